What follows belongs to an exercise in optimizing a design on an open flow for small area, a short achievable clock period and few clock cycles per item; a production flow would make more cautious choices.
RTL that was checked went through simulation tests only; none was proved equivalent to the original.
Order is by start time. A run may have started before the one above it ended, and the first run may already hold edits.
Not every run is shown, and edits may drop behaviour that the tests do not exercise.
Function not checked in runs 6 and 16: the RTL went through the layout flow alone.
Power is estimated from default activity; no workload was simulated.

==> design.v <==
module ddc_bit_reader (
    input  wire        clk,
    input  wire        rst,           
    input  wire        clr,           
    input  wire [14:0] chunk_size,
    input  wire        rd_start,      
    input  wire [5:0]  rd_n,
    output reg         rd_done,       
    output reg  [31:0] rd_val,
    output wire        src_req,
    output wire [15:0] src_chunk,
    output wire [14:0] src_off,
    input  wire        src_ack,
    input  wire [7:0]  src_data
);
    reg [39:0] acc;       
    reg [5:0]  cnt;       
    reg [15:0] ch_idx;
    reg [14:0] ch_off;
    reg        active;
    reg [5:0]  n;
    wire have_bits = (cnt >= n);
    assign src_req   = active && !have_bits;
    assign src_chunk = ch_idx;
    assign src_off   = ch_off;
    wire [5:0]  rest    = cnt - n;
    wire [39:0] shifted = acc >> rest;
    wire [39:0] keep    = (40'd1 << rest) - 40'd1;
    wire [14:0] off_inc = ch_off + 15'd1;
    always @(posedge clk) begin
        if (rst || clr) begin
            acc     <= 40'd0;
            cnt     <= 6'd0;
            ch_idx  <= 16'd0;
            ch_off  <= 15'd0;
            active  <= 1'b0;
            n       <= 6'd0;
            rd_done <= 1'b0;
            rd_val  <= 32'd0;
        end else begin
            rd_done <= 1'b0;
            if (!active) begin
                if (rd_start) begin
                    if (rd_n == 6'd0) begin
                        rd_done <= 1'b1;
                        rd_val  <= 32'd0;
                    end else begin
                        active <= 1'b1;
                        n      <= rd_n;
                    end
                end
            end else if (have_bits) begin
                rd_val  <= shifted[31:0];
                acc     <= acc & keep;
                cnt     <= rest;
                rd_done <= 1'b1;
                active  <= 1'b0;
            end else if (src_ack) begin
                acc <= {acc[31:0], src_data};
                cnt <= cnt + 6'd8;
                if (off_inc == chunk_size) begin
                    ch_off <= 15'd0;
                    ch_idx <= ch_idx + 16'd1;
                end else begin
                    ch_off <= off_inc;
                end
            end
        end
    end
endmodule
module ddc_decoder (
    input  wire        clk,
    input  wire        rst,               
    input  wire [1:0]  cfg_channels,      
    input  wire [5:0]  cfg_block_bits,    
    input  wire [5:0]  cfg_bpc0,          
    input  wire [5:0]  cfg_bpc1,
    input  wire [5:0]  cfg_bpc2,
    input  wire [5:0]  cfg_bpm0,          
    input  wire [5:0]  cfg_bpm1,
    input  wire [5:0]  cfg_bpm2,
    input  wire        cfg_high_adaptive,
    input  wire [14:0] cfg_chunk_size,    
    input  wire        cmd_valid,
    input  wire [1:0]  cmd_op,            
    input  wire [31:0] cmd_count,
    output wire        busy,
    output wire        src_req,
    output wire [15:0] src_chunk,
    output wire [14:0] src_off,
    input  wire        src_ack,
    input  wire [7:0]  src_data,
    output wire        frm_valid,
    output wire [63:0] frm_data,
    input  wire        frm_ready
);
    localparam S_IDLE     = 3'd0,
               S_FRAME    = 3'd1,
               S_HDR_RUN  = 3'd2,
               S_HDR_METH = 3'd3,
               S_HDR_BASE = 3'd4,
               S_CHAN     = 3'd5,
               S_CHAN_RD  = 3'd6,
               S_EMIT     = 3'd7;
    reg [2:0]  state;
    reg [31:0] remaining;
    reg [32:0] blk_cnt;
    reg [1:0]  c;
    reg        first_frame;
    reg [5:0]  width  [0:2];
    reg [31:0] base   [0:2];
    reg        adapt  [0:2];
    reg [63:0] out_acc;
    reg [31:0] win_start;       
    wire cmd_reset  = cmd_valid && (state == S_IDLE) && (cmd_op == 2'd1);
    wire cmd_decode = cmd_valid && (state == S_IDLE) && (cmd_op == 2'd2);
    assign busy      = (state != S_IDLE);
    assign frm_valid = (state == S_EMIT);
    assign frm_data  = out_acc;
    reg         rd_start;
    reg  [5:0]  rd_n;
    wire        rd_done;
    wire [31:0] rd_val;
    ddc_bit_reader u_reader (
        .clk(clk), .rst(rst), .clr(cmd_reset),
        .chunk_size(cfg_chunk_size),
        .rd_start(rd_start), .rd_n(rd_n),
        .rd_done(rd_done), .rd_val(rd_val),
        .src_req(src_req), .src_chunk(src_chunk), .src_off(src_off),
        .src_ack(src_ack), .src_data(src_data)
    );
    reg [5:0] bpc_c, bpm_c, bpc_n, bpm_n;
    always @(*) begin
        case (c)
            2'd0:    begin bpc_c = cfg_bpc0; bpm_c = cfg_bpm0; bpc_n = cfg_bpc1; bpm_n = cfg_bpm1; end
            2'd1:    begin bpc_c = cfg_bpc1; bpm_c = cfg_bpm1; bpc_n = cfg_bpc2; bpm_n = cfg_bpm2; end
            default: begin bpc_c = cfg_bpc2; bpm_c = cfg_bpm2; bpc_n = cfg_bpc2; bpm_n = cfg_bpm2; end
        endcase
    end
    wire last_chan = ({1'b0, c} + 3'd1 >= {1'b0, cfg_channels});
    wire [31:0] m         = rd_val;
    wire        m_const   = (m == {26'd0, bpc_c});
    wire        m_high    = (m >  {26'd0, bpc_c});
    wire [31:0] m_minus   = m - {26'd0, bpc_c};
    wire [5:0]  m_width   = m_high ? m_minus[5:0] : m[5:0];
    wire        m_adapt   = (m == 32'd0) ? 1'b0 :
                            (m_high ? cfg_high_adaptive : !cfg_high_adaptive);
    wire [5:0]  w_c     = width[c];
    wire [31:0] base_c  = base[c];
    wire        adapt_c = adapt[c];
    wire        no_read = (w_c == 6'd0) || (adapt_c && first_frame);
    wire [32:0] win_width  = 33'd1 << w_c;
    wire [31:0] half_width = win_width[32:1];
    wire [32:0] chan_range = 33'd1 << bpc_c;
    wire [32:0] max_start  = chan_range - win_width;
    wire [31:0] sub_val    = base_c - half_width;
    wire [31:0] clamped    = ({1'b0, sub_val} > max_start) ? max_start[31:0] : sub_val;
    wire [31:0] adapt_start = (half_width < base_c) ? clamped : 32'd0;
    wire [31:0] rd_sum = win_start + rd_val;
    function [63:0] pack;
        input [63:0] acc;
        input [5:0]  bits;
        input [31:0] v;
        begin
            pack = (acc << bits) | {32'd0, v};
        end
    endfunction
    integer i;
    always @(posedge clk) begin
        rd_start <= 1'b0;
        if (rst) begin
            state       <= S_IDLE;
            remaining   <= 32'd0;
            blk_cnt     <= 33'd0;
            c           <= 2'd0;
            first_frame <= 1'b0;
            out_acc     <= 64'd0;
            win_start   <= 32'd0;
            rd_n        <= 6'd0;
            for (i = 0; i < 3; i = i + 1) begin
                width[i] <= 6'd0;
                base[i]  <= 32'd0;
                adapt[i] <= 1'b0;
            end
        end else begin
            case (state)
                S_IDLE: begin
                    if (cmd_reset) begin
                        blk_cnt     <= 33'd0;
                        first_frame <= 1'b0;
                        out_acc     <= 64'd0;
                        for (i = 0; i < 3; i = i + 1) begin
                            width[i] <= 6'd0;
                            base[i]  <= 32'd0;
                            adapt[i] <= 1'b0;
                        end
                    end else if (cmd_decode) begin
                        remaining <= cmd_count;
                        state     <= S_FRAME;
                    end
                end
                S_FRAME: begin
                    c       <= 2'd0;
                    out_acc <= 64'd0;
                    if (remaining == 32'd0) begin
                        state <= S_IDLE;
                    end else if (blk_cnt == 33'd0) begin
                        rd_start <= 1'b1;
                        rd_n     <= cfg_block_bits;
                        state    <= S_HDR_RUN;
                    end else begin
                        state <= S_CHAN;
                    end
                end
                S_HDR_RUN: begin
                    if (rd_done) begin
                        blk_cnt  <= {1'b0, rd_val} + 33'd1;
                        rd_start <= 1'b1;
                        rd_n     <= cfg_bpm0;
                        state    <= S_HDR_METH;
                    end
                end
                S_HDR_METH: begin
                    if (rd_done) begin
                        width[c] <= m_width;
                        adapt[c] <= m_adapt;
                        if (m_const) begin
                            base[c]  <= 32'd0;
                            width[c] <= 6'd0;
                            adapt[c] <= 1'b0;
                            if (last_chan) begin
                                first_frame <= 1'b1;
                                c           <= 2'd0;
                                state       <= S_CHAN;
                            end else begin
                                c        <= c + 2'd1;
                                rd_start <= 1'b1;
                                rd_n     <= bpm_n;
                            end
                        end else begin
                            rd_start <= 1'b1;
                            rd_n     <= bpc_c;
                            state    <= S_HDR_BASE;
                        end
                    end
                end
                S_HDR_BASE: begin
                    if (rd_done) begin
                        base[c] <= rd_val;
                        if (last_chan) begin
                            first_frame <= 1'b1;
                            c           <= 2'd0;
                            state       <= S_CHAN;
                        end else begin
                            c        <= c + 2'd1;
                            rd_start <= 1'b1;
                            rd_n     <= bpm_n;
                            state    <= S_HDR_METH;
                        end
                    end
                end
                S_CHAN: begin
                    if (no_read) begin
                        out_acc <= pack(out_acc, bpc_c, base_c);
                        if (last_chan) begin
                            state <= S_EMIT;
                        end else begin
                            c <= c + 2'd1;
                        end
                    end else begin
                        win_start <= adapt_c ? adapt_start : base_c;
                        rd_start  <= 1'b1;
                        rd_n      <= w_c;
                        state     <= S_CHAN_RD;
                    end
                end
                S_CHAN_RD: begin
                    if (rd_done) begin
                        if (adapt_c)
                            base[c] <= rd_sum;
                        out_acc <= pack(out_acc, bpc_c, rd_sum);
                        if (last_chan) begin
                            state <= S_EMIT;
                        end else begin
                            c     <= c + 2'd1;
                            state <= S_CHAN;
                        end
                    end
                end
                S_EMIT: begin
                    if (frm_ready) begin
                        first_frame <= 1'b0;
                        blk_cnt     <= blk_cnt - 33'd1;
                        remaining   <= remaining - 32'd1;
                        state       <= S_FRAME;
                    end
                end
                default: state <= S_IDLE;
            endcase
        end
    end
endmodule
==> run.sh <==
#!/bin/bash
# synth_recipe.tcl (not shown) runs the flow's synth.tcl, then flattens the netlist and writes it again
# the make line also repeats each setting of config.mk as NAME=value (left out here)
make -C /OpenROAD-flow-scripts/flow DESIGN_CONFIG=/design/flow/config.mk WORK_HOME=/design/flow/orfs CLKGATE_MAP_FILE= SYNTH_SCRIPT=/design/flow/synth_recipe.tcl finish
==> config.mk <==
export PLATFORM = sky130hd
export DESIGN_NAME = ddc_decoder
export DESIGN_NICKNAME = ddc_decoder
export VERILOG_FILES = /design/flow/design.v
export SDC_FILE = /design/flow/constraint.sdc
export NUM_CORES = 4
export LEC_CHECK = 0
export CAP_MARGIN = 20
export CORE_MARGIN = 2
export CORE_UTILIZATION = 40
export PLACE_DENSITY = 0.6
export SLEW_MARGIN = 20
==> constraint.sdc <==
create_clock -name core_clock -period 12.0 [get_ports {clk}]
set_input_delay 2.4000 -clock core_clock [delete_from_list [all_inputs] [get_ports {clk}]]
set_output_delay 2.4000 -clock core_clock [all_outputs]
set_load 0.01 [all_outputs]
==> results of run 1 <==
-- cells in the mapped netlist, drive strengths merged, types with 21 or more instances --
library cell,instances
o21a,31
a211oi,70
and3,56
nand2b,34
a31oi,23
or3,36
xor2,74
buf,71
a21o,36
a21oi,416
nand2,517
a221oi,35
nor2b,51
o31ai,21
o21ai,280
edfxtp,156
o211ai,32
nand3,123
xnor2,90
o22ai,43
clkbuf,220
nor3,105
and2,34
dfxtp,293
a22oi,92
mux2i,214
nand4,33
nor2,537
mux4,65
inv,113
ha,155
nor4,43
-- stage by stage --
stage / instances / util, % / instance area (µm²) / hold WS (ns)
2_1_floorplan: 4360 / - / 34800 / 0.445
3_3_place_gp: 5517 / 43.9 / 38000 / 0.461
3_5_place_dp: 5517 / 43.9 / 38000 / 0.464
4_1_cts: 5616 / 46.0 / 39800 / 0.473
5_1_grt: 5616 / 46.0 / 39800 / 0.506
6_report: 5616 / 46.0 / 39800 / 0.472
-- layer usage --
layer,vias to the layer above,global-route usage [%]
met1,16865,43.2
met5,-,0
met4,2,11.1
met2,1853,45.0
li1,16168,-
met3,261,5.41
-- worst max-delay path, delay by kind of cell --
kind                     cells  cell delay [ns]
XOR/XNOR                     1             0.13
AO/OA/AOI/OAI                9             2.55
AND/OR/NAND/NOR             11             2.94
adder cells (fa/ha/maj)      3             1.00
buffers and inverters        3             1.09
multiplexers                 2             0.51
-- worst min-delay path by stage --
stage,from,slack (ns),cells past startpoint,endpoint
final,blk_cnt[22],0.47,2,blk_cnt[22]
after global routing,blk_cnt[12],0.51,2,blk_cnt[12]
after CTS,blk_cnt[22],0.47,2,blk_cnt[22]
after detailed placement,blk_cnt[22],0.46,2,blk_cnt[22]
after global placement,blk_cnt[22],0.46,2,blk_cnt[22]
after floorplan,blk_cnt[22],0.44,2,blk_cnt[22]
-- report_power, final --
group / internal (mW) / switching (mW)
clock: 0.978 / 0.717
combinational: 1.51 / 2.89
sequential: 1.63 / 0.0565
total: 4.11 / 3.66
-- cell type report --
| type | instances | area [µm²] |
|---|---|---|
| Sequential cell | 449 | 10600 |
| Tap cell | 1155 | 1450 |
| Fill cell | 8644 | 46700 |
| Clock inverter | 23 | 293 |
| Timing Repair Buffer | 293 | 2710 |
| Multi-Input combinational cell | 3503 | 22800 |
| Inverter | 117 | 439 |
| Clock buffer | 76 | 1500 |
-- state kept, by name, indices dropped and copies added, names as in the netlist, 24 cells and up, named ones only --
| signal | count |
|---|---|
| remaining | 32 |
| base | 128 |
| u_reader.acc | 40 |
| blk_cnt | 33 |
| win_start | 32 |
| out_acc | 64 |
| width | 24 |
| u_reader.rd_val | 32 |
-- cells by family (layout without fill, tap and decap cells) --
family	count (synthesis)	count (layout)	share of synthesized area [%]
and+or+nand+nor	1619	1619	21.2
AOI/OAI and AO/OA	1261	1261	22.9
DFF	449	449	30.3
buffers and inverters	408	509	4.63
muxes	298	298	11.0
xor gates and xnor gates	164	164	4.12
adders and majority gates	161	161	5.88
==> reports/results.ini, run 1 <==
[routing]
drc_errors=0
ant_nets=0
wl_met2_um=59400
highest_layer=met5
drt-met1-wl_um=60300
drtIter0Drc=4346
wl_met3_um=14200
vias_per_cell=6.26
wl_um=140000
first_pass_iters=7
num_vias=35149
wl_per_cell_um=24.9

[placement]
port_buffers=204
dp_hpwl_um=104000
gp_congestion=1.01
pre_cts_ws_ns=1.35

[layout]
mostFrequentLayoutCell=nor2_1
diodes=0
final_cell_mix=533 x nor2_1, 515 x nand2_1, 414 x a21oi_1, 291 x dfxtp_1, 275 x o21ai_0
syn_to_final_growth_pct=14.2
drive_above_1_share_pct=7.24
fin_nets=4684

[grt]
grt_max_degree=87
grt_antenna_before_repair=4
grt_pass1_vias=32133
grt_pass1_wl_um=208000
grt_usage_pct=30.1
grt-ovfl-total=0

[synth]
synth.largest_area_cell=dfxtp_1
synth_seq_cells=449
synth_top_area_share_pct=16.8
ys.flop_type=dfxtp_1
seq_area_frac_synth_pct=30.3
synth.area.top_cells=dfxtp_1 17%, edfxtp_1 13%, mux2i_1 6.1%
avgSynthCellArea_um2=7.99
ys_types=96
syn-num-nets=4627
synth_area_mm2=0.0348
yosys_warnings=2
synth_edf_count=156
synth_cells=4360
async_flop_share_pct=0

[sta]
setup-tns-final_ns=0
skew_ns=0.0219
max_freq_mhz=98.4
maxSlewHeadroom_pct=13.1
slew_viol_final=0
worst_pin_slew_ns=1.29
fin_crit_sh_pct=84.7
setup_viol=0
fin_ws_ns=1.84
grt_setup_unrepaired=no
fin_crit_ns=10.16
hold_viol_final=0

[worst_setup_path]
crit_arrival_ns=10.67
crit_fanout=48
rr_worst_depth=31
cpPeakStageDelay_ns=0.67
crit_top_cell=o21ai_0
crit_path_start=cfg_bpc0[4]
worst-r2r-setup-slack_ns=2.90
startpoint_type=primary input
path_class=primary input to flop
critPathCapture=win_start[1]
end_kind=flop
rr_startpoint=c[1]
cpMaxStageDelayCell=nor2_1
r2r-end=win_start[1]
required_ns=12.50

[clock_network]
cts_tree=done
clockRootBuffer=clkbuf_16
clkLatencyLatePin_ns=0.64
cts_buffer_depth=3
cts_hold_buffers=0
cts-resized-gates=0
cts_buffers=53
htree_levels=2
clk_pin_slew_ns=0.07
cts_sinks=449
postCtsSetupBuffers=0

[hold_path]
hp-class=flop to flop

[die]
core_mm2=0.0865
die_area_mm2=0.0895
die_x_um=299
placementRows=108
start_util_pct=40.3
die_h_um=299
io_pins=205

[power]
power.total_mw=7.77
ir_drop_mv=0.295
powerDensity_mw_per_mm2=195
leakage_nw=15.0

[status]
run_status=timing/DRC/antenna clean

[run]
drv_cap=0

Testbench counts, summed over its fixed seeds: cycles 430,187, frames 28,800.
==> run 2: changes to the inputs <==
==> design.v (replaced) <==
module ddc_bit_reader (
    input  wire        clk,
    input  wire        rst,           
    input  wire        clr,           
    input  wire [14:0] chunk_size,
    input  wire [5:0]  rd_n,          
    input  wire        rd_take,       
    output wire        rd_ok,         
    output wire [31:0] rd_val,        
    output reg         src_req,
    output reg  [15:0] src_chunk,
    output reg  [14:0] src_off,
    input  wire        src_ack,
    input  wire [7:0]  src_data
);
    reg [39:0] acc;
    reg [5:0]  cnt;
    reg        flush;      
    assign rd_ok = (cnt >= rd_n);
    wire [5:0]  pos     = cnt - rd_n;
    wire [39:0] shifted = acc >> pos;
    wire [31:0] keep    = ~(32'hFFFFFFFF << rd_n);
    assign rd_val = shifted[31:0] & keep;
    wire        got     = src_req && src_ack;
    wire        fill    = got && !flush;
    wire [5:0]  cnt_dec = cnt - (rd_take ? rd_n : 6'd0);
    wire [5:0]  cnt_nxt = cnt_dec + (fill ? 6'd8 : 6'd0);
    wire [14:0] off_inc = src_off + 15'd1;
    always @(posedge clk) begin
        if (rst) begin
            cnt       <= 6'd0;
            flush     <= 1'b0;
            src_req   <= 1'b0;
            src_chunk <= 16'd0;
            src_off   <= 15'd0;
        end else if (clr) begin
            cnt <= 6'd0;
            if (src_req && !src_ack) begin
                flush <= 1'b1;
            end else begin
                src_req   <= 1'b1;
                src_chunk <= 16'd0;
                src_off   <= 15'd0;
            end
        end else begin
            cnt <= cnt_nxt;
            if (got) begin
                flush <= 1'b0;
                if (flush) begin
                    src_chunk <= 16'd0;
                    src_off   <= 15'd0;
                end else if (off_inc == chunk_size) begin
                    src_off   <= 15'd0;
                    src_chunk <= src_chunk + 16'd1;
                end else begin
                    src_off   <= off_inc;
                end
                src_req <= flush || (cnt_nxt <= 6'd32);
            end else if (!src_req) begin
                src_req <= (cnt_nxt <= 6'd32);
            end
        end
    end
    always @(posedge clk)
        if (fill) acc <= {acc[31:0], src_data};
endmodule
module ddc_decoder (
    input  wire        clk,
    input  wire        rst,               
    input  wire [1:0]  cfg_channels,      
    input  wire [5:0]  cfg_block_bits,    
    input  wire [5:0]  cfg_bpc0,          
    input  wire [5:0]  cfg_bpc1,
    input  wire [5:0]  cfg_bpc2,
    input  wire [5:0]  cfg_bpm0,          
    input  wire [5:0]  cfg_bpm1,
    input  wire [5:0]  cfg_bpm2,
    input  wire        cfg_high_adaptive,
    input  wire [14:0] cfg_chunk_size,    
    input  wire        cmd_valid,
    input  wire [1:0]  cmd_op,            
    input  wire [31:0] cmd_count,
    output reg         busy,
    output wire        src_req,
    output wire [15:0] src_chunk,
    output wire [14:0] src_off,
    input  wire        src_ack,
    input  wire [7:0]  src_data,
    output reg         frm_valid,
    output wire [63:0] frm_data,
    input  wire        frm_ready
);
    localparam P_RUN  = 2'd0,
               P_METH = 2'd1,
               P_BASE = 2'd2,
               P_CHAN = 2'd3;
    reg [1:0]  phase;
    reg [1:0]  c;
    reg [31:0] remaining;       
    reg [31:0] run_left;        
    reg        first_frame;
    reg [5:0]  width  [0:2];
    reg [31:0] base   [0:2];
    reg        adapt  [0:2];
    reg [63:0] out_acc;
    wire cmd_acc    = cmd_valid && !busy;
    wire cmd_reset  = cmd_acc && (cmd_op == 2'd1);
    wire cmd_decode = cmd_acc && (cmd_op == 2'd2);
    assign frm_data = out_acc;
    reg [5:0] bpc_c, bpm_c;
    always @(*) begin
        case (c)
            2'd0:    begin bpc_c = cfg_bpc0; bpm_c = cfg_bpm0; end
            2'd1:    begin bpc_c = cfg_bpc1; bpm_c = cfg_bpm1; end
            default: begin bpc_c = cfg_bpc2; bpm_c = cfg_bpm2; end
        endcase
    end
    wire last_chan = ({1'b0, c} + 3'd1 >= {1'b0, cfg_channels});
    wire [5:0]  w_c     = width[c];
    wire [31:0] base_c  = base[c];
    wire        adapt_c = adapt[c];
    wire        no_read = (w_c == 6'd0) || (adapt_c && first_frame);
    reg  [5:0]  rd_n;
    always @(*) begin
        case (phase)
            P_RUN:   rd_n = cfg_block_bits;
            P_METH:  rd_n = bpm_c;
            P_BASE:  rd_n = bpc_c;
            default: rd_n = no_read ? 6'd0 : w_c;
        endcase
    end
    wire        rd_ok;
    wire [31:0] rd_val;
    wire        active = (remaining != 32'd0);
    wire        stall  = (phase == P_CHAN) && frm_valid && !frm_ready;
    wire        step   = active && rd_ok && !stall;
    ddc_bit_reader u_reader (
        .clk(clk), .rst(rst), .clr(cmd_reset),
        .chunk_size(cfg_chunk_size),
        .rd_n(rd_n), .rd_take(step), .rd_ok(rd_ok), .rd_val(rd_val),
        .src_req(src_req), .src_chunk(src_chunk), .src_off(src_off),
        .src_ack(src_ack), .src_data(src_data)
    );
    wire [6:0]  m       = rd_val[6:0];
    wire [6:0]  bpc7    = {1'b0, bpc_c};
    wire        m_const = (m == bpc7);
    wire        m_high  = (m > bpc7);
    wire [6:0]  m_minus = m - bpc7;
    wire [5:0]  m_width = m_const ? 6'd0 : m_high ? m_minus[5:0] : m[5:0];
    wire        m_adapt = !m_const && (m != 7'd0) && (m_high ? cfg_high_adaptive : !cfg_high_adaptive);
    wire [31:0] mask_w   = ~(32'hFFFFFFFF << w_c);           
    wire [31:0] mask_w1  = {1'b0, mask_w[31:1]};             
    wire [31:0] half     = mask_w ^ mask_w1;                 
    wire [31:0] mask_bpc = ~(32'hFFFFFFFF << bpc_c);
    wire [31:0] max_start = mask_bpc & ~mask_w;              
    wire        b_lo  = ((base_c & ~mask_w) == 32'd0) &&
                        (((base_c & half) == 32'd0) || ((base_c & mask_w1) == 32'd0));
    wire        b_hi  = ((base_c & mask_bpc & ~mask_w1) == (mask_bpc & ~mask_w1)) &&
                        ((base_c & mask_w1) != 32'd0);
    wire        r_top = ((rd_val & half) != 32'd0);
    wire [31:0] op    = adapt_c ? ((rd_val ^ half) | (r_top ? 32'd0 : ~mask_w)) : rd_val;
    wire [31:0] sum   = base_c + op;
    wire [31:0] value = no_read ? base_c :
                        !adapt_c ? sum :
                        b_lo ? rd_val :
                        b_hi ? (max_start | rd_val) : sum;
    wire [63:0] shifted = (c == 2'd0) ? 64'd0 : (out_acc << bpc_c);
    wire [63:0] packd   = shifted | {32'd0, value};
    always @(posedge clk) begin
        if (rst) begin
            phase       <= P_RUN;
            c           <= 2'd0;
            remaining   <= 32'd0;
            busy        <= 1'b0;
            frm_valid   <= 1'b0;
        end else begin
            if (frm_valid && frm_ready)
                frm_valid <= 1'b0;
            if (cmd_reset) begin
                phase <= P_RUN;
                c     <= 2'd0;
            end
            if (cmd_decode) begin
                remaining <= cmd_count;
                busy      <= (cmd_count != 32'd0);
            end else if (frm_valid && frm_ready && !active) begin
                busy <= 1'b0;
            end
            if (step) begin
                case (phase)
                    P_RUN: begin
                        run_left <= rd_val;
                        c        <= 2'd0;
                        phase    <= P_METH;
                    end
                    P_METH: begin
                        width[c] <= m_width;
                        adapt[c] <= m_adapt;
                        if (m_const) begin
                            base[c] <= 32'd0;
                            if (last_chan) begin
                                first_frame <= 1'b1;
                                c           <= 2'd0;
                                phase       <= P_CHAN;
                            end else begin
                                c <= c + 2'd1;
                            end
                        end else begin
                            phase <= P_BASE;
                        end
                    end
                    P_BASE: begin
                        base[c] <= rd_val;
                        phase   <= P_METH;
                        if (last_chan) begin
                            first_frame <= 1'b1;
                            c           <= 2'd0;
                            phase       <= P_CHAN;
                        end else begin
                            c <= c + 2'd1;
                        end
                    end
                    default: begin
                        if (adapt_c && !no_read)
                            base[c] <= value;
                        out_acc <= packd;
                        if (last_chan) begin
                            frm_valid   <= 1'b1;
                            remaining   <= remaining - 32'd1;
                            first_frame <= 1'b0;
                            c           <= 2'd0;
                            if (run_left == 32'd0) begin
                                phase <= P_RUN;
                            end else begin
                                run_left <= run_left - 32'd1;
                            end
                        end else begin
                            c <= c + 2'd1;
                        end
                    end
                endcase
            end
        end
    end
endmodule
==> reports/results.ini, run 2 <==
[status]
run_status=timing/DRC/antenna clean  ; unchanged

[sta]
fin_crit_sh_pct=94.2  ; was 84.7%
grt_setup_unrepaired=no  ; unchanged
maxSlewHeadroom_pct=18.0  ; was 13.1%
hold_viol_final=0  ; unchanged
skew_ns=0.0269  ; was 0.0219 ns
max_freq_mhz=88.5  ; was 98.4 MHz
fin_crit_ns=11.30  ; was 10.16 ns
setup-tns-final_ns=0  ; unchanged
slew_viol_final=0  ; unchanged
worst_pin_slew_ns=1.22  ; was 1.29 ns
setup_viol=0  ; unchanged

[clock_network]
cts_buffers=41  ; was 53
clk_pin_slew_ns=0.06  ; was 0.07 ns
clockRootBuffer=clkbuf_16  ; unchanged
cts_buffer_depth=3  ; unchanged
clkLatencyLatePin_ns=0.59  ; was 0.64 ns
htree_levels=2  ; unchanged
cts_sinks=331  ; was 449
cts_tree=done  ; unchanged

[synth]
synth_seq_cells=331  ; was 449
synth_edf_count=254  ; was 156
synth_cells=3276  ; was 4,360
ys.flop_type=edfxtp_1  ; was dfxtp_1
ys_types=116  ; was 96
synth.largest_area_cell=edfxtp_1  ; was dfxtp_1
avgSynthCellArea_um2=8.48  ; was 7.99 µm²
yosysMostFrequentCell=nand2_1  ; was nor2_1
synth_common_cells=446 x nand2_1, 310 x nor2_1, 254 x edfxtp_1  ; was 535 x nor2_1, 515 x nand2_1, 415 x a21oi_1
seq_area_frac_synth_pct=33.0  ; was 30.3%
syn-num-nets=3487  ; was 4,627
async_flop_share_pct=0  ; unchanged
synth_top_area_share_pct=27.4  ; was 16.8%
yosys_warnings=2  ; unchanged
synth.area.top_cells=edfxtp_1 27%, mux2i_1 8.8%, nand2_1 6.0%  ; was dfxtp_1 17%, edfxtp_1 13%, mux2i_1 6.1%
synth_area_mm2=0.0278  ; was 0.0348 mm²

[worst_setup_path]
startpoint_type=primary input  ; unchanged
path_class=primary input to flop  ; unchanged
crit_top_cell=a21oi_1  ; was o21ai_0
end_kind=flop  ; unchanged
crit_arrival_ns=11.64  ; was 10.67 ns
rr_startpoint=c[1]  ; unchanged
rr_worst_depth=37  ; was 31
crit_fanout=45  ; was 48
crit_path_start=cfg_bpc2[0]  ; was cfg_bpc0[4]
required_ns=12.34  ; was 12.50 ns
cpPeakStageDelay_ns=0.47  ; was 0.67 ns
cpMaxStageDelayCell=fa_2  ; was nor2_1

[routing]
first_pass_iters=9  ; was 7
highest_layer=met4  ; was met5
drc_errors=0  ; unchanged
drt-met1-wl_um=46800  ; was 60,300 µm
vias_per_cell=6.24  ; was 6.26
wl_per_cell_um=26.3  ; was 24.9 µm
wl_met2_um=51500  ; was 59,400 µm
wl_um=116000  ; was 140,000 µm
ant_nets=0  ; unchanged
drtIter0Drc=2943  ; was 4,346
num_vias=27486  ; was 35,149
wl_met3_um=10600  ; was 14,200 µm

[layout]
drive_above_1_share_pct=9.40  ; was 7.24%
post-route-cell-area_mm2=0.0325  ; was 0.0398 mm²
syn_to_final_growth_pct=17.1  ; was 14.2%
fillers=6856  ; was 8,644
largest-register=base  ; unchanged
fin_nets=3647  ; was 4,684
largest_reg_flops=96  ; was 128
mostFrequentLayoutCell=nand2_1  ; was nor2_1
final_cell_mix=445 x nand2_1, 309 x nor2_1, 254 x edfxtp_1, 244 x mux2i_1, 242 x a21oi_1  ; was 533 x nor2_1, 515 x nand2_1, 414 x a21oi_1, 291 x dfxtp_1, 275 x o21ai_0
biggestRegsByFlops=base (96), out_acc (64), u_reader.acc (40)  ; was base (128), out_acc (64), u_reader.acc (40)

[placement]
port_buffers=204  ; unchanged
dp_hpwl_um=86800  ; was 104,000 µm
place_area_mm2=0.0311  ; was 0.0380 mm²
gp_congestion=1.10  ; was 1.01

[grt]
grt_pass1_vias=25959  ; was 32,133
grt_antenna_before_repair=0  ; was 4
grt_pass1_wl_um=171000  ; was 208,000 µm
grt-ovfl-total=0  ; unchanged
grt_max_degree=68  ; was 87
grt_usage_pct=31.7  ; was 30.1%

[hold_path]
hp-class=flop to flop  ; unchanged
hold_depth=0  ; was 2
hold_start=u_reader.acc[0]  ; was blk_cnt[22]

[die]
core_mm2=0.0687  ; was 0.0865 mm²
io_pins=205  ; unchanged
placementRows=96  ; was 108
die_x_um=268  ; was 299 µm
die_h_um=268  ; was 299 µm
start_util_pct=40.4  ; was 40.3%
die_area_mm2=0.0716  ; was 0.0895 mm²

[run]
drv_cap=0  ; unchanged

[run 2: changes by cell type in the layout (fill, tap and decap cells not counted), moves of 33 or more]
cell	change
mux4_2	-41
a22oi_1	-68
ha_1	-59
xor2_1	-34
dfxtp_1	-216
a21oi_1	-172
nand2_1	-70
o21ai_0	-88
edfxtp_1	+98
buf_4	+35
nor2_1	-224
inv_1	-33
[run 2: kinds of logic after synthesis]
kind of cell	count (synthesis)	synth area share (%)
AOI/OAI and AO/OA	896	21.3
DFF	331	33.0
and+or+nand+nor	1240	20.8
adders and majority gates	105	4.88
xor gates and xnor gates	110	3.52
buffers and inverters	302	4.67
muxes	292	11.8
[run 2: metrics by stage]
step                hold slack [ns]  worst slack (ns)  cells  util (%)
floorplan                     0.421              1.20   3276         -
global placement              0.444             0.350   4323      45.2
detailed placement            0.442             0.262   4323      45.2
CTS                           0.457             0.786   4399      47.3
global route                  0.465            0.0306   4400      47.4
finish                        0.451             0.698   4403      47.4
[run 2: critical path: cells and delay by family]
kind | cells | cell delay (ns)
adder cells (fa/ha/maj) | 5 | 1.52
AO/OA/AOI/OAI | 14 | 3.64
multiplexers | 2 | 0.52
AND/OR/NAND/NOR | 10 | 2.41
buffers and inverters | 6 | 1.10
[run 2: final cells by class]
type	instances	area (µm²)	share of cell area (%)
Antenna cell	3	7.51	0.0231
Clock buffer	50	1100	3.38
Clock inverter	26	334	1.03
Inverter	88	335	1.03
Multi-Input combinational cell	2643	17400	53.5
Sequential cell	331	9170	28.2
Tap cell	931	1160	3.58
Timing Repair Buffer	331	3020	9.27
[run 2: metal layers]
metal	track usage, %	vias to the layer above
met1	40.7	13132
met3	6.94	362
met4	17.0	0
met2	49.7	1384
met5	0	-
li1	-	12608
[run 2: worst paths after layout]
check	endpoint	slack, ns
setup reg to reg	base[2][30]	1.36
setup / recovery	base[2][30]	0.70
hold / removal	u_reader.acc[8]	0.45
hold reg to reg	u_reader.acc[8]	0.45
[run 2: what timing repair did]
action,in CTS,in global routing
endpoints found under the setup margin,0,6
resized for setup,0,3
hold buffers,0,0
hold endpoints to repair,0,0
setup buffers,0,1
Testbench counts for the RTL of run 2, summed over its fixed seeds: cycles 99,862, frames 28,800.
Power of run 2 is not shown: the default activity estimate is doubtful for this run.
==> run 3: changes to the inputs <==
==> design.v (replaced) <==
module ddc_bit_reader (
    input  wire        clk,
    input  wire        rst,           
    input  wire        clr,           
    input  wire [14:0] chunk_size,
    input  wire        room,          
    output wire        fill,          
    output reg  [39:0] acc,
    output reg         src_req,
    output reg  [15:0] src_chunk,
    output reg  [14:0] src_off,
    input  wire        src_ack,
    input  wire [7:0]  src_data
);
    reg         flush;     
    wire        got     = src_req && src_ack;
    assign      fill    = got && !flush;
    wire [14:0] off_inc = src_off + 15'd1;
    wire        wrap    = (off_inc == chunk_size);
    always @(posedge clk) begin
        if (rst) begin
            flush     <= 1'b0;
            src_req   <= 1'b0;
            src_chunk <= 16'd0;
            src_off   <= 15'd0;
        end else if (clr) begin
            if (src_req && !src_ack) begin
                flush <= 1'b1;
            end else begin
                src_req   <= 1'b1;
                src_chunk <= 16'd0;
                src_off   <= 15'd0;
            end
        end else if (got) begin
            flush   <= 1'b0;
            src_req <= flush || room;
            if (flush) begin
                src_chunk <= 16'd0;
                src_off   <= 15'd0;
            end else if (wrap) begin
                src_off   <= 15'd0;
                src_chunk <= src_chunk + 16'd1;
            end else begin
                src_off   <= off_inc;
            end
        end else if (!src_req) begin
            src_req <= room;
        end
    end
    always @(posedge clk)
        if (fill) acc <= {acc[31:0], src_data};
endmodule
module ddc_decoder (
    input  wire        clk,
    input  wire        rst,               
    input  wire [1:0]  cfg_channels,      
    input  wire [5:0]  cfg_block_bits,    
    input  wire [5:0]  cfg_bpc0,          
    input  wire [5:0]  cfg_bpc1,
    input  wire [5:0]  cfg_bpc2,
    input  wire [5:0]  cfg_bpm0,          
    input  wire [5:0]  cfg_bpm1,
    input  wire [5:0]  cfg_bpm2,
    input  wire        cfg_high_adaptive,
    input  wire [14:0] cfg_chunk_size,    
    input  wire        cmd_valid,
    input  wire [1:0]  cmd_op,            
    input  wire [31:0] cmd_count,
    output reg         busy,
    output wire        src_req,
    output wire [15:0] src_chunk,
    output wire [14:0] src_off,
    input  wire        src_ack,
    input  wire [7:0]  src_data,
    output reg         frm_valid,
    output wire [63:0] frm_data,
    input  wire        frm_ready
);
    localparam P_RUN  = 2'd0,
               P_METH = 2'd1,
               P_BASE = 2'd2,
               P_CHAN = 2'd3;
    reg [1:0]  phase;
    reg [1:0]  c;
    reg        first_frame;
    reg [31:0] remaining;       
    reg        active;          
    reg [31:0] run_left;        
    reg        run_zero;        
    reg [5:0]  width  [0:2];
    reg [31:0] base   [0:2];
    reg        adapt  [0:2];
    reg [63:0] out_acc;
    reg [5:0]  cnt;             
    reg [5:0]  n_r;             
    reg signed [6:0] pos;       
    reg [5:0]  bpc_r;           
    reg        last_r;          
    wire cmd_acc    = cmd_valid && !busy;
    wire cmd_reset  = cmd_acc && (cmd_op == 2'd1);
    wire cmd_decode = cmd_acc && (cmd_op == 2'd2);
    assign frm_data = out_acc;
    function [5:0] bpc_of;
        input [1:0] i;
        bpc_of = (i == 2'd0) ? cfg_bpc0 : (i == 2'd1) ? cfg_bpc1 : cfg_bpc2;
    endfunction
    function [5:0] bpm_of;
        input [1:0] i;
        bpm_of = (i == 2'd0) ? cfg_bpm0 : (i == 2'd1) ? cfg_bpm1 : cfg_bpm2;
    endfunction
    wire        fill;
    wire [39:0] acc;
    reg         room;
    ddc_bit_reader u_reader (
        .clk(clk), .rst(rst), .clr(cmd_reset),
        .chunk_size(cfg_chunk_size), .room(room),
        .fill(fill), .acc(acc),
        .src_req(src_req), .src_chunk(src_chunk), .src_off(src_off),
        .src_ack(src_ack), .src_data(src_data)
    );
    wire        stall = (phase == P_CHAN) && frm_valid && !frm_ready;
    wire        step  = active && !pos[6] && !stall;
    wire [39:0] sh      = acc >> pos[5:0];
    wire [31:0] mask_n  = ~(32'hFFFFFFFF << n_r);            
    wire [31:0] mask_n1 = {1'b0, mask_n[31:1]};              
    wire [31:0] half    = mask_n ^ mask_n1;                  
    wire [31:0] field   = sh[31:0] & mask_n;
    wire [5:0]  top_i   = cnt - 6'd1;
    wire [63:0] acc_pad = {24'd0, acc};
    wire        r_top   = acc_pad[top_i];                    
    wire [6:0]  m       = field[6:0];
    wire [6:0]  bpc7    = {1'b0, bpc_r};
    wire        m_const = (m == bpc7);
    wire        m_high  = (m > bpc7);
    wire [6:0]  m_minus = m - bpc7;
    wire [5:0]  m_width = m_const ? 6'd0 : m_high ? m_minus[5:0] : m[5:0];
    wire        m_adapt = !m_const && (m != 7'd0) && (m_high ? cfg_high_adaptive : !cfg_high_adaptive);
    wire [31:0] base_c   = base[c];
    wire        adapt_c  = adapt[c];
    wire        no_read  = (n_r == 6'd0);
    wire [31:0] mask_bpc = ~(32'hFFFFFFFF << bpc_r);
    wire [31:0] hi_mask  = mask_bpc & ~mask_n1;
    wire [31:0] max_start = mask_bpc & ~mask_n;              
    wire        b_lo  = ((base_c & ~mask_n) == 32'd0) &&
                        (((base_c & half) == 32'd0) || ((base_c & mask_n1) == 32'd0));
    wire        b_hi  = ((base_c & hi_mask) == hi_mask) && ((base_c & mask_n1) != 32'd0);
    wire [31:0] op    = adapt_c ? ((sh[31:0] & mask_n1) | (~mask_n1 & {32{~r_top}})) : field;
    wire [31:0] sum   = base_c + op;
    wire [31:0] value = no_read ? base_c :
                        !adapt_c ? sum :
                        b_lo ? field :
                        b_hi ? (max_start | field) : sum;
    wire [63:0] shifted = (c == 2'd0) ? 64'd0 : (out_acc << bpc_r);
    wire [63:0] packd   = shifted | {32'd0, value};
    reg  [1:0]  phase_s, c_s;
    reg         first_s;
    reg  [5:0]  n_s;
    always @(*) begin
        phase_s = phase;
        c_s     = c;
        first_s = first_frame;
        n_s     = 6'd0;
        case (phase)
            P_RUN: begin
                phase_s = P_METH;
                c_s     = 2'd0;
                n_s     = cfg_bpm0;
            end
            P_METH: begin
                if (m_const) begin
                    if (last_r) begin
                        phase_s = P_CHAN;
                        c_s     = 2'd0;
                        first_s = 1'b1;
                        n_s     = ((c == 2'd0) || adapt[0]) ? 6'd0 : width[0];
                    end else begin
                        c_s = c + 2'd1;
                        n_s = bpm_of(c + 2'd1);
                    end
                end else begin
                    phase_s = P_BASE;
                    n_s     = bpc_r;
                end
            end
            P_BASE: begin
                if (last_r) begin
                    phase_s = P_CHAN;
                    c_s     = 2'd0;
                    first_s = 1'b1;
                    n_s     = adapt[0] ? 6'd0 : width[0];
                end else begin
                    phase_s = P_METH;
                    c_s     = c + 2'd1;
                    n_s     = bpm_of(c + 2'd1);
                end
            end
            default: begin
                if (last_r) begin
                    c_s     = 2'd0;
                    first_s = 1'b0;
                    if (run_zero) begin
                        phase_s = P_RUN;
                        n_s     = cfg_block_bits;
                    end else begin
                        n_s     = width[0];
                    end
                end else begin
                    c_s = c + 2'd1;
                    n_s = (first_frame && adapt[c + 2'd1]) ? 6'd0 : width[c + 2'd1];
                end
            end
        endcase
    end
    wire [6:0] pos_s   = pos - {1'b0, n_s};
    wire [6:0] pos_pre = step ? pos_s : pos;
    wire [5:0] cnt_pre = step ? pos[5:0] : cnt;
    wire [6:0] pos_nx  = pos_pre + (fill ? 7'd8 : 7'd0);
    wire [5:0] cnt_nx  = cnt_pre + (fill ? 6'd8 : 6'd0);
    always @(*) room = (cnt_nx <= 6'd32);
    wire complete = step && (phase == P_CHAN) && last_r;
    always @(posedge clk) begin
        if (rst || cmd_reset) begin
            phase  <= P_RUN;
            c      <= 2'd0;
            cnt    <= 6'd0;
            n_r    <= cfg_block_bits;
            pos    <= -{1'b0, cfg_block_bits};
            bpc_r  <= cfg_bpc0;
            last_r <= (cfg_channels <= 2'd1);
        end else begin
            cnt <= cnt_nx;
            pos <= pos_nx;
            if (step) begin
                phase  <= phase_s;
                c      <= c_s;
                n_r    <= n_s;
                bpc_r  <= bpc_of(c_s);
                last_r <= ({1'b0, c_s} + 3'd1 >= {1'b0, cfg_channels});
            end
        end
    end
    always @(posedge clk) begin
        if (rst) begin
            remaining <= 32'd0;
            active    <= 1'b0;
            busy      <= 1'b0;
            frm_valid <= 1'b0;
        end else begin
            if (cmd_decode) begin
                remaining <= cmd_count;
                active    <= (cmd_count != 32'd0);
                busy      <= (cmd_count != 32'd0);
            end else if (frm_valid && frm_ready && !active) begin
                busy <= 1'b0;
            end
            if (complete) begin
                remaining <= remaining - 32'd1;
                active    <= (remaining != 32'd1);
                frm_valid <= 1'b1;
            end else if (frm_valid && frm_ready) begin
                frm_valid <= 1'b0;
            end
        end
    end
    always @(posedge clk) begin
        if (step) begin
            first_frame <= first_s;
            case (phase)
                P_RUN: begin
                    run_left <= field;
                    run_zero <= (field == 32'd0);
                end
                P_METH: begin
                    width[c] <= m_width;
                    adapt[c] <= m_adapt;
                    if (m_const)
                        base[c] <= 32'd0;
                end
                P_BASE: begin
                    base[c] <= field;
                end
                default: begin
                    if (adapt_c && !no_read)
                        base[c] <= value;
                    out_acc <= packd;
                    if (last_r) begin
                        run_left <= run_left - 32'd1;
                        run_zero <= (run_left == 32'd1);
                    end
                end
            endcase
        end
    end
endmodule
==> reports/results.ini, run 3 <==
[routing]
first_pass_iters=10  ; was 9
wl_um=112000  ; was 116,000 µm
drtIter0Drc=3031  ; was 2,943
drc_errors=0  ; unchanged
num_vias=27449  ; was 27,486
wl_per_cell_um=25.7  ; was 26.3 µm
ant_nets=0  ; unchanged
vias_per_cell=6.31  ; was 6.24

[hold_path]
hp-class=flop to flop  ; unchanged
hold_depth=1  ; was 0
hold_start=remaining[31]  ; was u_reader.acc[0]
min_to=remaining[31]  ; was u_reader.acc[8]

[clock_network]
cts-resized-gates=0  ; unchanged
cts_buffers=44  ; was 41
cts_hold_buffers=0  ; unchanged
cts_tree=done  ; unchanged
htree_levels=2  ; unchanged
clockRootBuffer=clkbuf_16  ; unchanged
cts_buffer_depth=3  ; unchanged
postCtsSetupBuffers=0  ; unchanged
clk_pin_slew_ns=0.06  ; about the same
cts_sinks=355  ; was 331
clkLatencyLatePin_ns=0.61  ; was 0.59 ns

[die]
die_h_um=270  ; was 268 µm
placementRows=97  ; was 96
core_mm2=0.0701  ; was 0.0687 mm²
die_x_um=270  ; was 268 µm
die_area_mm2=0.0730  ; was 0.0716 mm²
start_util_pct=40.4  ; about the same
io_pins=205  ; unchanged

[placement]
gp_congestion=1.04  ; was 1.10
pre_cts_ws_ns=4.42  ; was 0.262 ns
dp_hpwl_um=82100  ; was 86,800 µm
port_buffers=204  ; unchanged
dpl.cell_count=4270  ; was 4,323

[worst_setup_path]
path_buf_inv=3  ; was 6
path_delay_family=compound AO/OA/AOI/OAI gates  ; unchanged
crit_fanout=38  ; was 45
rr_startpoint=pos[3]  ; was c[1]
cpMaxStageDelayCell=clkinv_1  ; was fa_2
rr_worst_depth=28  ; was 37
required_ns=12.46  ; was 12.34 ns
crit_arrival_ns=8.24  ; was 11.64 ns
worst-r2r-setup-slack_ns=4.22  ; was 1.36 ns
cpPeakStageDelay_ns=0.94  ; was 0.47 ns
end_kind=flop  ; unchanged
r2r-end=pos[6]  ; was base[2][30]
startpoint_type=flop  ; was primary input
path_class=flop to flop  ; was primary input to flop

[synth]
synth_cells=3284  ; was 3,276
synth_area_mm2=0.0283  ; was 0.0278 mm²
seq_area_frac_synth_pct=34.6  ; was 33.0%
yosysMostFrequentCell=nand2_1  ; unchanged
synth_top_area_share_pct=28.7  ; was 27.4%
ys_types=89  ; was 116
synth.area.top_cells=edfxtp_1 29%, mux4_2 6.7%, dfxtp_1 5.9%  ; was edfxtp_1 27%, mux2i_1 8.8%, nand2_1 6.0%
synth_edf_count=271  ; was 254
synth.largest_area_cell=edfxtp_1  ; unchanged
async_flop_share_pct=0  ; unchanged
synth_seq_cells=355  ; was 331
yosys_warnings=2  ; unchanged
ys.flop_type=edfxtp_1  ; unchanged
avgSynthCellArea_um2=8.63  ; was 8.48 µm²
syn-num-nets=3462  ; was 3,487
synth_common_cells=447 x nand2_1, 334 x nor2_1, 271 x edfxtp_1  ; was 446 x nand2_1, 310 x nor2_1, 254 x edfxtp_1

[power]
power_frac_comb_pct=32.1
power_frac_clock_pct=33.7
netSwitchingFraction_pct=34.7
leakage_nw=11.5
seqPwrFrac_pct=34.2
p_switching_mw=1.41
powerDensity_mw_per_mm2=124
ir_drop_mv=0.0858
p_int_mw=2.64

[layout]
final_cells=4352  ; was 4,403
mostFrequentLayoutCell=nand2_1  ; unchanged
drive_above_1_share_pct=9.59  ; was 9.40%
final_cell_mix=447 x nand2_1, 332 x nor2_1, 271 x edfxtp_1, 249 x o21ai_0, 235 x a21oi_1  ; was 445 x nand2_1, 309 x nor2_1, 254 x edfxtp_1, 244 x mux2i_1, 242 x a21oi_1
largest_reg_flops=96  ; unchanged
biggestRegsByFlops=base (96), out_acc (64), u_reader.acc (40)  ; unchanged
fin_nets=3555  ; was 3,647
largest-register=base  ; unchanged
syn_to_final_growth_pct=15.4  ; was 17.1%

[grt]
grt_pass1_vias=25550  ; was 25,959
grt-ovfl-total=0  ; unchanged
grt_max_degree=80  ; was 68
grt_pass1_wl_um=166000  ; was 171,000 µm
use_met1_pct=38.9  ; was 40.7%
gr-usage-met2_pct=46.6  ; was 49.7%
grt_antenna_before_repair=2  ; was 0
top_usage_layer=met2  ; unchanged
grt_usage_pct=29.5  ; was 31.7%
use_met3_pct=5.77  ; was 6.94%

[sta]
fin_crit_sh_pct=64.9  ; was 94.2%
fin_ws_ns=4.22  ; was 0.698 ns
max_freq_mhz=128  ; was 88.5 MHz
slew_viol_final=0  ; unchanged
setup-tns-final_ns=0  ; unchanged
skew_ns=0.0421  ; was 0.0269 ns
setup_viol=0  ; unchanged
maxSlewHeadroom_pct=23.8  ; was 18.0%
worst_pin_slew_ns=1.13  ; was 1.22 ns
grt_setup_unrepaired=no  ; unchanged
hold_viol_final=0  ; unchanged
fin_crit_ns=7.78  ; was 11.30 ns

[run]
drv_cap=0  ; unchanged

[status]
run_status=timing/DRC/antenna clean  ; unchanged

[run 3: cell count changes after synthesis, sizes merged, moves of 27 or more]
cell	change
mux2i	-98
mux4	+60
nand3	-59
o21ai	+50
clkbuf	+49
ha	-31
buf	-30
mux2	+27
[run 3: worst max-delay path by stage]
stage,startpoint,endpoint,slack [ns],cells after the start
after global routing,pos[3],pos[6],3.66,28
after detailed placement,pos[3],pos[6],4.42,28
final,pos[3],pos[6],4.22,28
after global placement,pos[3],pos[6],4.61,28
after CTS,pos[3],pos[6],4.37,28
after floorplan,pos[0],pos[6],5.49,30
[run 3: routing by layer]
| metal | routed length, µm | vias up |
|---|---|---|
| li1 | - | 12473 |
| met1 | 45600 | 13075 |
| met2 | 49800 | 1567 |
| met3 | 10300 | 330 |
| met4 | 6140 | 4 |
| met5 | 27 | - |
[run 3: worst register-to-register path: cells and delay by family (launching register included)]
| kind | cells | cell delay, ns |
|---|---|---|
| AO/OA/AOI/OAI | 11 | 2.02 |
| buffers and inverters | 3 | 1.60 |
| AND/OR/NAND/NOR | 6 | 1.56 |
| multiplexers | 3 | 1.17 |
| adder cells (fa/ha/maj) | 3 | 0.70 |
| flip-flops | 1 | 0.31 |
| XOR/XNOR | 2 | 0.29 |
[run 3: layout make-up]
| type | instances | area (µm²) |
|---|---|---|
| Clock inverter | 25 | 272 |
| Antenna cell | 1 | 2.50 |
| Timing Repair Buffer | 280 | 2620 |
| Fill cell | 6955 | 37400 |
| Tap cell | 940 | 1180 |
| Clock buffer | 55 | 1190 |
| Inverter | 83 | 312 |
| Multi-Input combinational cell | 2613 | 17300 |
| Sequential cell | 355 | 9820 |
[run 3: logic make-up after synthesis]
family	synth area share, %
DFF	34.6
buffers and inverters	4.35
adders and majority gates	3.24
xor gates and xnor gates	3.06
and+or+nand+nor	19.6
AOI/OAI and AO/OA	21.2
muxes	13.8
[run 3: metrics by stage]
stage	area, µm²	hold slack, ns	util [%]	total power, mW
CTS	32700	0.471	46.6	4.03
global route	32700	0.502	46.6	4.20
detailed placement	31200	0.459	44.5	2.65
floorplan	28300	0.438	-	2.24
global placement	31200	0.454	44.5	2.66
finish	32700	0.476	46.6	4.05
[run 3: power by group through the flow]
| stage | sequential (mW) | clock, mW | combinational (mW) |
|---|---|---|---|
| 2_1_floorplan | 1.41 | 0 | 0.830 |
| 3_3_place_gp | 1.41 | 0 | 1.25 |
| 3_5_place_dp | 1.41 | 0 | 1.24 |
| 4_1_cts | 1.38 | 1.39 | 1.25 |
| 5_1_grt | 1.39 | 1.43 | 1.38 |
| 6_report | 1.38 | 1.37 | 1.30 |
Testbench counts for the RTL of run 3, summed over its fixed seeds: cycles 99,862, frames 28,800.
==> run 4: changes to the inputs <==
--- a/design.v
+++ b/design.v
@@ -94,7 +94,11 @@
     reg [5:0]  cnt;             
     reg [5:0]  n_r;             
     reg signed [6:0] pos;       
+    reg [31:0] fld;             
+    reg        fld_top;         
+    reg        fld_ok;          
     reg [5:0]  bpc_r;           
+    reg [4:0]  bpc_m1;          
     reg        last_r;          
     wire cmd_acc    = cmd_valid && !busy;
     wire cmd_reset  = cmd_acc && (cmd_op == 2'd1);
@@ -119,15 +123,12 @@
         .src_ack(src_ack), .src_data(src_data)
     );
     wire        stall = (phase == P_CHAN) && frm_valid && !frm_ready;
-    wire        step  = active && !pos[6] && !stall;
-    wire [39:0] sh      = acc >> pos[5:0];
+    wire        step  = fld_ok && active && !stall;
     wire [31:0] mask_n  = ~(32'hFFFFFFFF << n_r);            
     wire [31:0] mask_n1 = {1'b0, mask_n[31:1]};              
     wire [31:0] half    = mask_n ^ mask_n1;                  
-    wire [31:0] field   = sh[31:0] & mask_n;
-    wire [5:0]  top_i   = cnt - 6'd1;
-    wire [63:0] acc_pad = {24'd0, acc};
-    wire        r_top   = acc_pad[top_i];                    
+    wire [31:0] field   = fld;                               
+    wire        r_top   = fld_top;
     wire [6:0]  m       = field[6:0];
     wire [6:0]  bpc7    = {1'b0, bpc_r};
     wire        m_const = (m == bpc7);
@@ -144,17 +145,38 @@
     wire        b_lo  = ((base_c & ~mask_n) == 32'd0) &&
                         (((base_c & half) == 32'd0) || ((base_c & mask_n1) == 32'd0));
     wire        b_hi  = ((base_c & hi_mask) == hi_mask) && ((base_c & mask_n1) != 32'd0);
-    wire [31:0] op    = adapt_c ? ((sh[31:0] & mask_n1) | (~mask_n1 & {32{~r_top}})) : field;
+    wire [31:0] op    = adapt_c ? ((fld & mask_n1) | (~mask_n1 & {32{~r_top}})) : field;
     wire [31:0] sum   = base_c + op;
-    wire [31:0] value = no_read ? base_c :
+    wire [31:0] value = (phase == P_METH) ? 32'd0 :
+                        (phase == P_BASE) ? field :
+                        no_read ? base_c :
                         !adapt_c ? sum :
                         b_lo ? field :
                         b_hi ? (max_start | field) : sum;
-    wire [63:0] shifted = (c == 2'd0) ? 64'd0 : (out_acc << bpc_r);
+    wire [63:0] out_sh1 = {out_acc[62:0], 1'b0};
+    wire [63:0] shifted = (c == 2'd0) ? 64'd0 : (out_sh1 << bpc_m1);
     wire [63:0] packd   = shifted | {32'd0, value};
     reg  [1:0]  phase_s, c_s;
     reg         first_s;
     reg  [5:0]  n_s;
+    reg  [5:0]  n_k, n_b;
+    always @(*) begin
+        n_k = n_b;
+        case (phase)
+            P_RUN:   n_b = cfg_bpm0;
+            P_METH: begin
+                n_b = bpc_r;
+                if (last_r)
+                    n_k = ((c == 2'd0) || adapt[0]) ? 6'd0 : width[0];
+                else
+                    n_k = bpm_of(c + 2'd1);
+            end
+            P_BASE:  n_b = last_r ? (adapt[0] ? 6'd0 : width[0]) : bpm_of(c + 2'd1);
+            default: n_b = last_r ? (run_zero ? cfg_block_bits : width[0]) :
+                           (first_frame && adapt[c + 2'd1]) ? 6'd0 : width[c + 2'd1];
+        endcase
+        if (phase != P_METH) n_k = n_b;
+    end
     always @(*) begin
         phase_s = phase;
         c_s     = c;
@@ -211,7 +233,18 @@
             end
         endcase
     end
-    wire [6:0] pos_s   = pos - {1'b0, n_s};
+    wire [6:0]  pos_k   = pos - {1'b0, n_k};
+    wire [6:0]  pos_b   = pos - {1'b0, n_b};
+    wire        is_k    = (phase == P_METH) && m_const;
+    wire [6:0]  pos_s   = is_k ? pos_k : pos_b;
+    wire [5:0]  n_cut   = fld_ok ? (is_k ? n_k : n_b) : n_r;
+    wire [31:0] mask_c  = ~(32'hFFFFFFFF << n_cut);
+    wire [6:0]  cut_pos = fld_ok ? pos_s : pos;
+    wire [6:0]  cut_top = fld_ok ? pos - 7'd1 : {1'b0, cnt} - 7'd1;
+    wire [39:0] cut     = acc >> cut_pos[5:0];
+    wire [63:0] acc_pad = {24'd0, acc};
+    wire        cut_msb = acc_pad[cut_top[5:0]];
+    wire        cut_ok  = !cut_pos[6];
     wire [6:0] pos_pre = step ? pos_s : pos;
     wire [5:0] cnt_pre = step ? pos[5:0] : cnt;
     wire [6:0] pos_nx  = pos_pre + (fill ? 7'd8 : 7'd0);
@@ -226,15 +259,23 @@
             n_r    <= cfg_block_bits;
             pos    <= -{1'b0, cfg_block_bits};
             bpc_r  <= cfg_bpc0;
+            bpc_m1 <= cfg_bpc0[4:0] - 5'd1;
             last_r <= (cfg_channels <= 2'd1);
+            fld_ok <= 1'b0;
         end else begin
             cnt <= cnt_nx;
             pos <= pos_nx;
+            if (step || !fld_ok) begin
+                fld     <= cut[31:0] & mask_c;
+                fld_top <= cut_msb;
+                fld_ok  <= cut_ok;
+            end
             if (step) begin
                 phase  <= phase_s;
                 c      <= c_s;
-                n_r    <= n_s;
+                n_r    <= is_k ? n_k : n_b;
                 bpc_r  <= bpc_of(c_s);
+                bpc_m1 <= bpc_of(c_s) - 6'd1;
                 last_r <= ({1'b0, c_s} + 3'd1 >= {1'b0, cfg_channels});
             end
         end
@@ -262,6 +303,12 @@
             end
         end
     end
+    wire base_we = (phase == P_METH) ? m_const :
+                   (phase == P_BASE) ? 1'b1 :
+                   (phase == P_CHAN) ? (adapt_c && !no_read) : 1'b0;
+    always @(posedge clk)
+        if (step && base_we)
+            base[c] <= value;
     always @(posedge clk) begin
         if (step) begin
             first_frame <= first_s;
@@ -273,15 +320,9 @@
                 P_METH: begin
                     width[c] <= m_width;
                     adapt[c] <= m_adapt;
-                    if (m_const)
-                        base[c] <= 32'd0;
-                end
-                P_BASE: begin
-                    base[c] <= field;
                 end
+                P_BASE: ;
                 default: begin
-                    if (adapt_c && !no_read)
-                        base[c] <= value;
                     out_acc <= packd;
                     if (last_r) begin
                         run_left <= run_left - 32'd1;
==> reports/results.ini, run 4 <==
[clock_network]
cts_buffers=46  ; was 44
cts_tree=done  ; unchanged
clkLatencyLatePin_ns=0.62  ; was 0.61 ns
clockRootBuffer=clkbuf_16  ; unchanged
cts_buffer_depth=3  ; unchanged
cts_hold_buffers=0  ; unchanged
postCtsSetupBuffers=0  ; unchanged
clk_pin_slew_ns=0.07  ; was 0.06 ns
cts-resized-gates=0  ; unchanged
htree_levels=2  ; unchanged
cts_sinks=394  ; was 355

[sta]
fin_crit_ns=6.34  ; was 7.78 ns
grt_setup_unrepaired=no  ; unchanged
setup-tns-final_ns=0  ; unchanged
fin_crit_sh_pct=52.8  ; was 64.9%
max_freq_mhz=158  ; was 128 MHz
hold_viol_final=0  ; unchanged
setup_viol=0  ; unchanged
fin_ws_ns=5.66  ; was 4.22 ns
slew_viol_final=0  ; unchanged
maxSlewHeadroom_pct=24.7  ; was 23.8%
skew_ns=0.0260  ; was 0.0421 ns
hold_ws_ns=0.480  ; was 0.476 ns
worst_pin_slew_ns=1.11  ; was 1.13 ns

[synth]
synth_top_area_share_pct=31.2  ; was 28.7%
synth_common_cells=363 x nand2_1, 309 x edfxtp_1, 293 x nor2_1  ; was 447 x nand2_1, 334 x nor2_1, 271 x edfxtp_1
synth.largest_area_cell=edfxtp_1  ; unchanged
ys.flop_type=edfxtp_1  ; unchanged
ys_types=96  ; was 89
synth_area_mm2=0.0297  ; was 0.0283 mm²
async_flop_share_pct=0  ; unchanged
synth_cells=3269  ; was 3,284
synth.area.top_cells=edfxtp_1 31%, mux2i_1 7.6%, dfxtp_1 5.7%  ; was edfxtp_1 29%, mux4_2 6.7%, dfxtp_1 5.9%
avgSynthCellArea_um2=9.09  ; was 8.63 µm²
yosys_warnings=2  ; unchanged
synth_edf_count=309  ; was 271
syn-num-nets=3454  ; was 3,462
seq_area_frac_synth_pct=37.0  ; was 34.6%
yosysMostFrequentCell=nand2_1  ; unchanged
synth_seq_cells=394  ; was 355

[die]
die_x_um=277  ; was 270 µm
die_h_um=277  ; was 270 µm
core_mm2=0.0732  ; was 0.0701 mm²
start_util_pct=40.6  ; was 40.4%
placementRows=99  ; was 97
io_pins=205  ; unchanged
die_area_mm2=0.0765  ; was 0.0730 mm²

[placement]
dp_hpwl_um=83100  ; was 82,100 µm
pre_cts_ws_ns=5.13  ; was 4.42 ns
gp_congestion=1.05  ; was 1.04
port_buffers=204  ; unchanged

[power]
power_frac_comb_pct=27.0  ; was 32.1%
ir_drop_mv=0.0984  ; was 0.0858 mV
power_frac_clock_pct=35.3  ; was 33.7%
leakage_nw=12.4  ; was 11.5 nW
netSwitchingFraction_pct=33.5  ; was 34.7%
powerDensity_mw_per_mm2=127  ; was 124 mW/mm²
p_switching_mw=1.46  ; was 1.41 mW
p_int_mw=2.90  ; was 2.64 mW
seqPwrFrac_pct=37.7  ; was 34.2%

[layout]
final_cell_mix=363 x nand2_1, 309 x edfxtp_1, 292 x nor2_1, 226 x a21oi_1, 221 x mux2i_1  ; was 447 x nand2_1, 332 x nor2_1, 271 x edfxtp_1, 249 x o21ai_0, 235 x a21oi_1
fin_util_pct=46.9  ; was 46.6%
fin_nets=3554  ; was 3,555
regArea_mm2=0.0110  ; was 0.00982 mm²
syn_to_final_growth_pct=15.7  ; was 15.4%
largest_reg_flops=96  ; unchanged
drive_above_1_share_pct=9.30  ; was 9.59%
biggestRegsByFlops=base (96), out_acc (64), u_reader.acc (40)  ; unchanged
largest-register=base  ; unchanged
fillers=7018  ; was 6,955
multi_input_area_mm2=0.0175  ; was 0.0173 mm²
mostFrequentLayoutCell=nand2_1  ; unchanged

[hold_path]
hp-class=flop to flop  ; unchanged

[worst_setup_path]
path_class=flop to flop  ; unchanged
required_ns=12.39  ; was 12.46 ns
startpoint_type=flop  ; unchanged
crit_fanout=21  ; was 38
crit_arrival_ns=6.72  ; was 8.24 ns
end_kind=flop  ; unchanged

[run]
drv_cap=0  ; unchanged

[routing]
drc_errors=0  ; unchanged
wl_um=113000  ; was 112,000 µm
vias_per_cell=6.37  ; was 6.31
drtIter0Drc=3178  ; was 3,031
num_vias=27818  ; was 27,449
wl_per_cell_um=25.9  ; was 25.7 µm
ant_nets=0  ; unchanged
first_pass_iters=8  ; was 10

[grt]
grt_max_degree=74  ; was 80
grt_pass1_vias=26366  ; was 25,550
grt_antenna_before_repair=2  ; unchanged
grt_pass1_wl_um=169000  ; was 166,000 µm
grt-ovfl-total=0  ; unchanged
grt_usage_pct=28.5  ; was 29.5%

[status]
run_status=timing/DRC/antenna clean  ; unchanged

[run 4: cells by family after synthesis]
logic type	Yosys count	synth area share, %
AOI/OAI and AO/OA	948	21.0
buffers and inverters	322	4.26
DFF	394	37.0
adders and majority gates	78	3.39
xor gates and xnor gates	109	3.26
and+or+nand+nor	1089	17.1
muxes	329	14.0
[run 4: critical path: stages (launching register included)]
cell and delay [ns]:
edfxtp_1 0.89, buf_4 0.38, inv_1 0.23, o31ai_1 0.89, nor3_1 0.12, nor4_1 0.35, nand4_1 0.19, nor4bb_4 0.78
buf_4 0.35, and2_1 0.73, o21ai_4 0.28, a221o_1 0.47, a221oi_2 0.42
[run 4: final timing paths]
kind         cells after the start  slack, ns  startpoint          end
max                             12       5.66      n_r[2]  base[0][12]
min reg2reg                      2       0.48      cnt[1]       cnt[1]
max reg2reg                     12       5.66      n_r[2]  base[0][12]
min                              2       0.48      cnt[1]       cnt[1]
[run 4: per-layer routing]
layer  vias up  routed length [µm]  GRT usage [%]
li1      12630                   -              -
met1     13362               48000           39.0
met2      1537               49500           44.0
met3       287               10200           5.25
met4         2                5490           12.8
met5         -                  13              0
[run 4: final cells by class]
class,count,area share (%)
Multi-Input combinational cell,2553,51.1
Sequential cell,394,32.0
Timing Repair Buffer,281,7.69
Tap cell,959,3.49
Clock buffer,51,3.40
Clock inverter,35,1.36
Inverter,93,1.02
Antenna cell,2,0.0146
[run 4: metrics by stage]
step	cell area (µm²)	cells	total power, mW
2_1_floorplan	29700	3269	2.41
3_3_place_gp	32700	4277	2.80
3_5_place_dp	32700	4277	2.80
4_1_cts	34300	4363	4.33
5_1_grt	34400	4366	4.51
6_report	34400	4368	4.35
[run 4: power groups by stage]
| stage | registers (mW) | logic [mW] | clock network [mW] |
|---|---|---|---|
| 5_1_grt | 1.64 | 1.26 | 1.60 |
| 6_report | 1.64 | 1.18 | 1.54 |
| 4_1_cts | 1.64 | 1.14 | 1.56 |
| 2_1_floorplan | 1.63 | 0.785 | 0 |
| 3_5_place_dp | 1.67 | 1.13 | 0 |
| 3_3_place_gp | 1.67 | 1.13 | 0 |
Testbench counts for the RTL of run 4, summed over its fixed seeds: cycles 100,371, frames 28,800.
==> run 5: changes to the inputs <==
--- a/config.mk
+++ b/config.mk
@@ -7,6 +7,7 @@
 export LEC_CHECK = 0
 export CAP_MARGIN = 20
 export CORE_MARGIN = 2
-export CORE_UTILIZATION = 40
-export PLACE_DENSITY = 0.6
+export CORE_UTILIZATION = 55
+export PLACE_DENSITY = 0.7
+export SETUP_SLACK_MARGIN = 5
 export SLEW_MARGIN = 20
==> reports/results.ini, run 5 <==
[status]
run_status=timing/DRC/antenna clean  ; unchanged

[clock_network]
cts_tree=done  ; unchanged
cts_buffer_depth=3  ; unchanged
clkLatencyLatePin_ns=0.61  ; was 0.62 ns
cts-resized-gates=0  ; unchanged
clk_pin_slew_ns=0.06  ; was 0.07 ns
cts_sinks=394  ; unchanged
cts_hold_buffers=0  ; unchanged
postCtsSetupBuffers=0  ; unchanged
htree_levels=2  ; unchanged
clockRootBuffer=clkbuf_16  ; unchanged
cts_buffers=44  ; was 46

[synth]
synth_cells=3269  ; unchanged
synth_common_cells=363 x nand2_1, 309 x edfxtp_1, 293 x nor2_1  ; unchanged
synth_top_area_share_pct=31.2  ; unchanged
async_flop_share_pct=0  ; unchanged
synth.area.top_cells=edfxtp_1 31%, mux2i_1 7.6%, dfxtp_1 5.7%  ; unchanged
synth_seq_cells=394  ; unchanged
synth_edf_count=309  ; unchanged
syn-num-nets=3454  ; unchanged
ys.flop_type=edfxtp_1  ; unchanged
ys_types=96  ; unchanged
synth.largest_area_cell=edfxtp_1  ; unchanged
yosys_warnings=2  ; unchanged
seq_area_frac_synth_pct=37.0  ; unchanged
synth_area_mm2=0.0297  ; unchanged
yosysMostFrequentCell=nand2_1  ; unchanged
avgSynthCellArea_um2=9.09  ; unchanged

[power]
netSwitchingFraction_pct=34.2  ; was 33.5%
power_frac_comb_pct=28.5  ; was 27.0%
ir_drop_mv=0.112  ; was 0.0984 mV
seqPwrFrac_pct=39.3  ; was 37.7%
p_int_mw=2.77  ; was 2.90 mW
power_frac_clock_pct=32.2  ; was 35.3%
leakage_nw=12.2  ; was 12.4 nW
p_switching_mw=1.44  ; was 1.46 mW
powerDensity_mw_per_mm2=125  ; was 127 mW/mm²

[run]
drv_cap=0  ; unchanged

[sta]
setup_viol=0  ; unchanged
skew_ns=0.0296  ; was 0.0260 ns
slew_viol_final=0  ; unchanged
maxSlewHeadroom_pct=22.9  ; was 24.7%
fin_crit_ns=6.54  ; was 6.34 ns
max_freq_mhz=153  ; was 158 MHz
grt_setup_unrepaired=no  ; unchanged
setup-tns-final_ns=0  ; unchanged
worst_pin_slew_ns=1.15  ; was 1.11 ns
hold_viol_final=0  ; unchanged
fin_crit_sh_pct=54.5  ; was 52.8%

[layout]
biggestRegsByFlops=base (96), out_acc (64), u_reader.acc (40)  ; unchanged
largest-register=base  ; unchanged
largest_reg_flops=96  ; unchanged
final_cell_mix=363 x nand2_1, 309 x edfxtp_1, 292 x nor2_1, 225 x a21oi_1, 221 x mux2i_1  ; was 363 x nand2_1, 309 x edfxtp_1, 292 x nor2_1, 226 x a21oi_1, 221 x mux2i_1
syn_to_final_growth_pct=13.5  ; was 15.7%
fin_util_pct=62.9  ; was 46.9%
final_cells=4086  ; was 4,368
mostFrequentLayoutCell=nand2_1  ; unchanged
drive_above_1_share_pct=8.83  ; was 9.30%
fin_nets=3539  ; was 3,554
post-route-cell-area_mm2=0.0337  ; was 0.0344 mm²

[worst_setup_path]
startpoint_type=flop  ; unchanged
path_cells=buf_4, buf_4, nor2b_1, a2111o_1, o2111ai_1, a2111oi_0, nand4_1, a211oi_2, a22oi_2, nor2_2, nor2_1, o32ai_1  ; was buf_4, inv_1, o31ai_1, nor3_1, nor4_1, nand4_1, nor4bb_4, buf_4, and2_1, o21ai_4, a221o_1, a221oi_2
crit_top_cell=buf_4  ; unchanged
path_buf_inv=2  ; was 3
cpMaxStageDelayCell=o32ai_1  ; was edfxtp_1
end_kind=flop  ; unchanged
required_ns=12.24  ; was 12.39 ns
path_delay_family=compound AO/OA/AOI/OAI gates  ; was simple AND/OR/NAND/NOR gates
cpPeakStageDelay_ns=0.93  ; was 0.89 ns
path_class=flop to flop  ; unchanged
crit_fanout=49  ; was 21
crit_arrival_ns=6.78  ; was 6.72 ns

[grt]
grt_antenna_before_repair=1  ; was 2
grt_pass1_wl_um=176000  ; was 169,000 µm
grt_max_degree=76  ; was 74
grt_pass1_vias=27612  ; was 26,366
grt_usage_pct=41.6  ; was 28.5%
grt-ovfl-total=0  ; unchanged

[routing]
first_pass_iters=9  ; was 8
drt-met1-wl_um=43700  ; was 48,000 µm
highest_layer=met4  ; was met5
ant_nets=0  ; unchanged
num_vias=28879  ; was 27,818
wl_um=120000  ; was 113,000 µm
vias_per_cell=7.07  ; was 6.37
drc_errors=0  ; unchanged
wl_per_cell_um=29.3  ; was 25.9 µm
wl_met3_um=12600  ; was 10,200 µm
drtIter0Drc=3659  ; was 3,178
wl_met2_um=54100  ; was 49,500 µm

[hold_path]
hp-class=flop to flop  ; unchanged

[die]
die_h_um=236  ; was 277 µm
core_mm2=0.0536  ; was 0.0732 mm²
placementRows=85  ; was 99
die_area_mm2=0.0559  ; was 0.0765 mm²
die_x_um=236  ; was 277 µm
io_pins=205  ; unchanged
start_util_pct=55.4  ; was 40.6%

[placement]
port_buffers=204  ; unchanged
gp_congestion=1.05  ; about the same
dp_hpwl_um=87800  ; was 83,100 µm
place_area_mm2=0.0323  ; was 0.0327 mm²
dpl.cell_count=4002  ; was 4,277

## run 5: cell families after synthesis
kind of cell	count (synthesis)	synth area share, %
multiplexers	329	14.0
AND/OR/NAND/NOR	1089	17.1
AO/OA/AOI/OAI	948	21.0
XOR/XNOR	109	3.26
flip-flops	394	37.0
buffers and inverters	322	4.26
adder cells (fa/ha/maj)	78	3.39
## run 5: worst register-to-register path, delay by kind of cell, from the launching register on
family,cells,cell delay [ns]
DFF,1,0.31
and+or+nand+nor,4,1.43
AOI/OAI and AO/OA,6,3.58
buffers and inverters,2,0.87
## run 5: per-layer routing
metal / vias up / track usage, %
li1: 12600 / -
met2: 1987 / 65.5
met3: 471 / 9.75
met1: 13821 / 51.2
met4: 0 / 27.4
met5: - / 0
## run 5: power groups by stage
stage                     sequential (mW)  combinational, mW  clock (mW)
after floorplan                      1.63              0.785           0
after global placement               1.67               1.13           0
after detailed placement             1.68               1.15           0
after CTS                            1.65               1.15        1.36
after global routing                 1.65               1.26        1.41
final                                1.66               1.20        1.36
## run 5: cell type report
| cell class | count | area, µm² |
|---|---|---|
| inverter | 93 | 349 |
| fill | 4486 | 19900 |
| tap | 696 | 871 |
| clock inverter | 24 | 229 |
| multi-input combinational | 2553 | 17600 |
| sequential | 394 | 11000 |
| clock buffer | 56 | 1200 |
| timing repair buffer | 268 | 2530 |
| antenna | 2 | 5.00 |
## run 5: final timing paths
path,slack (ns),start,cells after the start,to
setup / recovery,5.46,flop,12,base[1][3]
hold / removal,0.48,pos[6],1,fld_ok
setup reg to reg,5.46,flop,12,base[1][3]
hold reg to reg,0.48,pos[6],1,fld_ok
## run 5: per-stage QoR
stage / hold slack, ns / power, mW / setup WS [ns]
2_1_floorplan: 0.442 / 2.41 / 6.01
3_3_place_gp: 0.454 / 2.80 / 5.15
3_5_place_dp: 0.469 / 2.82 / 5.10
4_1_cts: 0.482 / 4.16 / 5.71
5_1_grt: 0.507 / 4.33 / 5.43
6_report: 0.479 / 4.21 / 5.46
==> run 6: changes to the inputs <==
--- a/design.v
+++ b/design.v
@@ -16,7 +16,10 @@
     wire        got     = src_req && src_ack;
     assign      fill    = got && !flush;
     wire [14:0] off_inc = src_off + 15'd1;
-    wire        wrap    = (off_inc == chunk_size);
+    reg  [14:0] last_off;   
+    always @(posedge clk)
+        last_off <= chunk_size - 15'd1;
+    wire        wrap    = (src_off == last_off);
     always @(posedge clk) begin
         if (rst) begin
             flush     <= 1'b0;
@@ -104,13 +107,27 @@
     wire cmd_reset  = cmd_acc && (cmd_op == 2'd1);
     wire cmd_decode = cmd_acc && (cmd_op == 2'd2);
     assign frm_data = out_acc;
+    reg [5:0]  bpc0_q, bpc1_q, bpc2_q, bpm0_q, bpm1_q, bpm2_q, bb_q;
+    reg [1:0]  chans_q;
+    reg        ha_q;
+    always @(posedge clk) begin
+        bpc0_q  <= cfg_bpc0;
+        bpc1_q  <= cfg_bpc1;
+        bpc2_q  <= cfg_bpc2;
+        bpm0_q  <= cfg_bpm0;
+        bpm1_q  <= cfg_bpm1;
+        bpm2_q  <= cfg_bpm2;
+        bb_q    <= cfg_block_bits;
+        chans_q <= cfg_channels;
+        ha_q    <= cfg_high_adaptive;
+    end
     function [5:0] bpc_of;
         input [1:0] i;
-        bpc_of = (i == 2'd0) ? cfg_bpc0 : (i == 2'd1) ? cfg_bpc1 : cfg_bpc2;
+        bpc_of = (i == 2'd0) ? bpc0_q : (i == 2'd1) ? bpc1_q : bpc2_q;
     endfunction
     function [5:0] bpm_of;
         input [1:0] i;
-        bpm_of = (i == 2'd0) ? cfg_bpm0 : (i == 2'd1) ? cfg_bpm1 : cfg_bpm2;
+        bpm_of = (i == 2'd0) ? bpm0_q : (i == 2'd1) ? bpm1_q : bpm2_q;
     endfunction
     wire        fill;
     wire [39:0] acc;
@@ -135,7 +152,7 @@
     wire        m_high  = (m > bpc7);
     wire [6:0]  m_minus = m - bpc7;
     wire [5:0]  m_width = m_const ? 6'd0 : m_high ? m_minus[5:0] : m[5:0];
-    wire        m_adapt = !m_const && (m != 7'd0) && (m_high ? cfg_high_adaptive : !cfg_high_adaptive);
+    wire        m_adapt = !m_const && (m != 7'd0) && (m_high ? ha_q : !ha_q);
     wire [31:0] base_c   = base[c];
     wire        adapt_c  = adapt[c];
     wire        no_read  = (n_r == 6'd0);
@@ -163,7 +180,7 @@
     always @(*) begin
         n_k = n_b;
         case (phase)
-            P_RUN:   n_b = cfg_bpm0;
+            P_RUN:   n_b = bpm0_q;
             P_METH: begin
                 n_b = bpc_r;
                 if (last_r)
@@ -172,7 +189,7 @@
                     n_k = bpm_of(c + 2'd1);
             end
             P_BASE:  n_b = last_r ? (adapt[0] ? 6'd0 : width[0]) : bpm_of(c + 2'd1);
-            default: n_b = last_r ? (run_zero ? cfg_block_bits : width[0]) :
+            default: n_b = last_r ? (run_zero ? bb_q : width[0]) :
                            (first_frame && adapt[c + 2'd1]) ? 6'd0 : width[c + 2'd1];
         endcase
         if (phase != P_METH) n_k = n_b;
@@ -186,7 +203,7 @@
             P_RUN: begin
                 phase_s = P_METH;
                 c_s     = 2'd0;
-                n_s     = cfg_bpm0;
+                n_s     = bpm0_q;
             end
             P_METH: begin
                 if (m_const) begin
@@ -222,7 +239,7 @@
                     first_s = 1'b0;
                     if (run_zero) begin
                         phase_s = P_RUN;
-                        n_s     = cfg_block_bits;
+                        n_s     = bb_q;
                     end else begin
                         n_s     = width[0];
                     end
@@ -237,9 +254,9 @@
     wire [6:0]  pos_b   = pos - {1'b0, n_b};
     wire        is_k    = (phase == P_METH) && m_const;
     wire [6:0]  pos_s   = is_k ? pos_k : pos_b;
-    wire [5:0]  n_cut   = fld_ok ? (is_k ? n_k : n_b) : n_r;
+    wire [5:0]  n_cut   = fld_ok ? n_b : n_r;
     wire [31:0] mask_c  = ~(32'hFFFFFFFF << n_cut);
-    wire [6:0]  cut_pos = fld_ok ? pos_s : pos;
+    wire [6:0]  cut_pos = fld_ok ? pos_b : pos;
     wire [6:0]  cut_top = fld_ok ? pos - 7'd1 : {1'b0, cnt} - 7'd1;
     wire [39:0] cut     = acc >> cut_pos[5:0];
     wire [63:0] acc_pad = {24'd0, acc};
@@ -268,7 +285,7 @@
             if (step || !fld_ok) begin
                 fld     <= cut[31:0] & mask_c;
                 fld_top <= cut_msb;
-                fld_ok  <= cut_ok;
+                fld_ok  <= cut_ok && !(step && is_k);
             end
             if (step) begin
                 phase  <= phase_s;
@@ -276,7 +293,7 @@
                 n_r    <= is_k ? n_k : n_b;
                 bpc_r  <= bpc_of(c_s);
                 bpc_m1 <= bpc_of(c_s) - 6'd1;
-                last_r <= ({1'b0, c_s} + 3'd1 >= {1'b0, cfg_channels});
+                last_r <= ({1'b0, c_s} + 3'd1 >= {1'b0, chans_q});
             end
         end
     end
==> flow/run.sh (new file) <==
#!/bin/bash
set -euo pipefail
MARGIN=$(cat flow/setup_margin)
sed -E "s/SETUP_SLACK_MARGIN=[0-9.]+/SETUP_SLACK_MARGIN=${MARGIN}/" standard.sh > standard_margin.sh
grep -q "SETUP_SLACK_MARGIN=${MARGIN}" standard_margin.sh
bash standard_margin.sh > make_flow.log 2>&1 || { tail -40 make_flow.log; exit 1; }
tail -5 make_flow.log
==> flow/setup_margin (new file) <==
8
==> standard.sh (new file) <==
#!/bin/bash
# synth_recipe.tcl (not shown) runs the flow's synth.tcl, then flattens the netlist and writes it again
# the make line also repeats each setting of config.mk as NAME=value (left out here)
make -C /OpenROAD-flow-scripts/flow DESIGN_CONFIG=/design/flow/config.mk WORK_HOME=/design/flow/orfs CLKGATE_MAP_FILE= SYNTH_SCRIPT=/design/flow/synth_recipe.tcl "${@:-finish}"
--- a/config.mk
+++ b/config.mk
@@ -7,7 +7,7 @@
 export LEC_CHECK = 0
 export CAP_MARGIN = 20
 export CORE_MARGIN = 2
-export CORE_UTILIZATION = 55
-export PLACE_DENSITY = 0.7
+export CORE_UTILIZATION = 40
+export PLACE_DENSITY = 0.6
 export SETUP_SLACK_MARGIN = 5
 export SLEW_MARGIN = 20
removed: run.sh
==> reports/results.ini, run 6 <==
[routing]
drc_errors=0  ; unchanged
first_pass_iters=9  ; unchanged
vias_per_cell=6.34  ; was 7.07
ant_nets=0  ; unchanged
wl_per_cell_um=26.8  ; was 29.3 µm
num_vias=31223  ; was 28,879
wl_um=132000  ; was 120,000 µm
drtIter0Drc=3966  ; was 3,659

[placement]
dp_hpwl_um=86600  ; was 87,800 µm
port_buffers=204  ; unchanged
place_area_mm2=0.0344  ; was 0.0323 mm²
gp_congestion=1.06  ; was 1.05

[clock_network]
cts_buffers=51  ; was 44
cts_tree=done  ; unchanged
cts_hold_buffers=0  ; unchanged
clkLatencyLatePin_ns=0.63  ; was 0.61 ns
cts_buffer_depth=3  ; unchanged
cts_sinks=454  ; was 394
htree_levels=2  ; unchanged
clockRootBuffer=clkbuf_16  ; unchanged
clk_pin_slew_ns=0.06  ; about the same

[layout]
fin_nets=4031  ; was 3,539
biggestRegsByFlops=base (96), out_acc (64), u_reader.acc (40)  ; unchanged
mostFrequentLayoutCell=nand2_1  ; unchanged
drive_above_1_share_pct=27.0  ; was 8.83%
largest_reg_flops=96  ; unchanged
final_cell_mix=376 x nand2_1, 320 x nor2_1, 309 x edfxtp_1, 283 x buf_4, 191 x a21oi_1  ; was 363 x nand2_1, 309 x edfxtp_1, 292 x nor2_1, 225 x a21oi_1, 221 x mux2i_1
fin_util_pct=54.3  ; was 62.9%
post-route-cell-area_mm2=0.0419  ; was 0.0337 mm²
syn_to_final_growth_pct=34.7  ; was 13.5%
largest-register=base  ; unchanged

[grt]
grt-ovfl-total=0  ; unchanged
grt_pass1_vias=28363  ; was 27,612
grt_pass1_wl_um=186000  ; was 176,000 µm
grt_max_degree=75  ; was 76
grt_usage_pct=30.3  ; was 41.6%
grt_antenna_before_repair=4  ; was 1

[synth]
synth_common_cells=395 x nand2_1, 356 x nor2_1, 309 x edfxtp_1  ; was 363 x nand2_1, 309 x edfxtp_1, 293 x nor2_1
avgSynthCellArea_um2=9.17  ; was 9.09 µm²
synth.largest_area_cell=edfxtp_1  ; unchanged
ys.flop_type=edfxtp_1  ; unchanged
synth_cells=3396  ; was 3,269
seq_area_frac_synth_pct=39.1  ; was 37.0%
synth_edf_count=309  ; unchanged
ys_types=98  ; was 96
syn-num-nets=3589  ; was 3,454
synth_top_area_share_pct=29.8  ; was 31.2%
synth.area.top_cells=edfxtp_1 30%, dfxtp_1 9.3%, mux2i_1 6.1%  ; was edfxtp_1 31%, mux2i_1 7.6%, dfxtp_1 5.7%
synth_area_mm2=0.0311  ; was 0.0297 mm²
yosysMostFrequentCell=nand2_1  ; unchanged
yosys_warnings=2  ; unchanged
async_flop_share_pct=0  ; unchanged
synth_seq_cells=454  ; was 394

[die]
placementRows=102  ; was 85
die_h_um=283  ; was 236 µm
core_mm2=0.0772  ; was 0.0536 mm²
start_util_pct=40.3  ; was 55.4%
io_pins=205  ; unchanged
die_x_um=283  ; was 236 µm
die_area_mm2=0.0801  ; was 0.0559 mm²

[worst_setup_path]
path_cells=buf_12, mux2i_4, o21ai_4, buf_12, nand2_8, o21ai_2, o31ai_2, ha_2, fa_2, a21o_1, a31o_4, a211oi_4, buf_4, buf_6, nor4_4, o211ai_1, buf_4, o31ai_2, a21oi_2, xor2_2, a41oi_2, o21bai_1  ; was buf_4, buf_4, nor2b_1, a2111o_1, o2111ai_1, a2111oi_0, nand4_1, a211oi_2, a22oi_2, nor2_2, nor2_1, o32ai_1
path_delay_family=compound AO/OA/AOI/OAI gates  ; unchanged
crit_fanout=5  ; was 49
path_buf_inv=5  ; was 2
path_class=flop to flop  ; unchanged
cpMaxStageDelayCell=fa_2  ; was o32ai_1
startpoint_type=flop  ; unchanged
required_ns=12.35  ; was 12.24 ns
worst-r2r-setup-slack_ns=7.37  ; was 5.46 ns
crit_arrival_ns=4.98  ; was 6.78 ns
end_kind=flop  ; unchanged
cpPeakStageDelay_ns=0.38  ; was 0.93 ns

[sta]
setup-tns-final_ns=0  ; unchanged
hold_ws_ns=0.478  ; was 0.479 ns
maxSlewHeadroom_pct=17.8  ; was 22.9%
fin_crit_sh_pct=38.5  ; was 54.5%
max_freq_mhz=216  ; was 153 MHz
slew_viol_final=0  ; unchanged
grt_setup_unrepaired=yes  ; was no
worst_pin_slew_ns=1.23  ; was 1.15 ns
hold_viol_final=0  ; unchanged
setup_viol=0  ; unchanged
fin_crit_ns=4.63  ; was 6.54 ns
skew_ns=0.0395  ; was 0.0296 ns

[power]
power_frac_clock_pct=29.0  ; was 32.2%
netSwitchingFraction_pct=35.8  ; was 34.2%
ir_drop_mv=0.118  ; was 0.112 mV
powerDensity_mw_per_mm2=130  ; was 125 mW/mm²
p_int_mw=3.49  ; was 2.77 mW
leakage_nw=15.8  ; was 12.2 nW
power_frac_comb_pct=36.5  ; was 28.5%
p_switching_mw=1.95  ; was 1.44 mW
seqPwrFrac_pct=34.5  ; was 39.3%

[run]
drv_cap=0  ; unchanged

[hold_path]
hp-class=flop to flop  ; unchanged

[status]
run_status=timing/DRC/antenna clean  ; unchanged

==> run 6: cell count changes after synthesis, sizes merged, moves of 22 or more <==
cell and change:
a211oi -23, clkbuf -25, dfxtp +60, mux2i -32
nand2 +32, nand3 -22, nor2 +63, xor2 +26
==> run 6: logic make-up after synthesis <==
family          count (synthesis)  synth area share, %
simple gates                 1164                 17.1
compound gates                935                 19.6
flops                         454                 39.1
buf+inv                       317                 4.10
mux                           312                 12.9
xor+xnor                      128                 3.60
fa+ha+maj                      86                 3.58
==> run 6: metal layers <==
metal	wire length, µm	track usage (%)	up-vias	share of wire [%]
met5	24	0	-	0.018
met4	7730	13.9	4	5.9
met3	14300	6.80	489	11
met2	57700	46.5	1986	44
met1	52000	40.6	15093	39
li1	-	-	13651	-
==> run 6: cell type report <==
class,count,area (µm²)
Antenna cell,2,5.00
Inverter,106,422
Tap cell,1040,1300
Timing Repair Buffer,578,5630
Multi-Input combinational cell,2647,20700
Clock buffer,63,1350
Fill cell,6862,35300
Clock inverter,33,317
Sequential cell,454,12200
==> run 6: final timing paths <==
check,end,cells after the start,startpoint
max,out_acc[28],22,flop
min,cnt[1],2,cnt[1]
max reg2reg,out_acc[28],22,flop
min reg2reg,cnt[1],2,cnt[1]
==> run 6: stage by stage <==
| step | cells | setup slack, ns | total power [mW] |
|---|---|---|---|
| after detailed placement | 4488 | 5.67 | 3.29 |
| after floorplan | 3396 | 7.49 | 2.81 |
| after CTS | 4771 | 7.49 | 5.05 |
| final | 4923 | 7.37 | 5.44 |
| after global placement | 4488 | 5.77 | 3.29 |
| after global routing | 4922 | 7.27 | 5.60 |
==> run 6: power groups by stage <==
stage	sequential [mW]	combinational, mW	clock, mW
global placement	1.91	1.39	0
finish	1.88	1.98	1.58
global route	1.88	2.07	1.66
detailed placement	1.91	1.38	0
CTS	1.87	1.58	1.60
floorplan	1.86	0.956	0
==> run 6: what timing repair did <==
item / 4_1_cts / 5_1_grt
hold endpoints to repair: 0 / 0
cloned: 22 / 15
pin swaps: 64 / 113
setup buffers: 165 / 135
resized for setup: 348 / 382
setup endpoints to repair: 527 / 281
==> run 6: tightest hold or removal path: cells and delay by family (launching register included) <==
family,cells,cell delay (ns)
AO/OA/AOI/OAI,1,0.05
AND/OR/NAND/NOR,1,0.05
flip-flops,1,0.32
==> run 7: changes to the inputs <==
==> design.v (replaced) <==
module ddc_bit_reader (
    input  wire        clk,
    input  wire        rst,           
    input  wire        clr,           
    input  wire [14:0] chunk_size,
    input  wire        room,          
    output wire        fill,          
    output reg  [39:0] acc,
    output reg         src_req,
    output reg  [15:0] src_chunk,
    output reg  [14:0] src_off,
    input  wire        src_ack,
    input  wire [7:0]  src_data
);
    reg         flush;     
    wire        got     = src_req && src_ack;
    assign      fill    = got && !flush;
    wire [14:0] off_inc = src_off + 15'd1;
    reg         at_end;
    wire        wrap    = at_end;
    always @(posedge clk) begin
        at_end <= (off_inc == chunk_size);
        if (rst) begin
            flush     <= 1'b0;
            at_end    <= (chunk_size == 15'd1);
            src_req   <= 1'b0;
            src_chunk <= 16'd0;
            src_off   <= 15'd0;
        end else if (clr) begin
            if (src_req && !src_ack) begin
                flush <= 1'b1;
            end else begin
                src_req   <= 1'b1;
                src_chunk <= 16'd0;
                src_off   <= 15'd0;
                at_end    <= (chunk_size == 15'd1);
            end
        end else if (got) begin
            flush   <= 1'b0;
            src_req <= flush || room;
            if (flush) begin
                src_chunk <= 16'd0;
                src_off   <= 15'd0;
                at_end    <= (chunk_size == 15'd1);
            end else if (wrap) begin
                src_off   <= 15'd0;
                src_chunk <= src_chunk + 16'd1;
            end else begin
                src_off   <= off_inc;
            end
        end else if (!src_req) begin
            src_req <= room;
        end
    end
    always @(posedge clk)
        if (fill) acc <= {acc[31:0], src_data};
endmodule
module ddc_decoder (
    input  wire        clk,
    input  wire        rst,               
    input  wire [1:0]  cfg_channels,      
    input  wire [5:0]  cfg_block_bits,    
    input  wire [5:0]  cfg_bpc0,          
    input  wire [5:0]  cfg_bpc1,
    input  wire [5:0]  cfg_bpc2,
    input  wire [5:0]  cfg_bpm0,          
    input  wire [5:0]  cfg_bpm1,
    input  wire [5:0]  cfg_bpm2,
    input  wire        cfg_high_adaptive,
    input  wire [14:0] cfg_chunk_size,    
    input  wire        cmd_valid,
    input  wire [1:0]  cmd_op,            
    input  wire [31:0] cmd_count,
    output reg         busy,
    output wire        src_req,
    output wire [15:0] src_chunk,
    output wire [14:0] src_off,
    input  wire        src_ack,
    input  wire [7:0]  src_data,
    output reg         frm_valid,
    output wire [63:0] frm_data,
    input  wire        frm_ready
);
    localparam P_RUN  = 2'd0,
               P_METH = 2'd1,
               P_BASE = 2'd2,
               P_CHAN = 2'd3;
    reg [1:0]  phase;
    reg [1:0]  c;
    reg        first_frame;
    reg [31:0] remaining;       
    reg        active;          
    reg [31:0] run_left;        
    reg        run_zero;        
    reg [5:0]  width  [0:2];
    reg [31:0] base   [0:2];
    reg        adapt  [0:2];
    reg [63:0] out_acc;
    reg [5:0]  cnt;             
    reg [5:0]  n_r;             
    reg signed [6:0] pos;       
    reg [31:0] fld;             
    reg        fld_top;         
    reg        fld_ok;          
    reg [5:0]  bpc_r;           
    reg [4:0]  bpc_m1;          
    reg        last_r;          
    reg [5:0]  bpm_nx;          
    reg [5:0]  bb_q;            
    wire cmd_acc    = cmd_valid && !busy;
    wire cmd_reset  = cmd_acc && (cmd_op == 2'd1);
    wire cmd_decode = cmd_acc && (cmd_op == 2'd2);
    assign frm_data = out_acc;
    function [5:0] bpc_of;
        input [1:0] i;
        bpc_of = (i == 2'd0) ? cfg_bpc0 : (i == 2'd1) ? cfg_bpc1 : cfg_bpc2;
    endfunction
    function [5:0] bpm_of;
        input [1:0] i;
        bpm_of = (i == 2'd0) ? cfg_bpm0 : (i == 2'd1) ? cfg_bpm1 : cfg_bpm2;
    endfunction
    wire [4:0] bpc0_m1 = cfg_bpc0[4:0] - 5'd1;
    wire [4:0] bpc1_m1 = cfg_bpc1[4:0] - 5'd1;
    wire [4:0] bpc2_m1 = cfg_bpc2[4:0] - 5'd1;
    function [4:0] bpc_m1_of;
        input [1:0] i;
        bpc_m1_of = (i == 2'd0) ? bpc0_m1 : (i == 2'd1) ? bpc1_m1 : bpc2_m1;
    endfunction
    function last_of;
        input [1:0] i;
        last_of = (i == 2'd0) ? (cfg_channels <= 2'd1) :
                  (i == 2'd1) ? (cfg_channels <= 2'd2) : 1'b1;
    endfunction
    always @(posedge clk)
        bb_q <= cfg_block_bits;
    wire        fill;
    wire [39:0] acc;
    reg         room;
    ddc_bit_reader u_reader (
        .clk(clk), .rst(rst), .clr(cmd_reset),
        .chunk_size(cfg_chunk_size), .room(room),
        .fill(fill), .acc(acc),
        .src_req(src_req), .src_chunk(src_chunk), .src_off(src_off),
        .src_ack(src_ack), .src_data(src_data)
    );
    wire        stall = (phase == P_CHAN) && frm_valid && !frm_ready;
    reg         pre_done;
    wire        pre   = (phase == P_CHAN) && (c != 2'd0) && bpc_m1[4] && !pre_done && active;
    wire        step  = fld_ok && active && !stall && !pre;
    wire [31:0] mask_n  = ~(32'hFFFFFFFF << n_r);            
    wire [31:0] mask_n1 = {1'b0, mask_n[31:1]};              
    wire [31:0] half    = mask_n ^ mask_n1;                  
    wire [6:0]  m       = fld[6:0];
    wire [6:0]  bpc7    = {1'b0, bpc_r};
    wire        m_const = (m == bpc7);
    wire        m_high  = (m > bpc7);
    wire [6:0]  m_minus = m - bpc7;
    wire [5:0]  m_width = m_const ? 6'd0 : m_high ? m_minus[5:0] : m[5:0];
    wire        m_adapt = !m_const && (m != 7'd0) && (m_high ? cfg_high_adaptive : !cfg_high_adaptive);
    wire [31:0] base_c   = base[c];
    wire        adapt_c  = adapt[c];
    wire        rd_adapt = (phase == P_CHAN) && adapt_c && (n_r != 6'd0);
    wire [31:0] mask_bpc = ~(32'hFFFFFFFF << bpc_r);
    wire [31:0] hi_mask  = mask_bpc & ~mask_n1;
    wire [31:0] max_start = mask_bpc & ~mask_n;              
    wire        b_lo  = ((base_c & ~mask_n) == 32'd0) &&
                        (((base_c & half) == 32'd0) || ((base_c & mask_n1) == 32'd0));
    wire        b_hi  = ((base_c & hi_mask) == hi_mask) && ((base_c & mask_n1) != 32'd0);
    wire        chan  = (phase == P_CHAN);
    wire [31:0] add_a = chan ? base_c : 32'd0;
    wire [31:0] add_b = (phase == P_METH) ? 32'd0 :
                        rd_adapt ? ((fld & mask_n1) | (~mask_n1 & {32{~fld_top}})) : fld;
    wire [31:0] sum   = add_a + add_b;
    wire [31:0] value = (rd_adapt && b_lo) ? fld :
                        (rd_adapt && b_hi) ? (max_start | fld) : sum;
    wire [63:0] out_sh1 = {out_acc[62:0], 1'b0};
    wire [3:0]  amt4    = pre ? 4'd15 : bpc_m1[3:0];
    wire [63:0] shifted = (c == 2'd0) ? 64'd0 : (out_sh1 << amt4);
    wire [63:0] packd   = shifted | {32'd0, value};
    reg  [5:0]  n_k, n_b;
    reg  [1:0]  phase_n, c_n;
    reg         first_n;
    always @(*) begin
        n_k     = 6'd0;
        phase_n = phase;
        c_n     = c;
        first_n = first_frame;
        case (phase)
            P_RUN: begin
                n_b     = bpm_nx;
                phase_n = P_METH;
                c_n     = 2'd0;
            end
            P_METH: begin
                n_b = bpc_r;
                n_k = last_r ? (((c == 2'd0) || adapt[0]) ? 6'd0 : width[0]) : bpm_nx;
                if (m_const) begin
                    phase_n = last_r ? P_CHAN : P_METH;
                    c_n     = last_r ? 2'd0 : c + 2'd1;
                    first_n = last_r ? 1'b1 : first_frame;
                end else begin
                    phase_n = P_BASE;
                end
            end
            P_BASE: begin
                n_b     = last_r ? (adapt[0] ? 6'd0 : width[0]) : bpm_nx;
                phase_n = last_r ? P_CHAN : P_METH;
                c_n     = last_r ? 2'd0 : c + 2'd1;
                first_n = last_r ? 1'b1 : first_frame;
            end
            default: begin
                n_b     = last_r ? (run_zero ? bb_q : width[0]) :
                          (first_frame && adapt[c + 2'd1]) ? 6'd0 : width[c + 2'd1];
                phase_n = (last_r && run_zero) ? P_RUN : P_CHAN;
                c_n     = last_r ? 2'd0 : c + 2'd1;
                first_n = last_r ? 1'b0 : first_frame;
            end
        endcase
    end
    wire       is_k = (phase == P_METH) && m_const;
    wire [6:0]  pos_k   = pos - {1'b0, n_k};
    wire [6:0]  pos_b   = pos - {1'b0, n_b};
    wire [6:0]  pos_s   = is_k ? pos_k : pos_b;
    wire [5:0]  n_cut   = fld_ok ? n_b : n_r;
    wire [31:0] mask_c  = ~(32'hFFFFFFFF << n_cut);
    wire [6:0]  cut_pos = fld_ok ? pos_b : pos;
    wire [6:0]  cut_top = fld_ok ? pos - 7'd1 : {1'b0, cnt} - 7'd1;
    wire [39:0] cut     = acc >> cut_pos[5:0];
    wire [63:0] acc_pad = {24'd0, acc};
    wire        cut_msb = acc_pad[cut_top[5:0]];
    wire        cut_ok  = !cut_pos[6];
    wire [6:0] pos_pre = step ? pos_s : pos;
    wire [5:0] cnt_pre = step ? pos[5:0] : cnt;
    wire [6:0] pos_nx  = pos_pre + (fill ? 7'd8 : 7'd0);
    wire [5:0] cnt_nx  = cnt_pre + (fill ? 6'd8 : 6'd0);
    always @(*) room = (cnt_nx <= 6'd32);
    wire complete = step && chan && last_r;
    always @(posedge clk) begin
        if (rst || cmd_reset) begin
            phase  <= P_RUN;
            c      <= 2'd0;
            cnt    <= 6'd0;
            n_r    <= cfg_block_bits;
            pos    <= -{1'b0, cfg_block_bits};
            bpc_r  <= cfg_bpc0;
            bpc_m1 <= bpc0_m1;
            last_r <= (cfg_channels <= 2'd1);
            bpm_nx <= cfg_bpm0;
            fld_ok <= 1'b0;
        end else begin
            cnt <= cnt_nx;
            pos <= pos_nx;
            if (step || !fld_ok)
                fld_ok <= cut_ok && !(step && is_k);
            if (step) begin
                phase  <= phase_n;
                c      <= c_n;
                n_r    <= is_k ? n_k : n_b;
                bpc_r  <= bpc_of(c_n);
                bpc_m1 <= bpc_m1_of(c_n);
                last_r <= last_of(c_n);
                bpm_nx <= (phase_n == P_RUN) ? cfg_bpm0 : bpm_of(c_n + 2'd1);
            end
        end
    end
    always @(posedge clk) begin
        if (step || !fld_ok) begin
            fld     <= cut[31:0] & mask_c;
            fld_top <= cut_msb;
        end
    end
    always @(posedge clk) begin
        if (rst) begin
            remaining <= 32'd0;
            active    <= 1'b0;
            busy      <= 1'b0;
            frm_valid <= 1'b0;
        end else begin
            if (cmd_decode) begin
                remaining <= cmd_count;
                active    <= (cmd_count != 32'd0);
                busy      <= (cmd_count != 32'd0);
            end else if (frm_valid && frm_ready && !active) begin
                busy <= 1'b0;
            end
            if (complete) begin
                remaining <= remaining - 32'd1;
                active    <= (remaining != 32'd1);
                frm_valid <= 1'b1;
            end else if (frm_valid && frm_ready) begin
                frm_valid <= 1'b0;
            end
        end
    end
    wire base_we = (phase == P_METH) ? m_const :
                   (phase == P_BASE) ? 1'b1 :
                   chan ? rd_adapt : 1'b0;
    always @(posedge clk)
        if (step && base_we)
            base[c] <= value;
    always @(posedge clk) begin
        if (rst)
            pre_done <= 1'b0;
        else if (pre)
            pre_done <= 1'b1;
        else if (step)
            pre_done <= 1'b0;
        if (pre)
            out_acc <= shifted;
        if (step) begin
            first_frame <= first_n;
            case (phase)
                P_RUN: begin
                    run_left <= fld;
                    run_zero <= (fld == 32'd0);
                end
                P_METH: begin
                    width[c] <= m_width;
                    adapt[c] <= m_adapt;
                end
                P_BASE: ;
                default: begin
                    out_acc <= packd;
                    if (last_r) begin
                        run_left <= run_left - 32'd1;
                        run_zero <= (run_left == 32'd1);
                    end
                end
            endcase
        end
    end
endmodule
==> flow/setup_margin (replaced) <==
8.5
--- a/config.mk
+++ b/config.mk
@@ -11,3 +11,4 @@
 export PLACE_DENSITY = 0.6
 export SETUP_SLACK_MARGIN = 5
 export SLEW_MARGIN = 20
+export TNS_END_PERCENT = 0
==> reports/results.ini, run 7 <==
[clock_network]
cts_buffer_depth=3  ; unchanged
htree_levels=2  ; unchanged
cts_sinks=408  ; was 454
cts_buffers=47  ; was 51
clockRootBuffer=clkbuf_16  ; unchanged
clkLatencyLatePin_ns=0.61  ; was 0.63 ns
cts_tree=done  ; unchanged
cts_hold_buffers=0  ; unchanged
clk_pin_slew_ns=0.06  ; about the same

[die]
die_area_mm2=0.0744  ; was 0.0801 mm²
io_pins=205  ; unchanged
start_util_pct=40.4  ; was 40.3%
core_mm2=0.0715  ; was 0.0772 mm²
die_x_um=273  ; was 283 µm
die_h_um=273  ; was 283 µm
placementRows=98  ; was 102

[sta]
setup-tns-final_ns=0  ; unchanged
hold_viol_final=0  ; unchanged
fin_crit_ns=4.51  ; was 4.63 ns
grt_setup_unrepaired=yes  ; unchanged
maxSlewHeadroom_pct=35.3  ; was 17.8%
worst_pin_slew_ns=0.957  ; was 1.23 ns
skew_ns=0.0339  ; was 0.0395 ns
slew_viol_final=0  ; unchanged
fin_crit_sh_pct=37.6  ; was 38.5%
setup_viol=0  ; unchanged
hold_ws_ns=0.475  ; was 0.478 ns
max_freq_mhz=222  ; was 216 MHz

[routing]
wl_per_cell_um=26.0  ; was 26.8 µm
first_pass_iters=8  ; was 9
wl_um=114000  ; was 132,000 µm
drtIter0Drc=2807  ; was 3,966
vias_per_cell=6.35  ; was 6.34
drc_errors=0  ; unchanged
ant_nets=0  ; unchanged
num_vias=27684  ; was 31,223

[placement]
gp_congestion=1.03  ; was 1.06
dp_hpwl_um=79800  ; was 86,600 µm
port_buffers=204  ; unchanged

[synth]
synth_edf_count=251  ; was 309
synth_top_area_share_pct=26.1  ; was 29.8%
synth_seq_cells=408  ; was 454
synth_common_cells=306 x mux2i_1, 296 x nand2_1, 278 x nor2_1  ; was 395 x nand2_1, 356 x nor2_1, 309 x edfxtp_1
yosysMostFrequentCell=mux2i_1  ; was nand2_1
syn-num-nets=3360  ; was 3,589
ys_types=97  ; was 98
synth_area_mm2=0.0289  ; was 0.0311 mm²
synth.area.top_cells=edfxtp_1 26%, dfxtp_1 11%, mux2i_1 11%  ; was edfxtp_1 30%, dfxtp_1 9.3%, mux2i_1 6.1%
avgSynthCellArea_um2=9.08  ; was 9.17 µm²
yosys_warnings=2  ; unchanged
synth.largest_area_cell=edfxtp_1  ; unchanged
seq_area_frac_synth_pct=37.0  ; was 39.1%
synth_cells=3179  ; was 3,396
ys.flop_type=edfxtp_1  ; unchanged
async_flop_share_pct=0  ; unchanged

[grt]
grt_pass1_vias=26505  ; was 28,363
grt_max_degree=75  ; unchanged
grt_usage_pct=29.2  ; was 30.3%
grt_antenna_before_repair=1  ; was 4
grt_pass1_wl_um=168000  ; was 186,000 µm
grt-ovfl-total=0  ; unchanged

[status]
run_status=timing/DRC/antenna clean  ; unchanged

[worst_setup_path]
path_cells=buf_12, buf_4, mux2_4, mux2i_2, o22ai_1, nor4_1, nand4_1, and4bb_2, a21o_1, o22ai_1, inv_1  ; was buf_12, mux2i_4, o21ai_4, buf_12, nand2_8, o21ai_2, o31ai_2, ha_2, fa_2, a21o_1, a31o_4, a211oi_4, buf_4, buf_6, nor4_4, o211ai_1, buf_4, o31ai_2, a21oi_2, xor2_2, a41oi_2, o21bai_1
crit_top_cell=o22ai_1
path_buf_inv=3  ; was 5
path_delay_family=compound AO/OA/AOI/OAI gates  ; unchanged
crit_arrival_ns=4.80  ; was 4.98 ns
path_class=flop to flop  ; unchanged
startpoint_type=flop  ; unchanged
end_kind=flop  ; unchanged
cpMaxStageDelayCell=o22ai_1  ; was fa_2
crit_fanout=14  ; was 5
cpPeakStageDelay_ns=0.66  ; was 0.38 ns
required_ns=12.29  ; was 12.35 ns

[power]
ir_drop_mv=0.124  ; was 0.118 mV
leakage_nw=13.4  ; was 15.8 nW
powerDensity_mw_per_mm2=125  ; was 130 mW/mm²

[layout]
fin_nets=3552  ; was 4,031
largest-register=base  ; unchanged
biggestRegsByFlops=base (96), out_acc (64), u_reader.acc (40)  ; unchanged
largest_reg_flops=96  ; unchanged
drive_above_1_share_pct=15.2  ; was 27.0%
mostFrequentLayoutCell=nand2_1  ; unchanged
regArea_mm2=0.0107  ; was 0.0122 mm²
diodes=0  ; was 2
multi_input_area_mm2=0.0183  ; was 0.0207 mm²
final_cell_mix=288 x nand2_1, 274 x mux2i_1, 261 x nor2_1, 251 x edfxtp_1, 226 x a21oi_1  ; was 376 x nand2_1, 320 x nor2_1, 309 x edfxtp_1, 283 x buf_4, 191 x a21oi_1
syn_to_final_growth_pct=23.9  ; was 34.7%
fillers=6649  ; was 6,862

[hold_path]
hp-class=flop to flop  ; unchanged

[run]
drv_cap=0  ; unchanged

## run 7: cell families (layout without fill, tap and decap cells)
kind of cell               count (synthesis)  in the layout  share of synthesized area, %
xor gates and xnor gates                 118            118                          3.58
AOI/OAI and AO/OA                        926            926                          21.6
DFF                                      408            408                          37.0
and+or+nand+nor                         1001           1006                          16.5
buffers and inverters                    273            499                          3.87
muxes                                    379            379                          14.1
adders and majority gates                 74             74                          3.31
## run 7: layout make-up
type | instances | share of cell area [%]
inverter | 56 | 0.637
tap | 950 | 3.32
sequential | 408 | 29.9
clock inverter | 30 | 1.01
multi-input combinational | 2503 | 51.1
clock buffer | 58 | 3.58
timing repair buffer | 355 | 10.4
## run 7: report_power, final
| group | total (mW) | leakage, nW | internal, mW | switching (mW) |
|---|---|---|---|---|
| clock network | 1.55 | 0.805 | 0.931 | 0.615 |
| logic | 1.21 | 8.94 | 0.479 | 0.734 |
| registers | 1.71 | 3.69 | 1.59 | 0.113 |
## run 7: timing repair
item | in CTS | in global routing
gates cloned | 17 | 3
pin swaps | 49 | 22
hold endpoints to repair | 0 | 0
resized for setup | 199 | 70
setup buffers | 62 | 21
setup endpoints to repair | 607 | 614
## run 7: per-layer routing
layer,up-vias,GRT usage (%),part of all wire (%)
li1,12461,-,-
met1,13628,39.4,42
met2,1338,46.9,46
met3,255,3.98,7.3
met4,2,12.2,4.4
met5,-,0,0.011
## run 7: worst paths after layout
path,from,end,slack [ns],depth (start not counted)
max,flop,base[2][2],7.49,11
min,remaining[30],remaining[30],0.48,2
max reg2reg,flop,base[2][2],7.49,11
min reg2reg,remaining[30],remaining[30],0.48,2
## run 7: tightest hold or removal path: stages, from the launching register on
cell	delay, ns
dfxtp_1	0.31
nand3_1	0.06
a21oi_1	0.05
## run 7: metrics by stage
stage | instances | area [µm²] | util [%] | total power, mW | setup slack, ns
2_1_floorplan | 3179 | 29000 | - | 2.39 | 7.73
3_3_place_gp | 4168 | 31800 | 44.5 | 2.74 | 6.11
3_5_place_dp | 4168 | 31800 | 44.5 | 2.76 | 5.89
4_1_cts | 4335 | 35200 | 49.2 | 4.39 | 7.67
5_1_grt | 4360 | 35800 | 50.0 | 4.61 | 7.48
6_report | 4360 | 35800 | 50.0 | 4.46 | 7.49
Testbench counts for the RTL of run 7, summed over its fixed seeds: cycles 101,242, frames 28,800.
==> run 8: changes to the inputs <==
--- a/design.v
+++ b/design.v
@@ -144,9 +144,7 @@
         .src_ack(src_ack), .src_data(src_data)
     );
     wire        stall = (phase == P_CHAN) && frm_valid && !frm_ready;
-    reg         pre_done;
-    wire        pre   = (phase == P_CHAN) && (c != 2'd0) && bpc_m1[4] && !pre_done && active;
-    wire        step  = fld_ok && active && !stall && !pre;
+    wire        step  = fld_ok && active && !stall;
     wire [31:0] mask_n  = ~(32'hFFFFFFFF << n_r);            
     wire [31:0] mask_n1 = {1'b0, mask_n[31:1]};              
     wire [31:0] half    = mask_n ^ mask_n1;                  
@@ -174,8 +172,7 @@
     wire [31:0] value = (rd_adapt && b_lo) ? fld :
                         (rd_adapt && b_hi) ? (max_start | fld) : sum;
     wire [63:0] out_sh1 = {out_acc[62:0], 1'b0};
-    wire [3:0]  amt4    = pre ? 4'd15 : bpc_m1[3:0];
-    wire [63:0] shifted = (c == 2'd0) ? 64'd0 : (out_sh1 << amt4);
+    wire [63:0] shifted = (c == 2'd0) ? 64'd0 : (out_sh1 << bpc_m1);
     wire [63:0] packd   = shifted | {32'd0, value};
     reg  [5:0]  n_k, n_b;
     reg  [1:0]  phase_n, c_n;
@@ -299,14 +296,6 @@
         if (step && base_we)
             base[c] <= value;
     always @(posedge clk) begin
-        if (rst)
-            pre_done <= 1'b0;
-        else if (pre)
-            pre_done <= 1'b1;
-        else if (step)
-            pre_done <= 1'b0;
-        if (pre)
-            out_acc <= shifted;
         if (step) begin
             first_frame <= first_n;
             case (phase)
==> reports/results.ini, run 8 <==
[routing]
ant_nets=0  ; unchanged
num_vias=26788  ; was 27,684
drc_errors=0  ; unchanged
drtIter0Drc=2849  ; was 2,807
first_pass_iters=8  ; unchanged
wl_um=107000  ; was 114,000 µm
wl_per_cell_um=24.3  ; was 26.0 µm
vias_per_cell=6.09  ; was 6.35

[die]
io_pins=205  ; unchanged
core_mm2=0.0732  ; was 0.0715 mm²
placementRows=99  ; was 98
die_area_mm2=0.0764  ; was 0.0744 mm²
start_util_pct=40.5  ; was 40.4%
die_h_um=276  ; was 273 µm
die_x_um=276  ; was 273 µm

[clock_network]
cts_sinks=407  ; was 408
cts_hold_buffers=0  ; unchanged
clkLatencyLatePin_ns=0.61  ; about the same
clockRootBuffer=clkbuf_16  ; unchanged
htree_levels=2  ; unchanged
cts_buffer_depth=3  ; unchanged
clk_pin_slew_ns=0.07  ; was 0.06 ns
cts_buffers=48  ; was 47
cts_tree=done  ; unchanged

[synth]
async_flop_share_pct=0  ; unchanged
synth_top_area_share_pct=31.9  ; was 26.1%
syn-num-nets=3375  ; was 3,360
synth_seq_cells=407  ; was 408
avgSynthCellArea_um2=9.29  ; was 9.08 µm²
synth_common_cells=350 x nor2_1, 334 x nand2_1, 315 x edfxtp_1  ; was 306 x mux2i_1, 296 x nand2_1, 278 x nor2_1
yosysMostFrequentCell=nor2_1  ; was mux2i_1
ys.flop_type=edfxtp_1  ; unchanged
synth_edf_count=315  ; was 251
synth_cells=3194  ; was 3,179
ys_types=93  ; was 97
yosys_warnings=2  ; unchanged
synth.largest_area_cell=edfxtp_1  ; unchanged
synth.area.top_cells=edfxtp_1 32%, mux2i_1 8.3%, dfxtp_1 6.2%  ; was edfxtp_1 26%, dfxtp_1 11%, mux2i_1 11%
seq_area_frac_synth_pct=38.1  ; was 37.0%
synth_area_mm2=0.0297  ; was 0.0289 mm²

[layout]
multi_input_area_mm2=0.0179  ; was 0.0183 mm²
fin_nets=3580  ; was 3,552
largest_reg_flops=96  ; unchanged
post-route-cell-area_mm2=0.0361  ; was 0.0358 mm²
biggestRegsByFlops=base (96), out_acc (64), u_reader.acc (40)  ; unchanged
drive_above_1_share_pct=15.5  ; was 15.2%
fillers=6872  ; was 6,649
largest-register=base  ; unchanged
final_cell_mix=337 x nor2_1, 327 x nand2_1, 315 x edfxtp_1, 235 x mux2i_1, 221 x a21oi_1  ; was 288 x nand2_1, 274 x mux2i_1, 261 x nor2_1, 251 x edfxtp_1, 226 x a21oi_1
regArea_mm2=0.0113  ; was 0.0107 mm²
mostFrequentLayoutCell=nor2_1  ; was nand2_1
syn_to_final_growth_pct=21.7  ; was 23.9%

[worst_setup_path]
path_cells=buf_4, bufbuf_16, mux2_4, mux2i_1, nor3b_1, nor4_1, nand4_1, a211oi_2, buf_4, a21o_1, buf_4, or3_1, o31a_1  ; was buf_12, buf_4, mux2_4, mux2i_2, o22ai_1, nor4_1, nand4_1, and4bb_2, a21o_1, o22ai_1, inv_1
crit_top_cell=buf_4  ; was o22ai_1
crit_fanout=36  ; was 14
crit_arrival_ns=4.70  ; was 4.80 ns
required_ns=12.35  ; was 12.29 ns
cpPeakStageDelay_ns=0.82  ; was 0.66 ns
end_kind=flop  ; unchanged
cpMaxStageDelayCell=nor3b_1  ; was o22ai_1
path_class=flop to flop  ; unchanged
startpoint_type=flop  ; unchanged

[sta]
slew_viol_final=0  ; unchanged
hold_viol_final=0  ; unchanged
fin_crit_ns=4.35  ; was 4.51 ns
maxSlewHeadroom_pct=30.8  ; was 35.3%
hold_ws_ns=0.470  ; was 0.475 ns
setup_viol=0  ; unchanged
worst_pin_slew_ns=1.03  ; was 0.957 ns
grt_setup_unrepaired=yes  ; unchanged
skew_ns=0.0183  ; was 0.0339 ns
setup-tns-final_ns=0  ; unchanged
max_freq_mhz=230  ; was 222 MHz
fin_crit_sh_pct=36.3  ; was 37.6%

[hold_path]
hp-class=flop to flop  ; unchanged

[placement]
place_area_mm2=0.0325  ; was 0.0318 mm²
gp_congestion=1.01  ; was 1.03
port_buffers=204  ; unchanged
dp_hpwl_um=75400  ; was 79,800 µm

[power]
powerDensity_mw_per_mm2=126  ; was 125 mW/mm²
leakage_nw=13.6  ; was 13.4 nW
ir_drop_mv=0.0961  ; was 0.124 mV
power.total_mw=4.55  ; was 4.46 mW

[grt]
grt_pass1_wl_um=161000  ; was 168,000 µm
grt_usage_pct=27.0  ; was 29.2%
grt-ovfl-total=0  ; unchanged
grt_pass1_vias=25472  ; was 26,505
grt_max_degree=74  ; was 75
grt_antenna_before_repair=3  ; was 1

[status]
run_status=timing/DRC/antenna clean  ; unchanged

[run]
drv_cap=0  ; unchanged

run 8: metrics by stage:
stage | std cells | setup slack [ns] | util (%)
2_1_floorplan | 3194 | 7.84 | -
3_3_place_gp | 4197 | 6.62 | 44.3
3_5_place_dp | 4197 | 6.53 | 44.3
4_1_cts | 4385 | 7.91 | 49.0
5_1_grt | 4400 | 7.61 | 49.3
6_report | 4400 | 7.65 | 49.3
run 8: cells by family after synthesis:
family | count (synthesis) | share of synthesized area (%)
buffers and inverters | 276 | 3.98
adder cells (fa/ha/maj) | 74 | 3.22
AO/OA/AOI/OAI | 813 | 17.4
AND/OR/NAND/NOR | 1127 | 17.7
XOR/XNOR | 121 | 3.57
flip-flops | 407 | 38.1
multiplexers | 376 | 16.0
run 8: final timing paths:
check                                   start            end  slack, ns  depth (start not counted)
worst max register to register           flop    out_acc[12]       7.65                         13
worst min-delay path            remaining[31]  remaining[31]       0.47                          2
worst min register to register  remaining[31]  remaining[31]       0.47                          2
worst max-delay path                     flop    out_acc[12]       7.65                         13
run 8: report_power, final:
| part | switching (mW) | internal (mW) |
|---|---|---|
| combinational | 0.770 | 0.528 |
| sequential | 0.111 | 1.63 |
| clock | 0.648 | 0.860 |
| total | 1.53 | 3.02 |
run 8: layout make-up:
cell class	count	area share, %
Multi-Input combinational cell	2513	49.6
Sequential cell	407	31.4
Timing Repair Buffer	366	10.4
Clock buffer	50	3.35
Tap cell	959	3.32
Clock inverter	40	1.21
Inverter	63	0.686
Antenna cell	2	0.0139
run 8: critical path: cells and delay by family, from the launching register on:
family	cells	cell delay, ns
and+or+nand+nor	4	1.66
buffers and inverters	4	0.98
muxes	2	0.70
DFF	1	0.36
AOI/OAI and AO/OA	3	0.34
run 8: what timing repair did:
action,in CTS,in global routing
resized for setup,174,22
pin swaps,35,20
setup endpoints to repair,644,646
gates cloned,14,1
setup buffers,84,12
run 8: metal layers:
layer / global-route usage (%) / vias to the layer above / share of wire [%]
met5: 0 / - / 0.013
met4: 9.77 / 2 / 3.7
met3: 4.33 / 221 / 8.4
met2: 42.6 / 1299 / 45
met1: 37.4 / 12847 / 43
li1: - / 12419 / -
Testbench counts for the RTL of run 8, summed over its fixed seeds: cycles 101,244, frames 28,800.
==> run 9: changes to the inputs <==
--- a/design.v
+++ b/design.v
@@ -144,7 +144,9 @@
         .src_ack(src_ack), .src_data(src_data)
     );
     wire        stall = (phase == P_CHAN) && frm_valid && !frm_ready;
-    wire        step  = fld_ok && active && !stall;
+    reg         pre_done;
+    wire        pre   = (phase == P_CHAN) && (c != 2'd0) && bpc_m1[4] && !pre_done && active;
+    wire        step  = fld_ok && active && !stall && !pre;
     wire [31:0] mask_n  = ~(32'hFFFFFFFF << n_r);            
     wire [31:0] mask_n1 = {1'b0, mask_n[31:1]};              
     wire [31:0] half    = mask_n ^ mask_n1;                  
@@ -172,7 +174,8 @@
     wire [31:0] value = (rd_adapt && b_lo) ? fld :
                         (rd_adapt && b_hi) ? (max_start | fld) : sum;
     wire [63:0] out_sh1 = {out_acc[62:0], 1'b0};
-    wire [63:0] shifted = (c == 2'd0) ? 64'd0 : (out_sh1 << bpc_m1);
+    wire [3:0]  amt4    = pre ? 4'd15 : bpc_m1[3:0];
+    wire [63:0] shifted = (c == 2'd0) ? 64'd0 : (out_sh1 << amt4);
     wire [63:0] packd   = shifted | {32'd0, value};
     reg  [5:0]  n_k, n_b;
     reg  [1:0]  phase_n, c_n;
@@ -296,6 +299,14 @@
         if (step && base_we)
             base[c] <= value;
     always @(posedge clk) begin
+        if (rst)
+            pre_done <= 1'b0;
+        else if (pre)
+            pre_done <= 1'b1;
+        else if (step)
+            pre_done <= 1'b0;
+        if (pre)
+            out_acc <= shifted;
         if (step) begin
             first_frame <= first_n;
             case (phase)
--- a/config.mk
+++ b/config.mk
@@ -8,6 +8,8 @@
 export CAP_MARGIN = 20
 export CORE_MARGIN = 2
 export CORE_UTILIZATION = 40
+export CTS_CLUSTER_DIAMETER = 80
+export CTS_CLUSTER_SIZE = 30
 export PLACE_DENSITY = 0.6
 export SETUP_SLACK_MARGIN = 5
 export SLEW_MARGIN = 20
==> reports/results.ini, run 9 <==
[clock_network]
cts_hold_buffers=0  ; unchanged
htree_levels=1  ; was 2
clk_pin_slew_ns=0.11  ; was 0.07 ns
cts_tree=done  ; unchanged
clockRootBuffer=clkbuf_16  ; unchanged
cts_sinks=408  ; was 407
cts_buffer_depth=3  ; unchanged
clkLatencyLatePin_ns=0.64  ; was 0.61 ns
cts_buffers=27  ; was 48

[placement]
gp_congestion=1.03  ; was 1.01
port_buffers=204  ; unchanged
dp_hpwl_um=79800  ; was 75,400 µm
pre_cts_ws_ns=5.89  ; was 6.53 ns
dpl.cell_count=4168  ; was 4,197
place_area_mm2=0.0318  ; was 0.0325 mm²

[worst_setup_path]
startpoint_type=flop  ; unchanged
end_kind=flop  ; unchanged
crit_fanout=16  ; was 36
required_ns=12.37  ; was 12.35 ns
worst-r2r-setup-slack_ns=7.41  ; was 7.65 ns
crit_arrival_ns=4.95  ; was 4.70 ns
rr_worst_depth=10  ; was 13
r2r-end=base[1][2]  ; was out_acc[12]
path_class=flop to flop  ; unchanged

[synth]
synth_seq_cells=408  ; was 407
synth_area_mm2=0.0289  ; was 0.0297 mm²
synth_top_area_share_pct=26.1  ; was 31.9%
ys_types=97  ; was 93
ys.flop_type=edfxtp_1  ; unchanged
synth_compound_area_share_pct=21.6  ; was 17.4%
synth_common_cells=306 x mux2i_1, 296 x nand2_1, 278 x nor2_1  ; was 350 x nor2_1, 334 x nand2_1, 315 x edfxtp_1
synth_comb_area_leader=compound AO/OA/AOI/OAI gates  ; was simple AND/OR/NAND/NOR gates
synth-simple-area-share_pct=16.5  ; was 17.7%
avgSynthCellArea_um2=9.08  ; was 9.29 µm²
post_synth_mux_area_share_pct=14.1  ; was 16.0%
synth_fa_ha_area_share_pct=3.31  ; was 3.22%
synth_edf_count=251  ; was 315
yosysMostFrequentCell=mux2i_1  ; was nor2_1
yosys.area_share.xor_xnor_pct=3.58  ; was 3.57%
seq_area_frac_synth_pct=37.0  ; was 38.1%
async_flop_share_pct=0  ; unchanged
synth.area.top_cells=edfxtp_1 26%, dfxtp_1 11%, mux2i_1 11%  ; was edfxtp_1 32%, mux2i_1 8.3%, dfxtp_1 6.2%
syn-num-nets=3360  ; was 3,375
synth_cells=3179  ; was 3,194
yosys_warnings=2  ; unchanged
synth.largest_area_cell=edfxtp_1  ; unchanged

[power]
power.total_mw=3.99  ; was 4.55 mW
leakage_nw=13.0  ; was 13.6 nW
ir_drop_mv=0.116  ; was 0.0961 mV
powerDensity_mw_per_mm2=116  ; was 126 mW/mm²

[sta]
fin_crit_sh_pct=38.2  ; was 36.3%
max_freq_mhz=218  ; was 230 MHz
worst_pin_slew_ns=0.987  ; was 1.03 ns
grt_setup_unrepaired=yes  ; unchanged
skew_ns=0.0506  ; was 0.0183 ns
fin_crit_ns=4.59  ; was 4.35 ns
setup-tns-final_ns=0  ; unchanged
fin_ws_ns=7.41  ; was 7.65 ns
maxSlewHeadroom_pct=33.3  ; was 30.8%
hold_ws_ns=0.481  ; was 0.470 ns
setup_viol=0  ; unchanged
slew_viol_final=0  ; unchanged
hold_viol_final=0  ; unchanged

[layout]
fillers=6744  ; was 6,872
post-route-cell-area_mm2=0.0345  ; was 0.0361 mm²
largest_reg_flops=96  ; unchanged
biggestRegsByFlops=base (96), out_acc (64), u_reader.acc (40)  ; unchanged
mostFrequentLayoutCell=mux2i_1  ; was nor2_1
largest-register=base  ; unchanged
final_cell_mix=292 x mux2i_1, 289 x nand2_1, 262 x nor2_1, 251 x edfxtp_1, 228 x a21oi_1  ; was 337 x nor2_1, 327 x nand2_1, 315 x edfxtp_1, 235 x mux2i_1, 221 x a21oi_1
diodes=0  ; was 2
drive_above_1_share_pct=12.5  ; was 15.5%
final_cells=4300  ; was 4,400
syn_to_final_growth_pct=19.5  ; was 21.7%
fin_nets=3510  ; was 3,580
fin_util_pct=48.3  ; was 49.3%

[grt]
grt_pass1_wl_um=167000  ; was 161,000 µm
grt_max_degree=75  ; was 74
grt_antenna_before_repair=1  ; was 3
grt_usage_pct=28.8  ; was 27.0%
grt_pass1_vias=26214  ; was 25,472
grt-ovfl-total=0  ; unchanged

[die]
die_h_um=273  ; was 276 µm
io_pins=205  ; unchanged
placementRows=98  ; was 99
core_mm2=0.0715  ; was 0.0732 mm²
die_x_um=273  ; was 276 µm
die_area_mm2=0.0744  ; was 0.0764 mm²
start_util_pct=40.4  ; was 40.5%

[routing]
vias_per_cell=6.40  ; was 6.09
drtIter0Drc=2872  ; was 2,849
wl_per_cell_um=26.0  ; was 24.3 µm
first_pass_iters=7  ; was 8
wl_um=112000  ; was 107,000 µm
drc_errors=0  ; unchanged
ant_nets=0  ; unchanged
num_vias=27499  ; was 26,788

[hold_path]
hp-class=flop to flop  ; unchanged
hold_depth=2  ; unchanged
min_to=remaining[30]  ; was remaining[31]
hold_start=remaining[30]  ; was remaining[31]

[status]
run_status=timing/DRC/antenna clean  ; unchanged

[run]
drv_cap=0  ; unchanged

[run 9: changes by cell type in the layout (fill, tap and decap cells not counted), moves of 22 or more]
cell,before,now
a32o_1,4,27
buf_4,125,101
dfxtp_1,84,152
edfxtp_1,315,251
mux2i_1,235,292
mux4_2,69,13
nand2_1,327,289
nor2_1,337,262
o21ai_0,181,159
[run 9: power by group]
part / internal, mW / leakage (nW) / total, mW / switching (mW)
clock network: 0.501 / 0.503 / 1.12 / 0.614
logic: 0.452 / 8.77 / 1.17 / 0.715
registers: 1.59 / 3.69 / 1.71 / 0.116
[run 9: how the worst max path moves through the flow]
stage,start,end,cells after the start
after floorplan,frm_ready,run_left[0],6
after global routing,adapt[0],fld[1],17
after detailed placement,phase[0],out_acc[24],17
after CTS,flop,base[1][31],17
after global placement,phase[0],out_acc[24],17
final,flop,base[1][2],10
[run 9: logic make-up after synthesis]
family	count (synthesis)
XOR/XNOR	118
adder cells (fa/ha/maj)	74
AO/OA/AOI/OAI	926
AND/OR/NAND/NOR	1001
flip-flops	408
multiplexers	379
buffers and inverters	273
[run 9: worst max-delay path: stages (launching register included)]
cell	delay [ns]
dfxtp_4	0.41
bufbuf_16	0.33
mux2_2	0.36
mux2i_2	0.55
o22ai_1	0.26
nor4_4	0.42
nand4_1	0.31
and4bb_2	0.46
a21o_1	0.38
o22ai_1	0.65
inv_1	0.17
[run 9: cell type report]
class                      instances  area [µm²]  area share (%)
clock buffer                      28         701            2.03
clock inverter                    22         348            1.01
inverter                          56         220           0.638
multi-input combinational       2503       18000            52.0
sequential                       408       10700            31.0
tap                              950        1190            3.44
timing repair buffer             333        3410            9.88
[run 9: per-layer routing]
metal  vias up  share of wire, %  GRT usage [%]
met1     13591                42           39.4
met5         -            0.0081              0
met2      1314                46           46.7
met3       246               7.3           3.38
li1      12346                 -              -
met4         2               4.6           10.9
[run 9: timing repair]
item / in CTS / in global routing
endpoints found under the hold margin: 0 / 0
endpoints found under the setup margin: 606 / 607
pin swaps: 42 / 6
setup buffers: 60 / 6
gates cloned: 15 / 0
resized for setup: 160 / 28
Testbench counts for the RTL of run 9, summed over its fixed seeds: cycles 101,242, frames 28,800.
==> run 10: changes to the inputs <==
==> flow/run.sh (replaced) <==
#!/bin/bash
set -euo pipefail
MARGIN=$(cat flow/setup_margin)
export BUFFER_PORTS_ARGS="-buffer_cell $(cat flow/port_buffer)"
sed -E "s/SETUP_SLACK_MARGIN=[0-9.]+/SETUP_SLACK_MARGIN=${MARGIN}/" standard.sh > standard_margin.sh
grep -q "SETUP_SLACK_MARGIN=${MARGIN}" standard_margin.sh
bash standard_margin.sh > make_flow.log 2>&1 || { tail -40 make_flow.log; exit 1; }
grep -q "Inserted .* $(cat flow/port_buffer) input buffers" orfs/logs/*/ddc_decoder/base/3_3_place_gp.log
tail -5 make_flow.log
==> flow/port_buffer (new file) <==
sky130_fd_sc_hd__buf_1
==> reports/results.ini, run 10 <==
[status]
run_status=timing/DRC/antenna clean  ; unchanged

[sta]
worst_pin_slew_ns=1.03  ; was 0.987 ns
fin_crit_ns=4.35  ; was 4.59 ns
fin_ws_ns=7.65  ; was 7.41 ns
maxSlewHeadroom_pct=31.0  ; was 33.3%
hold_viol_final=0  ; unchanged
setup_viol=0  ; unchanged
fin_crit_sh_pct=36.2  ; was 38.2%
hold_ws_ns=0.476  ; was 0.481 ns
setup-tns-final_ns=0  ; unchanged
skew_ns=0.0375  ; was 0.0506 ns
slew_viol_final=0  ; unchanged
max_freq_mhz=230  ; was 218 MHz
grt_setup_unrepaired=yes  ; unchanged

[run]
drv_cap=0  ; unchanged

[worst_setup_path]
startpoint_type=flop  ; unchanged
end_kind=flop  ; unchanged
crit_arrival_ns=4.89  ; was 4.95 ns
crit_fanout=33  ; was 16
cpPeakStageDelay_ns=0.54  ; was 0.65 ns
path_class=flop to flop  ; unchanged
path_cells=buf_12, buf_4, and3_1, a21oi_1, o22ai_1, nor4_1, nand4_1, and4bb_4, a21oi_4, buf_6, mux2_2, o221a_1  ; was bufbuf_16, mux2_2, mux2i_2, o22ai_1, nor4_4, nand4_1, and4bb_2, a21o_1, o22ai_1, inv_1
cpMaxStageDelayCell=a21oi_1  ; was o22ai_1
required_ns=12.54  ; was 12.37 ns

[layout]
biggestRegsByFlops=base (96), out_acc (64), u_reader.acc (40)  ; unchanged
fin_nets=3567  ; was 3,510
drive_above_1_share_pct=15.6  ; was 12.5%
largest-register=base  ; unchanged
syn_to_final_growth_pct=18.5  ; was 19.5%
largest_reg_flops=96  ; unchanged
final_cell_mix=289 x nand2_1, 275 x mux2i_1, 265 x nor2_1, 251 x edfxtp_1, 219 x a21oi_1  ; was 292 x mux2i_1, 289 x nand2_1, 262 x nor2_1, 251 x edfxtp_1, 228 x a21oi_1
fin_util_pct=47.9  ; was 48.3%
post-route-cell-area_mm2=0.0342  ; was 0.0345 mm²
mostFrequentLayoutCell=nand2_1  ; was mux2i_1

[routing]
drc_errors=0  ; unchanged
ant_nets=0  ; unchanged
wl_um=108000  ; was 112,000 µm
drtIter0Drc=2882  ; was 2,872
first_pass_iters=6  ; was 7
num_vias=27124  ; was 27,499
vias_per_cell=6.22  ; was 6.40
wl_per_cell_um=24.7  ; was 26.0 µm

[die]
die_area_mm2=0.0744  ; unchanged
io_pins=205  ; unchanged
die_h_um=273  ; unchanged
core_mm2=0.0715  ; unchanged
die_x_um=273  ; unchanged
placementRows=98  ; unchanged
start_util_pct=40.4  ; unchanged

[grt]
grt_pass1_wl_um=161000  ; was 167,000 µm
grt_antenna_before_repair=5  ; was 1
grt_pass1_vias=25530  ; was 26,214
grt_max_degree=69  ; was 75
grt-ovfl-total=0  ; unchanged
grt_usage_pct=27.9  ; was 28.8%

[clock_network]
cts_buffer_depth=3  ; unchanged
clk_pin_slew_ns=0.10  ; was 0.11 ns
clkLatencyLatePin_ns=0.65  ; was 0.64 ns
clockRootBuffer=clkbuf_16  ; unchanged
cts_sinks=408  ; unchanged
cts_tree=done  ; unchanged
htree_levels=1  ; unchanged
cts_buffers=29  ; was 27

[synth]
syn-num-nets=3360  ; unchanged
synth_seq_cells=408  ; unchanged
async_flop_share_pct=0  ; unchanged
synth_edf_count=251  ; unchanged
synth.largest_area_cell=edfxtp_1  ; unchanged
yosysMostFrequentCell=mux2i_1  ; unchanged
synth.area.top_cells=edfxtp_1 26%, dfxtp_1 11%, mux2i_1 11%  ; unchanged
synth_area_mm2=0.0289  ; unchanged
yosys_warnings=2  ; unchanged
synth_cells=3179  ; unchanged
ys_types=97  ; unchanged
seq_area_frac_synth_pct=37.0  ; unchanged
ys.flop_type=edfxtp_1  ; unchanged
synth_common_cells=306 x mux2i_1, 296 x nand2_1, 278 x nor2_1  ; unchanged
synth_top_area_share_pct=26.1  ; unchanged
avgSynthCellArea_um2=9.08  ; unchanged

[placement]
place_area_mm2=0.0305  ; was 0.0318 mm²
dp_hpwl_um=75700  ; was 79,800 µm
gp_congestion=1.02  ; was 1.03
pre_cts_ws_ns=6.36  ; was 5.89 ns
port_buffers=204  ; unchanged

[power]
power_frac_comb_pct=29.7  ; was 29.3%
leakage_nw=12.8  ; was 13.0 nW
netSwitchingFraction_pct=36.6  ; was 36.2%
seqPwrFrac_pct=42.0  ; was 42.8%
power_frac_clock_pct=28.3  ; was 28.0%
p_int_mw=2.57  ; was 2.54 mW
powerDensity_mw_per_mm2=118  ; was 116 mW/mm²
p_switching_mw=1.48  ; was 1.44 mW
ir_drop_mv=0.118  ; was 0.116 mV

[hold_path]
hp-class=flop to flop  ; unchanged

[run 10: layer usage]
| metal | vias to the layer above | track usage, % | routed length, µm |
|---|---|---|---|
| met5 | - | 0 | 27 |
| met4 | 4 | 11.0 | 4650 |
| met3 | 279 | 4.28 | 8370 |
| met2 | 1256 | 43.2 | 47600 |
| met1 | 13085 | 39.1 | 47000 |
| li1 | 12500 | - | - |
[run 10: logic make-up after synthesis]
family | share of synthesized area [%]
adders and majority gates | 3.31
DFF | 37.0
xor gates and xnor gates | 3.58
AOI/OAI and AO/OA | 21.6
muxes | 14.1
and+or+nand+nor | 16.5
buffers and inverters | 3.87
[run 10: timing repair]
| action | in CTS | in global routing |
|---|---|---|
| hold endpoints to repair | 0 | 0 |
| setup endpoints to repair | 589 | 577 |
| gates cloned | 19 | 0 |
| hold buffers | 0 | 0 |
| gates resized for setup | 230 | 31 |
| pin swaps | 83 | 19 |
| setup buffers | 110 | 5 |
[run 10: power groups by stage]
| stage | Clock (mW) | Combinational (mW) | Sequential, mW |
|---|---|---|---|
| 2_1_floorplan | 0 | 0.726 | 1.66 |
| 3_3_place_gp | 0 | 1.00 | 1.73 |
| 3_5_place_dp | 0 | 1.00 | 1.73 |
| 4_1_cts | 1.17 | 1.16 | 1.70 |
| 5_1_grt | 1.22 | 1.28 | 1.70 |
| 6_report | 1.15 | 1.20 | 1.70 |
[run 10: final timing paths]
path                             start          to  slack, ns  depth (start not counted)
worst max-delay path            n_r[2]  out_acc[1]       7.65                         12
worst min-delay path            cnt[0]      cnt[0]       0.48                          2
worst max register to register  n_r[2]  out_acc[1]       7.65                         12
worst min register to register  cnt[0]      cnt[0]       0.48                          2
[run 10: critical path, delay by kind of cell, from the launching register on]
family	cells	cell delay (ns)
compound gates	4	1.09
mux	1	0.45
simple gates	4	1.57
flops	1	0.43
buf+inv	3	0.68
[run 10: cell type report]
type | count | area [µm²]
well taps | 950 | 1190
diodes | 4 | 10.0
inverters | 56 | 229
fillers | 6842 | 37300
clock buffers | 29 | 726
flip-flops and latches | 408 | 10700
repair buffers | 392 | 2840
clock inverters | 25 | 383
multi-input cells | 2499 | 18200
[run 10: through the flow]
| step | total power, mW | std cells |
|---|---|---|
| 2_1_floorplan | 2.39 | 3179 |
| 3_3_place_gp | 2.74 | 4170 |
| 3_5_place_dp | 2.74 | 4170 |
| 4_1_cts | 4.03 | 4353 |
| 5_1_grt | 4.21 | 4360 |
| 6_report | 4.05 | 4363 |
==> run 11: changes to the inputs <==
==> flow/setup_margin (replaced) <==
7.3
==> reports/results.ini, run 11 <==
[routing]
num_vias=26221  ; was 27,124
vias_per_cell=6.16  ; was 6.22
drtIter0Drc=2601  ; was 2,882
drc_errors=0  ; unchanged
wl_um=101000  ; was 108,000 µm
first_pass_iters=6  ; unchanged
ant_nets=0  ; unchanged
wl_per_cell_um=23.8  ; was 24.7 µm

[layout]
drive_above_1_share_pct=8.48  ; was 15.6%
biggestRegsByFlops=base (96), out_acc (64), u_reader.acc (40)  ; unchanged
largest-register=base  ; unchanged
multi_input_area_mm2=0.0174  ; was 0.0182 mm²
fillers=7064  ; was 6,842
mostFrequentLayoutCell=mux2i_1  ; was nand2_1
fin_nets=3459  ; was 3,567
largest_reg_flops=96  ; unchanged
final_cells=4254  ; was 4,363
fin_util_pct=44.9  ; was 47.9%
regArea_mm2=0.0107  ; about the same
final_cell_mix=304 x mux2i_1, 295 x nand2_1, 273 x nor2_1, 251 x edfxtp_1, 238 x a21oi_1  ; was 289 x nand2_1, 275 x mux2i_1, 265 x nor2_1, 251 x edfxtp_1, 219 x a21oi_1
syn_to_final_growth_pct=11.0  ; was 18.5%

[die]
io_pins=205  ; unchanged
start_util_pct=40.4  ; unchanged
die_area_mm2=0.0744  ; unchanged
die_x_um=273  ; unchanged
core_mm2=0.0715  ; unchanged
placementRows=98  ; unchanged
die_h_um=273  ; unchanged

[placement]
gp_congestion=1.08  ; was 1.02
port_buffers=204  ; unchanged
dp_hpwl_um=75600  ; was 75,700 µm
dpl.cell_count=4178  ; was 4,170

[worst_setup_path]
path_class=flop to flop  ; unchanged
required_ns=12.51  ; was 12.54 ns
end_kind=flop  ; unchanged
rr_worst_depth=11  ; was 12
path_cells=buf_8, mux2_1, mux2i_1, o22ai_1, nor4_1, nand4_1, and4bb_2, a21oi_4, buf_4, mux2_2, o221a_1  ; was buf_12, buf_4, and3_1, a21oi_1, o22ai_1, nor4_1, nand4_1, and4bb_4, a21oi_4, buf_6, mux2_2, o221a_1
crit_fanout=33  ; unchanged
critPathCapture=out_acc[1]  ; unchanged
crit_arrival_ns=5.26  ; was 4.89 ns
cpMaxStageDelayCell=mux2i_1  ; was a21oi_1
startpoint_type=flop  ; unchanged
cpPeakStageDelay_ns=0.65  ; was 0.54 ns
worst-r2r-setup-slack_ns=7.24  ; was 7.65 ns
r2r-end=out_acc[1]  ; unchanged

[clock_network]
cts_buffers=28  ; was 29
cts_tree=done  ; unchanged
clk_pin_slew_ns=0.11  ; was 0.10 ns
cts_buffer_depth=3  ; unchanged
clkLatencyLatePin_ns=0.64  ; was 0.65 ns
cts_hold_buffers=0  ; unchanged
cts_sinks=408  ; unchanged
htree_levels=1  ; unchanged
clockRootBuffer=clkbuf_16  ; unchanged

[power]
power_frac_clock_pct=28.7  ; was 28.3%
ir_drop_mv=0.106  ; was 0.118 mV
power.total_mw=3.85  ; was 4.05 mW
powerDensity_mw_per_mm2=120  ; was 118 mW/mm²
power_frac_comb_pct=27.1  ; was 29.7%
p_int_mw=2.48  ; was 2.57 mW
seqPwrFrac_pct=44.2  ; was 42.0%
leakage_nw=12.1  ; was 12.8 nW
p_switching_mw=1.38  ; was 1.48 mW
netSwitchingFraction_pct=35.7  ; was 36.6%

[synth]
ys.flop_type=edfxtp_1  ; unchanged
synth_seq_cells=408  ; unchanged
synth_top_area_share_pct=26.1  ; unchanged
avgSynthCellArea_um2=9.08  ; unchanged
yosysMostFrequentCell=mux2i_1  ; unchanged
synth_area_mm2=0.0289  ; unchanged
synth.largest_area_cell=edfxtp_1  ; unchanged
async_flop_share_pct=0  ; unchanged
syn-num-nets=3360  ; unchanged
seq_area_frac_synth_pct=37.0  ; unchanged
synth_cells=3179  ; unchanged
synth_common_cells=306 x mux2i_1, 296 x nand2_1, 278 x nor2_1  ; unchanged
synth_edf_count=251  ; unchanged
ys_types=97  ; unchanged
yosys_warnings=2  ; unchanged
synth.area.top_cells=edfxtp_1 26%, dfxtp_1 11%, mux2i_1 11%  ; unchanged

[grt]
grt_antenna_before_repair=0  ; was 5
grt_usage_pct=26.4  ; was 27.9%
grt_max_degree=75  ; was 69
grt_pass1_wl_um=154000  ; was 161,000 µm
grt-ovfl-total=0  ; unchanged
grt_pass1_vias=24593  ; was 25,530

[sta]
skew_ns=0.0388  ; was 0.0375 ns
maxSlewHeadroom_pct=31.3  ; was 31.0%
fin_crit_ns=4.76  ; was 4.35 ns
hold_ws_ns=0.476  ; about the same
fin_crit_sh_pct=39.6  ; was 36.2%
setup_viol=0  ; unchanged
setup-tns-final_ns=0  ; unchanged
worst_pin_slew_ns=1.03  ; about the same
hold_viol_final=0  ; unchanged
grt_setup_unrepaired=yes  ; unchanged
max_freq_mhz=210  ; was 230 MHz
slew_viol_final=0  ; unchanged

[run]
drv_cap=0  ; unchanged

[status]
run_status=timing/DRC/antenna clean  ; unchanged

[hold_path]
hp-class=flop to flop  ; unchanged

-- run 11: cell counts after synthesis --
Identical to the previous run, type by type.
-- run 11: power groups by stage --
stage | sequential [mW] | combinational (mW) | clock (mW)
2_1_floorplan | 1.66 | 0.721 | 0
3_3_place_gp | 1.74 | 0.997 | 0
3_5_place_dp | 1.74 | 0.996 | 0
4_1_cts | 1.70 | 1.02 | 1.13
5_1_grt | 1.71 | 1.14 | 1.18
6_report | 1.70 | 1.05 | 1.11
-- run 11: logic make-up after synthesis --
| family | synth area share [%] |
|---|---|
| multiplexers | 14.1 |
| buffers and inverters | 3.87 |
| adder cells (fa/ha/maj) | 3.31 |
| AO/OA/AOI/OAI | 21.6 |
| AND/OR/NAND/NOR | 16.5 |
| XOR/XNOR | 3.58 |
| flip-flops | 37.0 |
-- run 11: cell type report --
cell class	instances	area share, %
diodes	4	0.0312
clock buffers	30	2.27
clock inverters	22	0.936
inverters	56	0.671
multi-input cells	2498	54.2
flip-flops and latches	408	33.3
well taps	950	3.71
repair buffers	286	4.82
-- run 11: worst min path at each step --
stage	to	depth (start not counted)	from	slack [ns]
2_1_floorplan	remaining[30]	2	remaining[30]	0.44
3_3_place_gp	remaining[30]	2	remaining[30]	0.46
3_5_place_dp	remaining[30]	2	remaining[30]	0.46
4_1_cts	remaining[30]	2	remaining[30]	0.48
5_1_grt	out_acc[63]	1	out_acc[63]	0.51
6_report	remaining[30]	2	remaining[30]	0.48
-- run 11: what timing repair did --
action / in CTS / in global routing
setup endpoints to repair: 110 / 120
gates resized for setup: 40 / 18
pin swaps: 1 / 1
setup buffers: 3 / 13
gates cloned: 3 / 0
-- run 11: worst max-delay path: cells and delay by family (launching register included) --
family	cells	cell delay, ns
simple gates	3	1.47
mux	3	1.45
buf+inv	2	0.69
compound gates	3	0.61
flops	1	0.35
-- run 11: layer usage --
metal	part of all wire, %	up-vias	track usage [%]
met5	0	-	0
met4	3.5	0	8.33
met3	6.4	190	3.16
met1	44	12716	36.9
li1	-	12242	-
met2	46	1073	42.4
-- run 11: metrics by stage --
stage	area (µm²)	setup slack [ns]
global route	32100	7.12
detailed placement	30500	6.47
floorplan	28900	6.91
CTS	31800	7.27
global placement	30500	6.60
finish	32100	7.24
==> run 12: changes to the inputs <==
==> flow/setup_margin (replaced) <==
8.5
--- a/config.mk
+++ b/config.mk
@@ -7,10 +7,10 @@
 export LEC_CHECK = 0
 export CAP_MARGIN = 20
 export CORE_MARGIN = 2
-export CORE_UTILIZATION = 40
+export CORE_UTILIZATION = 50
 export CTS_CLUSTER_DIAMETER = 80
 export CTS_CLUSTER_SIZE = 30
-export PLACE_DENSITY = 0.6
+export PLACE_DENSITY = 0.65
 export SETUP_SLACK_MARGIN = 5
 export SLEW_MARGIN = 20
 export TNS_END_PERCENT = 0
==> reports/results.ini, run 12 <==
[layout]
regArea_mm2=0.0107  ; about the same
fillers=5114  ; was 7,064
biggestRegsByFlops=base (96), out_acc (64), u_reader.acc (40)  ; unchanged
final_cell_mix=291 x mux2i_1, 287 x nand2_1, 262 x nor2_1, 251 x edfxtp_1, 215 x a21oi_1  ; was 304 x mux2i_1, 295 x nand2_1, 273 x nor2_1, 251 x edfxtp_1, 238 x a21oi_1
largest_reg_flops=96  ; unchanged
syn_to_final_growth_pct=14.9  ; was 11.0%
mostFrequentLayoutCell=mux2i_1  ; unchanged
drive_above_1_share_pct=13.6  ; was 8.48%
fin_nets=3513  ; was 3,459
multi_input_area_mm2=0.0181  ; was 0.0174 mm²
largest-register=base  ; unchanged

[routing]
first_pass_iters=6  ; unchanged
ant_nets=0  ; unchanged
vias_per_cell=6.64  ; was 6.16
drc_errors=0  ; unchanged
drtIter0Drc=2737  ; was 2,601
num_vias=27361  ; was 26,221
wl_per_cell_um=26.4  ; was 23.8 µm
wl_um=109000  ; was 101,000 µm

[placement]
dp_hpwl_um=77600  ; was 75,600 µm
port_buffers=204  ; unchanged
gp_congestion=0.990  ; was 1.08

[sta]
fin_crit_sh_pct=37.7  ; was 39.6%
setup_viol=0  ; unchanged
slew_viol_final=0  ; unchanged
max_freq_mhz=221  ; was 210 MHz
hold_ws_ns=0.488  ; was 0.476 ns
maxSlewHeadroom_pct=22.9  ; was 31.3%
setup-tns-final_ns=0  ; unchanged
skew_ns=0.0260  ; was 0.0388 ns
worst_pin_slew_ns=1.14  ; was 1.03 ns
fin_crit_ns=4.52  ; was 4.76 ns
grt_setup_unrepaired=yes  ; unchanged
hold_viol_final=0  ; unchanged

[clock_network]
htree_levels=1  ; unchanged
clockRootBuffer=clkbuf_16  ; unchanged
clkLatencyLatePin_ns=0.62  ; was 0.64 ns
cts_sinks=408  ; unchanged
cts_buffer_depth=3  ; unchanged
cts_tree=done  ; unchanged
cts_buffers=27  ; was 28
clk_pin_slew_ns=0.11  ; about the same

[grt]
grt_pass1_wl_um=161000  ; was 154,000 µm
grt-ovfl-total=0  ; unchanged
grt_pass1_vias=25832  ; was 24,593
grt_antenna_before_repair=1  ; was 0
grt_usage_pct=34.9  ; was 26.4%
grt_max_degree=75  ; unchanged

[die]
start_util_pct=50.3  ; was 40.4%
placementRows=88  ; was 98
die_x_um=244  ; was 273 µm
die_h_um=244  ; was 273 µm
io_pins=205  ; unchanged
die_area_mm2=0.0597  ; was 0.0744 mm²
core_mm2=0.0574  ; was 0.0715 mm²

[worst_setup_path]
required_ns=12.35  ; was 12.51 ns
rr_startpoint=n_r[0]
crit_fanout=8  ; was 33
startpoint_type=flop  ; unchanged
end_kind=flop  ; unchanged
worst-r2r-setup-slack_ns=7.48  ; was 7.24 ns
path_class=flop to flop  ; unchanged
r2r-end=base[1][31]  ; was out_acc[1]
crit_arrival_ns=4.87  ; was 5.26 ns
rr_worst_depth=14  ; was 11

[synth]
synth.area.top_cells=edfxtp_1 26%, dfxtp_1 11%, mux2i_1 11%  ; unchanged
synth_top_area_share_pct=26.1  ; unchanged
synth.largest_area_cell=edfxtp_1  ; unchanged
yosys_warnings=2  ; unchanged
yosysMostFrequentCell=mux2i_1  ; unchanged
avgSynthCellArea_um2=9.08  ; unchanged
synth_area_mm2=0.0289  ; unchanged
seq_area_frac_synth_pct=37.0  ; unchanged
synth_cells=3179  ; unchanged
synth_seq_cells=408  ; unchanged
async_flop_share_pct=0  ; unchanged
ys_types=97  ; unchanged
syn-num-nets=3360  ; unchanged
synth_edf_count=251  ; unchanged
synth_common_cells=306 x mux2i_1, 296 x nand2_1, 278 x nor2_1  ; unchanged
ys.flop_type=edfxtp_1  ; unchanged

[run]
drv_cap=0  ; unchanged

[hold_path]
hp-class=flop to flop  ; unchanged
hold_depth=2  ; unchanged
hold_start=cnt[0]  ; was remaining[30]
min_to=cnt[0]  ; was remaining[30]

[power]
ir_drop_mv=0.153  ; was 0.106 mV
leakage_nw=12.5  ; was 12.1 nW
powerDensity_mw_per_mm2=119  ; was 120 mW/mm²

[status]
run_status=timing/DRC/antenna clean  ; unchanged

run 12: logic make-up (layout without fill, tap and decap cells):
kind of cell               count (synthesis)  after routing  share of synthesized area [%]
AOI/OAI and AO/OA                        926            926                           21.6
other                                      0              1                              0
muxes                                    379            379                           14.1
adders and majority gates                 74             74                           3.31
DFF                                      408            408                           37.0
xor gates and xnor gates                 118            118                           3.58
and+or+nand+nor                         1001           1002                           16.5
buffers and inverters                    273            446                           3.87
run 12: worst max path at each step:
stage / startpoint / to / slack, ns / cells past startpoint
floorplan: frm_ready / run_left[0] / 7.73 / 6
global placement: phase[0] / base[0][25] / 6.43 / 16
detailed placement: phase[0] / out_acc[24] / 6.34 / 17
CTS: n_r[4] / base[2][31] / 7.68 / 16
global route: phase[0] / fld[4] / 7.34 / 20
finish: n_r[0] / base[1][31] / 7.48 / 14
run 12: critical path, stage by stage, from the launching register on:
cell,delay (ns)
edfxtp_1,0.37
buf_4,0.20
buf_4,0.16
o311a_1,0.40
nor2_1,0.50
a21oi_1,0.15
a311oi_1,0.35
ha_1,0.40
and3_1,0.28
a31o_1,0.24
a41o_4,0.26
o41ai_4,0.42
nand3_1,0.15
a31oi_2,0.28
nor2_2,0.09
run 12: timing repair:
item,in CTS,in global routing
endpoints found under the hold margin,0,0
resized for setup,167,62
gates cloned,12,2
endpoints found under the setup margin,603,582
setup buffers,53,20
pin swaps,42,29
hold buffers,0,0
run 12: power breakdown:
group	switching [mW]	internal, mW
combinational	0.724	0.443
sequential	0.113	1.59
clock	0.593	0.481
total	1.43	2.51
run 12: final cells by class:
class | instances | share of cell area, %
timing repair buffer | 340 | 6.79
antenna | 1 | 0.00754
clock inverter | 23 | 0.972
tap | 765 | 2.88
sequential | 408 | 32.2
multi-input combinational | 2499 | 54.4
inverter | 56 | 0.686
clock buffer | 27 | 2.04
run 12: per-stage QoR:
step | cells | setup WS [ns] | cell area, µm² | utilization (%) | power [mW]
2_1_floorplan | 3179 | 7.73 | 29000 | - | 2.39
3_3_place_gp | 3981 | 6.43 | 30300 | 52.8 | 2.72
3_5_place_dp | 3981 | 6.34 | 30300 | 52.8 | 2.74
4_1_cts | 4096 | 7.68 | 32700 | 57.0 | 3.88
5_1_grt | 4119 | 7.34 | 33200 | 57.9 | 4.08
6_report | 4119 | 7.48 | 33200 | 57.9 | 3.94
run 12: layer usage:
metal / GRT usage [%] / wire length [µm] / vias up
li1: - / - / 12336
met1: 47.2 / 45300 / 13423
met2: 56.3 / 50100 / 1318
met3: 3.78 / 7690 / 284
met4: 16.2 / 5940 / 0
met5: 0 / 0 / -
==> run 13: changes to the inputs <==
==> flow/setup_margin (replaced) <==
7.7
==> config.mk (replaced) <==
export PLATFORM = sky130hd
export DESIGN_NAME = ddc_decoder
export DESIGN_NICKNAME = ddc_decoder
export VERILOG_FILES = /design/flow/design.v
export SDC_FILE = /design/flow/constraint.sdc
export NUM_CORES = 4
export LEC_CHECK = 0
export CAP_MARGIN = 10
export CORE_MARGIN = 2
export CORE_UTILIZATION = 40
export CTS_CLUSTER_DIAMETER = 80
export CTS_CLUSTER_SIZE = 30
export PLACE_DENSITY = 0.6
export SETUP_SLACK_MARGIN = 5
export SLEW_MARGIN = 10
export TNS_END_PERCENT = 0
==> reports/results.ini, run 13 <==
[clock_network]
cts_sinks=408  ; unchanged
cts_buffers=29  ; was 27
cts_buffer_depth=3  ; unchanged
clkLatencyLatePin_ns=0.64  ; was 0.62 ns
cts_tree=done  ; unchanged
clk_pin_slew_ns=0.11  ; about the same
clockRootBuffer=clkbuf_16  ; unchanged
htree_levels=1  ; unchanged

[sta]
hold_viol_final=0  ; unchanged
fin_crit_ns=4.44  ; was 4.52 ns
grt_setup_unrepaired=yes  ; unchanged
fin_crit_sh_pct=37.0  ; was 37.7%
setup_viol=0  ; unchanged
max_freq_mhz=225  ; was 221 MHz
setup-tns-final_ns=0  ; unchanged
maxSlewHeadroom_pct=24.7  ; was 22.9%
worst_pin_slew_ns=1.13  ; was 1.14 ns
skew_ns=0.0341  ; was 0.0260 ns
slew_viol_final=0  ; unchanged

[power]
power.total_mw=4.00  ; was 3.94 mW
seqPwrFrac_pct=42.6  ; was 43.2%
netSwitchingFraction_pct=36.6  ; was 36.3%
ir_drop_mv=0.155  ; was 0.153 mV
power_frac_clock_pct=29.1  ; was 27.2%
p_int_mw=2.54  ; was 2.51 mW
p_switching_mw=1.46  ; was 1.43 mW
power_frac_comb_pct=28.3  ; was 29.6%
powerDensity_mw_per_mm2=120  ; was 119 mW/mm²
leakage_nw=12.4  ; was 12.5 nW

[grt]
grt_max_degree=75  ; unchanged
grt_usage_pct=26.6  ; was 34.9%
grt_pass1_wl_um=155000  ; was 161,000 µm
grt_antenna_before_repair=2  ; was 1
grt-ovfl-total=0  ; unchanged
grt_pass1_vias=24695  ; was 25,832

[routing]
wl_um=105000  ; was 109,000 µm
first_pass_iters=6  ; unchanged
ant_nets=0  ; unchanged
vias_per_cell=6.20  ; was 6.64
wl_per_cell_um=24.4  ; was 26.4 µm
drtIter0Drc=2765  ; was 2,737
drc_errors=0  ; unchanged
num_vias=26642  ; was 27,361

[synth]
synth.area.top_cells=edfxtp_1 26%, dfxtp_1 11%, mux2i_1 11%  ; unchanged
synth.largest_area_cell=edfxtp_1  ; unchanged
yosysMostFrequentCell=mux2i_1  ; unchanged
synth_edf_count=251  ; unchanged
synth_top_area_share_pct=26.1  ; unchanged
synth_area_mm2=0.0289  ; unchanged
async_flop_share_pct=0  ; unchanged
seq_area_frac_synth_pct=37.0  ; unchanged
syn-num-nets=3360  ; unchanged
ys_types=97  ; unchanged
yosys_warnings=2  ; unchanged
ys.flop_type=edfxtp_1  ; unchanged
synth_seq_cells=408  ; unchanged
synth_cells=3179  ; unchanged
synth_common_cells=306 x mux2i_1, 296 x nand2_1, 278 x nor2_1  ; unchanged
avgSynthCellArea_um2=9.08  ; unchanged

[placement]
dp_hpwl_um=75100  ; was 77,600 µm
port_buffers=204  ; unchanged
gp_congestion=1.03  ; was 0.990

[worst_setup_path]
end_kind=flop  ; unchanged
path_class=flop to flop  ; unchanged
startpoint_type=flop  ; unchanged
crit_arrival_ns=4.98  ; was 4.87 ns
rr_startpoint=n_r[2]  ; was n_r[0]
rr_worst_depth=16  ; was 14
required_ns=12.54  ; was 12.35 ns
worst-r2r-setup-slack_ns=7.56  ; was 7.48 ns
crit_fanout=11  ; was 8
r2r-end=out_acc[24]  ; was base[1][31]
crit_path_start=n_r[2]  ; was n_r[0]

[hold_path]
min_to=remaining[30]  ; was cnt[0]
hold_depth=2  ; unchanged
hold_start=remaining[30]  ; was cnt[0]
hp-class=flop to flop  ; unchanged

[layout]
biggestRegsByFlops=base (96), out_acc (64), u_reader.acc (40)  ; unchanged
largest_reg_flops=96  ; unchanged
largest-register=base  ; unchanged
mostFrequentLayoutCell=nand2_1  ; was mux2i_1
multi_input_area_mm2=0.0180  ; was 0.0181 mm²
drive_above_1_share_pct=13.0  ; was 13.6%
regArea_mm2=0.0107  ; about the same
final_cell_mix=288 x nand2_1, 281 x mux2i_1, 264 x nor2_1, 251 x edfxtp_1, 227 x a21oi_1  ; was 291 x mux2i_1, 287 x nand2_1, 262 x nor2_1, 251 x edfxtp_1, 215 x a21oi_1
syn_to_final_growth_pct=15.3  ; was 14.9%
fin_nets=3504  ; was 3,513
fillers=6907  ; was 5,114

[die]
placementRows=98  ; was 88
die_x_um=273  ; was 244 µm
io_pins=205  ; unchanged
core_mm2=0.0715  ; was 0.0574 mm²
die_h_um=273  ; was 244 µm
die_area_mm2=0.0744  ; was 0.0597 mm²
start_util_pct=40.4  ; was 50.3%

[run]
drv_cap=0  ; unchanged

[status]
run_status=timing/DRC/antenna clean  ; unchanged

## run 13: cell counts after synthesis
Identical to the previous run, type by type.
## run 13: per-stage QoR
| step | cell area, µm² | setup WS [ns] | hold slack (ns) | util, % | std cells |
|---|---|---|---|---|---|
| after floorplan | 28900 | 7.50 | 0.443 | - | 3179 |
| after global placement | 30500 | 6.21 | 0.465 | 42.7 | 4175 |
| after detailed placement | 30500 | 6.10 | 0.461 | 42.7 | 4175 |
| after CTS | 32300 | 7.51 | 0.482 | 45.1 | 4255 |
| after global routing | 33300 | 7.49 | 0.506 | 46.6 | 4297 |
| final | 33300 | 7.56 | 0.483 | 46.6 | 4298 |
## run 13: kinds of logic after synthesis
| kind of cell | after synthesis | share of synthesized area, % |
|---|---|---|
| adders and majority gates | 74 | 3.31 |
| AOI/OAI and AO/OA | 926 | 21.6 |
| DFF | 408 | 37.0 |
| xor gates and xnor gates | 118 | 3.58 |
| buffers and inverters | 273 | 3.87 |
| and+or+nand+nor | 1001 | 16.5 |
| muxes | 379 | 14.1 |
## run 13: critical path, stage by stage, from the launching register on
cell and delay, ns:
edfxtp_1 0.44, buf_12 0.18, buf_4 0.16, or3_1 0.32
a21oi_1 0.37, buf_4 0.23, a21oi_1 0.07, a311oi_1 0.37
ha_2 0.37, o21a_1 0.14, a32o_2 0.33, a221oi_4 0.34
nor2_2 0.09, a311oi_2 0.30, xor2_1 0.23, a2bb2oi_2 0.11
o31a_1 0.29
## run 13: final cells by class
| class | count | share of cell area, % |
|---|---|---|
| diodes | 2 | 0.0150 |
| clock buffers | 30 | 2.25 |
| clock inverters | 24 | 1.12 |
| inverters | 56 | 0.680 |
| multi-input cells | 2499 | 54.2 |
| flip-flops and latches | 408 | 32.1 |
| well taps | 950 | 3.57 |
| repair buffers | 329 | 6.10 |
## run 13: how the worst max path moves through the flow
stage	endpoint	slack, ns
2_1_floorplan	base[2][0]	7.50
3_3_place_gp	out_acc[24]	6.21
3_5_place_dp	out_acc[24]	6.10
4_1_cts	fld[0]	7.51
5_1_grt	base[2][29]	7.49
6_report	out_acc[24]	7.56
## run 13: power groups by stage
stage	logic (mW)	clock network [mW]	registers (mW)
6_report	1.13	1.16	1.71
5_1_grt	1.21	1.24	1.71
4_1_cts	1.03	1.19	1.70
3_5_place_dp	0.993	0	1.74
3_3_place_gp	0.994	0	1.74
2_1_floorplan	0.723	0	1.66
## run 13: what timing repair did
action / 4_1_cts / 5_1_grt
hold buffers: 0 / 0
gates resized for setup: 77 / 146
endpoints found under the setup margin: 220 / 234
setup buffers: 20 / 36
pin swaps: 9 / 47
cloned: 6 / 5
## run 13: layer usage
metal	part of all wire [%]	up-vias	global-route usage [%]
li1	-	12328	-
met1	44	12927	37.3
met2	45	1156	42.3
met3	7.0	231	3.32
met4	3.8	0	9.17
met5	0	-	0
==> run 14: changes to the inputs <==
--- a/config.mk
+++ b/config.mk
@@ -5,12 +5,13 @@
 export SDC_FILE = /design/flow/constraint.sdc
 export NUM_CORES = 4
 export LEC_CHECK = 0
-export CAP_MARGIN = 10
+export CAP_MARGIN = 20
 export CORE_MARGIN = 2
 export CORE_UTILIZATION = 40
+export CTS_BUF_LIST = sky130_fd_sc_hd__clkbuf_8 sky130_fd_sc_hd__clkbuf_16
 export CTS_CLUSTER_DIAMETER = 80
 export CTS_CLUSTER_SIZE = 30
 export PLACE_DENSITY = 0.6
 export SETUP_SLACK_MARGIN = 5
-export SLEW_MARGIN = 10
+export SLEW_MARGIN = 20
 export TNS_END_PERCENT = 0
==> reports/results.ini, run 14 <==
[clock_network]
cts_buffer_depth=3  ; unchanged
clockRootBuffer=clkbuf_16  ; unchanged
clk_pin_slew_ns=0.11  ; about the same
htree_levels=1  ; unchanged
cts_buffers=29  ; unchanged
cts_tree=done  ; unchanged
clkLatencyLatePin_ns=0.65  ; was 0.64 ns
cts_sinks=408  ; unchanged

[synth]
synth_edf_count=251  ; unchanged
synth_area_mm2=0.0289  ; unchanged
async_flop_share_pct=0  ; unchanged
avgSynthCellArea_um2=9.08  ; unchanged
ys_types=97  ; unchanged
synth.area.top_cells=edfxtp_1 26%, dfxtp_1 11%, mux2i_1 11%  ; unchanged
yosysMostFrequentCell=mux2i_1  ; unchanged
ys.flop_type=edfxtp_1  ; unchanged
synth_seq_cells=408  ; unchanged
synth.largest_area_cell=edfxtp_1  ; unchanged
syn-num-nets=3360  ; unchanged
synth_cells=3179  ; unchanged
seq_area_frac_synth_pct=37.0  ; unchanged
yosys_warnings=2  ; unchanged
synth_top_area_share_pct=26.1  ; unchanged
synth_common_cells=306 x mux2i_1, 296 x nand2_1, 278 x nor2_1  ; unchanged

[sta]
max_freq_mhz=225  ; about the same
skew_ns=0.0347  ; was 0.0341 ns
setup_viol=0  ; unchanged
grt_setup_unrepaired=yes  ; unchanged
slew_viol_final=0  ; unchanged
fin_crit_ns=4.44  ; about the same
setup-tns-final_ns=0  ; unchanged
fin_crit_sh_pct=37.0  ; about the same
hold_viol_final=0  ; unchanged
maxSlewHeadroom_pct=29.2  ; was 24.7%
worst_pin_slew_ns=1.05  ; was 1.13 ns

[layout]
biggestRegsByFlops=base (96), out_acc (64), u_reader.acc (40)  ; unchanged
syn_to_final_growth_pct=15.3  ; about the same
largest_reg_flops=96  ; unchanged
drive_above_1_share_pct=13.1  ; was 13.0%
fillers=6907  ; unchanged
largest-register=base  ; unchanged
post-route-cell-area_mm2=0.0333  ; about the same
fin_util_pct=46.6  ; about the same
mostFrequentLayoutCell=nand2_1  ; unchanged
fin_nets=3505  ; was 3,504
final_cells=4299  ; was 4,298
final_cell_mix=288 x nand2_1, 281 x mux2i_1, 264 x nor2_1, 251 x edfxtp_1, 227 x a21oi_1  ; unchanged

[placement]
dp_hpwl_um=75100  ; unchanged
gp_congestion=1.03  ; unchanged
dpl.cell_count=4175  ; unchanged
port_buffers=204  ; unchanged
place_area_mm2=0.0305  ; unchanged

[grt]
grt_max_degree=75  ; unchanged
grt_usage_pct=26.6  ; unchanged
grt-ovfl-total=0  ; unchanged
grt_antenna_before_repair=2  ; unchanged
grt_pass1_vias=24695  ; unchanged
grt_pass1_wl_um=155000  ; unchanged

[worst_setup_path]
path_cells=buf_12, buf_4, or3_1, a21oi_1, buf_4, a21oi_1, a311oi_1, ha_2, o21a_1, a32o_2, a221oi_4, nor2_2, a311oi_2, xor2_1, a2bb2oi_2, o31a_1  ; unchanged
path_class=flop to flop  ; unchanged
end_kind=flop  ; unchanged
crit_fanout=11  ; unchanged
cpPeakStageDelay_ns=0.44  ; about the same
crit_arrival_ns=4.99  ; was 4.98 ns
rr_startpoint=n_r[2]  ; unchanged
crit_path_start=n_r[2]  ; unchanged
startpoint_type=flop  ; unchanged
cpMaxStageDelayCell=edfxtp_1  ; unchanged
required_ns=12.55  ; was 12.54 ns

[run]
drv_cap=0  ; unchanged

[power]
leakage_nw=12.4  ; about the same
ir_drop_mv=0.155  ; about the same
power.total_mw=4.00  ; about the same
powerDensity_mw_per_mm2=120  ; about the same

[die]
io_pins=205  ; unchanged
die_area_mm2=0.0744  ; unchanged
die_x_um=273  ; unchanged
start_util_pct=40.4  ; unchanged
die_h_um=273  ; unchanged
placementRows=98  ; unchanged
core_mm2=0.0715  ; unchanged

[routing]
vias_per_cell=6.20  ; about the same
ant_nets=0  ; unchanged
drc_errors=0  ; unchanged
wl_um=105000  ; about the same
wl_met2_um=47400  ; was 47,300 µm
first_pass_iters=8  ; was 6
wl_met3_um=7030  ; was 7350 µm
num_vias=26649  ; was 26,642
drt-met1-wl_um=46300  ; was 46,200 µm
drtIter0Drc=2736  ; was 2,765
wl_per_cell_um=24.3  ; was 24.4 µm
highest_layer=met4  ; unchanged

[hold_path]
hp-class=flop to flop  ; unchanged
hold_start=remaining[30]  ; unchanged

[status]
run_status=timing/DRC/antenna clean  ; unchanged

[run 14: cell families (layout without fill, tap and decap cells)]
logic type | count (synthesis) | count (layout) | synth area share (%)
compound gates | 926 | 926 | 21.6
fa+ha+maj | 74 | 74 | 3.31
buf+inv | 273 | 440 | 3.87
mux | 379 | 379 | 14.1
xor+xnor | 118 | 118 | 3.58
other cells | 0 | 2 | 0
simple gates | 1001 | 1002 | 16.5
flops | 408 | 408 | 37.0
[run 14: critical path: cells and delay by family, from the launching register on]
family                     cells  cell delay, ns
xor gates and xnor gates       1            0.23
buffers and inverters          3            0.58
adders and majority gates      1            0.36
and+or+nand+nor                2            0.41
DFF                            1            0.44
AOI/OAI and AO/OA              9            2.33
[run 14: per-layer routing]
| layer | vias up | track usage, % |
|---|---|---|
| met3 | 234 | 3.32 |
| met4 | 0 | 9.17 |
| met5 | - | 0 |
| met1 | 13017 | 37.3 |
| met2 | 1071 | 42.3 |
| li1 | 12327 | - |
[run 14: path summary, 6_finish.rpt]
check / slack (ns) / end / cells after the start
hold reg to reg: 0.48 / remaining[30] / 2
hold / removal: 0.48 / remaining[30] / 2
setup reg to reg: 7.56 / out_acc[24] / 16
setup / recovery: 7.56 / out_acc[24] / 16
[run 14: area by class of cell]
cell class                      count  area [µm²]  share of cell area, %
Inverter                           56         226                  0.680
Clock buffer                       30         751                   2.25
Tap cell                          950        1190                   3.57
Multi-Input combinational cell   2499       18000                   54.1
Antenna cell                        2        5.00                 0.0150
Clock inverter                     24         373                   1.12
Timing Repair Buffer              330        2040                   6.13
Sequential cell                   408       10700                   32.1
[run 14: timing repair]
item | 4_1_cts | 5_1_grt
hold buffers | 0 | 0
setup buffers | 20 | 36
gates cloned | 6 | 5
gates resized for setup | 77 | 146
endpoints found under the setup margin | 220 | 224
pin swaps | 9 | 47
[run 14: report_power, final]
group | internal [mW] | leakage (nW) | switching [mW] | total, mW
combinational | 0.429 | 8.15 | 0.703 | 1.13
sequential | 1.59 | 3.69 | 0.116 | 1.71
clock | 0.518 | 0.539 | 0.647 | 1.16
total | 2.54 | 12.4 | 1.47 | 4.00
[run 14: per-stage QoR]
stage                     hold WS (ns)  setup slack, ns
final                            0.483             7.56
after floorplan                  0.443             7.50
after global placement           0.465             6.21
after CTS                        0.482             7.51
after detailed placement         0.461             6.10
after global routing             0.506             7.49
==> run 15: changes to the inputs <==
==> flow/setup_margin (replaced) <==
8.0
--- a/config.mk
+++ b/config.mk
@@ -8,7 +8,6 @@
 export CAP_MARGIN = 20
 export CORE_MARGIN = 2
 export CORE_UTILIZATION = 40
-export CTS_BUF_LIST = sky130_fd_sc_hd__clkbuf_8 sky130_fd_sc_hd__clkbuf_16
 export CTS_CLUSTER_DIAMETER = 80
 export CTS_CLUSTER_SIZE = 30
 export PLACE_DENSITY = 0.6
==> reports/results.ini, run 15 <==
[status]
run_status=timing/DRC/antenna clean  ; unchanged

[synth]
synth_fa_ha_area_share_pct=3.31  ; unchanged
seq_area_frac_synth_pct=37.0  ; unchanged
avgSynthCellArea_um2=9.08  ; unchanged
synth_compound_area_share_pct=21.6  ; unchanged
synth_top_area_share_pct=26.1  ; unchanged
post_synth_mux_area_share_pct=14.1  ; unchanged
yosys_warnings=2  ; unchanged
ys.flop_type=edfxtp_1  ; unchanged
synth.largest_area_cell=edfxtp_1  ; unchanged
synth_cells=3179  ; unchanged
async_flop_share_pct=0  ; unchanged
syn-num-nets=3360  ; unchanged
synth_edf_count=251  ; unchanged
yosysMostFrequentCell=mux2i_1  ; unchanged
synth.area.top_cells=edfxtp_1 26%, dfxtp_1 11%, mux2i_1 11%  ; unchanged
synth_comb_area_leader=compound AO/OA/AOI/OAI gates  ; unchanged
synth_seq_cells=408  ; unchanged
synth_area_mm2=0.0289  ; unchanged
synth_common_cells=306 x mux2i_1, 296 x nand2_1, 278 x nor2_1  ; unchanged
yosys.area_share.xor_xnor_pct=3.58  ; unchanged
synth-simple-area-share_pct=16.5  ; unchanged
ys_types=97  ; unchanged

[power]
power_frac_clock_pct=28.3  ; was 29.1%
netSwitchingFraction_pct=36.6  ; about the same
p_int_mw=2.57  ; was 2.54 mW
ir_drop_mv=0.118  ; was 0.155 mV
power.total_mw=4.05  ; was 4.00 mW
power_frac_comb_pct=29.7  ; was 28.3%
leakage_nw=12.8  ; was 12.4 nW
p_switching_mw=1.48  ; was 1.47 mW
powerDensity_mw_per_mm2=118  ; was 120 mW/mm²
seqPwrFrac_pct=42.0  ; was 42.6%

[worst_setup_path]
r2r-end=out_acc[1]  ; was out_acc[24]
path_buf_inv=3  ; unchanged
rr_worst_depth=12  ; was 16
path_class=flop to flop  ; unchanged
path_cells=buf_12, buf_4, and3_1, a21oi_1, o22ai_1, nor4_1, nand4_1, and4bb_4, a21oi_4, buf_6, mux2_2, o221a_1  ; was buf_12, buf_4, or3_1, a21oi_1, buf_4, a21oi_1, a311oi_1, ha_2, o21a_1, a32o_2, a221oi_4, nor2_2, a311oi_2, xor2_1, a2bb2oi_2, o31a_1
startpoint_type=flop  ; unchanged
crit_arrival_ns=4.89  ; was 4.99 ns
end_kind=flop  ; unchanged
crit_fanout=33  ; was 11
required_ns=12.54  ; was 12.55 ns
path_delay_family=simple AND/OR/NAND/NOR gates  ; was compound AO/OA/AOI/OAI gates
cpMaxStageDelayCell=a21oi_1  ; was edfxtp_1
worst-r2r-setup-slack_ns=7.65  ; was 7.56 ns
cpPeakStageDelay_ns=0.54  ; was 0.44 ns
rr_startpoint=n_r[2]  ; unchanged

[placement]
dpl.cell_count=4170  ; was 4,175
gp_congestion=1.02  ; was 1.03
port_buffers=204  ; unchanged
dp_hpwl_um=75700  ; was 75,100 µm
pre_cts_ws_ns=6.36  ; was 6.10 ns

[routing]
ant_nets=0  ; unchanged
first_pass_iters=6  ; was 8
vias_per_cell=6.22  ; was 6.20
drc_errors=0  ; unchanged
num_vias=27124  ; was 26,649
wl_per_cell_um=24.7  ; was 24.3 µm
drtIter0Drc=2882  ; was 2,736
wl_um=108000  ; was 105,000 µm

[clock_network]
cts_tree=done  ; unchanged
clk_pin_slew_ns=0.10  ; was 0.11 ns
htree_levels=1  ; unchanged
cts_buffers=29  ; unchanged
clockRootBuffer=clkbuf_16  ; unchanged
cts_buffer_depth=3  ; unchanged
cts_sinks=408  ; unchanged
cts_hold_buffers=0  ; unchanged
clkLatencyLatePin_ns=0.65  ; about the same

[grt]
grt_pass1_wl_um=161000  ; was 155,000 µm
grt_pass1_vias=25530  ; was 24,695
grt_antenna_before_repair=5  ; was 2
grt-ovfl-total=0  ; unchanged
grt_max_degree=69  ; was 75
grt_usage_pct=27.9  ; was 26.6%

[sta]
maxSlewHeadroom_pct=31.0  ; was 29.2%
skew_ns=0.0375  ; was 0.0347 ns
fin_crit_ns=4.35  ; was 4.44 ns
fin_crit_sh_pct=36.2  ; was 37.0%
max_freq_mhz=230  ; was 225 MHz
slew_viol_final=0  ; unchanged
setup-tns-final_ns=0  ; unchanged
worst_pin_slew_ns=1.03  ; was 1.05 ns
setup_viol=0  ; unchanged
hold_viol_final=0  ; unchanged
grt_setup_unrepaired=yes  ; unchanged
fin_ws_ns=7.65  ; was 7.56 ns

[layout]
largest_reg_flops=96  ; unchanged
mostFrequentLayoutCell=nand2_1  ; unchanged
final_cell_mix=289 x nand2_1, 275 x mux2i_1, 265 x nor2_1, 251 x edfxtp_1, 219 x a21oi_1  ; was 288 x nand2_1, 281 x mux2i_1, 264 x nor2_1, 251 x edfxtp_1, 227 x a21oi_1
largest-register=base  ; unchanged
fillers=6842  ; was 6,907
syn_to_final_growth_pct=18.5  ; was 15.3%
final_cells=4363  ; was 4,299
fin_util_pct=47.9  ; was 46.6%
biggestRegsByFlops=base (96), out_acc (64), u_reader.acc (40)  ; unchanged
drive_above_1_share_pct=15.6  ; was 13.1%
fin_nets=3567  ; was 3,505

[run]
drv_cap=0  ; unchanged

[die]
die_x_um=273  ; unchanged
placementRows=98  ; unchanged
io_pins=205  ; unchanged
die_h_um=273  ; unchanged
core_mm2=0.0715  ; unchanged
die_area_mm2=0.0744  ; unchanged
start_util_pct=40.4  ; unchanged

[hold_path]
min_to=cnt[0]  ; was remaining[30]
hold_depth=2  ; unchanged
hold_start=cnt[0]  ; was remaining[30]
hp-class=flop to flop  ; unchanged

run 15: cell types whose count changed in the layout (fill, tap and decap cells not counted), sizes merged:
| cell | delta |
|---|---|
| and4bb | +1 |
| buf | +60 |
| bufbuf | +7 |
| clkbuf | -6 |
| clkinv | -2 |
| clkinvlp | +1 |
| diode | +2 |
| inv | +2 |
| nor2 | -1 |
run 15: tightest hold or removal path, stage by stage (launching register included):
cell,delay (ns)
dfxtp_1,0.33
nand2_1,0.05
a21oi_1,0.05
run 15: logic make-up (layout without fill, tap and decap cells):
| group | after synthesis | after routing |
|---|---|---|
| AND/OR/NAND/NOR | 1001 | 1002 |
| AO/OA/AOI/OAI | 926 | 926 |
| multiplexers | 379 | 379 |
| adder cells (fa/ha/maj) | 74 | 74 |
| XOR/XNOR | 118 | 118 |
| buffers and inverters | 273 | 502 |
| other | 0 | 4 |
| flip-flops | 408 | 408 |
run 15: how the worst max path moves through the flow:
stage,start,cells after the start,slack [ns],to
5_1_grt,flop,17,7.55,base[2][30]
3_5_place_dp,phase[0],17,6.36,base[0][31]
6_report,n_r[2],12,7.65,out_acc[1]
2_1_floorplan,frm_ready,6,7.73,run_left[0]
3_3_place_gp,phase[0],17,6.51,out_acc[24]
4_1_cts,flop,18,7.81,out_acc[24]
run 15: final cells by class:
type                            instances  area, µm²  share of cell area, %
Antenna cell                            4       10.0                 0.0292
Multi-Input combinational cell       2499      18200                   53.0
Timing Repair Buffer                  392       2840                   8.29
Clock buffer                           29        726                   2.12
Inverter                               56        229                  0.669
Sequential cell                       408      10700                   31.3
Clock inverter                         25        383                   1.12
Tap cell                              950       1190                   3.47
run 15: routing by layer:
layer / vias up / global-route usage, % / wire length, µm / share of wire, %
met5: - / 0 / 27 / 0.025
met2: 1256 / 43.2 / 47600 / 44
met1: 13085 / 39.1 / 47000 / 44
li1: 12500 / - / - / -
met3: 279 / 4.28 / 8370 / 7.8
met4: 4 / 11.0 / 4650 / 4.3
run 15: repair_timing:
item / CTS / global route
setup endpoints to repair: 344 / 307
setup buffers: 110 / 5
pin swaps: 83 / 19
gates cloned: 19 / 0
gates resized for setup: 230 / 31
run 15: metrics by stage:
| step | hold slack, ns | area (µm²) |
|---|---|---|
| after floorplan | 0.443 | 29000 |
| after global placement | 0.459 | 30500 |
| after detailed placement | 0.466 | 30500 |
| after CTS | 0.478 | 34000 |
| after global routing | 0.502 | 34200 |
| final | 0.476 | 34200 |
run 15: power by group through the flow:
| stage | sequential [mW] | combinational, mW | clock [mW] |
|---|---|---|---|
| finish | 1.70 | 1.20 | 1.15 |
| global route | 1.70 | 1.28 | 1.22 |
| CTS | 1.70 | 1.16 | 1.17 |
| detailed placement | 1.73 | 1.00 | 0 |
| global placement | 1.73 | 1.00 | 0 |
| floorplan | 1.66 | 0.726 | 0 |
==> run 16: changes to the inputs <==
--- a/design.v
+++ b/design.v
@@ -147,7 +147,7 @@
     reg         pre_done;
     wire        pre   = (phase == P_CHAN) && (c != 2'd0) && bpc_m1[4] && !pre_done && active;
     wire        step  = fld_ok && active && !stall && !pre;
-    wire [31:0] mask_n  = ~(32'hFFFFFFFF << n_r);            
+    reg  [31:0] mask_n;                                      
     wire [31:0] mask_n1 = {1'b0, mask_n[31:1]};              
     wire [31:0] half    = mask_n ^ mask_n1;                  
     wire [6:0]  m       = fld[6:0];
@@ -235,6 +235,10 @@
     wire [5:0] cnt_nx  = cnt_pre + (fill ? 6'd8 : 6'd0);
     always @(*) room = (cnt_nx <= 6'd32);
     wire complete = step && chan && last_r;
+    wire [5:0] n_r_nx = (rst || cmd_reset) ? cfg_block_bits : (is_k ? n_k : n_b);
+    always @(posedge clk)
+        if (rst || cmd_reset || step)
+            mask_n <= ~(32'hFFFFFFFF << n_r_nx);
     always @(posedge clk) begin
         if (rst || cmd_reset) begin
             phase  <= P_RUN;
==> flow/setup_margin (replaced) <==
7.7
==> reports/results.ini, run 16 <==
[sta]
worst_pin_slew_ns=1.10  ; was 1.03 ns
setup-tns-final_ns=0  ; unchanged
slew_viol_final=0  ; unchanged
hold_viol_final=0  ; unchanged
maxSlewHeadroom_pct=25.8  ; was 31.0%
grt_setup_unrepaired=yes  ; unchanged
hold_ws_ns=0.480  ; was 0.476 ns
setup_viol=0  ; unchanged
max_freq_mhz=218  ; was 230 MHz
fin_crit_sh_pct=38.2  ; was 36.2%
skew_ns=0.0467  ; was 0.0375 ns
fin_crit_ns=4.58  ; was 4.35 ns

[placement]
port_buffers=204  ; unchanged
dpl.cell_count=4339  ; was 4,170
gp_congestion=0.984  ; was 1.02
dp_hpwl_um=77200  ; was 75,700 µm

[synth]
yosys_warnings=2  ; unchanged
synth_seq_cells=439  ; was 408
synth_top_area_share_pct=27.7  ; was 26.1%
ys_types=100  ; was 97
synth.largest_area_cell=edfxtp_1  ; unchanged
synth_cells=3327  ; was 3,179
synth_common_cells=309 x nor2_1, 297 x mux2i_1, 282 x edfxtp_1  ; was 306 x mux2i_1, 296 x nand2_1, 278 x nor2_1
avgSynthCellArea_um2=9.19  ; was 9.08 µm²
synth_edf_count=282  ; was 251
async_flop_share_pct=0  ; unchanged
seq_area_frac_synth_pct=38.0  ; was 37.0%
synth_area_mm2=0.0306  ; was 0.0289 mm²
syn-num-nets=3508  ; was 3,360
yosysMostFrequentCell=nor2_1  ; was mux2i_1
synth.area.top_cells=edfxtp_1 28%, dfxtp_1 10%, mux2i_1 9.7%  ; was edfxtp_1 26%, dfxtp_1 11%, mux2i_1 11%
ys.flop_type=edfxtp_1  ; unchanged

[layout]
fin_nets=3628  ; was 3,567
largest_reg_flops=96  ; unchanged
mostFrequentLayoutCell=nor2_1  ; was nand2_1
largest-register=base  ; unchanged
final_cell_mix=301 x nor2_1, 293 x mux2i_1, 282 x edfxtp_1, 274 x nand2_1, 203 x buf_1  ; was 289 x nand2_1, 275 x mux2i_1, 265 x nor2_1, 251 x edfxtp_1, 219 x a21oi_1
syn_to_final_growth_pct=12.1  ; was 18.5%
biggestRegsByFlops=base (96), out_acc (64), u_reader.acc (40)  ; unchanged
drive_above_1_share_pct=11.1  ; was 15.6%
final_cells=4448  ; was 4,363

[hold_path]
min_to=remaining[3]  ; was cnt[0]
hp-class=flop to flop  ; unchanged
hold_depth=2  ; unchanged
hold_start=remaining[3]  ; was cnt[0]

[grt]
grt_pass1_vias=25644  ; was 25,530
grt_usage_pct=26.4  ; was 27.9%
grt_antenna_before_repair=5  ; unchanged
grt_max_degree=85  ; was 69
grt_pass1_wl_um=161000  ; about the same
grt-ovfl-total=0  ; unchanged

[routing]
first_pass_iters=5  ; was 6
drc_errors=0  ; unchanged
vias_per_cell=6.16  ; was 6.22
wl_um=107000  ; was 108,000 µm
ant_nets=0  ; unchanged
drtIter0Drc=3042  ; was 2,882
num_vias=27401  ; was 27,124
wl_per_cell_um=24.1  ; was 24.7 µm

[worst_setup_path]
end_kind=flop  ; unchanged
required_ns=12.54  ; about the same
cpPeakStageDelay_ns=0.57  ; was 0.54 ns
rr_worst_depth=18  ; was 12
worst-r2r-setup-slack_ns=7.42  ; was 7.65 ns
path_class=flop to flop  ; unchanged
crit_arrival_ns=5.12  ; was 4.89 ns
path_delay_family=compound AO/OA/AOI/OAI gates  ; was simple AND/OR/NAND/NOR gates
crit_fanout=4  ; was 33
rr_startpoint=n_r[3]  ; was n_r[2]
path_buf_inv=2  ; was 3
startpoint_type=flop  ; unchanged
cp.depth=18  ; was 12
path_cells=or4_4, o32ai_4, or2_4, buf_6, nor2_1, nor2_1, a211oi_2, ha_1, and3_1, a221o_1, o211ai_1, buf_4, a21oi_4, o211ai_1, a21boi_2, o21a_1, o31a_1, a221o_1  ; was buf_12, buf_4, and3_1, a21oi_1, o22ai_1, nor4_1, nand4_1, and4bb_4, a21oi_4, buf_6, mux2_2, o221a_1
cpMaxStageDelayCell=or4_4  ; was a21oi_1
r2r-end=out_acc[31]  ; was out_acc[1]

[die]
io_pins=205  ; unchanged
die_x_um=280  ; was 273 µm
core_mm2=0.0758  ; was 0.0715 mm²
die_h_um=280  ; was 273 µm
start_util_pct=40.3  ; was 40.4%
placementRows=101  ; was 98
die_area_mm2=0.0786  ; was 0.0744 mm²

[clock_network]
cts_sinks=439  ; was 408
cts_buffer_depth=3  ; unchanged
clkLatencyLatePin_ns=0.65  ; about the same
clockRootBuffer=clkbuf_16  ; unchanged
htree_levels=1  ; unchanged
cts_buffers=28  ; was 29
cts_tree=done  ; unchanged
clk_pin_slew_ns=0.10  ; about the same
cts_hold_buffers=0  ; unchanged

[power]
powerDensity_mw_per_mm2=121  ; was 118 mW/mm²
ir_drop_mv=0.119  ; was 0.118 mV
leakage_nw=12.8  ; about the same

[status]
run_status=timing/DRC/antenna clean  ; unchanged

[run]
drv_cap=0  ; unchanged

-- run 16: cell count changes in the layout (fill, tap and decap cells not counted), sizes merged, moves of 33 or more --
| cell | before | now |
|---|---|---|
| buf | 381 | 305 |
| inv | 71 | 114 |
| nor2b | 34 | 70 |
| o211ai | 17 | 52 |
| a21oi | 248 | 214 |
| nor2 | 278 | 311 |
-- run 16: cell type report --
type	instances	area, µm²
clock buffer	29	726
sequential	439	11600
fill	7423	41600
tap	978	1220
clock inverter	22	330
antenna	2	5.00
timing repair buffer	308	1660
multi-input combinational	2567	18300
inverter	103	394
-- run 16: worst reg2reg max path, stage by stage, from the launching register on --
cell and delay (ns):
edfxtp_1 0.41, or4_4 0.57, o32ai_4 0.28, or2_4 0.22, buf_6 0.12, nor2_1 0.06
nor2_1 0.13, a211oi_2 0.06, ha_1 0.36, and3_1 0.21, a221o_1 0.44, o211ai_1 0.24
buf_4 0.18, a21oi_4 0.07, o211ai_1 0.23, a21boi_2 0.11, o21a_1 0.17, o31a_1 0.32
a221o_1 0.31
-- run 16: report_power, final --
part           internal, mW  switching, mW
combinational         0.431          0.723
clock                 0.511          0.635
sequential             1.73          0.131
-- run 16: stage by stage --
step                      worst slack, ns  utilization, %  total power, mW  instance area, µm²
after global placement               6.24            42.4             2.93               32100
final                                7.42            45.2             4.16               34300
after CTS                            7.42            44.7             4.11               33900
after floorplan                      7.45               -             2.56               30600
after detailed placement             6.18            42.4             2.94               32100
after global routing                 7.22            45.2             4.32               34300
-- run 16: worst max path at each step --
stage	end	start
after floorplan	remaining[20]	frm_ready
after global placement	remaining[2]	frm_ready
after detailed placement	remaining[11]	frm_ready
after CTS	out_acc[28]	n_r[0]
after global routing	out_acc[31]	n_r[3]
final	out_acc[31]	n_r[3]
-- run 16: repair_timing --
item / 4_1_cts / 5_1_grt
pin swaps: 25 / 37
setup buffers: 29 / 18
cloned: 7 / 2
gates resized for setup: 93 / 47
endpoints found under the setup margin: 331 / 293
-- run 16: routing by layer --
layer  vias to the layer above  wire length, µm  GRT usage [%]
li1                      12754                -              -
met1                     13230            47300           37.7
met2                      1198            48100           41.1
met3                       219             7960           3.14
met4                         0             3950           9.16
met5                         -                0              0
-- run 16: cell families after synthesis --
| family | share of synthesized area [%] |
|---|---|
| AND/OR/NAND/NOR | 16.4 |
| buffers and inverters | 4.48 |
| XOR/XNOR | 3.75 |
| multiplexers | 13.5 |
| flip-flops | 38.0 |
| adder cells (fa/ha/maj) | 3.13 |
| AO/OA/AOI/OAI | 20.7 |
==> run 17: changes to the inputs <==
--- a/design.v
+++ b/design.v
@@ -147,7 +147,7 @@
     reg         pre_done;
     wire        pre   = (phase == P_CHAN) && (c != 2'd0) && bpc_m1[4] && !pre_done && active;
     wire        step  = fld_ok && active && !stall && !pre;
-    reg  [31:0] mask_n;                                      
+    wire [31:0] mask_n  = ~(32'hFFFFFFFF << n_r);            
     wire [31:0] mask_n1 = {1'b0, mask_n[31:1]};              
     wire [31:0] half    = mask_n ^ mask_n1;                  
     wire [6:0]  m       = fld[6:0];
@@ -235,10 +235,6 @@
     wire [5:0] cnt_nx  = cnt_pre + (fill ? 6'd8 : 6'd0);
     always @(*) room = (cnt_nx <= 6'd32);
     wire complete = step && chan && last_r;
-    wire [5:0] n_r_nx = (rst || cmd_reset) ? cfg_block_bits : (is_k ? n_k : n_b);
-    always @(posedge clk)
-        if (rst || cmd_reset || step)
-            mask_n <= ~(32'hFFFFFFFF << n_r_nx);
     always @(posedge clk) begin
         if (rst || cmd_reset) begin
             phase  <= P_RUN;
==> reports/results.ini, run 17 <==
[die]
io_pins=205  ; unchanged
core_mm2=0.0715  ; was 0.0758 mm²
die_x_um=273  ; was 280 µm
die_h_um=273  ; was 280 µm
die_area_mm2=0.0744  ; was 0.0786 mm²
placementRows=98  ; was 101
start_util_pct=40.4  ; was 40.3%

[status]
run_status=timing/DRC/antenna clean  ; unchanged

[sta]
fin_crit_sh_pct=37.0  ; was 38.2%
slew_viol_final=0  ; unchanged
setup-tns-final_ns=0  ; unchanged
skew_ns=0.0347  ; was 0.0467 ns
hold_ws_ns=0.483  ; was 0.480 ns
max_freq_mhz=225  ; was 218 MHz
worst_pin_slew_ns=1.05  ; was 1.10 ns
fin_crit_ns=4.44  ; was 4.58 ns
grt_setup_unrepaired=yes  ; unchanged
setup_viol=0  ; unchanged
hold_viol_final=0  ; unchanged
maxSlewHeadroom_pct=29.2  ; was 25.8%

[layout]
final_cell_mix=288 x nand2_1, 281 x mux2i_1, 264 x nor2_1, 251 x edfxtp_1, 227 x a21oi_1  ; was 301 x nor2_1, 293 x mux2i_1, 282 x edfxtp_1, 274 x nand2_1, 203 x buf_1
fin_nets=3505  ; was 3,628
biggestRegsByFlops=base (96), out_acc (64), u_reader.acc (40)  ; unchanged
largest-register=base  ; unchanged
drive_above_1_share_pct=13.1  ; was 11.1%
post-route-cell-area_mm2=0.0333  ; was 0.0343 mm²
syn_to_final_growth_pct=15.3  ; was 12.1%
final_cells=4299  ; was 4,448
largest_reg_flops=96  ; unchanged
mostFrequentLayoutCell=nand2_1  ; was nor2_1

[hold_path]
hp-class=flop to flop  ; unchanged

[synth]
synth.largest_area_cell=edfxtp_1  ; unchanged
synth_edf_count=251  ; was 282
seq_area_frac_synth_pct=37.0  ; was 38.0%
synth_cells=3179  ; was 3,327
avgSynthCellArea_um2=9.08  ; was 9.19 µm²
synth_area_mm2=0.0289  ; was 0.0306 mm²
synth_top_area_share_pct=26.1  ; was 27.7%
synth_common_cells=306 x mux2i_1, 296 x nand2_1, 278 x nor2_1  ; was 309 x nor2_1, 297 x mux2i_1, 282 x edfxtp_1
ys.flop_type=edfxtp_1  ; unchanged
synth_seq_cells=408  ; was 439
ys_types=97  ; was 100
async_flop_share_pct=0  ; unchanged
synth.area.top_cells=edfxtp_1 26%, dfxtp_1 11%, mux2i_1 11%  ; was edfxtp_1 28%, dfxtp_1 10%, mux2i_1 9.7%
syn-num-nets=3360  ; was 3,508
yosysMostFrequentCell=mux2i_1  ; was nor2_1
yosys_warnings=2  ; unchanged

[worst_setup_path]
crit_fanout=11  ; was 4
crit_arrival_ns=4.99  ; was 5.12 ns
end_kind=flop  ; unchanged
path_class=flop to flop  ; unchanged
required_ns=12.55  ; was 12.54 ns
startpoint_type=flop  ; unchanged
worst-r2r-setup-slack_ns=7.56  ; was 7.42 ns

[routing]
vias_per_cell=6.20  ; was 6.16
ant_nets=0  ; unchanged
drtIter0Drc=2736  ; was 3,042
first_pass_iters=8  ; was 5
wl_um=105000  ; was 107,000 µm
num_vias=26649  ; was 27,401
drc_errors=0  ; unchanged
wl_per_cell_um=24.3  ; was 24.1 µm

[clock_network]
cts_buffers=29  ; was 28
cts_sinks=408  ; was 439
cts_tree=done  ; unchanged
clk_pin_slew_ns=0.11  ; was 0.10 ns
clockRootBuffer=clkbuf_16  ; unchanged
cts_buffer_depth=3  ; unchanged
htree_levels=1  ; unchanged
clkLatencyLatePin_ns=0.65  ; about the same
cts_hold_buffers=0  ; unchanged

[grt]
grt_antenna_before_repair=2  ; was 5
grt_max_degree=75  ; was 85
grt_usage_pct=26.6  ; was 26.4%
grt_pass1_wl_um=155000  ; was 161,000 µm
grt-ovfl-total=0  ; unchanged
grt_pass1_vias=24695  ; was 25,644

[placement]
dp_hpwl_um=75100  ; was 77,200 µm
gp_congestion=1.03  ; was 0.984
dpl.cell_count=4175  ; was 4,339
place_area_mm2=0.0305  ; was 0.0321 mm²
port_buffers=204  ; unchanged

[power]
ir_drop_mv=0.155  ; was 0.119 mV
leakage_nw=12.4  ; was 12.8 nW
powerDensity_mw_per_mm2=120  ; was 121 mW/mm²
power.total_mw=4.00  ; was 4.16 mW

[run]
drv_cap=0  ; unchanged

==> run 17: changes by cell type in the layout (fill, tap and decap cells not counted), moves of 26 or more <==
cell | previous run | this run
edfxtp_1 | 282 | 251
a32o_1 | 1 | 27
inv_1 | 100 | 53
nor2b_1 | 70 | 33
nor2_1 | 301 | 264
o211ai_1 | 52 | 17
o2111ai_1 | 35 | 8
a21oi_1 | 201 | 227
==> run 17: metal layers <==
layer | global-route usage [%] | up-vias | share of wire [%]
met5 | 0 | - | 0
met4 | 9.17 | 0 | 3.8
met3 | 3.32 | 234 | 6.7
met2 | 42.3 | 1071 | 45
met1 | 37.3 | 13017 | 44
li1 | - | 12327 | -
==> run 17: power by group <==
group | total [mW] | internal [mW] | switching (mW)
Clock | 1.16 | 0.518 | 0.647
Sequential | 1.71 | 1.59 | 0.116
Combinational | 1.13 | 0.429 | 0.703
==> run 17: stage by stage <==
stage | utilization, % | worst slack, ns
after floorplan | - | 7.50
after global placement | 42.7 | 6.21
after detailed placement | 42.7 | 6.10
after CTS | 45.1 | 7.51
after global routing | 46.6 | 7.49
final | 46.6 | 7.56
==> run 17: final cells by class <==
cell class,count,area (µm²)
Antenna cell,2,5.00
Timing Repair Buffer,330,2040
Clock inverter,24,373
Inverter,56,226
Fill cell,6907,38200
Clock buffer,30,751
Multi-Input combinational cell,2499,18000
Tap cell,950,1190
Sequential cell,408,10700
==> run 17: path summary, 6_finish.rpt <==
kind	start	cells past startpoint	end
worst min register to register	remaining[30]	2	remaining[30]
worst max-delay path	n_r[2]	16	out_acc[24]
worst min-delay path	remaining[30]	2	remaining[30]
worst max register to register	n_r[2]	16	out_acc[24]
==> run 17: repair_timing <==
action                                 CTS  global route
resized for setup                       77           146
setup endpoints to repair              220           224
cloned                                   6             5
endpoints found under the hold margin    0             0
setup buffers                           20            36
pin swaps                                9            47
==> run 17: cell families (layout without fill, tap and decap cells) <==
| kind of cell | count (synthesis) | in the layout | share of synthesized area, % |
|---|---|---|---|
| XOR/XNOR | 118 | 118 | 3.58 |
| flip-flops | 408 | 408 | 37.0 |
| buffers and inverters | 273 | 440 | 3.87 |
| multiplexers | 379 | 379 | 14.1 |
| other | 0 | 2 | 0 |
| adder cells (fa/ha/maj) | 74 | 74 | 3.31 |
| AO/OA/AOI/OAI | 926 | 926 | 21.6 |
| AND/OR/NAND/NOR | 1001 | 1002 | 16.5 |
==> run 17: critical path: stages, from the launching register on <==
cell       delay (ns)
edfxtp_1         0.44
buf_12           0.18
buf_4            0.16
or3_1            0.32
a21oi_1          0.38
buf_4            0.24
a21oi_1          0.07
a311oi_1         0.37
ha_2             0.36
o21a_1           0.15
a32o_2           0.34
a221oi_4         0.33
nor2_2           0.09
a311oi_2         0.30
xor2_1           0.23
a2bb2oi_2        0.11
o31a_1           0.28
Testbench counts for the RTL of run 17, summed over its fixed seeds: cycles 101,242, frames 28,800.
==> run 18: changes to the inputs <==
==> flow/setup_margin (replaced) <==
7.5
==> reports/results.ini, run 18 <==
[worst_setup_path]
crit_fanout=33  ; was 11
end_kind=flop  ; unchanged
worst-r2r-setup-slack_ns=7.34  ; was 7.56 ns
crit_arrival_ns=5.17  ; was 4.99 ns
required_ns=12.51  ; was 12.55 ns
cpMaxStageDelayCell=mux2i_1  ; was edfxtp_1
r2r-end=out_acc[1]  ; was out_acc[24]
path_cells=buf_12, mux2_1, mux2i_1, o2111ai_1, nor4_1, nand4_1, and4bb_4, a21oi_4, buf_4, mux2_2, o221a_1  ; was buf_12, buf_4, or3_1, a21oi_1, buf_4, a21oi_1, a311oi_1, ha_2, o21a_1, a32o_2, a221oi_4, nor2_2, a311oi_2, xor2_1, a2bb2oi_2, o31a_1
rr_worst_depth=11  ; was 16
startpoint_type=flop  ; unchanged
path_buf_inv=2  ; was 3
path_class=flop to flop  ; unchanged
cpPeakStageDelay_ns=0.75  ; was 0.44 ns
path_delay_family=multiplexers  ; was compound AO/OA/AOI/OAI gates

[layout]
drive_above_1_share_pct=10.8  ; was 13.1%
fin_util_pct=45.7  ; was 46.6%
post-route-cell-area_mm2=0.0326  ; was 0.0333 mm²
fin_nets=3480  ; was 3,505
largest_reg_flops=96  ; unchanged
biggestRegsByFlops=base (96), out_acc (64), u_reader.acc (40)  ; unchanged
largest-register=base  ; unchanged
final_cell_mix=296 x mux2i_1, 290 x nand2_1, 268 x nor2_1, 251 x edfxtp_1, 233 x a21oi_1  ; was 288 x nand2_1, 281 x mux2i_1, 264 x nor2_1, 251 x edfxtp_1, 227 x a21oi_1
syn_to_final_growth_pct=13.0  ; was 15.3%
mostFrequentLayoutCell=mux2i_1  ; was nand2_1

[grt]
grt_pass1_vias=24417  ; was 24,695
grt_pass1_wl_um=153000  ; was 155,000 µm
grt-ovfl-total=0  ; unchanged
grt_antenna_before_repair=1  ; was 2
grt_max_degree=75  ; unchanged
grt_usage_pct=26.2  ; was 26.6%

[sta]
max_freq_mhz=215  ; was 225 MHz
slew_viol_final=0  ; unchanged
fin_ws_ns=7.34  ; was 7.56 ns
worst_pin_slew_ns=1.09  ; was 1.05 ns
hold_viol_final=0  ; unchanged
maxSlewHeadroom_pct=26.7  ; was 29.2%
grt_setup_unrepaired=yes  ; unchanged
skew_ns=0.0443  ; was 0.0347 ns
fin_crit_sh_pct=38.8  ; was 37.0%
setup-tns-final_ns=0  ; unchanged
setup_viol=0  ; unchanged
fin_crit_ns=4.66  ; was 4.44 ns

[die]
io_pins=205  ; unchanged
die_x_um=273  ; unchanged
die_h_um=273  ; unchanged
start_util_pct=40.4  ; unchanged
core_mm2=0.0715  ; unchanged
placementRows=98  ; unchanged
die_area_mm2=0.0744  ; unchanged

[placement]
place_area_mm2=0.0305  ; about the same
pre_cts_ws_ns=6.11  ; was 6.10 ns
port_buffers=204  ; unchanged
dp_hpwl_um=75200  ; was 75,100 µm
gp_congestion=1.03  ; about the same

[clock_network]
clockRootBuffer=clkbuf_16  ; unchanged
cts_tree=done  ; unchanged
cts_hold_buffers=0  ; unchanged
clkLatencyLatePin_ns=0.64  ; was 0.65 ns
htree_levels=1  ; unchanged
cts_buffer_depth=3  ; unchanged
cts_buffers=28  ; was 29
cts_sinks=408  ; unchanged
clk_pin_slew_ns=0.11  ; about the same

[synth]
ys.flop_type=edfxtp_1  ; unchanged
async_flop_share_pct=0  ; unchanged
synth_area_mm2=0.0289  ; unchanged
yosys_warnings=2  ; unchanged
yosysMostFrequentCell=mux2i_1  ; unchanged
ys_types=97  ; unchanged
synth_top_area_share_pct=26.1  ; unchanged
synth_common_cells=306 x mux2i_1, 296 x nand2_1, 278 x nor2_1  ; unchanged
synth.area.top_cells=edfxtp_1 26%, dfxtp_1 11%, mux2i_1 11%  ; unchanged
seq_area_frac_synth_pct=37.0  ; unchanged
synth_seq_cells=408  ; unchanged
synth.largest_area_cell=edfxtp_1  ; unchanged
synth_edf_count=251  ; unchanged
syn-num-nets=3360  ; unchanged
synth_cells=3179  ; unchanged
avgSynthCellArea_um2=9.08  ; unchanged

[routing]
ant_nets=0  ; unchanged
drc_errors=0  ; unchanged
wl_um=103000  ; was 105,000 µm
vias_per_cell=6.21  ; was 6.20
first_pass_iters=6  ; was 8
num_vias=26549  ; was 26,649
drtIter0Drc=2768  ; was 2,736
wl_per_cell_um=24.0  ; was 24.3 µm

[power]
power_frac_comb_pct=27.7  ; was 28.3%
power_frac_clock_pct=29.2  ; was 29.1%
p_int_mw=2.50  ; was 2.54 mW
p_switching_mw=1.43  ; was 1.47 mW
leakage_nw=12.2  ; was 12.4 nW
power.total_mw=3.94  ; was 4.00 mW
seqPwrFrac_pct=43.1  ; was 42.6%
powerDensity_mw_per_mm2=121  ; was 120 mW/mm²
netSwitchingFraction_pct=36.4  ; was 36.6%
ir_drop_mv=0.125  ; was 0.155 mV

[hold_path]
hp-class=flop to flop  ; unchanged
min_to=remaining[30]  ; unchanged
hold_depth=2  ; unchanged
hold_start=remaining[30]  ; unchanged

[run]
drv_cap=0  ; unchanged

[status]
run_status=timing/DRC/antenna clean  ; unchanged

==> run 18: stage by stage <==
| stage | hold WS [ns] | cells |
|---|---|---|
| 6_report | 0.480 | 4272 |
| 5_1_grt | 0.502 | 4271 |
| 4_1_cts | 0.480 | 4242 |
| 3_5_place_dp | 0.466 | 4175 |
| 3_3_place_gp | 0.457 | 4175 |
| 2_1_floorplan | 0.443 | 3179 |
==> run 18: kinds of logic (layout without fill, tap and decap cells) <==
family          Yosys count  after routing  synth area share, %
compound gates          926            926                 21.6
xor+xnor                118            118                 3.58
fa+ha+maj                74             74                 3.31
buf+inv                 273            415                 3.87
flops                   408            408                 37.0
mux                     379            379                 14.1
other cells               0              1                    0
simple gates           1001           1001                 16.5
==> run 18: cell type report <==
class	count	area, µm²
diodes	1	2.50
repair buffers	307	1730
inverters	56	219
fillers	7015	38900
clock buffers	30	751
flip-flops and latches	408	10700
clock inverters	22	358
multi-input cells	2498	17700
well taps	950	1190
==> run 18: timing repair <==
action	4_1_cts	5_1_grt
pin swaps	3	29
setup buffers	14	24
setup endpoints to repair	188	176
gates resized for setup	46	98
gates cloned	1	5
==> run 18: worst max-delay path by stage <==
stage / cells after the start / from / to
floorplan: 19 / phase[0] / out_acc[24]
global placement: 17 / phase[0] / out_acc[24]
detailed placement: 17 / phase[1] / out_acc[24]
CTS: 13 / bpc_r[2] / bpc_m1[4]
global route: 16 / n_r[2] / base[0][31]
finish: 11 / flop / out_acc[1]
==> run 18: power groups by stage <==
stage               logic, mW  clock network, mW  registers, mW
finish                   1.09               1.15           1.70
global route             1.18               1.22           1.70
CTS                      1.03               1.17           1.69
detailed placement       1.00                  0           1.73
global placement         1.00                  0           1.73
floorplan               0.723                  0           1.66
==> run 18: tightest hold or removal path: cells and delay by family, from the launching register on <==
family          cells  cell delay [ns]
simple gates        1             0.06
compound gates      1             0.05
flops               1             0.33
==> run 18: per-layer routing <==
layer,part of all wire (%),global-route usage (%),vias up
li1,-,-,12276
met1,45,37.2,12965
met2,45,41.3,1063
met3,6.0,2.72,245
met4,4.5,9.93,0
met5,0,0,-
==> run 19: changes to the inputs <==
--- a/design.v
+++ b/design.v
@@ -131,8 +131,11 @@
         last_of = (i == 2'd0) ? (cfg_channels <= 2'd1) :
                   (i == 2'd1) ? (cfg_channels <= 2'd2) : 1'b1;
     endfunction
-    always @(posedge clk)
-        bb_q <= cfg_block_bits;
+    reg        fold_q;          
+    always @(posedge clk) begin
+        bb_q   <= cfg_block_bits;
+        fold_q <= (cfg_channels >= 2'd2) && (cfg_bpc1 <= 6'd16);
+    end
     wire        fill;
     wire [39:0] acc;
     reg         room;
@@ -145,7 +148,8 @@
     );
     wire        stall = (phase == P_CHAN) && frm_valid && !frm_ready;
     reg         pre_done;
-    wire        pre   = (phase == P_CHAN) && (c != 2'd0) && bpc_m1[4] && !pre_done && active;
+    reg         fold_r;         
+    wire        pre   = (phase == P_CHAN) && (c != 2'd0) && bpc_m1[4] && !pre_done && active && !fold_r;
     wire        step  = fld_ok && active && !stall && !pre;
     wire [31:0] mask_n  = ~(32'hFFFFFFFF << n_r);            
     wire [31:0] mask_n1 = {1'b0, mask_n[31:1]};              
@@ -173,13 +177,17 @@
     wire [31:0] sum   = add_a + add_b;
     wire [31:0] value = (rd_adapt && b_lo) ? fld :
                         (rd_adapt && b_hi) ? (max_start | fld) : sum;
-    wire [63:0] out_sh1 = {out_acc[62:0], 1'b0};
+    wire [63:0] out_src = fold_r ? {32'd0, base[0]} : out_acc;
+    wire [63:0] out_sh1 = {out_src[62:0], 1'b0};
     wire [3:0]  amt4    = pre ? 4'd15 : bpc_m1[3:0];
     wire [63:0] shifted = (c == 2'd0) ? 64'd0 : (out_sh1 << amt4);
     wire [63:0] packd   = shifted | {32'd0, value};
     reg  [5:0]  n_k, n_b;
     reg  [1:0]  phase_n, c_n;
     reg         first_n;
+    wire        fold_first = fold_q && (adapt[0] || (width[0] == 6'd0));
+    wire        fold_later = fold_q && (width[0] == 6'd0);
+    wire [5:0]  n1_first   = adapt[1] ? 6'd0 : width[1];
     always @(*) begin
         n_k     = 6'd0;
         phase_n = phase;
@@ -193,26 +201,29 @@
             end
             P_METH: begin
                 n_b = bpc_r;
-                n_k = last_r ? (((c == 2'd0) || adapt[0]) ? 6'd0 : width[0]) : bpm_nx;
+                n_k = !last_r ? bpm_nx :
+                      fold_first ? ((c == 2'd1) ? 6'd0 : n1_first) :
+                      (((c == 2'd0) || adapt[0]) ? 6'd0 : width[0]);
                 if (m_const) begin
                     phase_n = last_r ? P_CHAN : P_METH;
-                    c_n     = last_r ? 2'd0 : c + 2'd1;
+                    c_n     = last_r ? {1'b0, fold_first} : c + 2'd1;
                     first_n = last_r ? 1'b1 : first_frame;
                 end else begin
                     phase_n = P_BASE;
                 end
             end
             P_BASE: begin
-                n_b     = last_r ? (adapt[0] ? 6'd0 : width[0]) : bpm_nx;
+                n_b     = !last_r ? bpm_nx :
+                          fold_first ? n1_first : (adapt[0] ? 6'd0 : width[0]);
                 phase_n = last_r ? P_CHAN : P_METH;
-                c_n     = last_r ? 2'd0 : c + 2'd1;
+                c_n     = last_r ? {1'b0, fold_first} : c + 2'd1;
                 first_n = last_r ? 1'b1 : first_frame;
             end
             default: begin
-                n_b     = last_r ? (run_zero ? bb_q : width[0]) :
+                n_b     = last_r ? (run_zero ? bb_q : fold_later ? width[1] : width[0]) :
                           (first_frame && adapt[c + 2'd1]) ? 6'd0 : width[c + 2'd1];
                 phase_n = (last_r && run_zero) ? P_RUN : P_CHAN;
-                c_n     = last_r ? 2'd0 : c + 2'd1;
+                c_n     = last_r ? {1'b0, !run_zero && fold_later} : c + 2'd1;
                 first_n = last_r ? 1'b0 : first_frame;
             end
         endcase
@@ -298,6 +309,14 @@
     always @(posedge clk)
         if (step && base_we)
             base[c] <= value;
+    wire fold_nx = (phase_n == P_CHAN) && (c_n == 2'd1) &&
+                   ((phase != P_CHAN) || last_r);
+    always @(posedge clk) begin
+        if (rst || cmd_reset)
+            fold_r <= 1'b0;
+        else if (step)
+            fold_r <= fold_nx;
+    end
     always @(posedge clk) begin
         if (rst)
             pre_done <= 1'b0;
==> flow/setup_margin (replaced) <==
7.7
==> reports/results.ini, run 19 <==
[sta]
slew_viol_final=0  ; unchanged
setup_viol=0  ; unchanged
hold_ws_ns=0.465  ; was 0.480 ns
max_freq_mhz=217  ; was 215 MHz
fin_crit_ns=4.60  ; was 4.66 ns
setup-tns-final_ns=0  ; unchanged
hold_viol_final=0  ; unchanged
skew_ns=0.0333  ; was 0.0443 ns
fin_crit_sh_pct=38.3  ; was 38.8%
grt_setup_unrepaired=yes  ; unchanged
maxSlewHeadroom_pct=28.6  ; was 26.7%
worst_pin_slew_ns=1.04  ; was 1.09 ns

[layout]
syn_to_final_growth_pct=14.6  ; was 13.0%
fin_nets=3728  ; was 3,480
diodes=0  ; was 1
biggestRegsByFlops=base (96), out_acc (64), u_reader.acc (40)  ; unchanged
final_cell_mix=332 x nand2_1, 306 x nor2_1, 258 x edfxtp_1, 236 x a21oi_1, 226 x o21ai_0  ; was 296 x mux2i_1, 290 x nand2_1, 268 x nor2_1, 251 x edfxtp_1, 233 x a21oi_1
fillers=7320  ; was 7,015
largest_reg_flops=96  ; unchanged
largest-register=base  ; unchanged
drive_above_1_share_pct=15.4  ; was 10.8%
mostFrequentLayoutCell=nand2_1  ; was mux2i_1

[die]
placementRows=101  ; was 98
io_pins=205  ; unchanged
die_h_um=281  ; was 273 µm
die_area_mm2=0.0788  ; was 0.0744 mm²
start_util_pct=40.4  ; about the same
die_x_um=281  ; was 273 µm
core_mm2=0.0759  ; was 0.0715 mm²

[routing]
num_vias=28930  ; was 26,549
wl_per_cell_um=24.5  ; was 24.0 µm
wl_um=113000  ; was 103,000 µm
first_pass_iters=6  ; unchanged
vias_per_cell=6.29  ; was 6.21
ant_nets=0  ; unchanged
drc_errors=0  ; unchanged
drtIter0Drc=3407  ; was 2,768

[worst_setup_path]
crit_arrival_ns=4.98  ; was 5.17 ns
cpMaxStageDelayCell=mux2i_2  ; was mux2i_1
rr_worst_depth=11  ; unchanged
path_class=flop to flop  ; unchanged
r2r-end=base[0][23]  ; was out_acc[1]
crit_top_cell=and2_1
path_cells=buf_12, inv_4, mux2i_2, o22ai_1, a2111oi_2, nand4_1, o21bai_4, and2_1, buf_4, o21bai_1, and2_1  ; was buf_12, mux2_1, mux2i_1, o2111ai_1, nor4_1, nand4_1, and4bb_4, a21oi_4, buf_4, mux2_2, o221a_1
worst-r2r-setup-slack_ns=7.40  ; was 7.34 ns
required_ns=12.38  ; was 12.51 ns
critPathCapture=base[0][23]  ; was out_acc[1]
cpPeakStageDelay_ns=0.86  ; was 0.75 ns
crit_fanout=49  ; was 33
end_kind=flop  ; unchanged
startpoint_type=flop  ; unchanged

[grt]
grt_usage_pct=27.6  ; was 26.2%
grt-ovfl-total=0  ; unchanged
grt_antenna_before_repair=0  ; was 1
grt_pass1_vias=27150  ; was 24,417
grt_pass1_wl_um=170000  ; was 153,000 µm
grt_max_degree=72  ; was 75

[clock_network]
cts_buffers=27  ; was 28
clkLatencyLatePin_ns=0.63  ; was 0.64 ns
cts_hold_buffers=0  ; unchanged
htree_levels=1  ; unchanged
cts_sinks=417  ; was 408
clockRootBuffer=clkbuf_16  ; unchanged
cts_buffer_depth=3  ; unchanged
clk_pin_slew_ns=0.10  ; was 0.11 ns
cts_tree=done  ; unchanged

[synth]
synth_edf_count=258  ; was 251
synth_cells=3398  ; was 3,179
synth_area_mm2=0.0306  ; was 0.0289 mm²
yosys_warnings=2  ; unchanged
ys_types=99  ; was 97
synth.largest_area_cell=edfxtp_1  ; unchanged
synth_seq_cells=417  ; was 408
synth.area.top_cells=edfxtp_1 25%, dfxtp_1 10%, mux2i_1 7.2%  ; was edfxtp_1 26%, dfxtp_1 11%, mux2i_1 11%
ys.flop_type=edfxtp_1  ; unchanged
synth_common_cells=339 x nand2_1, 317 x nor2_1, 258 x edfxtp_1  ; was 306 x mux2i_1, 296 x nand2_1, 278 x nor2_1
avgSynthCellArea_um2=9.02  ; was 9.08 µm²
async_flop_share_pct=0  ; unchanged
synth_top_area_share_pct=25.3  ; was 26.1%
yosysMostFrequentCell=nand2_1  ; was mux2i_1
seq_area_frac_synth_pct=35.7  ; was 37.0%
syn-num-nets=3581  ; was 3,360

[hold_path]
hp-class=flop to flop  ; unchanged

[power]
powerDensity_mw_per_mm2=115  ; was 121 mW/mm²
ir_drop_mv=0.112  ; was 0.125 mV
leakage_nw=12.6  ; was 12.2 nW

[placement]
dp_hpwl_um=81200  ; was 75,200 µm
gp_congestion=1.02  ; was 1.03
port_buffers=204  ; unchanged

[run]
drv_cap=0  ; unchanged

[status]
run_status=timing/DRC/antenna clean  ; unchanged

==> run 19: power by group <==
part / internal [mW] / switching (mW) / total [mW]
clock network: 0.510 / 0.617 / 1.13
registers: 1.63 / 0.103 / 1.73
logic: 0.453 / 0.715 / 1.17
==> run 19: cells by family (layout without fill, tap and decap cells) <==
logic type | after synthesis | after routing | synth area share, %
buffers and inverters | 312 | 480 | 4.12
AOI/OAI and AO/OA | 973 | 973 | 20.4
muxes | 361 | 361 | 15.5
xor gates and xnor gates | 114 | 114 | 3.26
adders and majority gates | 77 | 77 | 3.23
DFF | 417 | 417 | 35.7
and+or+nand+nor | 1144 | 1144 | 17.8
==> run 19: area by class of cell <==
type | count | area (µm²) | share of cell area (%)
Sequential cell | 417 | 10900 | 31.1
Timing Repair inverter | 1 | 5.00 | 0.0142
Tap cell | 1030 | 1290 | 3.67
Clock inverter | 19 | 329 | 0.937
Timing Repair Buffer | 355 | 2200 | 6.27
Multi-Input combinational cell | 2669 | 19400 | 55.1
Inverter | 74 | 287 | 0.816
Clock buffer | 31 | 713 | 2.03
==> run 19: worst min path at each step <==
stage | from | to | slack (ns) | cells past startpoint
2_1_floorplan | remaining[18] | remaining[18] | 0.44 | 2
3_3_place_gp | remaining[18] | remaining[18] | 0.45 | 2
3_5_place_dp | remaining[18] | remaining[18] | 0.46 | 2
4_1_cts | remaining[18] | remaining[18] | 0.47 | 2
5_1_grt | remaining[18] | remaining[18] | 0.52 | 2
6_report | remaining[18] | remaining[18] | 0.47 | 2
==> run 19: timing repair <==
action | CTS | global route
gates cloned | 8 | 1
setup buffers | 53 | 20
setup endpoints to repair | 211 | 209
pin swaps | 46 | 33
gates resized for setup | 173 | 60
==> run 19: critical path: cells and delay by family, from the launching register on <==
family / cells / cell delay, ns
AOI/OAI and AO/OA: 4 / 1.37
buffers and inverters: 3 / 0.86
and+or+nand+nor: 3 / 0.86
muxes: 1 / 0.86
DFF: 1 / 0.34
==> run 19: metal layers <==
metal	vias to the layer above	global-route usage, %	routed length, µm
li1	13148	-	-
met1	14029	38.4	47800
met2	1481	44.0	51000
met3	272	4.27	9440
met4	0	8.94	4340
met5	-	0	0
==> run 19: metrics by stage <==
| step | utilization [%] | std cells | power (mW) | cell area, µm² | setup WS [ns] |
|---|---|---|---|---|---|
| after floorplan | - | 3398 | 2.44 | 30700 | 7.45 |
| after global placement | 42.7 | 4464 | 2.79 | 32400 | 6.32 |
| after detailed placement | 42.7 | 4464 | 2.79 | 32400 | 6.18 |
| after CTS | 45.7 | 4575 | 3.99 | 34700 | 7.59 |
| after global routing | 46.3 | 4596 | 4.19 | 35100 | 7.33 |
| final | 46.3 | 4596 | 4.03 | 35100 | 7.40 |
Testbench counts for the RTL of run 19, summed over its fixed seeds: cycles 96,132, frames 28,800.
==> run 20: changes to the inputs <==
==> flow/setup_margin (replaced) <==
7.3
==> reports/results.ini, run 20 <==
[layout]
mostFrequentLayoutCell=nand2_1  ; unchanged
biggestRegsByFlops=base (96), out_acc (64), u_reader.acc (40)  ; unchanged
final_cell_mix=334 x nand2_1, 312 x nor2_1, 258 x edfxtp_1, 245 x a21oi_1, 237 x o21ai_0  ; was 332 x nand2_1, 306 x nor2_1, 258 x edfxtp_1, 236 x a21oi_1, 226 x o21ai_0
drive_above_1_share_pct=11.3  ; was 15.4%
largest-register=base  ; unchanged
diodes=0  ; unchanged
fin_nets=3667  ; was 3,728
fin_util_pct=44.8  ; was 46.3%
syn_to_final_growth_pct=11.0  ; was 14.6%
largest_reg_flops=96  ; unchanged
fillers=7511  ; was 7,320

[synth]
synth_seq_cells=417  ; unchanged
synth.area.top_cells=edfxtp_1 25%, dfxtp_1 10%, mux2i_1 7.2%  ; unchanged
seq_area_frac_synth_pct=35.7  ; unchanged
synth_common_cells=339 x nand2_1, 317 x nor2_1, 258 x edfxtp_1  ; unchanged
synth_cells=3398  ; unchanged
synth_top_area_share_pct=25.3  ; unchanged
synth_area_mm2=0.0306  ; unchanged
synth.largest_area_cell=edfxtp_1  ; unchanged
ys.flop_type=edfxtp_1  ; unchanged
avgSynthCellArea_um2=9.02  ; unchanged
yosysMostFrequentCell=nand2_1  ; unchanged
ys_types=99  ; unchanged
synth_edf_count=258  ; unchanged
yosys_warnings=2  ; unchanged
syn-num-nets=3581  ; unchanged
async_flop_share_pct=0  ; unchanged

[power]
netSwitchingFraction_pct=35.8  ; was 35.6%
seqPwrFrac_pct=44.1  ; was 43.0%
p_int_mw=2.55  ; was 2.59 mW
powerDensity_mw_per_mm2=117  ; was 115 mW/mm²
leakage_nw=12.2  ; was 12.6 nW
power_frac_comb_pct=26.6  ; was 29.0%
p_switching_mw=1.42  ; was 1.43 mW
power_frac_clock_pct=29.4  ; was 28.0%
ir_drop_mv=0.115  ; was 0.112 mV

[sta]
maxSlewHeadroom_pct=22.9  ; was 28.6%
max_freq_mhz=206  ; was 217 MHz
skew_ns=0.0471  ; was 0.0333 ns
setup_viol=0  ; unchanged
hold_ws_ns=0.466  ; was 0.465 ns
fin_crit_sh_pct=40.5  ; was 38.3%
hold_viol_final=0  ; unchanged
slew_viol_final=0  ; unchanged
worst_pin_slew_ns=1.15  ; was 1.04 ns
fin_crit_ns=4.87  ; was 4.60 ns
setup-tns-final_ns=0  ; unchanged
grt_setup_unrepaired=yes  ; unchanged

[clock_network]
cts_buffers=27  ; unchanged
clk_pin_slew_ns=0.10  ; about the same
cts_sinks=417  ; unchanged
cts_hold_buffers=0  ; unchanged
cts_tree=done  ; unchanged
clockRootBuffer=clkbuf_16  ; unchanged
htree_levels=1  ; unchanged
clkLatencyLatePin_ns=0.64  ; was 0.63 ns
cts_buffer_depth=3  ; unchanged

[worst_setup_path]
rr_worst_depth=9  ; was 11
cpMaxStageDelayCell=nor3_4  ; was mux2i_2
path_delay_family=simple AND/OR/NAND/NOR gates  ; was compound AO/OA/AOI/OAI gates
crit_top_cell=a21oi_1  ; was and2_1
startpoint_type=flop  ; unchanged
worst-r2r-setup-slack_ns=7.13  ; was 7.40 ns
crit_fanout=22  ; was 49
r2r-end=base[2][31]  ; was base[0][23]
end_kind=flop  ; unchanged
rr_startpoint=bpc_r[3]
crit_path_start=bpc_r[3]
crit_arrival_ns=5.21  ; was 4.98 ns
path_class=flop to flop  ; unchanged
required_ns=12.35  ; was 12.38 ns
cpPeakStageDelay_ns=0.95  ; was 0.86 ns
critPathCapture=base[2][31]  ; was base[0][23]
path_cells=or4_1, a21oi_1, nor3b_1, nor4_1, nand4_1, nor3_4, o21ai_0, a21oi_1, nor2_1  ; was buf_12, inv_4, mux2i_2, o22ai_1, a2111oi_2, nand4_1, o21bai_4, and2_1, buf_4, o21bai_1, and2_1
path_buf_inv=0  ; was 3
cp.depth=9  ; was 11

[routing]
vias_per_cell=6.27  ; was 6.29
num_vias=28457  ; was 28,930
drtIter0Drc=3434  ; was 3,407
ant_nets=0  ; unchanged
wl_per_cell_um=24.1  ; was 24.5 µm
drc_errors=0  ; unchanged
wl_um=109000  ; was 113,000 µm
first_pass_iters=7  ; was 6

[die]
die_h_um=281  ; unchanged
start_util_pct=40.4  ; unchanged
placementRows=101  ; unchanged
die_x_um=281  ; unchanged
io_pins=205  ; unchanged
die_area_mm2=0.0788  ; unchanged
core_mm2=0.0759  ; unchanged

[placement]
dp_hpwl_um=80700  ; was 81,200 µm
port_buffers=204  ; unchanged
gp_congestion=1.03  ; was 1.02

[grt]
grt_pass1_vias=26536  ; was 27,150
grt-ovfl-total=0  ; unchanged
grt_antenna_before_repair=0  ; unchanged
grt_pass1_wl_um=166000  ; was 170,000 µm
grt_max_degree=72  ; unchanged
grt_usage_pct=26.9  ; was 27.6%

[run]
drv_cap=0  ; unchanged

[status]
run_status=timing/DRC/antenna clean  ; unchanged

[hold_path]
hp-class=flop to flop  ; unchanged

==> run 20: cell counts after synthesis <==
No cell type changed its count.
==> run 20: worst min-delay path by stage <==
stage                     slack (ns)            end          start  cells past startpoint
final                           0.47  remaining[18]  remaining[18]                      2
after global routing            0.50         cnt[1]         cnt[1]                      2
after CTS                       0.47  remaining[18]  remaining[18]                      2
after detailed placement        0.46  remaining[18]  remaining[18]                      2
after global placement          0.45  remaining[18]  remaining[18]                      2
after floorplan                 0.44  remaining[18]  remaining[18]                      2
==> run 20: power groups by stage <==
| stage | registers [mW] | logic [mW] | clock network (mW) |
|---|---|---|---|
| final | 1.75 | 1.05 | 1.16 |
| after floorplan | 1.70 | 0.736 | 0 |
| after global placement | 1.78 | 1.00 | 0 |
| after detailed placement | 1.78 | 1.01 | 0 |
| after CTS | 1.74 | 1.02 | 1.19 |
| after global routing | 1.75 | 1.15 | 1.23 |
==> run 20: what timing repair did <==
| action | in CTS | in global routing |
|---|---|---|
| gates resized for setup | 38 | 43 |
| setup endpoints to repair | 150 | 157 |
| setup buffers | 7 | 10 |
| pin swaps | 3 | 11 |
| cloned | 3 | 0 |
==> run 20: logic make-up (layout without fill, tap and decap cells) <==
family | count (synthesis) | in the layout | share of synthesized area (%)
simple gates | 1144 | 1144 | 17.8
compound gates | 973 | 973 | 20.4
flops | 417 | 417 | 35.7
mux | 361 | 361 | 15.5
buf+inv | 312 | 419 | 4.12
xor+xnor | 114 | 114 | 3.26
fa+ha+maj | 77 | 77 | 3.23
==> run 20: per-layer routing <==
| layer | track usage [%] | part of all wire (%) | wire length, µm | up-vias |
|---|---|---|---|---|
| li1 | - | - | - | 13024 |
| met4 | 9.08 | 3.7 | 4080 | 0 |
| met5 | 0 | 0 | 0 | - |
| met1 | 37.6 | 43 | 46700 | 13778 |
| met3 | 3.60 | 8.4 | 9160 | 223 |
| met2 | 42.9 | 45 | 49500 | 1432 |
==> run 20: metrics by stage <==
stage | cell area [µm²] | power [mW] | cells | setup WS, ns
after floorplan | 30700 | 2.44 | 3398 | 6.81
after global placement | 32400 | 2.78 | 4464 | 6.20
after detailed placement | 32400 | 2.78 | 4465 | 6.11
after CTS | 33800 | 3.95 | 4525 | 7.14
after global routing | 34000 | 4.13 | 4535 | 7.05
final | 34000 | 3.97 | 4535 | 7.13
==> run 20: worst min-delay path: stages, from the launching register on <==
cell and delay, ns:
dfxtp_1 0.32, nand3_1 0.06, a21oi_1 0.05
==> run 20: area by class of cell <==
class / count / area [µm²] / area share, %
inverter: 74 / 280 / 0.824
tap: 1030 / 1290 / 3.79
multi-input combinational: 2669 / 18800 / 55.3
clock buffer: 30 / 751 / 2.21
clock inverter: 20 / 352 / 1.03
sequential: 417 / 10900 / 32.1
timing repair buffer: 295 / 1600 / 4.69
==> run 21: changes to the inputs <==
==> flow/setup_margin (replaced) <==
8.5
==> reports/results.ini, run 21 <==
[status]
run_status=timing/DRC/antenna clean  ; unchanged

[routing]
first_pass_iters=7  ; unchanged
vias_per_cell=6.26  ; was 6.27
ant_nets=0  ; unchanged
drc_errors=0  ; unchanged
wl_um=112000  ; was 109,000 µm
wl_per_cell_um=24.4  ; was 24.1 µm
num_vias=28808  ; was 28,457
drtIter0Drc=3508  ; was 3,434

[synth]
synth_edf_count=258  ; unchanged
synth.area.top_cells=edfxtp_1 25%, dfxtp_1 10%, mux2i_1 7.2%  ; unchanged
async_flop_share_pct=0  ; unchanged
synth_top_area_share_pct=25.3  ; unchanged
avgSynthCellArea_um2=9.02  ; unchanged
ys_types=99  ; unchanged
synth_area_mm2=0.0306  ; unchanged
synth_seq_cells=417  ; unchanged
synth_cells=3398  ; unchanged
seq_area_frac_synth_pct=35.7  ; unchanged
yosysMostFrequentCell=nand2_1  ; unchanged
yosys_warnings=2  ; unchanged
synth.largest_area_cell=edfxtp_1  ; unchanged
synth_common_cells=339 x nand2_1, 317 x nor2_1, 258 x edfxtp_1  ; unchanged
syn-num-nets=3581  ; unchanged
ys.flop_type=edfxtp_1  ; unchanged

[worst_setup_path]
crit_fanout=49  ; was 22
end_kind=flop  ; unchanged
required_ns=12.37  ; was 12.35 ns
worst-r2r-setup-slack_ns=7.46  ; was 7.13 ns
rr_worst_depth=9  ; unchanged
critPathCapture=base[0][30]  ; was base[2][31]
crit_arrival_ns=4.91  ; was 5.21 ns
r2r-end=base[0][30]  ; was base[2][31]
path_class=flop to flop  ; unchanged
startpoint_type=flop  ; unchanged

[sta]
hold_viol_final=0  ; unchanged
setup-tns-final_ns=0  ; unchanged
hold_ws_ns=0.474  ; was 0.466 ns
fin_crit_sh_pct=37.8  ; was 40.5%
skew_ns=0.0503  ; was 0.0471 ns
worst_pin_slew_ns=1.03  ; was 1.15 ns
grt_setup_unrepaired=yes  ; unchanged
setup_viol=0  ; unchanged
maxSlewHeadroom_pct=30.9  ; was 22.9%
fin_crit_ns=4.54  ; was 4.87 ns
max_freq_mhz=220  ; was 206 MHz
slew_viol_final=0  ; unchanged

[clock_network]
clk_pin_slew_ns=0.11  ; was 0.10 ns
cts_tree=done  ; unchanged
cts_buffer_depth=3  ; unchanged
cts_buffers=28  ; was 27
clkLatencyLatePin_ns=0.64  ; about the same
cts_hold_buffers=0  ; unchanged
htree_levels=1  ; unchanged
clockRootBuffer=clkbuf_16  ; unchanged
cts_sinks=417  ; unchanged

[layout]
biggestRegsByFlops=base (96), out_acc (64), u_reader.acc (40)  ; unchanged
mostFrequentLayoutCell=nand2_1  ; unchanged
fin_nets=3730  ; was 3,667
largest-register=base  ; unchanged
largest_reg_flops=96  ; unchanged
final_cell_mix=331 x nand2_1, 301 x nor2_1, 258 x edfxtp_1, 233 x a21oi_1, 226 x o21ai_0  ; was 334 x nand2_1, 312 x nor2_1, 258 x edfxtp_1, 245 x a21oi_1, 237 x o21ai_0
drive_above_1_share_pct=15.2  ; was 11.3%
diodes=0  ; unchanged
post-route-cell-area_mm2=0.0352  ; was 0.0340 mm²
syn_to_final_growth_pct=14.7  ; was 11.0%

[placement]
place_area_mm2=0.0324  ; about the same
dp_hpwl_um=81800  ; was 80,700 µm
gp_congestion=1.05  ; was 1.03
port_buffers=204  ; unchanged

[die]
io_pins=205  ; unchanged
core_mm2=0.0759  ; unchanged
start_util_pct=40.4  ; unchanged
die_area_mm2=0.0788  ; unchanged
die_h_um=281  ; unchanged
placementRows=101  ; unchanged
die_x_um=281  ; unchanged

[power]
ir_drop_mv=0.101  ; was 0.115 mV
powerDensity_mw_per_mm2=116  ; was 117 mW/mm²
power.total_mw=4.07  ; was 3.97 mW
leakage_nw=12.6  ; was 12.2 nW

[grt]
grt_pass1_wl_um=169000  ; was 166,000 µm
grt_antenna_before_repair=2  ; was 0
grt_usage_pct=27.6  ; was 26.9%
grt-ovfl-total=0  ; unchanged
grt_pass1_vias=26903  ; was 26,536
grt_max_degree=72  ; unchanged

[run]
drv_cap=0  ; unchanged

[hold_path]
hp-class=flop to flop  ; unchanged

run 21: per-layer routing:
metal | vias up | track usage, % | part of all wire, %
met2 | 1387 | 44.7 | 46
met3 | 264 | 3.50 | 7.8
met5 | - | 0 | 0.020
met1 | 14005 | 38.2 | 42
li1 | 13148 | - | -
met4 | 4 | 9.27 | 3.9
run 21: cells by family after synthesis:
logic type | after synthesis | share of synthesized area, %
xor+xnor | 114 | 3.26
buf+inv | 312 | 4.12
mux | 361 | 15.5
fa+ha+maj | 77 | 3.23
flops | 417 | 35.7
compound gates | 973 | 20.4
simple gates | 1144 | 17.8
run 21: per-stage QoR:
step | utilization [%] | setup slack, ns | std cells
final | 46.3 | 7.46 | 4599
after global routing | 46.3 | 7.32 | 4599
after CTS | 45.5 | 7.53 | 4568
after detailed placement | 42.7 | 6.45 | 4460
after global placement | 42.7 | 6.49 | 4460
after floorplan | - | 7.61 | 3398
run 21: worst max-delay path, stage by stage, from the launching register on:
cell	delay [ns]
dfxtp_1	0.34
buf_12	0.18
inv_4	0.36
mux2i_1	0.87
o22ai_1	0.14
a2111oi_0	0.70
and4_1	0.53
nand2_2	0.37
a21oi_1	0.64
nor2_4	0.08
run 21: power breakdown:
group,switching [mW],leakage [nW],internal [mW]
logic,0.719,8.31,0.449
registers,0.0927,3.77,1.63
clock network,0.656,0.541,0.519
total,1.47,12.6,2.60
run 21: worst min-delay path by stage:
stage	slack (ns)	from	cells after the start	to
floorplan	0.44	remaining[18]	2	remaining[18]
global placement	0.46	remaining[18]	2	remaining[18]
detailed placement	0.46	remaining[18]	2	remaining[18]
CTS	0.48	remaining[18]	2	remaining[18]
global route	0.51	remaining[18]	2	remaining[18]
finish	0.47	remaining[18]	2	remaining[18]
run 21: final cells by class:
| type | instances | area (µm²) |
|---|---|---|
| fill | 7402 | 40800 |
| multi-input combinational | 2670 | 19300 |
| sequential | 417 | 10900 |
| timing repair buffer | 356 | 2190 |
| tap | 1030 | 1290 |
| clock buffer | 31 | 743 |
| clock inverter | 21 | 393 |
| inverter | 74 | 285 |
run 21: repair_timing:
item | CTS | global route
gates cloned | 7 | 2
setup buffers | 49 | 29
pin swaps | 30 | 55
endpoints found under the setup margin | 576 | 567
gates resized for setup | 119 | 82

separate check: timing with driven ports:
The flow's constraints put no driver on any port. The routed layouts listed below were extracted and timed again, unchanged, in two steps.
Step 1: set_driving_cell puts a clkbuf_16 on clk and a buf_2 on each other input, an assumption about the parent block.
Step 2 moves the port delays by t, midway between the first and last clock arrival at a register: inputs arrive t later, outputs are due t later. That takes back most of the time a late clock gives input paths.
Slacks: no drivers / after step 1 / after step 2; pairs: no drivers / after step 1.
run	t (ns)	setup WS [ns]	worst slew at a driven data input, ns
run 1	0.697	1.836 / 1.881 / 1.184	0.07
run 2	0.641	0.698 / 0.731 / 0.091	0.05
run 3	0.653	4.216 / 4.216 / 4.216	0.06
run 4	0.678	5.664 / 5.664 / 5.111	0.09
run 5	0.662	5.457 / 5.457 / 4.983	0.07
run 6	0.686	7.375 / 7.375 / 7.375	0.11
run 7	0.664	7.488 / 7.488 / 6.965	0.09
run 8	0.668	7.649 / 7.649 / 7.221	0.09
run 9	0.686	7.413 / 7.413 / 6.873	0.10
run 10	0.697	7.651 / 7.651 / 7.178	0.09
run 11	0.689	7.244 / 7.244 / 6.822	0.13
run 12	0.675	7.478 / 7.478 / 7.021	0.07
run 13	0.696	7.563 / 7.563 / 7.083	0.14
run 14	0.700	7.560 / 7.560 / 7.092	0.13
run 15	0.697	7.651 / 7.651 / 7.178	0.09
run 16	0.692	7.421 / 7.421 / 6.863	0.09
run 17	0.700	7.560 / 7.560 / 7.092	0.13
run 18	0.692	7.339 / 7.339 / 6.866	0.09
run 19	0.679	7.401 / 7.401 / 6.940	0.05
run 20	0.685	7.134 / 7.134 / 6.787	0.05
run 21	0.686	7.462 / 7.462 / 6.942	0.04
After both steps every run listed still meets setup and hold. The setup slack of run 1, which loses most, moves by +0.045 ns with the drivers and by -0.652 ns with both steps.
